This is an optimization exercise on Yosys and OpenROAD, whose aim is small area, a short achievable clock period and few clock cycles, not a production implementation. Where RTL was checked, it was by simulation tests only, not by an equivalence proof against the original. Runs are listed by start time; runs that overlapped did not see each other's results, and the first one shown may already differ from the original design. The series may have gaps, and a smaller design here may also do less where the tests do not look. For run 19, only the layout was checked, not whether the RTL still works. No activity file was given, so power comes from the tool's default toggle rates.

File: flow/run.sh
#!/bin/bash
# synth_recipe.tcl (not shown) runs the flow's synth.tcl, then flattens the netlist and writes it again
# the make line also repeats each setting of config.mk as NAME=value (left out here)
make -C /OpenROAD-flow-scripts/flow DESIGN_CONFIG=/design/flow/config.mk WORK_HOME=/design/flow/orfs CLKGATE_MAP_FILE= SYNTH_SCRIPT=/design/flow/synth_recipe.tcl finish
File: flow/config.mk
export PLATFORM = sky130hd
export DESIGN_NAME = upc_decoder
export DESIGN_NICKNAME = upc_decoder
export VERILOG_FILES = /design/flow/design.v
export SDC_FILE = /design/flow/constraint.sdc
export NUM_CORES = 4
export LEC_CHECK = 0
export CAP_MARGIN = 20
export CORE_MARGIN = 2
export CORE_UTILIZATION = 40
export SLEW_MARGIN = 20
File: flow/constraint.sdc
create_clock -name core_clock -period 11.0 [get_ports {clk}]
set_input_delay 2.2000 -clock core_clock [delete_from_list [all_inputs] [get_ports {clk}]]
set_output_delay 2.2000 -clock core_clock [all_outputs]
set_load 0.01 [all_outputs]
File: flow/design.v
module upc_decoder (
    input  wire        clk,
    input  wire        rst,         
    input  wire [2:0]  cmd,
    output wire        done,        
    output wire        ok,          
    output reg  [2:0]  err,         
    output reg  [9:0]  len,         
    output reg  [9:0]  bw,          
    output reg         rev,         
    output reg  [9:0]  e_win,       
    output reg  [9:0]  e_bw,        
    output reg  [2:0]  gfail,       
    output reg  [1:0]  e_which,     
    output reg         e_side,      
    output reg  [6:0]  e_val,       
    output reg  [47:0] dig,         
    output reg  [7:0]  csum         
);
    localparam MAXLEN = 512;
    localparam [2:0] E_NONE      = 3'd0,
                     E_NOSTART   = 3'd1,
                     E_MALFORMED = 3'd2,
                     E_BITLEN    = 3'd3,
                     E_GUARD     = 3'd4,
                     E_CODEWORD  = 3'd5,
                     E_CHECKSUM  = 3'd6;
    localparam [3:0] S_IDLE   = 4'd0,
                     S_WIDTH  = 4'd1,
                     S_OCHK   = 4'd2,    
                     S_ORIENT = 4'd3,    
                     S_REVRUN = 4'd4,    
                     S_SAMPLE = 4'd5,
                     S_GUARD  = 4'd6,
                     S_DIGITS = 4'd7,
                     S_CHECK  = 4'd8,
                     S_FINISH = 4'd9,
                     S_DONE   = 4'd10;
    wire [1:0] op  = cmd[2:1];
    wire       pin = cmd[0];
    reg [3:0]  state;
    reg [MAXLEN-1:0] slb;           
    reg [9:0]  idx;                 
    reg [9:0]  wk;                  
    reg [9:0]  wpos;                
    reg        wfirst;              
    reg        wmixed;              
    reg [6:0]  probe;
    reg [94:0] bits;                
    reg        csok;
    wire [9:0] addr  = rev ? (len - 10'd1 - idx) : idx;
    wire       pix   = slb[addr[8:0]];
    wire       in_rng = (idx < len);
    wire       wlast   = (wpos == bw - 10'd1);
    wire       wbad    = (wpos != 10'd0) && (wmixed || (pix != wfirst));
    wire [2:0] g_start  = bits[94:92];
    wire [4:0] g_center = bits[49:45];
    wire [2:0] g_end    = bits[2:0];
    wire       g0 = (g_start  != 3'b101);
    wire       g1 = (g_center != 5'b01010);
    wire       g2 = (g_end    != 3'b101);
    function [4:0] sym_l;           
        input [6:0] c;
        case (c)
            7'd13: sym_l = 5'h10;  7'd25: sym_l = 5'h11;
            7'd19: sym_l = 5'h12;  7'd61: sym_l = 5'h13;
            7'd35: sym_l = 5'h14;  7'd49: sym_l = 5'h15;
            7'd47: sym_l = 5'h16;  7'd59: sym_l = 5'h17;
            7'd55: sym_l = 5'h18;  7'd11: sym_l = 5'h19;
            default: sym_l = 5'h00;
        endcase
    endfunction
    function [4:0] sym_r;
        input [6:0] c;
        case (c)
            7'd114: sym_r = 5'h10; 7'd102: sym_r = 5'h11;
            7'd108: sym_r = 5'h12; 7'd66:  sym_r = 5'h13;
            7'd92:  sym_r = 5'h14; 7'd78:  sym_r = 5'h15;
            7'd80:  sym_r = 5'h16; 7'd68:  sym_r = 5'h17;
            7'd72:  sym_r = 5'h18; 7'd116: sym_r = 5'h19;
            default: sym_r = 5'h00;
        endcase
    endfunction
    reg [6:0]  cw  [0:11];
    reg [4:0]  sym [0:11];
    integer j;
    always @(*) begin
        for (j = 0; j < 6; j = j + 1) begin
            cw[j]     = bits[91-7*j -: 7];
            cw[j+6]   = bits[44-7*j -: 7];
            sym[j]    = sym_l(cw[j]);
            sym[j+6]  = sym_r(cw[j+6]);
        end
    end
    reg        unk;
    reg        unk_side;
    reg [6:0]  unk_val;
    integer u;
    always @(*) begin
        unk      = 1'b0;
        unk_side = 1'b0;
        unk_val  = 7'd0;
        for (u = 11; u >= 0; u = u - 1) begin
            if (!sym[u][4]) begin
                unk      = 1'b1;
                unk_side = (u >= 6);
                unk_val  = cw[u];
            end
        end
    end
    wire [7:0] so = dig[3:0] + dig[11:8] + dig[19:16] + dig[27:24] + dig[35:32] + dig[43:40];
    wire [7:0] se = dig[7:4] + dig[15:12] + dig[23:20] + dig[31:28] + dig[39:36];
    wire [7:0] sum = 8'd3 * so + se + {4'd0, dig[47:44]};
    assign done = (state == S_DONE);
    assign ok   = done && (err == E_NONE);
    task clear_regs;
        begin
            state   <= S_IDLE;
            len     <= 10'd0;
            bw      <= 10'd0;
            rev     <= 1'b0;
            err     <= E_NONE;
            e_win   <= 10'd0;
            e_bw    <= 10'd0;
            gfail   <= 3'd0;
            e_which <= 2'd0;
            e_side  <= 1'b0;
            e_val   <= 7'd0;
            dig     <= 48'd0;
            csum    <= 8'd0;
            csok    <= 1'b0;
            bits    <= 95'd0;
            probe   <= 7'd0;
            idx     <= 10'd0;
            wk      <= 10'd0;
            wpos    <= 10'd0;
            wfirst  <= 1'b0;
            wmixed  <= 1'b0;
        end
    endtask
    task fail;
        input [2:0] code;
        begin
            err   <= code;
            state <= S_DONE;
        end
    endtask
    integer d;
    always @(posedge clk) begin
        if (rst) begin
            clear_regs;
        end else begin
            case (state)
            S_IDLE: begin
                if (op == 2'b01) begin
                    clear_regs;
                end else if (op == 2'b10) begin
                    if (len < MAXLEN) begin
                        slb[len[8:0]] <= pin;
                        len <= len + 10'd1;
                    end
                end else if (op == 2'b11) begin
                    idx   <= 10'd0;
                    state <= S_WIDTH;
                end
            end
            S_WIDTH: begin
                if (in_rng && pix) begin
                    idx <= idx + 10'd1;
                end else if (idx == 10'd0) begin
                    fail(E_NOSTART);
                end else begin
                    bw    <= idx;
                    state <= S_OCHK;
                end
            end
            S_OCHK: begin
                if ({4'd0, len} < 14'd10 * {4'd0, bw}) begin
                    fail(E_BITLEN);
                end else begin
                    idx    <= 10'd3 * bw;
                    wk     <= 10'd3;
                    wpos   <= 10'd0;
                    wmixed <= 1'b0;
                    state  <= S_ORIENT;
                end
            end
            S_ORIENT: begin
                idx <= idx + 10'd1;
                if (wpos == 10'd0) wfirst <= pix;
                if (wlast) begin
                    if (wbad) begin
                        e_win <= wk;
                        e_bw  <= bw;
                        fail(E_MALFORMED);
                    end else if (wk == 10'd9) begin
                        if (^{probe[5:0], pix}) begin
                            state <= S_SAMPLE;
                        end else begin
                            rev   <= 1'b1;
                            state <= S_REVRUN;
                        end
                        idx    <= 10'd0;
                        wk     <= 10'd0;
                    end else begin
                        wk <= wk + 10'd1;
                    end
                    probe  <= {probe[5:0], pix};
                    wpos   <= 10'd0;
                    wmixed <= 1'b0;
                end else begin
                    wpos   <= wpos + 10'd1;
                    wmixed <= wbad;
                end
            end
            S_REVRUN: begin
                if (in_rng && pix) begin
                    idx <= idx + 10'd1;
                end else if (idx == 10'd0) begin
                    fail(E_NOSTART);
                end else begin
                    bw     <= idx;
                    idx    <= 10'd0;
                    wk     <= 10'd0;
                    wpos   <= 10'd0;
                    wmixed <= 1'b0;
                    state  <= S_SAMPLE;
                end
            end
            S_SAMPLE: begin
                if (!in_rng) begin
                    if (wpos != 10'd0 || wk != 10'd95)
                        fail(E_BITLEN);
                    else
                        state <= S_GUARD;
                end else begin
                    idx <= idx + 10'd1;
                    if (wpos == 10'd0) wfirst <= pix;
                    if (wlast) begin
                        if (wbad) begin
                            e_win <= wk;
                            e_bw  <= bw;
                            fail(E_MALFORMED);
                        end else begin
                            if (wk < 10'd95) bits <= {bits[93:0], pix};
                            wk <= wk + 10'd1;
                        end
                        wpos   <= 10'd0;
                        wmixed <= 1'b0;
                    end else begin
                        wpos   <= wpos + 10'd1;
                        wmixed <= wbad;
                    end
                end
            end
            S_GUARD: begin
                gfail <= {g2, g1, g0};
                if (g0) begin
                    e_which <= 2'd0;
                    fail(E_GUARD);
                end else if (g1) begin
                    e_which <= 2'd1;
                    fail(E_GUARD);
                end else if (g2) begin
                    e_which <= 2'd2;
                    fail(E_GUARD);
                end else begin
                    state <= S_DIGITS;
                end
            end
            S_DIGITS: begin
                if (unk) begin
                    e_side <= unk_side;
                    e_val  <= unk_val;
                    fail(E_CODEWORD);
                end else begin
                    for (d = 0; d < 12; d = d + 1)
                        dig[4*d +: 4] <= sym[d][3:0];
                    state <= S_CHECK;
                end
            end
            S_CHECK: begin
                csum  <= sum;
                csok  <= (sum % 8'd10) == 8'd0;
                state <= S_FINISH;
            end
            S_FINISH: begin
                if (csok)
                    state <= S_DONE;
                else
                    fail(E_CHECKSUM);
            end
            S_DONE: begin
                if (op == 2'b01) clear_regs;
            end
            default: state <= S_IDLE;
            endcase
        end
    end
endmodule
==> results by group, run 1 <==
Run status
  – Run status: no timing/DRC/antenna violations

Final layout
  – Final #Nets: 5,266
  – Final standard cell utilization of the core: between 40 and 50%
  – Register cell area after layout: 0.02040 mm2
  – Multi-input combinational cell area: 0.02557 mm2
  – Layout Cells excl Fill: 6,813
  – Area growth syn-to-layout: 11.37%
  – Fill cell total of the finished layout: around 12k
  – Share of cells above drive strength 1: between 10% and 20%

Power
  – Peak supply drop: 0.0001797 V
  – Total leakage power: 17.70 nW
  – Power density over the cells: 187.6 mW/mm2

Drt
  – First-pass iteration count of the detailed router: 6
  – Via count: about 40k
  – Wirelength, routed: 150,800 um
  – ANT nets after route: 0
  – Starting DRC count in detailed routing: 4,332
  – DR DRC count: 0
  – Average wire per cell in the routed design: approximately 22 um
  – Routed vias/inst: 5.883

STA
  – Final number of hold-violating endpoints: 0
  – Transition at the pin with the smallest max-transition slack: 1.252 ns
  – Final setup violating endpoints: 0
  – Setup_tns: 0 ns
  – Crit path time final: 9.257 ns
  – Unrepaired setup endpoints after global routing: false
  – Total count of max-transition violations in the final report: 0
  – Post-route clock skew: 0.06868 ns
  – Hold slack: 0.4626 ns
  – Headroom to the max-slew limit: 16.50%
  – Maximum achievable frequency: 108.0 MHz
  – Share of the clock period used by the worst path after layout: 84.16%

Clock network
  – Total number of H-tree levels: 3
  – # hold bufs at CTS: 0
  – Post-CTS clock slew at the launch and capture registers of the worst setup and hold paths: 0.06 ns
  – Clock sink total: 763
  – Clk Latency, worst-skew pair: 0.71 ns
  – Number of buffers created by CTS: 92
  – Clock tree buffer depth: 3
  – Number of cells upsized or downsized after cts: 0
  – TritonCTS clock tree: built
  – Clock Root Buffer: clkbuf_16
  – Setup Fix Bufs, Post-CTS: 0

Floorplan
  – Height of the die: approximately 350 um
  – Cell row count: 127
  – Chip width: 351.2 um
  – Core outline area: ~0.12 mm2
  – Initial Utilization: 40.24%
  – Number of top-level pins: 120
  – Area enclosed by the die boundary: 0.1233 mm2

Global routing
  – Aggregate global routing overflow: 0
  – Number of antenna violations at the first check in global routing: 0
  – All-Layer GR Usage: a little under a quarter
  – Wire length of the first global-routing pass: 230,800 um
  – Maximum number of pins on one net before global-route repair: 180
  – Via count of the first global-routing pass: 37.30k

Critical path
  – Max incr delay on CP: 0.69 ns
  – Crit path max fanout: 11
  – Critical path's top delay family: adder cells
  – CP Launch Type: register
  – Critical path arrival: between 9 and 10 ns
  – Kind of end point of the critical path: register
  – Type of the setup path with the least slack: register to register
  – Data required time of the worst path: 11.55 ns
  – Combined buffer and inverter count along the critical path: 7
  – Most numerous cell on the critical path: fa_1
  – CP max-delay cell: a31oi_1

Yosys
  – Synth Register Bits: 763
  – Warning count from the yosys run: 3
  – Post-Synthesis Mean Instance Area: ~9.2 um2
  – Post-synth design cell area: 0.04821 mm2
  – Synth async-reset ratio: 0%
  – Number of library cell types mapped by synthesis: just under 100
  – Dominant synthesized flop cell: edfxtp_1
  – Gate count of the mapped netlist: between 5k and 6k
  – Register area share after synthesis: 42.31%
  – Post-synthesis net count: 5,383
  – Count of flip-flops with a built-in enable after synthesis: approximately 510

Run
  – Max Cap Viol: 0

Place
  – Number of instances in the placed design: 6,638
  – Post-detailed-placement half-perimeter wirelength: 95,880 um
  – Count of buffers from port buffering: 119
  – Placer Congestion: approximately 0.9

Min path
  – Min-delay worst type: register to register
[power breakdown]
part / total [mW] / switching, mW / leakage (nW) / internal (mW)
registers: 3.38 / 0.121 / 6.66 / 3.26
logic: 3.52 / 2.59 / 9.49 / 0.931
clock network: 3.17 / 1.33 / 1.55 / 1.84
[layout by cell type, fill, tap and decap left out, types with 31 or more instances in the layout]
master,n
a211oi_1,47
a21oi_1,293
a311oi_1,37
a31oi_1,49
and3_1,64
buf_4,81
clkbuf_16,96
clkdlybuf4s50_1,117
dfxtp_1,250
edfxtp_1,512
fa_1,41
ha_1,98
inv_1,158
mux2_2,512
mux2i_1,43
nand2_1,650
nand2b_1,35
nand3_1,254
nand4_1,31
nor2_1,737
nor3_1,98
nor4_1,40
o211ai_1,60
o21ai_0,162
o31ai_1,31
xnor2_1,74
xor2_1,45
[synth_stat cells (all sizes together), types with 26 or more instances]
| cell type | n | share of area, % |
|---|---|---|
| mux2 | 513 | 12 |
| nor2 | 742 | 5.8 |
| o21ai | 171 | 1.8 |
| nor4 | 44 | 0.58 |
| o31ai | 31 | 0.48 |
| nand2 | 655 | 5.1 |
| dfxtp | 251 | 10 |
| a311oi | 37 | 0.67 |
| a211oi | 49 | 0.77 |
| a21oi | 295 | 3.1 |
| a22oi | 26 | 0.40 |
| xnor2 | 75 | 1.4 |
| nand2b | 38 | 0.50 |
| buf | 115 | 1.4 |
| ha | 99 | 2.6 |
| edfxtp | 512 | 32 |
| nor3 | 101 | 1.1 |
| mux2i | 44 | 0.94 |
| and3 | 64 | 0.83 |
| xor2 | 45 | 0.82 |
| clkbuf | 303 | 2.4 |
| a31oi | 51 | 0.67 |
| nand3 | 256 | 2.7 |
| fa | 41 | 1.7 |
| inv | 159 | 1.2 |
| nand4 | 31 | 0.40 |
| nor2b | 31 | 0.41 |
| o211ai | 60 | 0.93 |
| a21o | 30 | 0.47 |
[state kept, by name (all words and copies together) (netlist names), 4 cells and up]
signal  cells
dig        48
bits       95
wk         10
e_win      10
probe       6
e_bw       10
wpos       10
slb       512
len        10
e_val       7
state       4
csum        8
idx        10
bw         10
[through the flow]
step | instance area [um2] | total power [mW] | worst slack (ns)
2_1_floorplan | 48290 | 5.770 | -8.237
3_3_place_gp | 50520 | 6.855 | 2.003
3_5_place_dp | 50530 | 6.870 | 1.905
4_1_cts | 53680 | 10.04 | 1.861
5_1_grt | 53690 | 10.46 | 1.145
6_report | 53700 | 10.07 | 1.743
[area by class of cell]
class	count	share of cell area [%]
Multi-Input combinational cell	3896	47.62
Sequential cell	763	37.99
Clock buffer	115	4.756
Tap cell	1612	3.756
Timing Repair Buffer	207	3.607
Inverter	161	1.149
Clock inverter	58	1.114
Antenna cell	1	0.004660
[path summary, 6_finish.rpt]
kind              endpoint  slack [ns]     start  cells after the start
setup / recovery      csok        1.74   dig[26]                     31
hold / removal    bits[94]        0.46  bits[94]                      2
setup reg to reg      csok        1.74   dig[26]                     31
hold reg to reg   bits[94]        0.46  bits[94]                      2
[routing by layer]
layer / track usage (%) / wire, um / up-vias
met2: 36.68 / 67420 / 1614
met1: 34.14 / 67060 / 19580
li1: - / - / 18630
met5: 0 / 0 / -
met3: 3.844 / 12030 / 257
met4: 7.160 / 4306 / 0
[worst register-to-register path, delay by kind of cell, from the launching register on]
family / cells / cell delay, ns
AO/OA/AOI/OAI: 7 / 1.80
AND/OR/NAND/NOR: 3 / 0.86
buffers and inverters: 7 / 0.45
XOR/XNOR: 2 / 0.41
adder cells (fa/ha/maj): 12 / 5.28
flip-flops: 1 / 0.35
[cell families after synthesis]
logic type               after synthesis  synth area share (%)
AO/OA/AOI/OAI                        972                 13.26
XOR/XNOR                             120                 2.196
adder cells (fa/ha/maj)              140                 4.272
buffers and inverters                579                 5.006
flip-flops                           763                 42.31
multiplexers                         570                 13.53
AND/OR/NAND/NOR                     2094                 19.43
Testbench counts, summed over its fixed seeds: cycles 94,769.
==> inputs of run 2 (changes only) <==
==> flow/design.v (replaced) <==
module upc_decoder (
    input  wire        clk,
    input  wire        rst,         
    input  wire [2:0]  cmd,
    output wire        done,        
    output wire        ok,          
    output reg  [2:0]  err,         
    output reg  [9:0]  len,         
    output wire [9:0]  bw,          
    output wire        rev,         
    output wire [9:0]  e_win,       
    output wire [9:0]  e_bw,        
    output wire [2:0]  gfail,       
    output reg  [1:0]  e_which,     
    output reg         e_side,      
    output reg  [6:0]  e_val,       
    output reg  [47:0] dig,         
    output reg  [7:0]  csum         
);
    localparam LIFO_N = 16;
    wire [1:0] op = cmd[2:1];
    reg idle, busy, done_r, ok_r;
    assign done = done_r;
    assign ok   = ok_r;
    wire acc_clear = (op == 2'b01) && (idle || done_r);
    wire acc_push  = (op == 2'b10) && idle && !len[9];
    wire acc_start = (op == 2'b11) && idle;
    reg push_q, pix_q, start_q, init_q;
    wire fin;                       
    wire fin_ok;                    
    always @(posedge clk) begin
        if (rst) begin
            idle   <= 1'b1;
            busy   <= 1'b0;
            done_r <= 1'b0;
            ok_r   <= 1'b0;
            len    <= 10'd0;
        end else begin
            if (acc_clear) begin
                done_r <= 1'b0;
                ok_r   <= 1'b0;
                len    <= 10'd0;
            end
            if (acc_push)
                len <= len + 10'd1;
            if (acc_start) begin
                idle <= 1'b0;
                busy <= 1'b1;
            end
            if (busy && fin) begin
                busy   <= 1'b0;
                done_r <= 1'b1;
                ok_r   <= fin_ok;
            end
            if (acc_clear)
                idle <= 1'b1;
        end
        push_q  <= !rst && acc_push;
        pix_q   <= cmd[0];
        start_q <= !rst && acc_start;
        init_q  <= rst || acc_clear;
    end
    reg [511:0] slb;
    reg         rot;
    always @(posedge clk) begin
        if (push_q || rot)
            slb <= {slb[510:0], push_q ? pix_q : slb[511]};
    end
    localparam [2:0] M_PUSH = 3'd0,     
                     M_RES  = 3'd1,     
                     M_LIFO = 3'd2,     
                     M_DIV  = 3'd3,     
                     M_ROT  = 3'd4,     
                     M_END  = 3'd5;
    reg [2:0]  mode;
    reg        fbm;                 
    reg        lead;                
    reg [9:0]  w;                   
    reg [9:0]  rem;                 
    reg        atb;                 
    reg        wfirst, wmix;
    reg [9:0]  f;                   
    reg [9:0]  since;               
    reg [9:0]  emix;                
    reg        mix_any, mix39, win9, par;
    reg [9:0]  t;                   
    reg        revr;                
    reg        misal;               
    reg [4:0]  li;                  
    reg        g_s, g_c, g_e;
    reg [6:0]  cw;
    reg        lk, lk_side;
    reg [3:0]  slot;
    reg        unk;
    wire lifo_go = (mode == M_LIFO);
    wire rot_go  = (mode == M_ROT) && (t >= emix);
    wire step    = (mode == M_PUSH) ? push_q : (lifo_go || rot_go);
    wire p       = (mode == M_PUSH) ? pix_q :
                   (mode == M_LIFO) ? slb[{5'd0, li[3:0]}] : slb[511];
    wire        first   = lead || atb;
    wire [9:0]  rem_cur = first ? w : rem;
    wire        cmpl    = (rem_cur == 10'd1);
    wire        wf_cur  = first ? p : wfirst;
    wire        mixed   = !first && (wmix || (p != wfirst));
    wire        wstep   = step && !(lead && p);    
    wire        ev      = wstep && cmpl;           
    wire        val     = wf_cur;
    wire        in39    = (mode == M_PUSH) && (f >= 10'd3) && (f <= 10'd9);
    function [4:0] sym_l;           
        input [6:0] c;
        case (c)
            7'd13: sym_l = 5'h10;  7'd25: sym_l = 5'h11;
            7'd19: sym_l = 5'h12;  7'd61: sym_l = 5'h13;
            7'd35: sym_l = 5'h14;  7'd49: sym_l = 5'h15;
            7'd47: sym_l = 5'h16;  7'd59: sym_l = 5'h17;
            7'd55: sym_l = 5'h18;  7'd11: sym_l = 5'h19;
            default: sym_l = 5'h00;
        endcase
    endfunction
    function [4:0] sym_r;
        input [6:0] c;
        case (c)
            7'd114: sym_r = 5'h10; 7'd102: sym_r = 5'h11;
            7'd108: sym_r = 5'h12; 7'd66:  sym_r = 5'h13;
            7'd92:  sym_r = 5'h14; 7'd78:  sym_r = 5'h15;
            7'd80:  sym_r = 5'h16; 7'd68:  sym_r = 5'h17;
            7'd72:  sym_r = 5'h18; 7'd116: sym_r = 5'h19;
            default: sym_r = 5'h00;
        endcase
    endfunction
    wire [6:0] cw_v   = revr ? {cw[0], cw[1], cw[2], cw[3], cw[4], cw[5], cw[6]} : cw;
    wire       side_v = lk_side ^ revr;            
    wire [4:0] sym_v  = side_v ? sym_r(cw_v) : sym_l(cw_v);
    wire [3:0] pos    = revr ? (4'd11 - slot) : slot;
    wire       w3     = ~(slot[0] ^ revr);
    wire [7:0] dval   = {4'd0, sym_v[3:0]};
    wire [7:0] csum_n = csum + dval + (w3 ? {dval[6:0], 1'b0} : 8'd0);
    wire       c10   = (csum == 8'd0)   || (csum == 8'd10)  || (csum == 8'd20)  ||
                       (csum == 8'd30)  || (csum == 8'd40)  || (csum == 8'd50)  ||
                       (csum == 8'd60)  || (csum == 8'd70)  || (csum == 8'd80)  ||
                       (csum == 8'd90)  || (csum == 8'd100) || (csum == 8'd110) ||
                       (csum == 8'd120) || (csum == 8'd130) || (csum == 8'd140) ||
                       (csum == 8'd150) || (csum == 8'd160) || (csum == 8'd170) ||
                       (csum == 8'd180) || (csum == 8'd190) || (csum == 8'd200) ||
                       (csum == 8'd210);
    wire [2:0] gf_v  = revr ? {g_s, g_c, g_e} : {g_e, g_c, g_s};
    wire       f95   = (f == 10'd95);
    reg  [2:0] r_err;
    reg        r_rev;
    reg        r_win;               
    reg        r_g;                 
    reg        r_fb;                
    reg        r_bwt;               
    always @(*) begin
        r_bwt = 1'b0;
        r_err = 3'd0;
        r_rev = 1'b0;
        r_win = 1'b0;
        r_g   = 1'b0;
        r_fb  = 1'b0;
        if (w == 10'd0) begin
            r_err = 3'd1;
        end else if (!win9) begin
            r_err = 3'd3;
        end else if (mix39) begin
            r_err = 3'd2;
        end else if (!revr) begin
            if (mix_any)            r_err = 3'd2;
            else if (!atb || !f95)  r_err = 3'd3;
            else                    r_g = 1'b1;
        end else begin
            r_rev = 1'b1;
            if (!fbm && t == 10'd0) begin
                r_err = 3'd1;
            end else if (fbm || (t == w && atb)) begin
                r_win = 1'b1;
                if (mix_any)              r_err = 3'd2;
                else if (misal || !f95)   r_err = 3'd3;
                else                      r_g = 1'b1;
            end else if (t == 10'd1 && len != 10'd95) begin
                r_err = 3'd3;       
                r_bwt = 1'b1;
            end else begin
                r_fb = 1'b1;
            end
        end
        if (r_g) begin
            if (gf_v != 3'd0)   r_err = 3'd4;
            else if (unk)       r_err = 3'd5;
            else if (!c10)      r_err = 3'd6;
        end
    end
    wire lifo_hit  = ev && mixed;
    wire lifo_last = (li == LIFO_N - 1) || ({5'd0, li} == len - 10'd1);
    wire res  = (mode == M_RES);
    assign fin = (res && !r_fb) || (mode == M_LIFO && lifo_hit);
    assign fin_ok = res && (r_err == 3'd0);
    assign bw    = w;
    assign rev   = revr;
    assign e_win = emix;
    assign e_bw  = t;
    assign gfail = {g_e, g_c, g_s};
    integer d;
    always @(posedge clk) begin
        lk <= 1'b0;
        if (init_q) begin
            mode    <= M_PUSH;
            fbm     <= 1'b0;
            lead    <= 1'b1;
            w       <= 10'd0;
            atb     <= 1'b1;
            f       <= 10'd1;
            since   <= 10'd0;
            mix_any <= 1'b0;
            mix39   <= 1'b0;
            win9    <= 1'b0;
            par     <= 1'b0;
            t       <= 10'd0;
            revr    <= 1'b0;
            misal   <= 1'b0;
            g_s     <= 1'b0;
            g_c     <= 1'b0;
            g_e     <= 1'b0;
            slot    <= 4'd0;
            unk     <= 1'b0;
            csum    <= 8'd0;
            rot     <= 1'b0;
        end else begin
            if (step && lead && p)
                w <= w + 10'd1;
            if (step && p != 1'b1 && lead)
                lead <= 1'b0;
            if (mode == M_PUSH && push_q)
                t <= pix_q ? t + 10'd1 : 10'd0;
            if (wstep) begin
                atb    <= cmpl;
                rem    <= rem_cur - 10'd1;
                wfirst <= wf_cur;
                wmix   <= mixed;
            end
            if (ev) begin
                f <= f + 10'd1;
                if (mixed) begin
                    mix_any <= 1'b1;
                    since   <= 10'd0;
                    if (!mix_any || (in39 && !mix39))
                        emix <= f;
                    if (in39)
                        mix39 <= 1'b1;
                end else begin
                    since <= since + 10'd1;
                end
                if (mode == M_PUSH && f >= 10'd3 && f <= 10'd9)
                    par <= par ^ val;
                if (mode == M_PUSH && f == 10'd9) begin
                    win9 <= 1'b1;
                    revr <= ~(par ^ val);
                end
                if (f <= 10'd2 && val != (f[0] ^ 1'b1))
                    g_s <= 1'b1;
                if (f >= 10'd45 && f <= 10'd49 && val != (f == 10'd46 || f == 10'd48))
                    g_c <= 1'b1;
                if (f >= 10'd92 && f <= 10'd94 && val != (f != 10'd93))
                    g_e <= 1'b1;
                cw <= {cw[5:0], val};
                if (f == 10'd9  || f == 10'd16 || f == 10'd23 || f == 10'd30 ||
                    f == 10'd37 || f == 10'd44) begin
                    lk      <= 1'b1;
                    lk_side <= 1'b0;
                end
                if (f == 10'd56 || f == 10'd63 || f == 10'd70 || f == 10'd77 ||
                    f == 10'd84 || f == 10'd91) begin
                    lk      <= 1'b1;
                    lk_side <= 1'b1;
                end
            end
            if (lk) begin
                for (d = 0; d < 12; d = d + 1)
                    if (pos == d[3:0]) dig[4*d +: 4] <= sym_v[3:0];
                if (!sym_v[4] && (revr || !unk)) begin
                    unk    <= 1'b1;
                    e_side <= side_v;
                    e_val  <= cw_v;
                end
                csum <= csum_n;
                slot <= slot + 4'd1;
            end
            case (mode)
            M_PUSH: if (start_q) mode <= M_RES;
            M_RES: begin
                if (r_fb) begin
                    mode    <= M_LIFO;
                    w       <= t;
                    lead    <= 1'b0;
                    atb     <= 1'b1;
                    f       <= 10'd0;
                    mix_any <= 1'b0;
                    li      <= 5'd0;
                end else begin
                    mode    <= M_END;
                    err     <= r_err;
                    revr    <= r_rev;
                    if (r_bwt) w <= t;
                    emix    <= (r_err != 3'd2) ? 10'd0 : (r_win ? since : emix);
                    t       <= (r_err == 3'd2) ? w : 10'd0;
                    if (!r_g) begin
                        g_s <= 1'b0;
                        g_c <= 1'b0;
                        g_e <= 1'b0;
                    end else if (revr) begin
                        g_s <= g_e;
                        g_e <= g_s;
                    end
                    e_which <= (r_err != 3'd4) ? 2'd0 :
                               gf_v[0] ? 2'd0 : gf_v[1] ? 2'd1 : 2'd2;
                    if (r_err != 3'd5) begin
                        e_side <= 1'b0;
                        e_val  <= 7'd0;
                    end
                    if (r_err != 3'd0 && r_err != 3'd6) begin
                        dig  <= 48'd0;
                        csum <= 8'd0;
                    end
                end
            end
            M_LIFO: begin
                li <= li + 5'd1;
                if (lifo_hit) begin
                    mode    <= M_END;
                    err     <= 3'd2;
                    emix    <= f;
                    t       <= w;
                    g_s     <= 1'b0;
                    g_c     <= 1'b0;
                    g_e     <= 1'b0;
                    e_which <= 2'd0;
                    e_side  <= 1'b0;
                    e_val   <= 7'd0;
                    dig     <= 48'd0;
                    csum    <= 8'd0;
                end else if (lifo_last) begin
                    mode <= M_DIV;
                    rem  <= len;
                end
            end
            M_DIV: begin
                if (rem >= w) begin
                    rem <= rem - w;
                end else begin
                    mode    <= M_ROT;
                    misal   <= (rem != 10'd0);
                    emix    <= 10'd512 - len + rem;    
                    t       <= 10'd0;                   
                    rot     <= 1'b1;
                    fbm     <= 1'b1;
                    atb     <= 1'b1;
                    f       <= 10'd0;
                    since   <= 10'd0;
                    mix_any <= 1'b0;
                    g_s     <= 1'b0;
                    g_c     <= 1'b0;
                    g_e     <= 1'b0;
                    slot    <= 4'd0;
                    unk     <= 1'b0;
                    csum    <= 8'd0;
                end
            end
            M_ROT: begin
                t <= t + 10'd1;
                if (t == 10'd511) begin
                    rot  <= 1'b0;
                    mode <= M_RES;
                end
            end
            default: ;
            endcase
        end
    end
endmodule
==> run 2 against run 1 <==
  * Clock power shrank 24%
  * Count of clock-buffer cells in the layout down 20
  * Wire length down 59%
  * Setup slack better by 4.1 ns
  * Largest power group is now registers
  * Cell count decreased by 53%
  * Register-to-register slack better by 4.1 ns
  * Sequential power down 13%
  * Sequential share of layout area rose by 22 points
  * Power shrank 44%
  * Synthesized area decreased by 41%
  * Non-clock buffer count fell by 69
==> results by group, run 2 <==
STA
  – Unrepaired setup endpoints after global routing: false
  – Post-route clock skew: between 0.03 and 0.04 ns
  – Final setup violating endpoints: 0
  – Setup_tns: 0 ns
  – Final number of hold-violating endpoints: 0
  – Transition at the pin with the smallest max-transition slack: between 1 and 1.5 ns
  – Final Worst Setup Slack: 5.884 ns
  – Share of the clock period used by the worst path after layout: 46.51%
  – Maximum achievable frequency: between 150 and 200 MHz
  – Total count of max-transition violations in the final report: 0
  – Crit path time final: 5.116 ns
  – Headroom to the max-slew limit: 30.24%

Critical path
  – Reg-to-reg slack, setup: slightly below 6 ns
  – Kind of end point of the critical path: register
  – Count of cells along the worst register-to-register path: 16
  – Type of the setup path with the least slack: register to register
  – Beginning of the worst register-to-register path: cw[5]
  – Crit path max fanout: 16
  – Critical path arrival: 5.60 ns
  – CP Launch Type: register
  – Critical register-to-register path endpoint: csum[7]
  – Data required time of the worst path: 11.48 ns

Drt
  – First-pass iteration count of the detailed router: 6
  – Average wire per cell in the routed design: approximately 20 um
  – DR DRC count: 0
  – Wirelength, routed: 62,170 um
  – ANT nets after route: 0
  – Via count: ~17k
  – Starting DRC count in detailed routing: 1,690
  – Routed vias/inst: 5.406

Power
  – Portion of total power attributed to sequential cells: 52.2%
  – Total leakage power: about 9.6 nW
  – Power density over the cells: 169.5 mW/mm2
  – Total power draw: 5.613 mW
  – Fraction of power consumed by the clock network: 42.9%
  – Switching portion of total power: between 20% and 30%
  – Switching power total: 1.244 mW
  – Peak supply drop: 0.0001454 V
  – Proportion of power drawn by combinational gates: between 4 and 5%
  – Internal Pwr Total: 4.369 mW

Clock network
  – Setup Fix Bufs, Post-CTS: 0
  – Number of cells upsized or downsized after cts: 0
  – Post-CTS clock slew at the launch and capture registers of the worst setup and hold paths: 0.06 ns
  – Number of buffers created by CTS: 73
  – TritonCTS clock tree: built
  – Clock Root Buffer: clkbuf_16
  – Clock tree buffer depth: 3
  – Clock sink total: about 700
  – # hold bufs at CTS: 0
  – Clk Latency, worst-skew pair: 0.63 ns
  – Total number of H-tree levels: 3

Yosys
  – Gate count of the mapped netlist: ~2.1k
  – Post-synthesis net count: around 2.1k
  – Count of flip-flops with a built-in enable after synthesis: 608
  – Top cell types by occurrence after synthesis: edfxtp_1 (608), nor2_1 (202), nand2_1 (115)
  – Number of library cell types mapped by synthesis: 90
  – Dominant cells by area after synthesis: edfxtp_1 (64%), dfxtp_1 (6.1%), ha_1 (2.7%)
  – Warning count from the yosys run: 1
  – Post-synth design cell area: 0.02866 mm2
  – Library cell with the largest summed area after synthesis: edfxtp_1
  – Dominant synthesized flop cell: edfxtp_1
  – Dominant cell by count in the synthesized netlist: edfxtp_1
  – Synth Register Bits: about 700
  – Post-Synthesis Mean Instance Area: around 14 um2
  – Register area share after synthesis: 69.86%
  – Area fraction of the dominant cell type after synthesis: a little under two thirds
  – Synth async-reset ratio: 0%

Final layout
  – Area growth syn-to-layout: 15.56%
  – Final standard cell utilization of the core: 46.49%
  – Share of cells above drive strength 1: 7.335%
  – Leading cell types in the layout, fill and taps excluded: edfxtp_1 (608), nor2_1 (202), clkdlybuf4s50_1 (119)
  – Leading cell type in the layout, fill and taps excluded: edfxtp_1
  – Fill cell total of the finished layout: between 6k and 7k
  – Flip-flop count of the largest register, all copies and words added: 512
  – Final #Nets: 2,250

Global routing
  – Aggregate global routing overflow: 0
  – Maximum number of pins on one net before global-route repair: ~220
  – All-Layer GR Usage: between 10% and 20%
  – Via count of the first global-routing pass: 16.52k
  – Number of antenna violations at the first check in global routing: 1
  – Wire length of the first global-routing pass: about 97,000 um

Min path
  – Worst hold path depth: 0
  – Worst min-delay path startpoint: slb[336]
  – Worst Hold Endpoint: slb[337]
  – Min-delay worst type: register to register

Floorplan
  – Initial Utilization: 40.23%
  – Core outline area: 0.07124 mm2
  – Number of top-level pins: 120
  – Height of the die: about 270 um
  – Cell row count: between 90 and 100
  – Area enclosed by the die boundary: around 0.074 mm2
  – Chip width: about 270 um

Run status
  – Run status: no timing/DRC/antenna violations

Place
  – Post-detailed-placement half-perimeter wirelength: 39,380 um
  – Placer Congestion: 0.8982
  – Post-placement worst setup slack: 5.891 ns
  – Count of buffers from port buffering: 119

Run
  – Max Cap Viol: 0
==> run 2: how the worst max path moves through the flow <==
stage / from / end / slack, ns
after detailed placement: cw[5] / csum[7] / 5.89
final: cw[5] / csum[7] / 5.88
after global placement: cw[5] / csum[7] / 6.07
after CTS: cw[5] / csum[7] / 5.90
after global routing: cw[5] / csum[7] / 5.53
after floorplan: push_q / slb[0] / 3.81
==> run 2: stage by stage <==
stage	instances	instance area [um2]	hold slack, ns
finish	3187	33120	0.4083
detailed placement	3051	30720	0.4045
floorplan	2069	28660	0.4003
global placement	3051	30720	0.4025
CTS	3185	33090	0.4078
global route	3186	33110	0.4143
==> run 2: power groups by stage <==
stage | logic [mW] | registers, mW | clock network (mW)
6_report | 0.272 | 2.93 | 2.41
2_1_floorplan | 0.157 | 3.00 | 0
4_1_cts | 0.272 | 2.93 | 2.49
3_5_place_dp | 0.271 | 2.99 | 0
3_3_place_gp | 0.265 | 2.99 | 0
5_1_grt | 0.296 | 2.93 | 2.59
==> run 2: layout make-up <==
cell class                      instances  area, um2  share of cell area [%]
Antenna cell                            1      2.502                0.007556
Clock buffer                           95       1949                   5.886
Clock inverter                         39      415.4                   1.254
Inverter                               77      289.0                  0.8728
Multi-Input combinational cell       1191       7886                   23.81
Sequential cell                       696      20020                   60.45
Tap cell                              950       1189                   3.589
Timing Repair Buffer                  138       1366                   4.126
==> run 2: per-layer routing <==
layer,global-route usage [%],wire [um],vias to the layer above
met5,0,0,-
met1,23.82,29300,8593
met4,6.304,1968,0
met3,2.866,3115,140
li1,-,-,7987
met2,25.15,27780,510
==> run 2: cells by family after synthesis <==
group,after synthesis,synth area share [%]
fa+ha+maj,68,3.126
xor+xnor,94,2.873
flops,696,69.86
buf+inv,182,2.650
simple gates,594,10.18
mux,68,2.585
compound gates,367,8.728
==> run 2: worst max-delay path, stage by stage, from the launching register on <==
cell and delay [ns]:
edfxtp_1 0.74, clkinv_1 0.49, o21ai_0 0.38, nand2_1 0.08, a221o_1 0.35, o221ai_1 0.19
o21a_1 0.56, inv_1 0.17, nor3_1 0.26, fa_1 0.47, ha_1 0.35, a21o_1 0.19
a21oi_1 0.22, nor2b_1 0.07, o211ai_1 0.21, xnor2_1 0.15, nor3_1 0.07
Testbench counts for the RTL of run 2, summed over its fixed seeds: cycles 47,400.
==> inputs of run 3 (changes only) <==
==> flow/flow/run.sh (new file) <==
#!/bin/bash
# Standard layout (standard.sh: the standard synthesis and ORFS flow),
# with the port buffers as buf_2 cells and repair_timing asked for more setup
# margin than the clock period needs. The constraints are the design's.
set -euo pipefail
bash standard.sh \
  "SETUP_SLACK_MARGIN=7" \
  "BUFFER_PORTS_ARGS=-buffer_cell sky130_fd_sc_hd__buf_2" \
  finish > make_finish.log 2>&1
==> flow/standard.sh (new file) <==
#!/bin/bash
# synth_recipe.tcl (not shown) runs the flow's synth.tcl, then flattens the netlist and writes it again
# the make line also repeats each setting of config.mk as NAME=value (left out here)
make -C /OpenROAD-flow-scripts/flow DESIGN_CONFIG=/design/flow/config.mk WORK_HOME=/design/flow/orfs CLKGATE_MAP_FILE= SYNTH_SCRIPT=/design/flow/synth_recipe.tcl "${@:-finish}"
removed: flow/run.sh
==> run 3 against run 2 <==
  * Via count grew 0.89%
  * Flip-flop and latch count is the same
  * Setup slack gained 1.2 ns
  * Synthesized area is the same
  * Clock skew shrank 0.011 ns
  * Synthesized cell count is the same
  * Maximum frequency grew 30%
  * Sequential power is essentially flat
  * Die area is the same
  * Critical endpoint unchanged
==> results by group, run 3 <==
STA
  – Unrepaired setup endpoints after global routing: true
  – Transition at the pin with the smallest max-transition slack: 0.9969 ns
  – Final setup violating endpoints: 0
  – Setup_tns: 0 ns
  – Share of the clock period used by the worst path after layout: 35.76%
  – Crit path time final: ~3.9 ns
  – Total count of max-transition violations in the final report: 0
  – Final number of hold-violating endpoints: 0
  – Post-route clock skew: roughly 0.020 ns
  – Maximum achievable frequency: around 250 MHz
  – Headroom to the max-slew limit: 33.54%

Yosys
  – Dominant cell by count in the synthesized netlist: edfxtp_1
  – Register area share after synthesis: 69.86%
  – Number of library cell types mapped by synthesis: 90
  – Top cell types by occurrence after synthesis: edfxtp_1 (608), nor2_1 (202), nand2_1 (115)
  – Post-synthesis net count: 2,142
  – Dominant synthesized flop cell: edfxtp_1
  – Warning count from the yosys run: 1
  – Synth Register Bits: between 600 and 700
  – Post-Synthesis Mean Instance Area: approximately 14 um2
  – Synth async-reset ratio: 0%
  – Dominant cells by area after synthesis: edfxtp_1 (64%), dfxtp_1 (6.1%), ha_1 (2.7%)
  – Count of flip-flops with a built-in enable after synthesis: between 600 and 700
  – Library cell with the largest summed area after synthesis: edfxtp_1
  – Post-synth design cell area: 0.02866 mm2
  – Gate count of the mapped netlist: ~2.1k
  – Area fraction of the dominant cell type after synthesis: 63.71%

Drt
  – Average wire per cell in the routed design: 19.37 um
  – ANT nets after route: 0
  – DR DRC count: 0
  – Wirelength, routed: 62,420 um
  – Via count: 17.38k
  – Starting DRC count in detailed routing: 1,605
  – First-pass iteration count of the detailed router: 8
  – Routed vias/inst: 5.395

Clock network
  – Clk Latency, worst-skew pair: 0.61 ns
  – Clock sink total: 696
  – # hold bufs at CTS: 0
  – Number of buffers created by CTS: 75
  – Total number of H-tree levels: 3
  – Clock Root Buffer: clkbuf_16
  – Clock tree buffer depth: 3
  – Post-CTS clock slew at the launch and capture registers of the worst setup and hold paths: 0.06 ns
  – TritonCTS clock tree: built

Critical path
  – Kind of end point of the critical path: register
  – Type of the setup path with the least slack: register to register
  – Data required time of the worst path: ~11 ns
  – Crit path max fanout: 5
  – CP max-delay cell: edfxtp_1
  – Cell chain of the critical path: buf_4 -> nor3b_2 -> a211oi_1 -> a21o_1 -> a221oi_2 -> o21ai_2 -> o22ai_4 -> buf_12 -> inv_4 -> fa_1 -> inv_1 -> ha_2 -> fa_2 -> a21o_1 -> a21oi_2 -> nor2b_1 -> o211ai_1 -> xnor2_1 -> nor3_1
  – Critical path arrival: around 4.4 ns
  – Most numerous cell on the critical path: a21o_1
  – Max incr delay on CP: 0.47 ns
  – CP Launch Type: register

Min path
  – Min-delay worst type: register to register

Run
  – Max Cap Viol: 0

Power
  – Power density over the cells: between 150 and 200 mW/mm2
  – Peak supply drop: between 0.0001 and 0.00015 V
  – Total leakage power: 9.935 nW

Final layout
  – Area growth syn-to-layout: 15.73%
  – Leading cell type in the layout, fill and taps excluded: edfxtp_1
  – Flip-flop count of the largest register, all copies and words added: 512
  – Register cell area after layout: 0.02003 mm2
  – Leading cell types in the layout, fill and taps excluded: edfxtp_1 (608), nor2_1 (200), buf_2 (119)
  – Number of diodes: 0
  – Multi-input combinational cell area: just over 0.008 mm2
  – Share of cells above drive strength 1: 15.85%
  – Final standard cell utilization of the core: 46.55%
  – Fill cell total of the finished layout: 6,238
  – Final #Nets: approximately 2.3k

Floorplan
  – Number of top-level pins: 120
  – Area enclosed by the die boundary: 0.07380 mm2
  – Initial Utilization: 40.23%
  – Cell row count: 98
  – Core outline area: around 0.07 mm2
  – Chip width: 271.7 um
  – Height of the die: 271.7 um

Run status
  – Run status: no timing/DRC/antenna violations

Global routing
  – Maximum number of pins on one net before global-route repair: 201
  – Wire length of the first global-routing pass: 96,740 um
  – Via count of the first global-routing pass: 16.60k
  – All-Layer GR Usage: roughly 16%
  – Aggregate global routing overflow: 0
  – Number of antenna violations at the first check in global routing: 0

Place
  – Post-detailed-placement half-perimeter wirelength: 38,480 um
  – Count of buffers from port buffering: 119
  – Placer Congestion: 0.9091
==> run 3: area by class of cell <==
cell class	instances	area share [%]
repair buffers	168	3.177
repair inverters	1	0.01509
clock inverters	31	1.128
flip-flops and latches	696	60.38
multi-input cells	1191	24.39
well taps	950	3.584
inverters	77	0.8903
clock buffers	108	6.436
==> run 3: final timing paths <==
check / startpoint / end / slack (ns) / cells after the start
setup / recovery: cw[1] / csum[7] / 7.07 / 19
hold / removal: slb[237] / slb[238] / 0.41 / 0
setup reg to reg: cw[1] / csum[7] / 7.07 / 19
hold reg to reg: slb[237] / slb[238] / 0.41 / 0
==> run 3: power breakdown <==
part	internal (mW)	total [mW]	switching [mW]
sequential	2.90	2.93	0.0289
clock	1.48	2.52	1.03
combinational	0.0864	0.259	0.173
total	4.47	5.71	1.24
==> run 3: per-layer routing <==
layer | track usage [%] | wire length (um) | vias to the layer above | share of wire (%)
li1 | - | - | 8049 | -
met1 | 23.62 | 28830 | 8674 | 46
met2 | 25.48 | 28470 | 554 | 46
met3 | 2.707 | 3352 | 107 | 5.4
met4 | 5.682 | 1767 | 0 | 2.8
met5 | 0 | 0 | - | 0
==> run 3: cell families (layout without fill, tap and decap cells) <==
family / count (synthesis) / count (layout) / share of synthesized area (%)
flip-flops: 696 / 696 / 69.86
AND/OR/NAND/NOR: 594 / 594 / 10.18
AO/OA/AOI/OAI: 367 / 367 / 8.728
buffers and inverters: 182 / 385 / 2.650
XOR/XNOR: 94 / 94 / 2.873
adder cells (fa/ha/maj): 68 / 68 / 3.126
multiplexers: 68 / 68 / 2.585
==> run 3: stage by stage <==
stage | area (um2) | hold slack (ns) | instances | total power [mW] | setup WS (ns)
6_report | 33170 | 0.4063 | 3222 | 5.706 | 7.067
3_3_place_gp | 30110 | 0.4026 | 3047 | 3.226 | 6.124
4_1_cts | 32910 | 0.4140 | 3210 | 5.779 | 6.955
3_5_place_dp | 30110 | 0.4045 | 3047 | 3.232 | 6.033
5_1_grt | 33170 | 0.4142 | 3222 | 5.914 | 6.898
2_1_floorplan | 28670 | 0.4003 | 2069 | 3.149 | 6.494
==> run 3: repair_timing <==
action | CTS | global route
resized for setup | 23 | 31
setup buffers | 22 | 12
endpoints found under the hold margin | 0 | 0
setup endpoints to repair | 35 | 34
gates cloned | 2 | 0
pin swaps | 5 | 11
==> run 3: critical path, delay by kind of cell (launching register included) <==
family	cells	cell delay, ns
adder cells (fa/ha/maj)	3	1.03
AO/OA/AOI/OAI	8	1.45
XOR/XNOR	1	0.15
flip-flops	1	0.47
AND/OR/NAND/NOR	3	0.29
buffers and inverters	4	0.39
==> inputs of run 4 (changes only) <==
==> flow/design.v (replaced) <==
module upc_decoder (
    input  wire        clk,
    input  wire        rst,         
    input  wire [2:0]  cmd,
    output wire        done,        
    output wire        ok,          
    output reg  [2:0]  err,         
    output reg  [9:0]  len,         
    output wire [9:0]  bw,          
    output reg         rev,         
    output wire [9:0]  e_win,       
    output reg  [9:0]  e_bw,        
    output wire [2:0]  gfail,       
    output reg  [1:0]  e_which,     
    output reg         e_side,      
    output reg  [6:0]  e_val,       
    output reg  [47:0] dig,         
    output reg  [7:0]  csum         
);
    wire [1:0] op = cmd[2:1];
    reg idle, busy, done_r, ok_r;
    assign done = done_r;
    assign ok   = ok_r;
    wire acc_clear = (op == 2'b01) && (idle || done_r);
    wire acc_push  = (op == 2'b10) && idle && !len[9];
    wire acc_start = (op == 2'b11) && idle;
    reg push_q, pix_q, start_q, init_q;
    reg l95;                        
    wire fin;                       
    wire fin_ok;                    
    always @(posedge clk) begin
        if (rst) begin
            idle   <= 1'b1;
            busy   <= 1'b0;
            done_r <= 1'b0;
            ok_r   <= 1'b0;
            len    <= 10'd0;
        end else begin
            if (acc_clear) begin
                done_r <= 1'b0;
                ok_r   <= 1'b0;
                len    <= 10'd0;
            end
            if (acc_push)
                len <= len + 10'd1;
            if (acc_start) begin
                idle <= 1'b0;
                busy <= 1'b1;
            end
            if (busy && fin) begin
                busy   <= 1'b0;
                done_r <= 1'b1;
                ok_r   <= fin_ok;
            end
            if (acc_clear)
                idle <= 1'b1;
        end
        push_q  <= !rst && acc_push;
        pix_q   <= cmd[0];
        start_q <= !rst && acc_start;
        init_q  <= rst || acc_clear;
        l95     <= (len == 10'd95);
    end
    reg m_push;                     
    reg m_res;                      
    reg m_lifo;                     
    reg m_div;                      
    reg m_rot;                      
    reg fbm;                        
    reg [511:0] slb;
    always @(posedge clk) begin
        if (push_q || m_rot)
            slb <= {slb[510:0], push_q ? pix_q : slb[511]};
    end
    reg        lead;                
    reg        lz;                  
    reg [9:0]  w;                   
    reg        w1;                  
    reg [9:0]  nx;                  
    reg        atb;                 
    reg        cm;                  
    reg        wfirst, wmix;
    reg [9:0]  f;                   
    reg        f95;                 
    reg [9:0]  since;               
    reg [9:0]  emix;                
    reg        mix_any, mix39, win9, par;
    reg [9:0]  t;                   
    reg        t0, t1, teq;         
    reg        go;                  
    reg        revr;                
    reg        misal;               
    reg        k39, k9, ks, kc, ke, kx, kl, kr, k94;
    reg        g_s, g_c, g_e;
    reg [6:0]  cw;
    reg        lk, lk_side;
    reg [3:0]  slot;
    reg        unk;
    reg        lkb;
    reg [4:0]  dw;                  
    reg        c10;                 
    function [8:0] kflags;
        input [9:0] v;
        reg a, b, c, d, e, x, l, r, n;
        begin
            a = (v >= 10'd3) && (v <= 10'd9);
            b = (v == 10'd9);
            c = (v <= 10'd2);
            d = (v >= 10'd45) && (v <= 10'd49);
            e = (v >= 10'd92) && (v <= 10'd94);
            x = c ? (v != 10'd1) : d ? (v == 10'd46 || v == 10'd48) : (v != 10'd93);
            l = (v == 10'd9)  || (v == 10'd16) || (v == 10'd23) || (v == 10'd30) ||
                (v == 10'd37) || (v == 10'd44);
            r = (v == 10'd56) || (v == 10'd63) || (v == 10'd70) || (v == 10'd77) ||
                (v == 10'd84) || (v == 10'd91);
            n = (v == 10'd94);
            kflags = {a, b, c, d, e, x, l, r, n};
        end
    endfunction
    wire lifo_last = (t == 10'd15) || (t + 10'd1 == len);
    wire step = (m_push && push_q) || m_lifo || (m_rot && go);
    wire p    = m_push ? pix_q : m_lifo ? slb[{5'd0, t[3:0]}] : slb[511];
    wire        wstep  = step && !(lead && p);     
    wire        ev     = wstep && cm;              
    wire        val    = atb ? p : wfirst;
    wire        mixed  = !atb && (wmix || (p != wfirst));
    wire [9:0]  f_inc  = f + 10'd1;
    wire [8:0]  kn     = kflags(f_inc);
    wire [9:0]  nx_inc = nx + 10'd1;
    wire [9:0]  t_inc  = t + 10'd1;
    function [4:0] sym_l;           
        input [6:0] c;
        case (c)
            7'd13: sym_l = 5'h10;  7'd25: sym_l = 5'h11;
            7'd19: sym_l = 5'h12;  7'd61: sym_l = 5'h13;
            7'd35: sym_l = 5'h14;  7'd49: sym_l = 5'h15;
            7'd47: sym_l = 5'h16;  7'd59: sym_l = 5'h17;
            7'd55: sym_l = 5'h18;  7'd11: sym_l = 5'h19;
            default: sym_l = 5'h00;
        endcase
    endfunction
    function [4:0] sym_r;
        input [6:0] c;
        case (c)
            7'd114: sym_r = 5'h10; 7'd102: sym_r = 5'h11;
            7'd108: sym_r = 5'h12; 7'd66:  sym_r = 5'h13;
            7'd92:  sym_r = 5'h14; 7'd78:  sym_r = 5'h15;
            7'd80:  sym_r = 5'h16; 7'd68:  sym_r = 5'h17;
            7'd72:  sym_r = 5'h18; 7'd116: sym_r = 5'h19;
            default: sym_r = 5'h00;
        endcase
    endfunction
    wire [6:0] cw_v   = revr ? {cw[0], cw[1], cw[2], cw[3], cw[4], cw[5], cw[6]} : cw;
    wire       side_v = lk_side ^ revr;            
    wire [4:0] sym_v  = side_v ? sym_r(cw_v) : sym_l(cw_v);
    wire [3:0] pos    = revr ? (4'd11 - slot) : slot;
    wire       w3     = ~(slot[0] ^ revr);
    wire [4:0] dw_n   = w3 ? ({1'b0, sym_v[3:0]} + {sym_v[3:0], 1'b0}) : {1'b0, sym_v[3:0]};
    function c10f;
        input [7:0] s;
        c10f = (s == 8'd0)   || (s == 8'd10)  || (s == 8'd20)  || (s == 8'd30)  ||
               (s == 8'd40)  || (s == 8'd50)  || (s == 8'd60)  || (s == 8'd70)  ||
               (s == 8'd80)  || (s == 8'd90)  || (s == 8'd100) || (s == 8'd110) ||
               (s == 8'd120) || (s == 8'd130) || (s == 8'd140) || (s == 8'd150) ||
               (s == 8'd160) || (s == 8'd170) || (s == 8'd180) || (s == 8'd190) ||
               (s == 8'd200) || (s == 8'd210);
    endfunction
    wire [2:0] gf_v  = revr ? {g_s, g_c, g_e} : {g_e, g_c, g_s};
    reg  [2:0] r_err;
    reg        r_rev;
    reg        r_win;               
    reg        r_g;                 
    reg        r_fb;                
    reg        r_bwt;               
    always @(*) begin
        r_err = 3'd0;
        r_rev = 1'b0;
        r_win = 1'b0;
        r_g   = 1'b0;
        r_fb  = 1'b0;
        r_bwt = 1'b0;
        if (lz) begin
            r_err = 3'd1;
        end else if (!win9) begin
            r_err = 3'd3;
        end else if (mix39) begin
            r_err = 3'd2;
        end else if (!revr) begin
            if (mix_any)            r_err = 3'd2;
            else if (!atb || !f95)  r_err = 3'd3;
            else                    r_g = 1'b1;
        end else begin
            r_rev = 1'b1;
            if (!fbm && t0) begin
                r_err = 3'd1;
            end else if (fbm || (teq && atb)) begin
                r_win = 1'b1;
                if (mix_any)              r_err = 3'd2;
                else if (misal || !f95)   r_err = 3'd3;
                else                      r_g = 1'b1;
            end else if (t1 && !l95) begin
                r_err = 3'd3;       
                r_bwt = 1'b1;
            end else begin
                r_fb = 1'b1;
            end
        end
        if (r_g) begin
            if (gf_v != 3'd0)   r_err = 3'd4;
            else if (unk)       r_err = 3'd5;
            else if (!c10)      r_err = 3'd6;
        end
    end
    wire lifo_hit = m_lifo && ev && mixed;
    wire res_now  = (m_push && start_q) || m_res;
    assign fin    = (res_now && !r_fb) || lifo_hit;
    assign fin_ok = res_now && (r_err == 3'd0);
    assign bw    = w;
    assign e_win = emix;
    assign gfail = {g_e, g_c, g_s};
    integer d;
    always @(posedge clk) begin
        lk  <= 1'b0;
        lkb <= 1'b0;
        c10 <= c10f(csum);
        if (init_q) begin
            m_push  <= 1'b1;
            m_res   <= 1'b0;
            m_lifo  <= 1'b0;
            m_div   <= 1'b0;
            m_rot   <= 1'b0;
            fbm     <= 1'b0;
            lead    <= 1'b1;
            lz      <= 1'b1;
            w       <= 10'd0;
            w1      <= 1'b0;
            nx      <= 10'd1;
            atb     <= 1'b1;
            cm      <= 1'b0;
            f       <= 10'd1;
            {k39, k9, ks, kc, ke, kx, kl, kr, k94} <= kflags(10'd1);
            f95     <= 1'b0;
            since   <= 10'd0;
            mix_any <= 1'b0;
            mix39   <= 1'b0;
            win9    <= 1'b0;
            par     <= 1'b0;
            t       <= 10'd0;
            t0      <= 1'b1;
            t1      <= 1'b0;
            teq     <= 1'b1;
            go      <= 1'b0;
            revr    <= 1'b0;
            misal   <= 1'b0;
            g_s     <= 1'b0;
            g_c     <= 1'b0;
            g_e     <= 1'b0;
            slot    <= 4'd0;
            unk     <= 1'b0;
            csum    <= 8'd0;
        end else begin
            if (step && lead) begin
                if (p) begin
                    w   <= w + 10'd1;
                    w1  <= lz;
                    cm  <= lz;
                    lz  <= 1'b0;
                end else begin
                    lead <= 1'b0;
                end
            end
            if (m_push && push_q) begin
                t   <= pix_q ? t_inc : 10'd0;
                t0  <= !pix_q;
                t1  <= pix_q && t0;
                teq <= pix_q ? (lead || t_inc == w) : lz;
            end
            if (wstep) begin
                atb    <= cm;
                wfirst <= val;
                wmix   <= mixed;
                if (cm) begin
                    nx <= 10'd1;
                    cm <= w1;
                end else begin
                    nx <= nx_inc;
                    cm <= (nx_inc == w);
                end
            end
            if (ev) begin
                f <= f_inc;
                {k39, k9, ks, kc, ke, kx, kl, kr, k94} <= kn;
                f95 <= k94;
                if (mixed) begin
                    mix_any <= 1'b1;
                    since   <= 10'd0;
                    if (!mix_any || (m_push && k39 && !mix39))
                        emix <= f;
                    if (m_push && k39)
                        mix39 <= 1'b1;
                end else begin
                    since <= since + 10'd1;
                end
                if (m_push && k39)
                    par <= par ^ val;
                if (m_push && k9) begin
                    win9 <= 1'b1;
                    revr <= ~(par ^ val);
                end
                if (ks && val != kx) g_s <= 1'b1;
                if (kc && val != kx) g_c <= 1'b1;
                if (ke && val != kx) g_e <= 1'b1;
                cw <= {cw[5:0], val};
                if (kl || kr) begin
                    lk      <= 1'b1;
                    lk_side <= kr;
                end
            end
            if (lk) begin
                for (d = 0; d < 12; d = d + 1)
                    if (pos == d[3:0]) dig[4*d +: 4] <= sym_v[3:0];
                if (!sym_v[4] && (revr || !unk)) begin
                    unk    <= 1'b1;
                    e_side <= side_v;
                    e_val  <= cw_v;
                end
                dw   <= dw_n;
                lkb  <= 1'b1;
                slot <= slot + 4'd1;
            end
            if (lkb)
                csum <= csum + {3'd0, dw};
            if (res_now) begin
                m_push <= 1'b0;
                m_res  <= 1'b0;
                if (r_fb) begin
                    m_lifo  <= 1'b1;
                    w       <= t;
                    w1      <= t1;
                    cm      <= t1;
                    nx      <= 10'd1;
                    lead    <= 1'b0;
                    atb     <= 1'b1;
                    f       <= 10'd0;
                    {k39, k9, ks, kc, ke, kx, kl, kr, k94} <= kflags(10'd0);
                    f95     <= 1'b0;
                    mix_any <= 1'b0;
                    t       <= 10'd0;
                end else begin
                    lkb     <= 1'b0;            
                    err     <= r_err;
                    rev     <= r_rev;
                    revr    <= r_rev;
                    emix    <= (r_err != 3'd2) ? 10'd0 : (r_win ? since : emix);
                    e_bw    <= (r_err == 3'd2) ? w : 10'd0;
                    if (r_bwt) w <= t;
                    if (!r_g) begin
                        g_s <= 1'b0;
                        g_c <= 1'b0;
                        g_e <= 1'b0;
                    end else if (revr) begin
                        g_s <= g_e;
                        g_e <= g_s;
                    end
                    e_which <= (r_err != 3'd4) ? 2'd0 :
                               gf_v[0] ? 2'd0 : gf_v[1] ? 2'd1 : 2'd2;
                    if (r_err != 3'd5) begin
                        e_side <= 1'b0;
                        e_val  <= 7'd0;
                    end
                    if (r_err != 3'd0 && r_err != 3'd6) begin
                        dig  <= 48'd0;
                        csum <= 8'd0;
                    end
                end
            end
            if (m_lifo) begin
                t <= t_inc;
                if (lifo_hit) begin
                    m_lifo  <= 1'b0;
                    lk      <= 1'b0;
                    lkb     <= 1'b0;
                    err     <= 3'd2;
                    rev     <= 1'b1;
                    emix    <= f;
                    e_bw    <= w;
                    g_s     <= 1'b0;
                    g_c     <= 1'b0;
                    g_e     <= 1'b0;
                    e_which <= 2'd0;
                    e_side  <= 1'b0;
                    e_val   <= 7'd0;
                    dig     <= 48'd0;
                    csum    <= 8'd0;
                end else if (lifo_last) begin
                    m_lifo <= 1'b0;
                    m_div  <= 1'b1;
                    nx     <= len;
                end
            end
            if (m_div) begin
                if (nx >= w) begin
                    nx <= nx - w;
                end else begin
                    m_div   <= 1'b0;
                    m_rot   <= 1'b1;
                    misal   <= (nx != 10'd0);
                    emix    <= 10'd512 - len + nx;     
                    go      <= len[9] && (nx == 10'd0);
                    t       <= 10'd0;                   
                    fbm     <= 1'b1;
                    atb     <= 1'b1;
                    cm      <= w1;
                    nx      <= 10'd1;
                    f       <= 10'd0;
                    {k39, k9, ks, kc, ke, kx, kl, kr, k94} <= kflags(10'd0);
                    f95     <= 1'b0;
                    since   <= 10'd0;
                    mix_any <= 1'b0;
                    g_s     <= 1'b0;
                    g_c     <= 1'b0;
                    g_e     <= 1'b0;
                    slot    <= 4'd0;
                    unk     <= 1'b0;
                    csum    <= 8'd0;
                end
            end
            if (m_rot) begin
                t <= t_inc;
                if (!go) begin
                    if (emix == 10'd1) go <= 1'b1;
                    emix <= emix - 10'd1;
                end
                if (t == 10'd511) begin
                    m_rot <= 1'b0;
                    m_res <= 1'b1;
                end
            end
        end
    end
endmodule
--- a/flow/flow/run.sh
+++ b/flow/flow/run.sh
@@ -4,6 +4,6 @@
 # margin than the clock period needs. The constraints are the design's.
 set -euo pipefail
 bash standard.sh \
-  "SETUP_SLACK_MARGIN=7" \
+  "SETUP_SLACK_MARGIN=8" \
   "BUFFER_PORTS_ARGS=-buffer_cell sky130_fd_sc_hd__buf_2" \
   finish > make_finish.log 2>&1
==> run 4 against run 3 <==
  * Non-clock buffer count up 178
  * Core utilization grew 4.9 points
  * Maximum frequency grew 14%
  * Combinational power shrank 7%
  * Synthesized cell count is 1.5% higher
  * Critical path type is now register to output pin
  * Worst hold slack better by 0.0072 ns
==> results by group, run 4 <==
Run status
  – Run status: no timing/DRC/antenna violations

STA
  – Final Worst Setup Slack: 7.550 ns
  – Setup_tns: 0 ns
  – Transition at the pin with the smallest max-transition slack: 1.114 ns
  – Unrepaired setup endpoints after global routing: true
  – Final number of hold-violating endpoints: 0
  – Share of the clock period used by the worst path after layout: 31.37%
  – Crit path time final: 3.450 ns
  – Final setup violating endpoints: 0
  – Headroom to the max-slew limit: 25.72%
  – Post-route clock skew: 0.02090 ns
  – Maximum achievable frequency: ~290 MHz
  – Total count of max-transition violations in the final report: 0

Place
  – Count of buffers from port buffering: 119
  – Placed standard-cell area: 0.03104 mm2
  – Placer Congestion: 0.8773
  – Post-detailed-placement half-perimeter wirelength: 37,750 um
  – Post-placement worst setup slack: 6.631 ns

Yosys
  – Gate count of the mapped netlist: 2,101
  – Dominant cell by count in the synthesized netlist: edfxtp_1
  – Number of library cell types mapped by synthesis: between 70 and 80
  – Warning count from the yosys run: 1
  – Count of flip-flops with a built-in enable after synthesis: 609
  – Post-Synthesis Mean Instance Area: 13.94 um2
  – Dominant synthesized flop cell: edfxtp_1
  – Synth async-reset ratio: 0%
  – Library cell with the largest summed area after synthesis: edfxtp_1
  – Dominant cells by area after synthesis: edfxtp_1 (62%), dfxtp_1 (8.1%), nor2_1 (2.6%)
  – Synth Register Bits: approximately 730
  – Post-synth design cell area: 0.02929 mm2
  – Post-synthesis net count: 2,160
  – Register area share after synthesis: 70.56%
  – Top cell types by occurrence after synthesis: edfxtp_1 (609), nor2_1 (203), dfxtp_1 (119)
  – Area fraction of the dominant cell type after synthesis: a little over three fifths

Power
  – Fraction of power consumed by the clock network: 43.8%
  – Total power draw: 5.819 mW
  – Portion of total power attributed to sequential cells: 52.0%
  – Switching portion of total power: 21.21%
  – Power density over the cells: roughly 160 mW/mm2
  – Switching power total: 1.234 mW
  – Internal Pwr Total: 4.584 mW
  – Proportion of power drawn by combinational gates: under 10%
  – Total leakage power: 11.40 nW
  – Peak supply drop: 0.00008947 V

Global routing
  – Aggregate global routing overflow: 0
  – Wire length of the first global-routing pass: 105,100 um
  – Maximum number of pins on one net before global-route repair: 106
  – Via count of the first global-routing pass: roughly 18k
  – All-Layer GR Usage: 17.62%
  – Number of antenna violations at the first check in global routing: 1

Floorplan
  – Chip width: 274.6 um
  – Height of the die: ~270 um
  – Initial Utilization: about two fifths
  – Number of top-level pins: 120
  – Cell row count: 99
  – Core outline area: 0.07271 mm2
  – Area enclosed by the die boundary: 0.07541 mm2

Drt
  – Routed vias/inst: 5.509
  – ANT nets after route: 0
  – Wirelength, routed: 69,870 um
  – Average wire per cell in the routed design: 20.23 um
  – Starting DRC count in detailed routing: 1,762
  – DR DRC count: 0
  – First-pass iteration count of the detailed router: 5
  – Via count: 19.03k

Final layout
  – Leading cell type in the layout, fill and taps excluded: edfxtp_1
  – Leading cell types in the layout, fill and taps excluded: edfxtp_1 (609), nor2_1 (174), buf_4 (163)
  – Area growth syn-to-layout: 27.66%
  – Share of cells above drive strength 1: 29.74%
  – Final #Nets: 2,495
  – Number of diodes: 0
  – Final design instance area without fill: roughly 0.037 mm2
  – Flip-flop count of the largest register, all copies and words added: 512
  – Final standard cell utilization of the core: roughly half

Clock network
  – TritonCTS clock tree: built
  – Clock tree buffer depth: 3
  – Clock sink total: 728
  – Total number of H-tree levels: 3
  – Post-CTS clock slew at the launch and capture registers of the worst setup and hold paths: 0.06 ns
  – Clock Root Buffer: clkbuf_16
  – # hold bufs at CTS: 0
  – Number of buffers created by CTS: 78
  – Clk Latency, worst-skew pair: 0.62 ns

Critical path
  – Critical path arrival: 1.25 ns
  – CP max-delay cell: edfxtp_1
  – Type of the setup path with the least slack: register to output pin
  – Crit path max fanout: 2
  – Kind of end point of the critical path: output pin
  – CP Launch Type: register
  – Combined buffer and inverter count along the critical path: 1
  – Reg-to-reg slack, setup: 7.61 ns
  – Cell chain of the critical path: buf_2
  – Critical path's top delay family: flip-flops
  – Data required time of the worst path: 8.80 ns
  – Max incr delay on CP: 0.45 ns

Run
  – Max Cap Viol: 0

Min path
  – Min-delay worst type: register to register
==> run 4: cell types whose count changed after synthesis, moves of 8 or more <==
cell / before / now
clkbuf_1: 62 / 82
a211oi_1: 26 / 57
dfxtp_1: 88 / 119
nor2b_1: 18 / 27
a21o_1: 23 / 15
o21ai_0: 71 / 56
a22oi_1: 19 / 5
xnor2_1: 48 / 69
nor3_1: 48 / 77
ha_1: 62 / 50
buf_2: 21 / 12
o211ai_1: 21 / 8
a22o_1: 1 / 12
inv_1: 75 / 52
==> run 4: routing by layer <==
metal / vias up / GRT usage (%) / routed length, um / share of wire (%)
li1: 8653 / - / - / -
met1: 9506 / 25.74 / 32120 / 46
met2: 705 / 26.58 / 31650 / 45
met3: 164 / 2.688 / 4046 / 5.8
met4: 0 / 6.751 / 2055 / 2.9
met5: - / 0 / 0 / 0
==> run 4: repair_timing <==
| item | CTS | global route |
|---|---|---|
| resized for setup | 226 | 219 |
| hold endpoints to repair | 0 | 0 |
| setup buffers | 132 | 74 |
| setup endpoints to repair | 464 | 444 |
| pin swaps | 34 | 96 |
| cloned | 13 | 6 |
==> run 4: cell type report <==
class,instances,area (um2)
timing repair buffer,346,3083
clock inverter,40,404.1
fill,6030,35320
multi-input combinational,1230,9588
sequential,728,20810
clock buffer,99,2103
inverter,52,209.0
tap,959,1200
==> run 4: path summary, 6_finish.rpt <==
path                 start       end  cells after the start
setup / recovery   dig[35]   dig[35]                      1
hold reg to reg   slb[383]  slb[384]                      0
setup reg to reg   slb[10]   emix[6]                     11
hold / removal    slb[383]  slb[384]                      0
==> run 4: cell families (layout without fill, tap and decap cells) <==
group	count (synthesis)	after routing	share of synthesized area [%]
simple gates	604	617	9.854
flops	728	728	70.56
fa+ha+maj	54	54	2.409
mux	69	69	2.657
xor+xnor	121	121	3.665
compound gates	369	369	8.752
buf+inv	156	537	2.102
==> run 4: per-stage QoR <==
step                hold slack (ns)  std cells
finish                       0.4134       3454
global placement             0.4042       3090
CTS                          0.4123       3374
floorplan                    0.4003       2101
detailed placement           0.4045       3090
global route                 0.4163       3454
==> run 4: power by group through the flow <==
stage               combinational, mW  sequential [mW]  clock [mW]
global route                    0.262             3.03        2.74
CTS                             0.207             3.02        2.63
global placement                0.163             3.10           0
floorplan                       0.100             3.11           0
detailed placement              0.168             3.10           0
finish                          0.242             3.03        2.55
Testbench counts for the RTL of run 4, summed over its fixed seeds: cycles 47,240.
==> inputs of run 5 (changes only) <==
--- a/flow/flow/run.sh
+++ b/flow/flow/run.sh
@@ -4,6 +4,6 @@
 # margin than the clock period needs. The constraints are the design's.
 set -euo pipefail
 bash standard.sh \
-  "SETUP_SLACK_MARGIN=8" \
+  "SETUP_SLACK_MARGIN=9" \
   "BUFFER_PORTS_ARGS=-buffer_cell sky130_fd_sc_hd__buf_2" \
   finish > make_finish.log 2>&1
==> run 5 against run 4 <==
  * Still clean on timing, DRC and antenna
  * Sequential power barely moved
  * Flip-flop and latch count did not move
  * Synthesized area did not move
  * Setup slack improved by 0.017 ns
  * Combinational power rose by 14%
  * Maximum frequency rose by 0.50%
  * Die area did not move
  * Clock power barely moved
  * Sequential share of layout area fell by 2.8 points
  * Core utilization rose by 2.7 points
==> results by group, run 5 <==
Critical path
  – Crit path max fanout: 2
  – Reg-to-reg slack, setup: ~7.6 ns
  – Beginning of the worst register-to-register path: slb[15]
  – Critical register-to-register path endpoint: emix[9]
  – Max incr delay on CP: 0.44 ns
  – Data required time of the worst path: 8.80 ns
  – CP max-delay cell: edfxtp_1
  – Combined buffer and inverter count along the critical path: 1
  – Type of the setup path with the least slack: register to output pin
  – Kind of end point of the critical path: output pin
  – Count of cells along the worst register-to-register path: 11
  – Cell chain of the critical path: buf_2
  – Critical path arrival: 1.23 ns
  – Critical path's top delay family: flip-flops
  – Crit path from: emix[9]
  – CP Launch Type: register

STA
  – Headroom to the max-slew limit: between 30% and 40%
  – Setup_tns: 0 ns
  – Unrepaired setup endpoints after global routing: true
  – Total count of max-transition violations in the final report: 0
  – Maximum achievable frequency: 291.3 MHz
  – Share of the clock period used by the worst path after layout: 31.21%
  – Final number of hold-violating endpoints: 0
  – Transition at the pin with the smallest max-transition slack: 0.9423 ns
  – Post-route clock skew: 0.02642 ns
  – Final setup violating endpoints: 0
  – Crit path time final: approximately 3.4 ns
  – Hold slack: 0.4110 ns

Place
  – Post-detailed-placement half-perimeter wirelength: 37,760 um
  – Placed standard-cell area: 0.03170 mm2
  – Placer Congestion: 0.8708
  – Count of buffers from port buffering: ~120

Clock network
  – Total number of H-tree levels: 3
  – Clk Latency, worst-skew pair: 0.63 ns
  – Clock Root Buffer: clkbuf_16
  – Clock tree buffer depth: 3
  – TritonCTS clock tree: built
  – Clock sink total: 728
  – Number of buffers created by CTS: 78
  – # hold bufs at CTS: 0
  – Post-CTS clock slew at the launch and capture registers of the worst setup and hold paths: 0.06 ns

Global routing
  – Number of antenna violations at the first check in global routing: 0
  – Wire length of the first global-routing pass: 109,000 um
  – Aggregate global routing overflow: 0
  – Via count of the first global-routing pass: 18.84k
  – Maximum number of pins on one net before global-route repair: 100
  – All-Layer GR Usage: between 10% and 20%

Drt
  – DR DRC count: 0
  – First-pass iteration count of the detailed router: 5
  – ANT nets after route: 0
  – Routed vias/inst: 5.452
  – Wirelength, routed: 71,950 um
  – Starting DRC count in detailed routing: 1,603
  – Via count: approximately 19k
  – Average wire per cell in the routed design: 20.27 um

Min path
  – Min-delay worst type: register to register
  – Worst hold path depth: 0
  – Worst Hold Endpoint: slb[139]
  – Worst min-delay path startpoint: slb[138]

Floorplan
  – Area enclosed by the die boundary: 0.07541 mm2
  – Core outline area: 0.07271 mm2
  – Cell row count: 99
  – Height of the die: 274.6 um
  – Number of top-level pins: 120
  – Chip width: between 200 and 300 um
  – Initial Utilization: 40.29%

Yosys
  – Register area share after synthesis: approximately 71%
  – Post-synth design cell area: approximately 0.03 mm2
  – Number of library cell types mapped by synthesis: 77
  – Post-Synthesis Mean Instance Area: about 14 um2
  – Count of flip-flops with a built-in enable after synthesis: 609
  – Post-synthesis net count: 2,160
  – Top cell types by occurrence after synthesis: edfxtp_1 (609), nor2_1 (203), dfxtp_1 (119)
  – Synth Register Bits: 728
  – Library cell with the largest summed area after synthesis: edfxtp_1
  – Dominant synthesized flop cell: edfxtp_1
  – Gate count of the mapped netlist: ~2.1k
  – Area fraction of the dominant cell type after synthesis: 62.43%
  – Dominant cell by count in the synthesized netlist: edfxtp_1
  – Dominant cells by area after synthesis: edfxtp_1 (62%), dfxtp_1 (8.1%), nor2_1 (2.6%)
  – Warning count from the yosys run: 1
  – Synth async-reset ratio: 0%

Final layout
  – Share of cells above drive strength 1: ~37%
  – Area growth syn-to-layout: 34.46%
  – Multi-input combinational cell area: roughly 0.01 mm2
  – Register cell area after layout: 0.02083 mm2
  – Final design instance area without fill: between 0.03 and 0.04 mm2
  – Flip-flop count of the largest register, all copies and words added: 512
  – Number of diodes: 0
  – Leading cell type in the layout, fill and taps excluded: edfxtp_1
  – Fill cell total of the finished layout: 5,776
  – Final #Nets: 2,588
  – Leading cell types in the layout, fill and taps excluded: edfxtp_1 (609), buf_4 (190), nor2_1 (170)

Run
  – Max Cap Viol: 0

Power
  – Peak supply drop: around 0.00011 V
  – Total leakage power: approximately 12 nW
  – Power density over the cells: ~150 mW/mm2

Run status
  – Run status: no timing/DRC/antenna violations
run 5: worst max-delay path by stage:
stage          endpoint  slack (ns)  cells past startpoint
6_report       e_win[9]        7.57                      1
2_1_floorplan    slb[0]        6.40                      2
4_1_cts        e_win[9]        7.53                      1
5_1_grt         dig[39]        7.53                      1
3_5_place_dp    dig[19]        6.65                      8
3_3_place_gp    dig[44]        6.82                      8
run 5: repair_timing:
action / 4_1_cts / 5_1_grt
setup endpoints to repair: 841 / 617
cloned: 26 / 3
pin swaps: 90 / 78
gates resized for setup: 296 / 157
setup buffers: 218 / 75
run 5: layout make-up:
cell class / count / share of cell area [%]
clock buffers: 102 / 5.311
inverters: 52 / 0.5559
flip-flops and latches: 728 / 52.88
clock inverters: 40 / 1.096
repair buffers: 440 / 11.15
well taps: 959 / 3.046
multi-input cells: 1229 / 25.96
run 5: cell families after synthesis:
kind of cell               after synthesis  share of synthesized area (%)
buffers and inverters                  156                          2.102
adders and majority gates               54                          2.409
muxes                                   69                          2.657
xor gates and xnor gates               121                          3.665
AOI/OAI and AO/OA                      369                          8.752
and+or+nand+nor                        604                          9.854
DFF                                    728                          70.56
run 5: per-stage QoR:
step	instances	power, mW	util (%)	worst slack (ns)
3_3_place_gp	3086	3.262	43.59	6.816
4_1_cts	3472	5.919	52.22	7.531
5_1_grt	3550	6.082	54.17	7.532
6_report	3550	5.876	54.17	7.567
3_5_place_dp	3086	3.268	43.59	6.645
2_1_floorplan	2101	3.217	-	6.399
run 5: metal layers:
metal  part of all wire [%]  GRT usage, %  up-vias  wire, um
met5                      0             0        -         0
met1                     45         26.12     9676     32630
met2                     46         28.64      671     33060
met4                    3.3         6.879        0      2353
met3                    5.4         2.941      181      3896
li1                       -             -     8826         -
run 5: where the power goes:
group          leakage [nW]  switching, mW  internal, mW
clock                  1.23           1.08          1.49
sequential             5.07         0.0232          3.00
combinational          5.91          0.151         0.126
==> inputs of run 6 (changes only) <==
--- a/flow/flow/run.sh
+++ b/flow/flow/run.sh
@@ -4,6 +4,6 @@
 # margin than the clock period needs. The constraints are the design's.
 set -euo pipefail
 bash standard.sh \
-  "SETUP_SLACK_MARGIN=9" \
+  "SETUP_SLACK_MARGIN=7.5" \
   "BUFFER_PORTS_ARGS=-buffer_cell sky130_fd_sc_hd__buf_2" \
   finish > make_finish.log 2>&1
==> run 6 against run 5 <==
  * Setup slack worse by 0.028 ns
  * Clock skew up 0.0035 ns
  * Flip-flop and latch count unchanged
  * Core utilization down 7.3 points
  * Critical path type unchanged
  * Largest cell class unchanged
  * Highest routed layer unchanged
==> results by group, run 6 <==
Yosys
  – Post-synthesis net count: 2,160
  – Top cell types by occurrence after synthesis: edfxtp_1 (609), nor2_1 (203), dfxtp_1 (119)
  – Count of flip-flops with a built-in enable after synthesis: 609
  – Post-Synthesis Mean Instance Area: 13.94 um2
  – Gate count of the mapped netlist: 2,101
  – Dominant cells by area after synthesis: edfxtp_1 (62%), dfxtp_1 (8.1%), nor2_1 (2.6%)
  – Synth Register Bits: 728
  – Number of library cell types mapped by synthesis: 77
  – Dominant cell by count in the synthesized netlist: edfxtp_1
  – Post-synth design cell area: around 0.029 mm2
  – Library cell with the largest summed area after synthesis: edfxtp_1
  – Register area share after synthesis: 70.56%
  – Synth async-reset ratio: 0%
  – Dominant synthesized flop cell: edfxtp_1
  – Warning count from the yosys run: 1
  – Area fraction of the dominant cell type after synthesis: a little over three fifths

Final layout
  – Final standard cell utilization of the core: 46.87%
  – Leading cell type in the layout, fill and taps excluded: edfxtp_1
  – Final #Nets: roughly 2.3k
  – Layout Cells excl Fill: 3,282
  – Area growth syn-to-layout: 16.35%
  – Number of diodes: 0
  – Leading cell types in the layout, fill and taps excluded: edfxtp_1 (609), nor2_1 (201), buf_2 (119)
  – Share of cells above drive strength 1: 17.05%
  – Flip-flop count of the largest register, all copies and words added: 512

Power
  – Power density over the cells: 171.3 mW/mm2
  – Total leakage power: approximately 10 nW
  – Total power draw: 5.838 mW
  – Peak supply drop: 0.0001092 V

STA
  – Headroom to the max-slew limit: between 20% and 30%
  – Transition at the pin with the smallest max-transition slack: 1.064 ns
  – Unrepaired setup endpoints after global routing: true
  – Maximum achievable frequency: roughly 290 MHz
  – Total count of max-transition violations in the final report: 0
  – Final setup violating endpoints: 0
  – Setup_tns: 0 ns
  – Final Worst Setup Slack: 7.539 ns
  – Crit path time final: 3.461 ns
  – Share of the clock period used by the worst path after layout: 31.46%
  – Post-route clock skew: roughly 0.030 ns
  – Final number of hold-violating endpoints: 0

Global routing
  – Wire length of the first global-routing pass: 97,980 um
  – Number of antenna violations at the first check in global routing: 0
  – All-Layer GR Usage: between 15 and 20%
  – Maximum number of pins on one net before global-route repair: 203
  – Aggregate global routing overflow: 0
  – Via count of the first global-routing pass: roughly 17k

Critical path
  – Critical path's top delay family: flip-flops
  – Crit path max fanout: 8
  – CP max-delay cell: dfxtp_2
  – Kind of end point of the critical path: output pin
  – Data required time of the worst path: approximately 8.8 ns
  – CP Launch Type: register
  – Type of the setup path with the least slack: register to output pin
  – Critical path arrival: 1.26 ns
  – Max incr delay on CP: 0.48 ns
  – Combined buffer and inverter count along the critical path: 1
  – Cell chain of the critical path: buf_2

Place
  – Post-detailed-placement half-perimeter wirelength: between 30,000 and 40,000 um
  – Post-placement worst setup slack: about 6.8 ns
  – Number of instances in the placed design: 3,095
  – Count of buffers from port buffering: 119
  – Placer Congestion: around 0.9

Drt
  – Metal2 WL: 28,340 um
  – Wirelength, routed: 62,880 um
  – ANT nets after route: 0
  – Met3 wire length: 3403 um
  – DR DRC count: 0
  – Met1 routed wirelength after detailed routing: 29,390 um
  – Top routing layer used: met4
  – Via count: 17.79k
  – Routed vias/inst: 5.421
  – Starting DRC count in detailed routing: 1,632
  – Average wire per cell in the routed design: 19.16 um
  – First-pass iteration count of the detailed router: 6

Floorplan
  – Chip width: 274.6 um
  – Height of the die: ~270 um
  – Initial Utilization: 40.29%
  – Core outline area: about 0.073 mm2
  – Cell row count: about 100
  – Number of top-level pins: 120
  – Area enclosed by the die boundary: 0.07541 mm2

Clock network
  – Clock tree buffer depth: 3
  – Post-CTS clock slew at the launch and capture registers of the worst setup and hold paths: 0.06 ns
  – Clock sink total: 728
  – Number of buffers created by CTS: about 80
  – Clock Root Buffer: clkbuf_16
  – Total number of H-tree levels: 3
  – Clk Latency, worst-skew pair: 0.61 ns
  – TritonCTS clock tree: built

Run
  – Max Cap Viol: 0

Run status
  – Run status: no timing/DRC/antenna violations

Min path
  – Min-delay worst type: register to register
## run 6: worst paths after layout
| check | from | to | slack [ns] | cells past startpoint |
|---|---|---|---|---|
| max reg2reg | slb[15] | emix[6] | 7.58 | 10 |
| max | len[7] | len[7] | 7.54 | 1 |
| min reg2reg | slb[510] | slb[511] | 0.40 | 0 |
| min | slb[510] | slb[511] | 0.40 | 0 |
## run 6: metal layers
metal / vias up / GRT usage (%)
met5: - / 0
met4: 0 / 5.935
met3: 133 / 2.627
met2: 564 / 24.81
met1: 8822 / 23.77
li1: 8274 / -
## run 6: what timing repair did
item                                    CTS  global route
gates resized for setup                  48            35
gates cloned                              3             1
pin swaps                                 3            16
setup buffers                            30             9
endpoints found under the setup margin  167            69
hold buffers                              0             0
## run 6: logic make-up (layout without fill, tap and decap cells)
logic type | count (synthesis) | count (layout) | share of synthesized area (%)
DFF | 728 | 728 | 70.56
and+or+nand+nor | 604 | 605 | 9.854
AOI/OAI and AO/OA | 369 | 369 | 8.752
buffers and inverters | 156 | 377 | 2.102
xor gates and xnor gates | 121 | 121 | 3.665
muxes | 69 | 69 | 2.657
adders and majority gates | 54 | 54 | 2.409
## run 6: area by class of cell
class	instances	area, um2
Fill cell	6308	38630
Sequential cell	728	20730
Multi-Input combinational cell	1218	8159
Clock buffer	100	2160
Tap cell	959	1200
Timing Repair Buffer	181	1197
Clock inverter	44	440.4
Inverter	52	196.4
## run 6: report_power, final
part	internal, mW	total, mW	switching (mW)
Clock	1.58	2.63	1.05
Combinational	0.0565	0.172	0.116
Sequential	3.01	3.03	0.0234
## run 6: through the flow
stage,instance area (um2),hold WS (ns)
floorplan,29320,0.4003
detailed placement,30870,0.4045
global route,34080,0.4107
finish,34080,0.4032
global placement,30870,0.4028
CTS,33870,0.4000
==> inputs of run 7 (changes only) <==
--- a/flow/config.mk
+++ b/flow/config.mk
@@ -8,4 +8,6 @@
 export CAP_MARGIN = 20
 export CORE_MARGIN = 2
 export CORE_UTILIZATION = 40
+export CTS_BUF_LIST = sky130_fd_sc_hd__clkbuf_8
+export CTS_CLUSTER_SIZE = 30
 export SLEW_MARGIN = 20
==> run 7 against run 6 <==
  * Still clean on timing, DRC and antenna
  * Sequential power barely moved
  * Global-route usage grew 0.56 points
  * Sequential share of layout area decreased by 0.84 points
  * Synthesized cell count is the same
  * Final area rose by 1.7%
  * Setup slack got worse by 0.081 ns
  * Worst hold slack worse by 0.021 ns
  * Count of clock-buffer cells in the layout is 26 higher
  * Power is 5.1% lower
  * Wire length grew 3.5%
  * Flip-flop and latch count unchanged
  * Maximum frequency is 2.3% lower
  * Critical path type unchanged
==> results by group, run 7 <==
Final layout
  – Leading cell type in the layout, fill and taps excluded: edfxtp_1
  – Fill cell total of the finished layout: approximately 6.3k
  – Layout Cells excl Fill: 3,439
  – Final design instance area without fill: about 0.035 mm2
  – Final standard cell utilization of the core: about 48%
  – Area growth syn-to-layout: 18.38%
  – Flip-flop count of the largest register, all copies and words added: just over 500
  – Leading cell types in the layout, fill and taps excluded: edfxtp_1 (609), nor2_1 (202), buf_4 (136)
  – Final #Nets: 2,438
  – Share of cells above drive strength 1: about a fifth

Clock network
  – Post-CTS clock slew at the launch and capture registers of the worst setup and hold paths: 0.06 ns
  – Clk Latency, worst-skew pair: 0.76 ns
  – Clock sink total: 728
  – Clock tree buffer depth: 3
  – Clock Root Buffer: clkbuf_8
  – Number of buffers created by CTS: about 120
  – TritonCTS clock tree: built
  – Total number of H-tree levels: 3

STA
  – Share of the clock period used by the worst path after layout: 32.20%
  – Setup_tns: 0 ns
  – Crit path time final: 3.542 ns
  – Unrepaired setup endpoints after global routing: true
  – Headroom to the max-slew limit: between 20 and 30%
  – Hold slack: 0.3822 ns
  – Total count of max-transition violations in the final report: 0
  – Transition at the pin with the smallest max-transition slack: 1.057 ns
  – Final Worst Setup Slack: 7.458 ns
  – Post-route clock skew: between 0.05 and 0.06 ns
  – Final setup violating endpoints: 0
  – Maximum achievable frequency: between 200 and 300 MHz
  – Final number of hold-violating endpoints: 0

Global routing
  – Wire length of the first global-routing pass: just over 100,000 um
  – Aggregate global routing overflow: 0
  – Number of antenna violations at the first check in global routing: 1
  – Maximum number of pins on one net before global-route repair: 203
  – All-Layer GR Usage: 16.91%
  – Via count of the first global-routing pass: 17.88k

Floorplan
  – Chip width: 274.6 um
  – Area enclosed by the die boundary: around 0.075 mm2
  – Initial Utilization: 40.29%
  – Core outline area: 0.07271 mm2
  – Height of the die: 274.6 um
  – Number of top-level pins: 120
  – Cell row count: 99

Yosys
  – Dominant cells by area after synthesis: edfxtp_1 (62%), dfxtp_1 (8.1%), nor2_1 (2.6%)
  – Number of library cell types mapped by synthesis: between 70 and 80
  – Count of flip-flops with a built-in enable after synthesis: approximately 610
  – Synth async-reset ratio: 0%
  – Synth Register Bits: 728
  – Gate count of the mapped netlist: between 2k and 2.5k
  – Post-synth design cell area: 0.02929 mm2
  – Top cell types by occurrence after synthesis: edfxtp_1 (609), nor2_1 (203), dfxtp_1 (119)
  – Warning count from the yosys run: 1
  – Dominant synthesized flop cell: edfxtp_1
  – Library cell with the largest summed area after synthesis: edfxtp_1
  – Area fraction of the dominant cell type after synthesis: 62.43%
  – Register area share after synthesis: a little over two thirds
  – Dominant cell by count in the synthesized netlist: edfxtp_1
  – Post-Synthesis Mean Instance Area: 13.94 um2
  – Post-synthesis net count: 2,160

Critical path
  – Kind of end point of the critical path: output pin
  – Data required time of the worst path: 8.80 ns
  – Cell chain of the critical path: buf_2
  – CP max-delay cell: edfxtp_1
  – Crit path max fanout: 2
  – Combined buffer and inverter count along the critical path: 1
  – Critical path's top delay family: flip-flops
  – Type of the setup path with the least slack: register to output pin
  – Max incr delay on CP: 0.45 ns
  – CP Launch Type: register
  – Critical path arrival: 1.34 ns

Place
  – Number of instances in the placed design: 3,095
  – Post-detailed-placement half-perimeter wirelength: approximately 38,000 um
  – Placer Congestion: 0.8775
  – Count of buffers from port buffering: ~120
  – Post-placement worst setup slack: 6.844 ns
  – Placed standard-cell area: just over 0.03 mm2

Drt
  – DR DRC count: 0
  – Wirelength, routed: between 60,000 and 70,000 um
  – Routed vias/inst: 5.336
  – Average wire per cell in the routed design: 18.92 um
  – Starting DRC count in detailed routing: 1,706
  – ANT nets after route: 0
  – First-pass iteration count of the detailed router: 7
  – Via count: around 18k

Run
  – Max Cap Viol: 0

Power
  – Total leakage power: 10.61 nW
  – Total power draw: between 5 and 6 mW
  – Peak supply drop: 0.00009096 V
  – Power density over the cells: ~160 mW/mm2

Run status
  – Run status: no timing/DRC/antenna violations

Min path
  – Min-delay worst type: register to register
==> run 7: logic make-up (layout without fill, tap and decap cells) <==
group | after synthesis | count (layout) | synth area share (%)
AND/OR/NAND/NOR | 604 | 605 | 9.854
multiplexers | 69 | 69 | 2.657
AO/OA/AOI/OAI | 369 | 369 | 8.752
adder cells (fa/ha/maj) | 54 | 54 | 2.409
XOR/XNOR | 121 | 121 | 3.665
other | 0 | 1 | 0
buffers and inverters | 156 | 533 | 2.102
flip-flops | 728 | 728 | 70.56
==> run 7: worst paths after layout <==
kind                              start       end  slack, ns  depth (start not counted)
worst max-delay path            emix[2]  e_win[2]       7.46                          1
worst min-delay path            slb[38]   slb[39]       0.38                          0
worst max register to register     revr     dw[4]       7.56                         15
worst min register to register  slb[38]   slb[39]       0.38                          0
==> run 7: layout make-up <==
| type | instances | area, um2 | share of cell area [%] |
|---|---|---|---|
| inverters | 52 | 196.4 | 0.5665 |
| well taps | 959 | 1200 | 3.460 |
| clock buffers | 126 | 1734 | 5.001 |
| flip-flops and latches | 728 | 20800 | 59.99 |
| multi-input cells | 1218 | 8145 | 23.49 |
| clock inverters | 92 | 618.1 | 1.782 |
| repair buffers | 263 | 1979 | 5.708 |
| diodes | 1 | 2.502 | 0.007216 |
==> run 7: metal layers <==
metal	share of wire (%)	vias to the layer above	track usage, %
li1	-	8538	-
met1	47	9073	24.23
met2	45	594	25.54
met3	5.4	144	3.064
met4	2.7	0	6.765
met5	0	-	0
==> run 7: power by group <==
group	total (mW)	internal, mW	switching [mW]	leakage (nW)
clock	2.31	1.22	1.10	1.30
combinational	0.201	0.0788	0.122	4.25
sequential	3.03	3.00	0.0226	5.06
==> run 7: repair_timing <==
action                     CTS  global route
setup endpoints to repair  245           151
setup buffers               99            22
cloned                       3             1
gates resized for setup    114            38
pin swaps                    3            10
hold buffers                 0             0
==> inputs of run 8 (changes only) <==
--- a/flow/design.v
+++ b/flow/design.v
@@ -9,7 +9,7 @@
     output wire [9:0]  bw,          
     output reg         rev,         
     output wire [9:0]  e_win,       
-    output reg  [9:0]  e_bw,        
+    output wire [9:0]  e_bw,        
     output wire [2:0]  gfail,       
     output reg  [1:0]  e_which,     
     output reg         e_side,      
@@ -21,10 +21,11 @@
     reg idle, busy, done_r, ok_r;
     assign done = done_r;
     assign ok   = ok_r;
-    wire acc_clear = (op == 2'b01) && (idle || done_r);
-    wire acc_push  = (op == 2'b10) && idle && !len[9];
-    wire acc_start = (op == 2'b11) && idle;
-    reg push_q, pix_q, start_q, init_q;
+    wire acc_clear = !rst && (op == 2'b01) && (idle || done_r);
+    wire acc_push  = !rst && (op == 2'b10) && idle && !len[9];
+    wire acc_start = !rst && (op == 2'b11) && idle;
+    wire init      = rst || acc_clear;
+    wire pix       = cmd[0];
     reg l95;                        
     wire fin;                       
     wire fin_ok;                    
@@ -45,9 +46,9 @@
                 len <= len + 10'd1;
             if (acc_start) begin
                 idle <= 1'b0;
-                busy <= 1'b1;
+                busy <= !fin;
             end
-            if (busy && fin) begin
+            if ((busy || acc_start) && fin) begin
                 busy   <= 1'b0;
                 done_r <= 1'b1;
                 ok_r   <= fin_ok;
@@ -55,11 +56,10 @@
             if (acc_clear)
                 idle <= 1'b1;
         end
-        push_q  <= !rst && acc_push;
-        pix_q   <= cmd[0];
-        start_q <= !rst && acc_start;
-        init_q  <= rst || acc_clear;
-        l95     <= (len == 10'd95);
+        if (rst || acc_clear)
+            l95 <= 1'b0;
+        else if (acc_push)
+            l95 <= (len == 10'd94);
     end
     reg m_push;                     
     reg m_res;                      
@@ -69,8 +69,8 @@
     reg fbm;                        
     reg [511:0] slb;
     always @(posedge clk) begin
-        if (push_q || m_rot)
-            slb <= {slb[510:0], push_q ? pix_q : slb[511]};
+        if (acc_push || m_rot)
+            slb <= {slb[510:0], m_rot ? slb[511] : pix};
     end
     reg        lead;                
     reg        lz;                  
@@ -118,8 +118,8 @@
         end
     endfunction
     wire lifo_last = (t == 10'd15) || (t + 10'd1 == len);
-    wire step = (m_push && push_q) || m_lifo || (m_rot && go);
-    wire p    = m_push ? pix_q : m_lifo ? slb[{5'd0, t[3:0]}] : slb[511];
+    wire step = (m_push && acc_push) || m_lifo || (m_rot && go);
+    wire p    = m_push ? pix : m_lifo ? slb[{5'd0, t[3:0]}] : slb[511];
     wire        wstep  = step && !(lead && p);     
     wire        ev     = wstep && cm;              
     wire        val    = atb ? p : wfirst;
@@ -212,18 +212,19 @@
         end
     end
     wire lifo_hit = m_lifo && ev && mixed;
-    wire res_now  = (m_push && start_q) || m_res;
+    wire res_now  = (m_push && acc_start) || m_res;
     assign fin    = (res_now && !r_fb) || lifo_hit;
     assign fin_ok = res_now && (r_err == 3'd0);
     assign bw    = w;
     assign e_win = emix;
+    assign e_bw  = since;
     assign gfail = {g_e, g_c, g_s};
     integer d;
     always @(posedge clk) begin
         lk  <= 1'b0;
         lkb <= 1'b0;
         c10 <= c10f(csum);
-        if (init_q) begin
+        if (init) begin
             m_push  <= 1'b1;
             m_res   <= 1'b0;
             m_lifo  <= 1'b0;
@@ -269,11 +270,11 @@
                     lead <= 1'b0;
                 end
             end
-            if (m_push && push_q) begin
-                t   <= pix_q ? t_inc : 10'd0;
-                t0  <= !pix_q;
-                t1  <= pix_q && t0;
-                teq <= pix_q ? (lead || t_inc == w) : lz;
+            if (m_push && acc_push) begin
+                t   <= pix ? t_inc : 10'd0;
+                t0  <= !pix;
+                t1  <= pix && t0;
+                teq <= pix ? (lead || t_inc == w) : lz;
             end
             if (wstep) begin
                 atb    <= cm;
@@ -352,7 +353,7 @@
                     rev     <= r_rev;
                     revr    <= r_rev;
                     emix    <= (r_err != 3'd2) ? 10'd0 : (r_win ? since : emix);
-                    e_bw    <= (r_err == 3'd2) ? w : 10'd0;
+                    since   <= (r_err == 3'd2) ? w : 10'd0;
                     if (r_bwt) w <= t;
                     if (!r_g) begin
                         g_s <= 1'b0;
@@ -383,7 +384,7 @@
                     err     <= 3'd2;
                     rev     <= 1'b1;
                     emix    <= f;
-                    e_bw    <= w;
+                    since   <= w;
                     g_s     <= 1'b0;
                     g_c     <= 1'b0;
                     g_e     <= 1'b0;
--- a/flow/config.mk
+++ b/flow/config.mk
@@ -8,6 +8,4 @@
 export CAP_MARGIN = 20
 export CORE_MARGIN = 2
 export CORE_UTILIZATION = 40
-export CTS_BUF_LIST = sky130_fd_sc_hd__clkbuf_8
-export CTS_CLUSTER_SIZE = 30
 export SLEW_MARGIN = 20
==> run 8 against run 7 <==
  * Still clean on timing, DRC and antenna
  * Sequential power fell by 2%
  * Count of clock-buffer cells in the layout fell by 28
  * Critical path depth rose by 9
  * Highest routed layer unchanged
  * Critical path type is now input port to register
==> results by group, run 8 <==
Run status
  – Run status: no timing/DRC/antenna violations

Clock network
  – TritonCTS clock tree: built
  – Clock sink total: 714
  – Clock Root Buffer: clkbuf_16
  – Clk Latency, worst-skew pair: around 0.63 ns
  – Total number of H-tree levels: 3
  – Clock tree buffer depth: 3
  – Post-CTS clock slew at the launch and capture registers of the worst setup and hold paths: 0.06 ns
  – Number of buffers created by CTS: 75

Yosys
  – Dominant synthesized flop cell: edfxtp_1
  – Dominant cell by count in the synthesized netlist: edfxtp_1
  – Dominant cells by area after synthesis: edfxtp_1 (62%), dfxtp_1 (7.9%), nor2_1 (2.8%)
  – Post-synthesis net count: 2,187
  – Post-synth design cell area: 0.02919 mm2
  – Warning count from the yosys run: 1
  – Top cell types by occurrence after synthesis: edfxtp_1 (599), nor2_1 (221), nand2_1 (134)
  – Count of flip-flops with a built-in enable after synthesis: 599
  – Synth Register Bits: 714
  – Library cell with the largest summed area after synthesis: edfxtp_1
  – Gate count of the mapped netlist: 2,127
  – Number of library cell types mapped by synthesis: 84
  – Area fraction of the dominant cell type after synthesis: 61.62%
  – Post-Synthesis Mean Instance Area: 13.72 um2
  – Synth async-reset ratio: 0%
  – Register area share after synthesis: about 70%

Drt
  – ANT nets after route: 0
  – DR DRC count: 0
  – Routed vias/inst: 5.509
  – Via count: 19.12k
  – Wirelength, routed: 72,880 um
  – Average wire per cell in the routed design: 21.00 um
  – Starting DRC count in detailed routing: approximately 1.6k
  – First-pass iteration count of the detailed router: 10

Min path
  – Worst min-delay path startpoint: slb[261]
  – Min-delay worst type: register to register

Power
  – Total leakage power: 11.52 nW
  – Switching power total: roughly 1.2 mW
  – Proportion of power drawn by combinational gates: 4.5%
  – Portion of total power attributed to sequential cells: 50.6%
  – Switching portion of total power: 21.04%
  – Peak supply drop: 0.0001056 V
  – Internal Pwr Total: 4.626 mW
  – Power density over the cells: 158.0 mW/mm2
  – Fraction of power consumed by the clock network: 44.9%

Critical path
  – Crit path max fanout: 6
  – CP Launch Type: input port
  – Count of cells along the worst register-to-register path: 9
  – Beginning of the worst register-to-register path: t[0]
  – Crit path to: emix[5]
  – Reg-to-reg slack, setup: 7.40 ns
  – Critical register-to-register path endpoint: nx[9]
  – Data required time of the worst path: 11.34 ns
  – Critical path arrival: around 4.2 ns
  – Kind of end point of the critical path: register
  – Crit path from: rst
  – Type of the setup path with the least slack: input port to register

Place
  – Placer Congestion: 0.9020
  – Count of buffers from port buffering: 119
  – Post-detailed-placement half-perimeter wirelength: around 40,000 um

STA
  – Total count of max-transition violations in the final report: 0
  – Final number of hold-violating endpoints: 0
  – Hold slack: 0.3987 ns
  – Unrepaired setup endpoints after global routing: true
  – Final setup violating endpoints: 0
  – Crit path time final: 3.839 ns
  – Maximum achievable frequency: 260.5 MHz
  – Setup_tns: 0 ns
  – Transition at the pin with the smallest max-transition slack: approximately 1.0 ns
  – Post-route clock skew: about 0.038 ns
  – Headroom to the max-slew limit: 31.85%
  – Share of the clock period used by the worst path after layout: 34.90%

Final layout
  – Leading cell types in the layout, fill and taps excluded: edfxtp_1 (599), nor2_1 (168), buf_4 (134)
  – Leading cell type in the layout, fill and taps excluded: edfxtp_1
  – Area growth syn-to-layout: 27.03%
  – Flip-flop count of the largest register, all copies and words added: around 500
  – Share of cells above drive strength 1: roughly 28%
  – Final #Nets: between 2k and 3k
  – Number of diodes: 0

Floorplan
  – Area enclosed by the die boundary: 0.07516 mm2
  – Cell row count: 99
  – Height of the die: 274.1 um
  – Core outline area: a little over 0.07 mm2
  – Initial Utilization: around two fifths
  – Number of top-level pins: 120
  – Chip width: 274.1 um

Global routing
  – Aggregate global routing overflow: 0
  – Met3 track demand over resource in global routing: 3.258%
  – Most congested layer reported by global routing: met2
  – Via count of the first global-routing pass: 17.77k
  – Grt met1 use: 25.53%
  – All-Layer GR Usage: 17.87%
  – Wire length of the first global-routing pass: 104,600 um
  – Met2 GRT Util: between 20% and 30%
  – Maximum number of pins on one net before global-route repair: between 90 and 100
  – Number of antenna violations at the first check in global routing: 0

Run
  – Max Cap Viol: 0
[run 8: cell count changes in the layout (fill, tap and decap cells not counted), moves of 31 or more]
| cell | before | now |
|---|---|---|
| a211oi_1 | 57 | 16 |
| clkbuf_16 | 1 | 101 |
| clkbuf_8 | 126 | 0 |
| nor2_1 | 202 | 168 |
| nor2_2 | 1 | 41 |
| nor3_1 | 76 | 45 |
[run 8: final cells by class]
class                      instances  area [um2]
clock buffer                      98        2006
clock inverter                    39       561.8
fill                            6063       35510
inverter                          55       222.7
multi-input combinational       1254        9206
sequential                       714       20380
tap                              959        1200
timing repair buffer             351        3510
[run 8: power by group through the flow]
stage	clock [mW]	sequential (mW)	combinational, mW
4_1_cts	2.69	2.97	0.211
5_1_grt	2.80	2.97	0.282
3_5_place_dp	0	3.03	0.163
2_1_floorplan	0	3.04	0.100
3_3_place_gp	0	3.03	0.158
6_report	2.63	2.97	0.264
[run 8: timing repair]
item	4_1_cts	5_1_grt
setup buffers	75	91
setup endpoints to repair	760	574
hold buffers	0	0
gates resized for setup	183	171
pin swaps	35	65
cloned	19	39
[run 8: cell families after synthesis]
group	after synthesis	synth area share [%]
AND/OR/NAND/NOR	620	10.08
XOR/XNOR	123	3.690
AO/OA/AOI/OAI	355	8.508
flip-flops	714	69.50
multiplexers	88	3.330
adder cells (fa/ha/maj)	55	2.460
buffers and inverters	172	2.430
[run 8: worst min-delay path by stage]
stage | to | slack, ns | depth (start not counted)
after floorplan | slb[100] | 0.40 | 0
after global placement | slb[369] | 0.40 | 0
after detailed placement | slb[237] | 0.40 | 0
after CTS | slb[282] | 0.40 | 0
after global routing | slb[262] | 0.40 | 0
final | slb[262] | 0.40 | 0
[run 8: critical path, stage by stage]
cell,delay [ns]
buf_12,0.10
or3_4,0.39
o31ai_4,0.30
nand2_2,0.11
nor2_4,0.12
buf_8,0.14
nand3_4,0.16
mux2_4,0.38
a211oi_2,0.19
o21ai_1,0.08
[run 8: metrics by stage]
step	instance area, um2	setup slack (ns)	total power, mW	util [%]	std cells
after floorplan	29350	4.062	3.144	-	2127
after global placement	30750	5.394	3.189	42.37	3109
after detailed placement	30760	5.239	3.195	42.38	3109
after CTS	34920	7.232	5.868	48.11	3340
after global routing	37080	7.128	6.049	51.09	3470
final	37080	7.161	5.859	51.09	3470
[run 8: routing by layer]
metal | part of all wire (%) | vias up | wire length [um]
li1 | - | 8679 | -
met1 | 45 | 9547 | 33110
met2 | 45 | 710 | 32540
met3 | 6.2 | 181 | 4528
met4 | 3.7 | 0 | 2700
met5 | 0 | - | 0
Testbench counts for the RTL of run 8, summed over its fixed seeds: cycles 47,080.
==> inputs of run 9 (changes only) <==
--- a/flow/config.mk
+++ b/flow/config.mk
@@ -8,4 +8,5 @@
 export CAP_MARGIN = 20
 export CORE_MARGIN = 2
 export CORE_UTILIZATION = 40
+export CTS_CLUSTER_SIZE = 30
 export SLEW_MARGIN = 20
==> run 9 against run 8 <==
  * Wire length is the same
  * Via count is the same
  * Register-to-register slack is essentially flat
  * Power is the same
  * Die area is the same
  * Count of clock-buffer cells in the layout is the same
  * First-iteration DRC count is the same
  * Final area is the same
  * Synthesized cell count is the same
==> results by group, run 9 <==
Clock network
  – Total number of H-tree levels: 3
  – Post-CTS clock slew at the launch and capture registers of the worst setup and hold paths: roughly 0.060 ns
  – Clk Latency, worst-skew pair: 0.63 ns
  – Number of buffers created by CTS: 75
  – Clock tree buffer depth: 3
  – Clock Root Buffer: clkbuf_16
  – TritonCTS clock tree: built
  – # hold bufs at CTS: 0
  – Clock sink total: 714

Drt
  – ANT nets after route: 0
  – DR DRC count: 0
  – Routed vias/inst: about 5.5
  – Starting DRC count in detailed routing: 1,617
  – Via count: 19.12k
  – Wirelength, routed: 72,880 um
  – Average wire per cell in the routed design: 21.00 um
  – First-pass iteration count of the detailed router: 10

Critical path
  – CP Launch Type: input port
  – Critical path arrival: 4.18 ns
  – Crit path max fanout: 6
  – Kind of end point of the critical path: register
  – Data required time of the worst path: 11.34 ns
  – Beginning of the worst register-to-register path: t[0]
  – Critical register-to-register path endpoint: nx[9]
  – Type of the setup path with the least slack: input port to register
  – Count of cells along the worst register-to-register path: 9
  – Reg-to-reg slack, setup: 7.40 ns

Min path
  – Min-delay worst type: register to register
  – Worst min-delay path startpoint: slb[261]
  – Worst hold path depth: 0
  – Worst Hold Endpoint: slb[262]

Global routing
  – Via count of the first global-routing pass: 17.77k
  – Wire length of the first global-routing pass: 104,600 um
  – All-Layer GR Usage: 17.87%
  – Maximum number of pins on one net before global-route repair: 94
  – Number of antenna violations at the first check in global routing: 0
  – Aggregate global routing overflow: 0

Yosys
  – Synth Register Bits: 714
  – Warning count from the yosys run: 1
  – Count of flip-flops with a built-in enable after synthesis: 599
  – Dominant cells by area after synthesis: edfxtp_1 (62%), dfxtp_1 (7.9%), nor2_1 (2.8%)
  – Post-Synthesis Mean Instance Area: ~14 um2
  – Library cell with the largest summed area after synthesis: edfxtp_1
  – Post-synthesis net count: 2,187
  – Dominant cell by count in the synthesized netlist: edfxtp_1
  – Area fraction of the dominant cell type after synthesis: 61.62%
  – Dominant synthesized flop cell: edfxtp_1
  – Number of library cell types mapped by synthesis: 84
  – Synth async-reset ratio: 0%
  – Top cell types by occurrence after synthesis: edfxtp_1 (599), nor2_1 (221), nand2_1 (134)
  – Gate count of the mapped netlist: 2,127
  – Register area share after synthesis: 69.50%
  – Post-synth design cell area: 0.02919 mm2

STA
  – Share of the clock period used by the worst path after layout: 34.90%
  – Post-route clock skew: 0.03773 ns
  – Headroom to the max-slew limit: 31.85%
  – Final number of hold-violating endpoints: 0
  – Maximum achievable frequency: 260.5 MHz
  – Setup_tns: 0 ns
  – Transition at the pin with the smallest max-transition slack: 0.9964 ns
  – Total count of max-transition violations in the final report: 0
  – Final setup violating endpoints: 0
  – Crit path time final: 3.839 ns
  – Unrepaired setup endpoints after global routing: true

Floorplan
  – Chip width: between 200 and 300 um
  – Cell row count: 99
  – Number of top-level pins: 120
  – Core outline area: 0.07259 mm2
  – Initial Utilization: 40.22%
  – Area enclosed by the die boundary: 0.07516 mm2
  – Height of the die: 274.1 um

Power
  – Total leakage power: 11.52 nW
  – Switching power total: 1.233 mW
  – Total power draw: 5.859 mW
  – Peak supply drop: 0.0001056 V
  – Proportion of power drawn by combinational gates: 4.5%
  – Portion of total power attributed to sequential cells: between 50% and 60%
  – Internal Pwr Total: about 4.6 mW
  – Switching portion of total power: 21.04%
  – Power density over the cells: roughly 160 mW/mm2
  – Fraction of power consumed by the clock network: 44.9%

Place
  – Placer Congestion: between 0.9 and 1
  – Count of buffers from port buffering: about 120
  – Post-detailed-placement half-perimeter wirelength: 39,980 um

Run status
  – Run status: no timing/DRC/antenna violations

Final layout
  – Area growth syn-to-layout: 27.03%
  – Share of cells above drive strength 1: 28.04%
  – Leading cell types in the layout, fill and taps excluded: edfxtp_1 (599), nor2_1 (168), buf_4 (134)
  – Final standard cell utilization of the core: 51.09%
  – Final #Nets: 2,511
  – Flip-flop count of the largest register, all copies and words added: between 500 and 600
  – Leading cell type in the layout, fill and taps excluded: edfxtp_1
  – Number of diodes: 0

Run
  – Max Cap Viol: 0
==> run 9: repair_timing <==
item / CTS / global route
setup buffers: 75 / 91
gates cloned: 19 / 39
gates resized for setup: 183 / 171
pin swaps: 35 / 65
setup endpoints to repair: 760 / 574
==> run 9: layer usage <==
| metal | part of all wire (%) | track usage, % | up-vias |
|---|---|---|---|
| li1 | - | - | 8679 |
| met1 | 45 | 25.53 | 9547 |
| met2 | 45 | 26.54 | 710 |
| met4 | 3.7 | 8.138 | 0 |
| met3 | 6.2 | 3.258 | 181 |
| met5 | 0 | 0 | - |
==> run 9: critical path, cell delays in order <==
cell      delay, ns
buf_12         0.10
or3_4          0.39
o31ai_4        0.30
nand2_2        0.11
nor2_4         0.12
buf_8          0.14
nand3_4        0.16
mux2_4         0.38
a211oi_2       0.19
o21ai_1        0.08
==> run 9: final cells by class <==
cell class	instances	area, um2
fill	6063	35510
clock buffer	98	2006
multi-input combinational	1254	9206
inverter	55	222.7
clock inverter	39	561.8
timing repair buffer	351	3510
tap	959	1200
sequential	714	20380
==> run 9: how the worst max path moves through the flow <==
stage / start / endpoint / slack (ns)
2_1_floorplan: rst / slb[0] / 4.06
3_3_place_gp: rst / slb[147] / 5.39
3_5_place_dp: rst / slb[170] / 5.24
4_1_cts: cmd[1] / emix[3] / 7.23
5_1_grt: rst / emix[0] / 7.13
6_report: rst / emix[5] / 7.16
==> run 9: cell families (layout without fill, tap and decap cells) <==
kind of cell	count (synthesis)	in the layout	synth area share, %
flip-flops	714	714	69.50
buffers and inverters	172	543	2.430
AO/OA/AOI/OAI	355	361	8.508
XOR/XNOR	123	123	3.690
adder cells (fa/ha/maj)	55	55	2.460
multiplexers	88	88	3.330
AND/OR/NAND/NOR	620	627	10.08
==> run 9: stage by stage <==
step,cells,setup WS [ns],cell area (um2),hold WS [ns]
3_3_place_gp,3109,5.394,30750,0.4005
6_report,3470,7.161,37080,0.3987
3_5_place_dp,3109,5.239,30760,0.4045
2_1_floorplan,2127,4.062,29350,0.4003
5_1_grt,3470,7.128,37080,0.4003
4_1_cts,3340,7.232,34920,0.4037
==> run 9: power groups by stage <==
stage / registers, mW / clock network (mW) / logic (mW)
CTS: 2.97 / 2.69 / 0.211
finish: 2.97 / 2.63 / 0.264
global placement: 3.03 / 0 / 0.158
detailed placement: 3.03 / 0 / 0.163
floorplan: 3.04 / 0 / 0.100
global route: 2.97 / 2.80 / 0.282
==> inputs of run 10 (changes only) <==
--- a/flow/design.v
+++ b/flow/design.v
@@ -21,11 +21,10 @@
     reg idle, busy, done_r, ok_r;
     assign done = done_r;
     assign ok   = ok_r;
-    wire acc_clear = !rst && (op == 2'b01) && (idle || done_r);
-    wire acc_push  = !rst && (op == 2'b10) && idle && !len[9];
-    wire acc_start = !rst && (op == 2'b11) && idle;
-    wire init      = rst || acc_clear;
-    wire pix       = cmd[0];
+    wire acc_clear = (op == 2'b01) && (idle || done_r);
+    wire acc_push  = (op == 2'b10) && idle && !len[9];
+    wire acc_start = (op == 2'b11) && idle;
+    reg push_q, pix_q, start_q, init_q;
     reg l95;                        
     wire fin;                       
     wire fin_ok;                    
@@ -46,9 +45,9 @@
                 len <= len + 10'd1;
             if (acc_start) begin
                 idle <= 1'b0;
-                busy <= !fin;
+                busy <= 1'b1;
             end
-            if ((busy || acc_start) && fin) begin
+            if (busy && fin) begin
                 busy   <= 1'b0;
                 done_r <= 1'b1;
                 ok_r   <= fin_ok;
@@ -56,10 +55,11 @@
             if (acc_clear)
                 idle <= 1'b1;
         end
-        if (rst || acc_clear)
-            l95 <= 1'b0;
-        else if (acc_push)
-            l95 <= (len == 10'd94);
+        push_q  <= !rst && acc_push;
+        pix_q   <= cmd[0];
+        start_q <= !rst && acc_start;
+        init_q  <= rst || acc_clear;
+        l95     <= (len == 10'd95);
     end
     reg m_push;                     
     reg m_res;                      
@@ -69,8 +69,8 @@
     reg fbm;                        
     reg [511:0] slb;
     always @(posedge clk) begin
-        if (acc_push || m_rot)
-            slb <= {slb[510:0], m_rot ? slb[511] : pix};
+        if (push_q || m_rot)
+            slb <= {slb[510:0], push_q ? pix_q : slb[511]};
     end
     reg        lead;                
     reg        lz;                  
@@ -118,8 +118,8 @@
         end
     endfunction
     wire lifo_last = (t == 10'd15) || (t + 10'd1 == len);
-    wire step = (m_push && acc_push) || m_lifo || (m_rot && go);
-    wire p    = m_push ? pix : m_lifo ? slb[{5'd0, t[3:0]}] : slb[511];
+    wire step = (m_push && push_q) || m_lifo || (m_rot && go);
+    wire p    = m_push ? pix_q : m_lifo ? slb[{5'd0, t[3:0]}] : slb[511];
     wire        wstep  = step && !(lead && p);     
     wire        ev     = wstep && cm;              
     wire        val    = atb ? p : wfirst;
@@ -212,7 +212,7 @@
         end
     end
     wire lifo_hit = m_lifo && ev && mixed;
-    wire res_now  = (m_push && acc_start) || m_res;
+    wire res_now  = (m_push && start_q) || m_res;
     assign fin    = (res_now && !r_fb) || lifo_hit;
     assign fin_ok = res_now && (r_err == 3'd0);
     assign bw    = w;
@@ -224,7 +224,7 @@
         lk  <= 1'b0;
         lkb <= 1'b0;
         c10 <= c10f(csum);
-        if (init) begin
+        if (init_q) begin
             m_push  <= 1'b1;
             m_res   <= 1'b0;
             m_lifo  <= 1'b0;
@@ -270,11 +270,11 @@
                     lead <= 1'b0;
                 end
             end
-            if (m_push && acc_push) begin
-                t   <= pix ? t_inc : 10'd0;
-                t0  <= !pix;
-                t1  <= pix && t0;
-                teq <= pix ? (lead || t_inc == w) : lz;
+            if (m_push && push_q) begin
+                t   <= pix_q ? t_inc : 10'd0;
+                t0  <= !pix_q;
+                t1  <= pix_q && t0;
+                teq <= pix_q ? (lead || t_inc == w) : lz;
             end
             if (wstep) begin
                 atb    <= cm;
--- a/flow/config.mk
+++ b/flow/config.mk
@@ -8,5 +8,4 @@
 export CAP_MARGIN = 20
 export CORE_MARGIN = 2
 export CORE_UTILIZATION = 40
-export CTS_CLUSTER_SIZE = 30
 export SLEW_MARGIN = 20
==> run 10 against run 9 <==
  * Core utilization fell by 4.5 points
  * Combinational power fell by 35%
  * Setup slack improved by 0.33 ns
  * Largest power group unchanged
==> results by group, run 10 <==
Run status
  – Run status: no timing/DRC/antenna violations

Run
  – Max Cap Viol: 0

Clock network
  – TritonCTS clock tree: built
  – Clk Latency, worst-skew pair: 0.63 ns
  – Post-CTS clock slew at the launch and capture registers of the worst setup and hold paths: roughly 0.06 ns
  – Clock sink total: 718
  – Number of buffers created by CTS: 77
  – Clock Root Buffer: clkbuf_16
  – Clock tree buffer depth: 3
  – Total number of H-tree levels: 3

Floorplan
  – Height of the die: 274.6 um
  – Initial Utilization: 40.28%
  – Chip width: ~270 um
  – Core outline area: just over 0.07 mm2
  – Area enclosed by the die boundary: 0.07540 mm2
  – Number of top-level pins: 120
  – Cell row count: 99

Critical path
  – Cell chain of the critical path: buf_2
  – Type of the setup path with the least slack: register to output pin
  – Critical path arrival: 1.30 ns
  – Max incr delay on CP: around 0.48 ns
  – Critical path's top delay family: flip-flops
  – Data required time of the worst path: 8.80 ns
  – Crit path max fanout: 2
  – CP Launch Type: register
  – Kind of end point of the critical path: output pin
  – Reg-to-reg slack, setup: approximately 7.6 ns
  – Combined buffer and inverter count along the critical path: 1
  – CP max-delay cell: edfxtp_1

Drt
  – DR DRC count: 0
  – Routed vias/inst: 5.353
  – ANT nets after route: 0
  – First-pass iteration count of the detailed router: 6
  – Average wire per cell in the routed design: 19.26 um
  – Via count: 17.62k
  – Starting DRC count in detailed routing: around 1.3k
  – Wirelength, routed: 63,400 um

STA
  – Headroom to the max-slew limit: roughly 30%
  – Final setup violating endpoints: 0
  – Final number of hold-violating endpoints: 0
  – Transition at the pin with the smallest max-transition slack: 1.060 ns
  – Maximum achievable frequency: 285.3 MHz
  – Total count of max-transition violations in the final report: 0
  – Post-route clock skew: 0.03239 ns
  – Unrepaired setup endpoints after global routing: true
  – Hold slack: roughly 0.4 ns
  – Share of the clock period used by the worst path after layout: 31.86%
  – Setup_tns: 0 ns
  – Crit path time final: 3.505 ns

Yosys
  – Library cell with the largest summed area after synthesis: edfxtp_1
  – Dominant cell by count in the synthesized netlist: edfxtp_1
  – Parity-gate share of the synthesized area counting xor and xnor cells: 3.653%
  – Synth async-reset ratio: 0%
  – Dominant cells by area after synthesis: edfxtp_1 (61%), dfxtp_1 (8.1%), nor2_1 (2.5%)
  – Synth Register Bits: slightly above 700
  – Compound-gate portion of the synthesized area: approximately 9%
  – Post-synthesis net count: about 2.2k
  – Post-Synthesis Mean Instance Area: 13.85 um2
  – Adder-cell share of the synthesized area: 2.410%
  – Main combinational cell family by area after synthesis: simple AND/OR/NAND/NOR gates
  – Dominant synthesized flop cell: edfxtp_1
  – Area fraction of the dominant cell type after synthesis: 61.42%
  – Number of library cell types mapped by synthesis: 89
  – Warning count from the yosys run: 1
  – Area fraction in and, or, nand and nor cells after synthesis: 10.33%
  – Mux share of post-synthesis cell area: 2.905%
  – Count of flip-flops with a built-in enable after synthesis: about 600
  – Top cell types by occurrence after synthesis: edfxtp_1 (599), nor2_1 (197), nand2_1 (132)
  – Register area share after synthesis: 69.55%
  – Gate count of the mapped netlist: 2,114
  – Post-synth design cell area: 0.02929 mm2

Global routing
  – Maximum number of pins on one net before global-route repair: 189
  – Number of antenna violations at the first check in global routing: 0
  – Aggregate global routing overflow: 0
  – Via count of the first global-routing pass: about 17k
  – Wire length of the first global-routing pass: between 90,000 and 100,000 um
  – All-Layer GR Usage: 16.42%

Final layout
  – Final #Nets: about 2.3k
  – Leading cell type in the layout, fill and taps excluded: edfxtp_1
  – Fill cell total of the finished layout: 6,276
  – Area growth syn-to-layout: 15.62%
  – Multi-input combinational cell area: between 0.008 and 0.009 mm2
  – Flip-flop count of the largest register, all copies and words added: between 500 and 600
  – Register cell area after layout: 0.02044 mm2
  – Leading cell types in the layout, fill and taps excluded: edfxtp_1 (599), nor2_1 (194), nand2_1 (131)
  – Share of cells above drive strength 1: 17.83%
  – Number of diodes: 0

Min path
  – Min-delay worst type: register to register

Place
  – Placer Congestion: 0.8727
  – Post-detailed-placement half-perimeter wirelength: approximately 38,000 um
  – Count of buffers from port buffering: 119

Power
  – Power density over the cells: 168.0 mW/mm2
  – Total leakage power: 9.870 nW
  – Total power draw: 5.689 mW
  – Peak supply drop: 0.0001433 V
## run 10: cell types whose count changed in the layout (fill, tap and decap cells not counted), moves of 13 or more
cell / before / now
buf_16: 14 / 0
clkbuf_16: 101 / 78
nor2_4: 13 / 0
buf_12: 17 / 4
buf_6: 29 / 4
o21ai_0: 54 / 72
nor2_2: 41 / 3
nor2_1: 168 / 194
buf_4: 134 / 46
a21oi_1: 66 / 84
a32oi_1: 2 / 15
## run 10: layout make-up
cell class / instances / share of cell area, %
clock inverters: 52 / 1.537
well taps: 959 / 3.544
flip-flops and latches: 718 / 60.38
repair buffers: 175 / 3.266
multi-input cells: 1245 / 24.85
inverters: 54 / 0.5986
clock buffers: 89 / 5.823
## run 10: what timing repair did
item	in CTS	in global routing
hold buffers	0	0
gates cloned	1	2
pin swaps	2	4
resized for setup	54	29
setup buffers	18	17
endpoints found under the setup margin	448	198
## run 10: cells by family (layout without fill, tap and decap cells)
group / after synthesis / in the layout
DFF: 718 / 718
and+or+nand+nor: 616 / 616
AOI/OAI and AO/OA: 375 / 377
buffers and inverters: 153 / 370
xor gates and xnor gates: 119 / 119
muxes: 79 / 79
adders and majority gates: 54 / 54
## run 10: power by group
group / leakage, nW / internal [mW] / switching [mW]
Clock: 1.20 / 1.45 / 1.09
Combinational: 3.72 / 0.0565 / 0.116
Sequential: 4.95 / 2.96 / 0.0197
Total: 9.87 / 4.47 / 1.22
## run 10: final timing paths
check / startpoint / to / cells after the start
max reg2reg: t[4] / nx[0] / 8
min reg2reg: slb[56] / slb[57] / 0
max: e_val[0] / e_val[0] / 1
min: slb[56] / slb[57] / 0
## run 10: per-stage QoR
step	setup WS (ns)	instances	cell area [um2]	util (%)
2_1_floorplan	6.401	2114	29300	-
3_3_place_gp	6.357	3112	30790	42.35
3_5_place_dp	6.213	3112	30790	42.35
4_1_cts	7.479	3272	33570	46.17
5_1_grt	7.443	3292	33860	46.57
6_report	7.495	3292	33860	46.57
## run 10: routing by layer
layer | GRT usage [%] | wire [um] | vias to the layer above
li1 | - | - | 8294
met1 | 22.66 | 29120 | 8742
met2 | 25.48 | 29030 | 460
met3 | 2.994 | 2947 | 125
met4 | 7.137 | 2298 | 0
met5 | 0 | 0 | -
Testbench counts for the RTL of run 10, summed over its fixed seeds: cycles 47,240.
==> inputs of run 11 (changes only) <==
--- a/flow/config.mk
+++ b/flow/config.mk
@@ -7,5 +7,6 @@
 export LEC_CHECK = 0
 export CAP_MARGIN = 20
 export CORE_MARGIN = 2
-export CORE_UTILIZATION = 40
+export CORE_UTILIZATION = 65
+export PLACE_DENSITY = 0.8
 export SLEW_MARGIN = 20
==> run 11 against run 10 <==
  * Wire length rose by 7.6%
  * Final area shrank 2.2%
  * Sequential share of layout area increased by 1.3 points
  * Core utilization rose by 28 points
  * Critical path depth unchanged
  * Worst hold slack got worse by 0.00067 ns
  * Clock power decreased by 4%
  * Register-to-register slack worse by 0.09 ns
  * Clock skew rose by 0.0012 ns
  * Combinational power is essentially flat
  * Synthesized cell count did not move
  * Critical path type unchanged
  * Largest power group unchanged
  * Highest routed layer is now met5
==> results by group, run 11 <==
Run status
  – Run status: no timing/DRC/antenna violations

STA
  – Hold slack: 0.4031 ns
  – Final number of hold-violating endpoints: 0
  – Transition at the pin with the smallest max-transition slack: around 1.1 ns
  – Headroom to the max-slew limit: about 27%
  – Setup_tns: 0 ns
  – Final setup violating endpoints: 0
  – Post-route clock skew: 0.03362 ns
  – Maximum achievable frequency: ~290 MHz
  – Final Worst Setup Slack: 7.521 ns
  – Share of the clock period used by the worst path after layout: 31.63%
  – Unrepaired setup endpoints after global routing: true
  – Total count of max-transition violations in the final report: 0
  – Crit path time final: approximately 3.5 ns

Drt
  – DR DRC count: 0
  – Wirelength, routed: 68,200 um
  – Average wire per cell in the routed design: 23.48 um
  – First-pass iteration count of the detailed router: 5
  – Via count: 18.45k
  – Routed vias/inst: 6.352
  – Starting DRC count in detailed routing: 2,361
  – ANT nets after route: 0

Power
  – Peak supply drop: between 0.0001 and 0.00015 V
  – Power density over the cells: 168.2 mW/mm2
  – Total leakage power: 9.716 nW
  – Total power draw: 5.570 mW

Final layout
  – Final design instance area without fill: roughly 0.033 mm2
  – Fill cell total of the finished layout: 2,770
  – Final #Nets: 2,312
  – Leading cell type in the layout, fill and taps excluded: edfxtp_1
  – Layout Cells excl Fill: 2,904
  – Flip-flop count of the largest register, all copies and words added: between 500 and 600
  – Area growth syn-to-layout: 13.06%
  – Share of cells above drive strength 1: 16.75%
  – Leading cell types in the layout, fill and taps excluded: edfxtp_1 (599), nor2_1 (195), nand2_1 (131)
  – Final standard cell utilization of the core: ~75%

Yosys
  – Parity-gate share of the synthesized area counting xor and xnor cells: 3.653%
  – Main combinational cell family by area after synthesis: simple AND/OR/NAND/NOR gates
  – Synth async-reset ratio: 0%
  – Top cell types by occurrence after synthesis: edfxtp_1 (599), nor2_1 (197), nand2_1 (132)
  – Dominant cell by count in the synthesized netlist: edfxtp_1
  – Library cell with the largest summed area after synthesis: edfxtp_1
  – Gate count of the mapped netlist: 2,114
  – Area fraction of the dominant cell type after synthesis: 61.42%
  – Count of flip-flops with a built-in enable after synthesis: 599
  – Dominant synthesized flop cell: edfxtp_1
  – Warning count from the yosys run: 1
  – Post-Synthesis Mean Instance Area: 13.85 um2
  – Register area share after synthesis: 69.55%
  – Mux share of post-synthesis cell area: around 2.9%
  – Adder-cell share of the synthesized area: 2.410%
  – Number of library cell types mapped by synthesis: 89
  – Compound-gate portion of the synthesized area: about 8.9%
  – Synth Register Bits: slightly above 700
  – Post-synth design cell area: 0.02929 mm2
  – Post-synthesis net count: 2,173
  – Area fraction in and, or, nand and nor cells after synthesis: 10.33%
  – Dominant cells by area after synthesis: edfxtp_1 (61%), dfxtp_1 (8.1%), nor2_1 (2.5%)

Critical path
  – Crit path max fanout: 2
  – Number of cells on the critical path: 1
  – Crit path to: e_val[0]
  – CP Launch Type: register
  – Cell chain of the critical path: buf_2
  – Kind of end point of the critical path: output pin
  – Count of cells along the worst register-to-register path: 10
  – Crit path from: e_val[0]
  – Type of the setup path with the least slack: register to output pin
  – Reg-to-reg slack, setup: around 7.6 ns
  – Data required time of the worst path: about 9 ns
  – Critical register-to-register path endpoint: t[2]
  – Max incr delay on CP: 0.48 ns
  – Beginning of the worst register-to-register path: w[7]
  – Combined buffer and inverter count along the critical path: 1
  – CP max-delay cell: edfxtp_1
  – Critical path's top delay family: flip-flops
  – Critical path arrival: roughly 1.3 ns

Min path
  – Min-delay worst type: register to register
  – Worst hold path depth: 0

Run
  – Max Cap Viol: 0

Place
  – Post-detailed-placement half-perimeter wirelength: 37,340 um
  – Number of instances in the placed design: ~2.7k
  – Post-placement worst setup slack: 6.274 ns
  – Count of buffers from port buffering: between 100 and 150
  – Placer Congestion: 0.9242
  – Placed standard-cell area: 0.03030 mm2

Floorplan
  – Chip width: roughly 220 um
  – Number of top-level pins: 120
  – Core outline area: about 0.044 mm2
  – Cell row count: 77
  – Height of the die: about 220 um
  – Initial Utilization: 66.08%
  – Area enclosed by the die boundary: 0.04677 mm2

Global routing
  – Aggregate global routing overflow: 0
  – Via count of the first global-routing pass: between 15k and 20k
  – All-Layer GR Usage: 28.27%
  – Maximum number of pins on one net before global-route repair: ~220
  – Wire length of the first global-routing pass: about 100,000 um
  – Number of antenna violations at the first check in global routing: 2

Clock network
  – TritonCTS clock tree: built
  – Post-CTS clock slew at the launch and capture registers of the worst setup and hold paths: 0.09 ns
  – Clock Root Buffer: clkbuf_16
  – Clock sink total: 718
  – Clock tree buffer depth: 3
  – Number of buffers created by CTS: 72
  – Clk Latency, worst-skew pair: 0.63 ns
  – Total number of H-tree levels: 3
  – # hold bufs at CTS: 0
## run 11: area by class of cell
class	instances	area (um2)	area share [%]
antenna	1	2.502	0.007557
clock buffer	91	1957	5.910
clock inverter	41	309.0	0.9333
inverter	54	202.7	0.6121
multi-input combinational	1245	8426	25.44
sequential	718	20440	61.72
tap	592	740.7	2.237
timing repair buffer	162	1040	3.140
## run 11: timing repair
action | 4_1_cts | 5_1_grt
gates cloned | 1 | 3
pin swaps | 3 | 5
gates resized for setup | 45 | 35
endpoints found under the hold margin | 0 | 0
setup buffers | 17 | 9
endpoints found under the setup margin | 176 | 136
## run 11: cell families after synthesis
kind of cell,Yosys count
flip-flops,718
buffers and inverters,153
multiplexers,79
AND/OR/NAND/NOR,616
XOR/XNOR,119
adder cells (fa/ha/maj),54
AO/OA/AOI/OAI,375
## run 11: worst min-delay path by stage
stage | startpoint | to | slack, ns
2_1_floorplan | slb[99] | slb[100] | 0.40
3_3_place_gp | slb[283] | slb[284] | 0.40
3_5_place_dp | slb[114] | slb[115] | 0.40
4_1_cts | slb[330] | slb[331] | 0.41
5_1_grt | slb[102] | slb[103] | 0.41
6_report | slb[102] | slb[103] | 0.40
## run 11: power by group
| part | switching (mW) | internal, mW |
|---|---|---|
| clock | 1.09 | 1.32 |
| sequential | 0.0229 | 2.96 |
| combinational | 0.114 | 0.0546 |
| total | 1.23 | 4.34 |
## run 11: layer usage
| metal | track usage (%) | part of all wire [%] |
|---|---|---|
| met5 | 0 | 0.019 |
| met3 | 4.856 | 7.8 |
| met1 | 42.07 | 43 |
| met4 | 8.950 | 3.2 |
| met2 | 43.16 | 46 |
==> inputs of run 12 (changes only) <==
--- a/flow/design.v
+++ b/flow/design.v
@@ -117,7 +117,7 @@
             kflags = {a, b, c, d, e, x, l, r, n};
         end
     endfunction
-    wire lifo_last = (t == 10'd15) || (t + 10'd1 == len);
+    wire lifo_last = (t[3:0] == 4'd15);
     wire step = (m_push && push_q) || m_lifo || (m_rot && go);
     wire p    = m_push ? pix_q : m_lifo ? slb[{5'd0, t[3:0]}] : slb[511];
     wire        wstep  = step && !(lead && p);     
@@ -128,6 +128,7 @@
     wire [8:0]  kn     = kflags(f_inc);
     wire [9:0]  nx_inc = nx + 10'd1;
     wire [9:0]  t_inc  = t + 10'd1;
+    wire [10:0] nx_sub = {1'b0, nx} - {1'b0, w};
     function [4:0] sym_l;           
         input [6:0] c;
         case (c)
@@ -335,11 +336,12 @@
                 m_push <= 1'b0;
                 m_res  <= 1'b0;
                 if (r_fb) begin
-                    m_lifo  <= 1'b1;
+                    m_lifo  <= (len[9:4] != 6'd0);
+                    m_div   <= (len[9:4] == 6'd0);
+                    nx      <= (len[9:4] == 6'd0) ? len : 10'd1;
                     w       <= t;
                     w1      <= t1;
                     cm      <= t1;
-                    nx      <= 10'd1;
                     lead    <= 1'b0;
                     atb     <= 1'b1;
                     f       <= 10'd0;
@@ -400,8 +402,8 @@
                 end
             end
             if (m_div) begin
-                if (nx >= w) begin
-                    nx <= nx - w;
+                if (!nx_sub[10]) begin
+                    nx <= nx_sub[9:0];
                 end else begin
                     m_div   <= 1'b0;
                     m_rot   <= 1'b1;
@@ -428,10 +430,7 @@
             end
             if (m_rot) begin
                 t <= t_inc;
-                if (!go) begin
-                    if (emix == 10'd1) go <= 1'b1;
-                    emix <= emix - 10'd1;
-                end
+                if (t_inc == emix) go <= 1'b1;
                 if (t == 10'd511) begin
                     m_rot <= 1'b0;
                     m_res <= 1'b1;
--- a/flow/config.mk
+++ b/flow/config.mk
@@ -7,6 +7,5 @@
 export LEC_CHECK = 0
 export CAP_MARGIN = 20
 export CORE_MARGIN = 2
-export CORE_UTILIZATION = 65
-export PLACE_DENSITY = 0.8
+export CORE_UTILIZATION = 40
 export SLEW_MARGIN = 20
==> run 12 against run 11 <==
  * Clock power rose by 5%
  * Combinational power is essentially flat
  * Synthesized cell count shrank 5.1%
  * Critical endpoint is now emix[8]
  * Largest cell class unchanged
  * Largest power group unchanged
==> results by group, run 12 <==
Drt
  – Via count: ~17k
  – Average wire per cell in the routed design: 18.50 um
  – DR DRC count: 0
  – Routed vias/inst: 5.303
  – Wirelength, routed: 58,840 um
  – First-pass iteration count of the detailed router: 8
  – Starting DRC count in detailed routing: roughly 1.4k
  – ANT nets after route: 0

STA
  – Crit path time final: roughly 3.5 ns
  – Final number of hold-violating endpoints: 0
  – Headroom to the max-slew limit: between 10% and 20%
  – Unrepaired setup endpoints after global routing: true
  – Total count of max-transition violations in the final report: 0
  – Final Worst Setup Slack: 7.506 ns
  – Final setup violating endpoints: 0
  – Share of the clock period used by the worst path after layout: between 30% and 40%
  – Post-route clock skew: ~0.028 ns
  – Transition at the pin with the smallest max-transition slack: 1.203 ns
  – Maximum achievable frequency: 286.2 MHz
  – Setup_tns: 0 ns

Global routing
  – Wire length of the first global-routing pass: 91,690 um
  – Number of antenna violations at the first check in global routing: 0
  – Aggregate global routing overflow: 0
  – Via count of the first global-routing pass: 16.19k
  – All-Layer GR Usage: roughly 16%
  – Maximum number of pins on one net before global-route repair: 195

Critical path
  – Crit path max fanout: 13
  – Critical path arrival: approximately 3.9 ns
  – Type of the setup path with the least slack: register to register
  – Data required time of the worst path: about 11 ns
  – Max incr delay on CP: 0.51 ns
  – Cell chain of the critical path: mux4_2 -> and2_1 -> o41a_1 -> a31oi_4 -> buf_4 -> and2_4 -> nand3_4 -> and3_2 -> a221o_1
  – Kind of end point of the critical path: register
  – CP Launch Type: register
  – CP max-delay cell: mux4_2

Yosys
  – Dominant cells by area after synthesis: edfxtp_1 (63%), dfxtp_1 (8.4%), nor2_1 (2.6%)
  – Dominant cell by count in the synthesized netlist: edfxtp_1
  – Post-synthesis net count: 2,064
  – Warning count from the yosys run: 1
  – Area fraction of the dominant cell type after synthesis: 63.40%
  – Number of library cell types mapped by synthesis: ~80
  – Synth Register Bits: between 700 and 800
  – Register area share after synthesis: a little over 70%
  – Dominant synthesized flop cell: edfxtp_1
  – Top cell types by occurrence after synthesis: edfxtp_1 (599), nor2_1 (196), nand2_1 (129)
  – Gate count of the mapped netlist: roughly 2k
  – Post-synth design cell area: 0.02837 mm2
  – Post-Synthesis Mean Instance Area: between 10 and 15 um2
  – Library cell with the largest summed area after synthesis: edfxtp_1
  – Synth async-reset ratio: 0%
  – Count of flip-flops with a built-in enable after synthesis: 599

Final layout
  – Leading cell types in the layout, fill and taps excluded: edfxtp_1 (599), nor2_1 (195), nand2_1 (129)
  – Final standard cell utilization of the core: between 40% and 50%
  – Number of diodes: 0
  – Flip-flop count of the largest register, all copies and words added: a little over 500
  – Share of cells above drive strength 1: 17.50%
  – Area growth syn-to-layout: 16.46%
  – Final #Nets: between 2k and 2.5k
  – Leading cell type in the layout, fill and taps excluded: edfxtp_1

Clock network
  – Clock Root Buffer: clkbuf_16
  – Clock tree buffer depth: 3
  – Clk Latency, worst-skew pair: 0.62 ns
  – Post-CTS clock slew at the launch and capture registers of the worst setup and hold paths: 0.06 ns
  – Number of buffers created by CTS: 77
  – # hold bufs at CTS: 0
  – Total number of H-tree levels: 3
  – Clock sink total: 718
  – TritonCTS clock tree: built

Floorplan
  – Core outline area: 0.07015 mm2
  – Area enclosed by the die boundary: 0.07308 mm2
  – Cell row count: 97
  – Chip width: 270.3 um
  – Height of the die: 270.3 um
  – Initial Utilization: 40.45%
  – Number of top-level pins: 120

Run status
  – Run status: no timing/DRC/antenna violations

Min path
  – Min-delay worst type: register to register

Place
  – Post-placement worst setup slack: a little over 6 ns
  – Count of buffers from port buffering: roughly 120
  – Placer Congestion: 0.8749
  – Post-detailed-placement half-perimeter wirelength: 35,680 um

Power
  – Peak supply drop: 0.0001220 V
  – Total leakage power: 9.621 nW
  – Power density over the cells: 172.3 mW/mm2

Run
  – Max Cap Viol: 0
-- run 12: changes by cell type after synthesis, sizes merged, moves of 9 or more --
| cell | before | now |
|---|---|---|
| a221o | 0 | 15 |
| a211oi | 36 | 49 |
| a21oi | 86 | 95 |
| a32oi | 15 | 4 |
| a31o | 10 | 1 |
| nand3 | 60 | 41 |
| mux2i | 61 | 31 |
| a31oi | 27 | 16 |
| o21ai | 84 | 63 |
-- run 12: worst paths after layout --
kind              startpoint  endpoint  slack (ns)  depth (start not counted)
hold reg to reg     slb[216]  slb[217]        0.41                          0
setup reg to reg        t[0]   emix[8]        7.51                          9
hold / removal      slb[216]  slb[217]        0.41                          0
setup / recovery        t[0]   emix[8]        7.51                          9
-- run 12: cell families (layout without fill, tap and decap cells) --
kind of cell / after synthesis / in the layout / share of synthesized area (%)
AOI/OAI and AO/OA: 358 / 358 / 8.771
xor gates and xnor gates: 120 / 120 / 3.704
adders and majority gates: 53 / 53 / 2.434
buffers and inverters: 136 / 367 / 1.971
DFF: 718 / 718 / 71.79
muxes: 41 / 41 / 1.570
and+or+nand+nor: 581 / 583 / 9.755
-- run 12: cell type report --
cell class	instances	area [um2]
clock buffers	99	2061
clock inverters	43	439.2
fillers	6146	37110
inverters	49	190.2
multi-input cells	1155	7641
flip-flops and latches	718	20440
well taps	940	1176
repair buffers	176	1096
-- run 12: worst max-delay path: cells and delay by family (launching register included) --
kind | cells | cell delay [ns]
AOI/OAI and AO/OA | 3 | 1.10
and+or+nand+nor | 4 | 0.99
muxes | 1 | 0.51
DFF | 1 | 0.44
buffers and inverters | 1 | 0.17
-- run 12: stage by stage --
step / hold slack (ns) / area, um2 / total power [mW] / cells
2_1_floorplan: 0.4003 / 28390 / 3.151 / 2007
3_3_place_gp: 0.4050 / 29940 / 3.201 / 2996
3_5_place_dp: 0.4045 / 29940 / 3.206 / 2996
4_1_cts: 0.4105 / 32710 / 5.770 / 3153
5_1_grt: 0.4170 / 33040 / 5.898 / 3180
6_report: 0.4083 / 33040 / 5.693 / 3180
-- run 12: timing repair --
item                                    CTS  global route
setup buffers                            13            26
gates cloned                              2             1
endpoints found under the setup margin  554           268
hold endpoints to repair                  0             0
pin swaps                                 2             5
gates resized for setup                  60            29
-- run 12: metal layers --
layer | GRT usage, % | part of all wire, % | vias to the layer above
li1 | - | - | 7910
met1 | 21.57 | 46 | 8331
met2 | 23.96 | 45 | 483
met3 | 3.458 | 5.1 | 141
met4 | 6.368 | 3.6 | 0
met5 | 0 | 0 | -
-- run 12: where the power goes --
part,internal (mW),switching (mW),leakage [nW],total [mW]
Sequential,2.96,0.0222,4.95,2.99
Combinational,0.0552,0.114,3.45,0.169
Clock,1.48,1.06,1.22,2.54
Testbench counts for the RTL of run 12, summed over its fixed seeds: cycles 47,240.
==> inputs of run 13 (changes only) <==
--- a/flow/design.v
+++ b/flow/design.v
@@ -226,6 +226,13 @@
         lkb <= 1'b0;
         c10 <= c10f(csum);
         if (init_q) begin
+            err     <= 3'd0;
+            rev     <= 1'b0;
+            emix    <= 10'd0;
+            e_which <= 2'd0;
+            e_side  <= 1'b0;
+            e_val   <= 7'd0;
+            dig     <= 48'd0;
             m_push  <= 1'b1;
             m_res   <= 1'b0;
             m_lifo  <= 1'b0;
--- a/flow/flow/run.sh
+++ b/flow/flow/run.sh
@@ -4,6 +4,6 @@
 # margin than the clock period needs. The constraints are the design's.
 set -euo pipefail
 bash standard.sh \
-  "SETUP_SLACK_MARGIN=7.5" \
+  "SETUP_SLACK_MARGIN=7.7" \
   "BUFFER_PORTS_ARGS=-buffer_cell sky130_fd_sc_hd__buf_2" \
   finish > make_finish.log 2>&1
--- a/flow/config.mk
+++ b/flow/config.mk
@@ -7,5 +7,6 @@
 export LEC_CHECK = 0
 export CAP_MARGIN = 20
 export CORE_MARGIN = 2
-export CORE_UTILIZATION = 40
+export CORE_UTILIZATION = 65
+export PLACE_DENSITY = 0.8
 export SLEW_MARGIN = 20
==> run 13 against run 12 <==
  * Core utilization increased by 30 points
  * Cell count fell by 7.3%
  * Synthesized area fell by 0.34%
  * Global-route usage grew 15 points
  * Largest power group unchanged
  * Setup slack gained 0.14 ns
  * Final area grew 0.84%
  * Flip-flop and latch count stayed put
  * Critical path depth is 8 lower
  * Sequential power shrank 3%
  * Largest cell class unchanged
  * First-iteration DRC count is 73% higher
==> results by group, run 13 <==
STA
  – Unrepaired setup endpoints after global routing: true
  – Share of the clock period used by the worst path after layout: 30.47%
  – Post-route clock skew: 0.01698 ns
  – Total count of max-transition violations in the final report: 0
  – Final number of hold-violating endpoints: 0
  – Final Worst Setup Slack: 7.648 ns
  – Final setup violating endpoints: 0
  – Transition at the pin with the smallest max-transition slack: 1.049 ns
  – Crit path time final: 3.352 ns
  – Setup_tns: 0 ns
  – Headroom to the max-slew limit: 30.10%
  – Maximum achievable frequency: 298.4 MHz

Final layout
  – Final #Nets: 2,365
  – Area growth syn-to-layout: 17.85%
  – Final standard cell utilization of the core: between 70 and 80%
  – Leading cell types in the layout, fill and taps excluded: edfxtp_1 (527), nor2_1 (177), nand2_1 (148)
  – Layout Cells excl Fill: 2,948
  – Flip-flop count of the largest register, all copies and words added: between 500 and 600
  – Number of diodes: 0
  – Leading cell type in the layout, fill and taps excluded: edfxtp_1
  – Share of cells above drive strength 1: between 20% and 30%

Yosys
  – Top cell types by occurrence after synthesis: edfxtp_1 (527), dfxtp_1 (191), nor2_1 (180)
  – Dominant cell by count in the synthesized netlist: edfxtp_1
  – Synth Register Bits: around 720
  – Compound-gate portion of the synthesized area: 9.855%
  – Area fraction in and, or, nand and nor cells after synthesis: a little over a tenth
  – Synth async-reset ratio: 0%
  – Main combinational cell family by area after synthesis: simple AND/OR/NAND/NOR gates
  – Post-synth design cell area: 0.02827 mm2
  – Dominant cells by area after synthesis: edfxtp_1 (56%), dfxtp_1 (14%), xnor2_1 (2.4%)
  – Dominant synthesized flop cell: edfxtp_1
  – Count of flip-flops with a built-in enable after synthesis: 527
  – Gate count of the mapped netlist: 2,104
  – Mux share of post-synthesis cell area: 1.805%
  – Post-Synthesis Mean Instance Area: approximately 13 um2
  – Library cell with the largest summed area after synthesis: edfxtp_1
  – Adder-cell share of the synthesized area: 2.407%
  – Area fraction of the dominant cell type after synthesis: 55.97%
  – Number of library cell types mapped by synthesis: 87
  – Post-synthesis net count: 2,161
  – Parity-gate share of the synthesized area counting xor and xnor cells: 3.531%
  – Warning count from the yosys run: 1
  – Register area share after synthesis: a little over two thirds

Floorplan
  – Height of the die: 212.6 um
  – Initial Utilization: 65.78%
  – Area enclosed by the die boundary: 0.04518 mm2
  – Cell row count: 76
  – Chip width: 212.6 um
  – Core outline area: 0.04298 mm2
  – Number of top-level pins: 120

Drt
  – Wirelength, routed: 70,460 um
  – First-pass iteration count of the detailed router: 8
  – Via count: 18.54k
  – Routed vias/inst: about 6.3
  – ANT nets after route: 0
  – DR DRC count: 0
  – Starting DRC count in detailed routing: 2,505
  – Average wire per cell in the routed design: 23.90 um

Min path
  – Min-delay worst type: register to register

Place
  – Post-placement worst setup slack: 7.083 ns
  – Number of instances in the placed design: 2,724
  – Post-detailed-placement half-perimeter wirelength: 37,660 um
  – Placer Congestion: 0.9471
  – Count of buffers from port buffering: 119

Critical path
  – Max incr delay on CP: 0.38 ns
  – CP max-delay cell: dfxtp_1
  – Combined buffer and inverter count along the critical path: 1
  – Critical register-to-register path endpoint: ok_r
  – CP Launch Type: register
  – Reg-to-reg slack, setup: around 7.8 ns
  – Crit path from: dig[24]
  – Critical path's top delay family: flip-flops
  – Crit path to: dig[24]
  – Cell chain of the critical path: buf_2
  – Beginning of the worst register-to-register path: t[3]
  – Kind of end point of the critical path: output pin
  – Count of cells along the worst register-to-register path: 9
  – Data required time of the worst path: around 8.8 ns
  – Crit path max fanout: 2
  – Type of the setup path with the least slack: register to output pin
  – Critical path arrival: 1.15 ns
  – Number of cells on the critical path: 1

Power
  – Total power draw: 5.537 mW
  – Power density over the cells: 166.2 mW/mm2
  – Peak supply drop: about 0.00018 V
  – Total leakage power: 10.22 nW

Clock network
  – Clock sink total: 718
  – Post-CTS clock slew at the launch and capture registers of the worst setup and hold paths: 0.07 ns
  – Total number of H-tree levels: 3
  – Number of buffers created by CTS: slightly above 70
  – Clk Latency, worst-skew pair: 0.62 ns
  – Clock tree buffer depth: 3
  – Clock Root Buffer: clkbuf_16
  – TritonCTS clock tree: built
  – # hold bufs at CTS: 0

Global routing
  – Via count of the first global-routing pass: 17.66k
  – Aggregate global routing overflow: 0
  – Number of antenna violations at the first check in global routing: 0
  – Wire length of the first global-routing pass: 104,600 um
  – All-Layer GR Usage: just over 30%
  – Maximum number of pins on one net before global-route repair: about 110

Run status
  – Run status: no timing/DRC/antenna violations

Run
  – Max Cap Viol: 0
==> run 13: cell types whose count changed after synthesis, moves of 13 or more <==
cell	before	now
a21oi_1	95	82
a211oi_2	13	0
o21ai_0	62	82
nor2_1	196	180
a21o_1	8	23
nand2_1	129	150
nand3_1	40	53
a22oi_1	8	22
nor2b_1	17	30
a221o_1	15	0
edfxtp_1	599	527
dfxtp_1	119	191
==> run 13: stage by stage <==
stage / cell area, um2 / hold WS (ns)
global placement: 29300 / 0.4015
CTS: 32850 / 0.4055
global route: 33320 / 0.4143
detailed placement: 29300 / 0.4045
finish: 33320 / 0.4140
floorplan: 28310 / 0.4003
==> run 13: worst min-delay path by stage <==
stage	from	end	slack, ns	depth (start not counted)
2_1_floorplan	slb[99]	slb[100]	0.40	0
3_3_place_gp	slb[480]	slb[481]	0.40	0
3_5_place_dp	slb[116]	slb[117]	0.40	0
4_1_cts	slb[454]	slb[455]	0.41	0
5_1_grt	slb[470]	slb[471]	0.41	0
6_report	slb[468]	slb[469]	0.41	0
==> run 13: power by group <==
group | switching, mW | internal (mW) | leakage, nW
clock | 1.09 | 1.44 | 1.16
combinational | 0.0824 | 0.0277 | 4.17
sequential | 0.00921 | 2.88 | 4.89
==> run 13: timing repair <==
action,4_1_cts,5_1_grt
pin swaps,2,3
setup buffers,71,25
gates resized for setup,212,80
endpoints found under the setup margin,317,273
==> run 13: cell type report <==
class / instances / area, um2
Clock buffer: 86 / 1876
Sequential cell: 718 / 19920
Clock inverter: 42 / 501.7
Fill cell: 2586 / 9659
Timing Repair Buffer: 233 / 1942
Multi-Input combinational cell: 1225 / 8124
Inverter: 59 / 225.2
Tap cell: 585 / 732.0
==> run 13: per-layer routing <==
metal / wire (um) / vias up / global-route usage, %
met3: 5656 / 222 / 5.436
li1: - / 8235 / -
met2: 33060 / 998 / 48.78
met5: 0 / - / 0
met1: 29110 / 9087 / 43.92
met4: 2625 / 0 / 10.39
==> run 13: cell families after synthesis <==
family,count (synthesis)
simple gates,604
compound gates,406
mux,49
flops,718
xor+xnor,114
fa+ha+maj,52
buf+inv,161
Testbench counts for the RTL of run 13, summed over its fixed seeds: cycles 47,240.
==> inputs of run 14 (changes only) <==
--- a/flow/config.mk
+++ b/flow/config.mk
@@ -7,6 +7,5 @@
 export LEC_CHECK = 0
 export CAP_MARGIN = 20
 export CORE_MARGIN = 2
-export CORE_UTILIZATION = 65
-export PLACE_DENSITY = 0.8
+export CORE_UTILIZATION = 40
 export SLEW_MARGIN = 20
==> run 14 against run 13 <==
  * Largest power group unchanged
  * Via count shrank 4.9%
  * Flip-flop and latch count stayed put
  * Critical path type unchanged
  * Core utilization down 29 points
  * Power fell by 0.83%
  * Maximum frequency grew 0.16%
  * First-iteration DRC count is 44% lower
  * Synthesized area unchanged
  * Clock skew rose by 0.024 ns
  * Synthesized cell count stayed put
  * Critical endpoint is now bw[1]
==> results by group, run 14 <==
Run status
  – Run status: no timing/DRC/antenna violations

Power
  – Total leakage power: 10.25 nW
  – Peak supply drop: 0.0001319 V
  – Total power draw: 5.491 mW
  – Power density over the cells: 162.0 mW/mm2

Critical path
  – Count of cells along the worst register-to-register path: 13
  – Number of cells on the critical path: 2
  – CP Launch Type: register
  – Max incr delay on CP: 0.32 ns
  – Beginning of the worst register-to-register path: w[1]
  – Critical path arrival: 1.15 ns
  – Crit path max fanout: 2
  – Data required time of the worst path: 8.80 ns
  – Critical register-to-register path endpoint: t[2]
  – Reg-to-reg slack, setup: 7.84 ns
  – Cell chain of the critical path: buf_6 -> buf_6
  – Kind of end point of the critical path: output pin
  – Combined buffer and inverter count along the critical path: 2
  – CP max-delay cell: dfxtp_2
  – Critical path's top delay family: flip-flops
  – Most numerous cell on the critical path: buf_6
  – Type of the setup path with the least slack: register to output pin

STA
  – Final setup violating endpoints: 0
  – Share of the clock period used by the worst path after layout: 30.42%
  – Unrepaired setup endpoints after global routing: true
  – Headroom to the max-slew limit: 33.25%
  – Setup_tns: 0 ns
  – Transition at the pin with the smallest max-transition slack: 1.001 ns
  – Maximum achievable frequency: 298.8 MHz
  – Final number of hold-violating endpoints: 0
  – Final Worst Setup Slack: 7.654 ns
  – Crit path time final: about 3.3 ns
  – Total count of max-transition violations in the final report: 0
  – Hold slack: 0.3913 ns
  – Post-route clock skew: 0.04147 ns

Final layout
  – Leading cell types in the layout, fill and taps excluded: edfxtp_1 (527), nor2_1 (178), nand2_1 (148)
  – Layout Cells excl Fill: 3,306
  – Number of diodes: 0
  – Final standard cell utilization of the core: 48.39%
  – Area growth syn-to-layout: 19.86%
  – Flip-flop count of the largest register, all copies and words added: 512
  – Final #Nets: ~2.4k
  – Leading cell type in the layout, fill and taps excluded: edfxtp_1
  – Final design instance area without fill: 0.03389 mm2
  – Share of cells above drive strength 1: 22.19%

Yosys
  – Count of flip-flops with a built-in enable after synthesis: 527
  – Area fraction of the dominant cell type after synthesis: a little under three fifths
  – Post-synth design cell area: 0.02827 mm2
  – Top cell types by occurrence after synthesis: edfxtp_1 (527), dfxtp_1 (191), nor2_1 (180)
  – Warning count from the yosys run: 1
  – Number of library cell types mapped by synthesis: between 80 and 90
  – Synth Register Bits: 718
  – Library cell with the largest summed area after synthesis: edfxtp_1
  – Post-Synthesis Mean Instance Area: 13.44 um2
  – Gate count of the mapped netlist: 2,104
  – Synth async-reset ratio: 0%
  – Dominant cell by count in the synthesized netlist: edfxtp_1
  – Dominant synthesized flop cell: edfxtp_1
  – Post-synthesis net count: roughly 2.2k
  – Dominant cells by area after synthesis: edfxtp_1 (56%), dfxtp_1 (14%), xnor2_1 (2.4%)
  – Register area share after synthesis: 69.49%

Global routing
  – Maximum number of pins on one net before global-route repair: just under 100
  – Wire length of the first global-routing pass: 96,470 um
  – Number of antenna violations at the first check in global routing: 0
  – Met2 GRT Util: 24.67%
  – Aggregate global routing overflow: 0
  – Via count of the first global-routing pass: between 15k and 20k
  – All-Layer GR Usage: 16.55%
  – Grt met1 use: 23.34%
  – Met3 track demand over resource in global routing: under 10%
  – Most congested layer reported by global routing: met2

Floorplan
  – Initial Utilization: 40.38%
  – Chip width: 269.9 um
  – Area enclosed by the die boundary: 0.07283 mm2
  – Height of the die: between 200 and 300 um
  – Number of top-level pins: 120
  – Core outline area: approximately 0.070 mm2
  – Cell row count: 97

Place
  – Count of buffers from port buffering: about 120
  – Placed standard-cell area: 0.02975 mm2
  – Post-placement worst setup slack: 6.936 ns
  – Number of instances in the placed design: 3,080
  – Placer Congestion: slightly below 0.9
  – Post-detailed-placement half-perimeter wirelength: approximately 38,000 um

Drt
  – DR DRC count: 0
  – Routed vias/inst: 5.333
  – Via count: 17.63k
  – First-pass iteration count of the detailed router: 5
  – Wirelength, routed: 62,260 um
  – Average wire per cell in the routed design: 18.83 um
  – Starting DRC count in detailed routing: ~1.4k
  – ANT nets after route: 0

Clock network
  – Post-CTS clock slew at the launch and capture registers of the worst setup and hold paths: 0.06 ns
  – Number of buffers created by CTS: 75
  – Total number of H-tree levels: 3
  – Clk Latency, worst-skew pair: 0.63 ns
  – Clock sink total: 718
  – TritonCTS clock tree: built
  – Clock Root Buffer: clkbuf_16
  – # hold bufs at CTS: 0
  – Clock tree buffer depth: 3

Min path
  – Worst min-delay path startpoint: slb[288]
  – Min-delay worst type: register to register
  – Worst hold path depth: 0
  – Worst Hold Endpoint: slb[289]

Run
  – Max Cap Viol: 0
[run 14: cell counts after synthesis]
No cell type changed its count.
[run 14: worst max-delay path by stage]
| stage | startpoint | end | slack, ns |
|---|---|---|---|
| floorplan | m_rot | slb[0] | 6.37 |
| global placement | t[1] | lk_side | 7.12 |
| detailed placement | t[1] | lk_side | 6.94 |
| CTS | w[1] | bw[1] | 7.63 |
| global route | w[1] | bw[1] | 7.62 |
| finish | w[1] | bw[1] | 7.65 |
[run 14: cell type report]
| cell class | count | area, um2 |
|---|---|---|
| Fill cell | 6134 | 36140 |
| Sequential cell | 718 | 19930 |
| Multi-Input combinational cell | 1225 | 8061 |
| Timing Repair Buffer | 227 | 2062 |
| Clock buffer | 100 | 2047 |
| Tap cell | 940 | 1176 |
| Clock inverter | 37 | 395.4 |
| Inverter | 59 | 221.5 |
[run 14: worst register-to-register path, delay by kind of cell, from the launching register on]
kind	cells	cell delay, ns
AO/OA/AOI/OAI	7	1.45
adder cells (fa/ha/maj)	1	0.45
buffers and inverters	4	0.70
flip-flops	1	0.32
AND/OR/NAND/NOR	1	0.17
[run 14: per-layer routing]
layer  share of wire (%)  vias up  wire length (um)
li1                    -     8218                 -
met1                  46     8757             28640
met2                  44      523             27450
met3                 6.2      134              3849
met4                 3.7        0              2320
met5                   0        -                 0
[run 14: power breakdown]
group | internal, mW | switching [mW] | total (mW)
clock network | 1.46 | 1.03 | 2.49
logic | 0.0271 | 0.0797 | 0.107
registers | 2.88 | 0.00818 | 2.89
total | 4.37 | 1.12 | 5.49
[run 14: logic make-up after synthesis]
group | after synthesis | share of synthesized area (%)
flip-flops | 718 | 69.49
AND/OR/NAND/NOR | 604 | 10.43
AO/OA/AOI/OAI | 406 | 9.855
buffers and inverters | 161 | 2.483
XOR/XNOR | 114 | 3.531
adder cells (fa/ha/maj) | 52 | 2.407
multiplexers | 49 | 1.805
[run 14: what timing repair did]
| action | in CTS | in global routing |
|---|---|---|
| endpoints found under the setup margin | 355 | 181 |
| pin swaps | 3 | 0 |
| hold endpoints to repair | 0 | 0 |
| gates resized for setup | 253 | 57 |
| setup buffers | 71 | 18 |
==> inputs of run 15 (changes only) <==
==> flow/flow/run.sh (replaced) <==
#!/bin/bash
# Standard layout (standard.sh: the standard synthesis and ORFS flow),
# with the port buffers as buf_2 cells, repair_timing asked for more setup
# margin than the clock period needs, and no dummy loads in the clock tree.
# The constraints are the design's.
set -euo pipefail
bash standard.sh \
  "SETUP_SLACK_MARGIN=7.7" \
  "BUFFER_PORTS_ARGS=-buffer_cell sky130_fd_sc_hd__buf_2" \
  "CTS_ARGS=-sink_clustering_enable -repair_clock_nets -dont_use_dummy_load" \
  finish > make_finish.log 2>&1
--- a/flow/config.mk
+++ b/flow/config.mk
@@ -7,5 +7,6 @@
 export LEC_CHECK = 0
 export CAP_MARGIN = 20
 export CORE_MARGIN = 2
-export CORE_UTILIZATION = 40
+export CORE_UTILIZATION = 65
+export PLACE_DENSITY = 0.8
 export SLEW_MARGIN = 20
==> run 15 against run 14 <==
  * Core utilization increased by 27 points
  * Sequential power about the same
  * Register-to-register slack got worse by 0.10 ns
  * Cell count decreased by 13%
  * Global-route usage increased by 13 points
  * Critical path depth decreased by 1
  * Worst hold slack about the same
  * Synthesized area unchanged
  * Power decreased by 7.5%
  * Non-clock buffer count increased by 6
  * Synthesized cell count unchanged
  * Maximum frequency increased by 1.2%
  * Critical path type unchanged
  * Highest routed layer unchanged
==> results by group, run 15 <==
Final layout
  – Area growth syn-to-layout: 14.64%
  – Final #Nets: approximately 2.4k
  – Final design instance area without fill: 0.03241 mm2
  – Leading cell type in the layout, fill and taps excluded: edfxtp_1
  – Final standard cell utilization of the core: between 70 and 80%
  – Flip-flop count of the largest register, all copies and words added: just over 500
  – Fill cell total of the finished layout: 2,723
  – Number of diodes: 0
  – Layout Cells excl Fill: 2,891
  – Leading cell types in the layout, fill and taps excluded: edfxtp_1 (527), nor2_1 (179), nand2_1 (148)
  – Share of cells above drive strength 1: 19.25%

Power
  – Peak supply drop: 0.0001280 V
  – Power density over the cells: 156.6 mW/mm2
  – Fraction of power consumed by the clock network: approximately two fifths
  – Portion of total power attributed to sequential cells: 57.0%
  – Proportion of power drawn by combinational gates: 2.1%
  – Switching power total: 1.032 mW
  – Total power draw: 5.078 mW
  – Total leakage power: a little under 10 nW
  – Internal Pwr Total: a little over 4 mW
  – Switching portion of total power: 20.33%

Yosys
  – Number of library cell types mapped by synthesis: 87
  – Warning count from the yosys run: 1
  – Dominant cells by area after synthesis: edfxtp_1 (56%), dfxtp_1 (14%), xnor2_1 (2.4%)
  – Synth Register Bits: between 700 and 800
  – Post-synthesis net count: roughly 2.2k
  – Dominant cell by count in the synthesized netlist: edfxtp_1
  – Register area share after synthesis: between 60 and 70%
  – Top cell types by occurrence after synthesis: edfxtp_1 (527), dfxtp_1 (191), nor2_1 (180)
  – Post-synth design cell area: 0.02827 mm2
  – Post-Synthesis Mean Instance Area: between 10 and 15 um2
  – Gate count of the mapped netlist: 2,104
  – Library cell with the largest summed area after synthesis: edfxtp_1
  – Count of flip-flops with a built-in enable after synthesis: 527
  – Area fraction of the dominant cell type after synthesis: 55.97%
  – Synth async-reset ratio: 0%
  – Dominant synthesized flop cell: edfxtp_1

Floorplan
  – Height of the die: around 210 um
  – Core outline area: 0.04298 mm2
  – Area enclosed by the die boundary: 0.04518 mm2
  – Cell row count: 76
  – Initial Utilization: 65.78%
  – Number of top-level pins: between 100 and 150
  – Chip width: 212.6 um

Global routing
  – Aggregate global routing overflow: 0
  – Via count of the first global-routing pass: 17.24k
  – All-Layer GR Usage: between 20 and 30%
  – Wire length of the first global-routing pass: ~100,000 um
  – Maximum number of pins on one net before global-route repair: 107
  – Number of antenna violations at the first check in global routing: 0

Place
  – Placer Congestion: between 0.9 and 1
  – Number of instances in the placed design: ~2.7k
  – Count of buffers from port buffering: about 120
  – Post-detailed-placement half-perimeter wirelength: 37,660 um
  – Placed standard-cell area: 0.02930 mm2

Clock network
  – Clock sink total: 718
  – Total number of H-tree levels: 3
  – TritonCTS clock tree: built
  – Clock Root Buffer: clkbuf_16
  – Number of buffers created by CTS: slightly above 70
  – Clock tree buffer depth: 3
  – Clk Latency, worst-skew pair: between 0.6 and 0.7 ns
  – Post-CTS clock slew at the launch and capture registers of the worst setup and hold paths: around 0.06 ns
  – # hold bufs at CTS: 0

STA
  – Total count of max-transition violations in the final report: 0
  – Post-route clock skew: 0.05382 ns
  – Transition at the pin with the smallest max-transition slack: 1.035 ns
  – Crit path time final: 3.308 ns
  – Final setup violating endpoints: 0
  – Final number of hold-violating endpoints: 0
  – Headroom to the max-slew limit: 31.03%
  – Setup_tns: 0 ns
  – Unrepaired setup endpoints after global routing: true
  – Share of the clock period used by the worst path after layout: 30.07%
  – Maximum achievable frequency: between 300 and 400 MHz

Drt
  – Starting DRC count in detailed routing: between 2k and 2.5k
  – Via count: 18.24k
  – ANT nets after route: 0
  – Routed vias/inst: 6.308
  – Wirelength, routed: 67,440 um
  – Top routing layer used: met4
  – Metal2 WL: roughly 32,000 um
  – DR DRC count: 0
  – First-pass iteration count of the detailed router: 6
  – Met1 routed wirelength after detailed routing: roughly 29,000 um
  – Average wire per cell in the routed design: 23.33 um
  – Met3 wire length: slightly below 5000 um

Run status
  – Run status: no timing/DRC/antenna violations

Critical path
  – CP Launch Type: register
  – Critical path arrival: 1.11 ns
  – Type of the setup path with the least slack: register to output pin
  – Kind of end point of the critical path: output pin
  – Cell chain of the critical path: buf_6
  – Data required time of the worst path: 8.80 ns
  – Combined buffer and inverter count along the critical path: 1
  – Crit path max fanout: 2
  – CP max-delay cell: dfxtp_4
  – Max incr delay on CP: 0.39 ns
  – Critical path's top delay family: flip-flops

Min path
  – Min-delay worst type: register to register

Run
  – Max Cap Viol: 0
-- run 15: cell counts after synthesis --
Identical to the previous run, type by type.
-- run 15: per-layer routing --
| metal | vias to the layer above | global-route usage [%] |
|---|---|---|
| met4 | 0 | 10.15 |
| met1 | 9017 | 41.96 |
| met2 | 889 | 47.17 |
| met3 | 164 | 5.155 |
| li1 | 8166 | - |
| met5 | - | 0 |
-- run 15: final timing paths --
| path | from | to | slack, ns | cells past startpoint |
|---|---|---|---|---|
| setup / recovery | w[9] | bw[9] | 7.69 | 1 |
| setup reg to reg | t[3] | ok_r | 7.74 | 9 |
| hold reg to reg | slb[470] | slb[471] | 0.39 | 0 |
| hold / removal | slb[470] | slb[471] | 0.39 | 0 |
-- run 15: layout make-up --
cell class | instances | area (um2) | area share (%)
flip-flops and latches | 718 | 19870 | 61.30
inverters | 59 | 225.2 | 0.6948
well taps | 585 | 732.0 | 2.258
multi-input cells | 1225 | 8107 | 25.01
repair buffers | 233 | 1705 | 5.261
clock buffers | 71 | 1777 | 5.481
-- run 15: kinds of logic after synthesis --
| family | Yosys count | synth area share [%] |
|---|---|---|
| AO/OA/AOI/OAI | 406 | 9.855 |
| XOR/XNOR | 114 | 3.531 |
| buffers and inverters | 161 | 2.483 |
| flip-flops | 718 | 69.49 |
| multiplexers | 49 | 1.805 |
| adder cells (fa/ha/maj) | 52 | 2.407 |
| AND/OR/NAND/NOR | 604 | 10.43 |
-- run 15: stage by stage --
| step | setup slack, ns | hold WS, ns |
|---|---|---|
| floorplan | 6.365 | 0.4003 |
| global placement | 7.142 | 0.4015 |
| detailed placement | 7.083 | 0.4045 |
| CTS | 7.669 | 0.3909 |
| global route | 7.613 | 0.3872 |
| finish | 7.692 | 0.3910 |
-- run 15: power groups by stage --
stage | logic (mW) | clock network (mW) | registers (mW)
floorplan | 0.0757 | 0 | 2.97
global placement | 0.0973 | 0 | 2.96
detailed placement | 0.101 | 0 | 2.96
CTS | 0.105 | 2.12 | 2.89
global route | 0.118 | 2.21 | 2.89
finish | 0.108 | 2.08 | 2.89
-- run 15: timing repair --
item	4_1_cts	5_1_grt
endpoints found under the setup margin	287	213
setup buffers	67	29
resized for setup	153	51
pin swaps	2	3
==> inputs of run 16 (changes only) <==
--- a/flow/flow/run.sh
+++ b/flow/flow/run.sh
@@ -5,7 +5,7 @@
 # The constraints are the design's.
 set -euo pipefail
 bash standard.sh \
-  "SETUP_SLACK_MARGIN=7.7" \
+  "SETUP_SLACK_MARGIN=7.5" \
   "BUFFER_PORTS_ARGS=-buffer_cell sky130_fd_sc_hd__buf_2" \
   "CTS_ARGS=-sink_clustering_enable -repair_clock_nets -dont_use_dummy_load" \
   finish > make_finish.log 2>&1
==> run 16 against run 15 <==
  * Worst hold slack improved by 0.011 ns
  * Flip-flop and latch count stayed put
  * Setup slack worse by 0.15 ns
  * Final area down 3.8%
  * Non-clock buffer count decreased by 87
  * Sequential share of layout area increased by 1.8 points
==> results by group, run 16 <==
Run status
  – Run status: no timing/DRC/antenna violations

Global routing
  – Aggregate global routing overflow: 0
  – Grt met1 use: between 30% and 40%
  – Met3 track demand over resource in global routing: under 10%
  – Number of antenna violations at the first check in global routing: 0
  – Most congested layer reported by global routing: met2
  – Via count of the first global-routing pass: 16.14k
  – All-Layer GR Usage: about 27%
  – Wire length of the first global-routing pass: 93,120 um
  – Maximum number of pins on one net before global-route repair: 206
  – Met2 GRT Util: 41.60%

Final layout
  – Final #Nets: 2,276
  – Share of cells above drive strength 1: 13.04%
  – Number of diodes: 0
  – Leading cell type in the layout, fill and taps excluded: edfxtp_1
  – Final design instance area without fill: 0.03118 mm2
  – Leading cell types in the layout, fill and taps excluded: edfxtp_1 (527), nor2_1 (179), dfxtp_1 (169)
  – Area growth syn-to-layout: 10.28%
  – Flip-flop count of the largest register, all copies and words added: 512

Critical path
  – Number of cells on the critical path: 2
  – Kind of end point of the critical path: output pin
  – Crit path to: bw[1]
  – Combined buffer and inverter count along the critical path: 2
  – Cell chain of the critical path: buf_6 -> buf_2
  – Crit path max fanout: 10
  – Count of cells along the worst register-to-register path: 12
  – Max incr delay on CP: ~0.34 ns
  – CP max-delay cell: dfxtp_1
  – Crit path from: w[1]
  – Data required time of the worst path: 8.80 ns
  – Type of the setup path with the least slack: register to output pin
  – Critical path arrival: 1.26 ns
  – Critical register-to-register path endpoint: dw[4]
  – Beginning of the worst register-to-register path: cw[6]
  – CP Launch Type: register
  – Critical path's top delay family: flip-flops
  – Reg-to-reg slack, setup: between 7 and 8 ns

Place
  – Placer Congestion: about 0.97
  – Post-placement worst setup slack: 7.039 ns
  – Count of buffers from port buffering: 119
  – Post-detailed-placement half-perimeter wirelength: between 30,000 and 40,000 um
  – Placed standard-cell area: approximately 0.029 mm2

Drt
  – Starting DRC count in detailed routing: roughly 2.2k
  – DR DRC count: 0
  – ANT nets after route: 0
  – First-pass iteration count of the detailed router: 6
  – Routed vias/inst: between 6 and 7
  – Wirelength, routed: slightly above 60,000 um
  – Average wire per cell in the routed design: ~22 um
  – Via count: around 17k

STA
  – Unrepaired setup endpoints after global routing: true
  – Setup_tns: 0 ns
  – Headroom to the max-slew limit: 29.79%
  – Total count of max-transition violations in the final report: 0
  – Share of the clock period used by the worst path after layout: 31.43%
  – Maximum achievable frequency: 289.3 MHz
  – Final Worst Setup Slack: between 7 and 8 ns
  – Crit path time final: 3.457 ns
  – Final setup violating endpoints: 0
  – Final number of hold-violating endpoints: 0
  – Hold slack: 0.4021 ns
  – Transition at the pin with the smallest max-transition slack: about 1.1 ns
  – Post-route clock skew: about 0.049 ns

Clock network
  – Number of buffers created by CTS: 69
  – Post-CTS clock slew at the launch and capture registers of the worst setup and hold paths: 0.06 ns
  – Clk Latency, worst-skew pair: about 0.6 ns
  – TritonCTS clock tree: built
  – Clock sink total: 718
  – Clock tree buffer depth: 3
  – Clock Root Buffer: clkbuf_16
  – Total number of H-tree levels: 3

Floorplan
  – Chip width: around 210 um
  – Initial Utilization: ~66%
  – Cell row count: 76
  – Area enclosed by the die boundary: 0.04518 mm2
  – Core outline area: 0.04298 mm2
  – Height of the die: 212.6 um
  – Number of top-level pins: 120

Yosys
  – Dominant synthesized flop cell: edfxtp_1
  – Top cell types by occurrence after synthesis: edfxtp_1 (527), dfxtp_1 (191), nor2_1 (180)
  – Synth Register Bits: 718
  – Count of flip-flops with a built-in enable after synthesis: 527
  – Library cell with the largest summed area after synthesis: edfxtp_1
  – Register area share after synthesis: 69.49%
  – Gate count of the mapped netlist: 2,104
  – Synth async-reset ratio: 0%
  – Dominant cell by count in the synthesized netlist: edfxtp_1
  – Area fraction of the dominant cell type after synthesis: 55.97%
  – Dominant cells by area after synthesis: edfxtp_1 (56%), dfxtp_1 (14%), xnor2_1 (2.4%)
  – Warning count from the yosys run: 1
  – Post-synth design cell area: approximately 0.028 mm2
  – Number of library cell types mapped by synthesis: just under 90
  – Post-Synthesis Mean Instance Area: 13.44 um2
  – Post-synthesis net count: 2,161

Min path
  – Min-delay worst type: register to register
  – Worst min-delay path startpoint: slb[325]

Power
  – Peak supply drop: 0.0001249 V
  – Switching power total: 0.9963 mW
  – Proportion of power drawn by combinational gates: 2.0%
  – Power density over the cells: around 160 mW/mm2
  – Total leakage power: 9.319 nW
  – Fraction of power consumed by the clock network: between 40 and 50%
  – Portion of total power attributed to sequential cells: 57.9%
  – Internal Pwr Total: 4.024 mW
  – Switching portion of total power: between 10% and 20%

Run
  – Max Cap Viol: 0
run 16: cell count changes in the layout (fill, tap and decap cells not counted), sizes merged:
cell      before  now
buf          230  146
clkinvlp       1    0
clkbuf        74   69
inv           57   58
run 16: cells by family (layout without fill, tap and decap cells):
kind of cell,after synthesis,count (layout),share of synthesized area (%)
DFF,718,718,69.49
and+or+nand+nor,604,604,10.43
AOI/OAI and AO/OA,406,406,9.855
buffers and inverters,161,274,2.483
xor gates and xnor gates,114,114,3.531
adders and majority gates,52,52,2.407
muxes,49,49,1.805
run 16: how the worst min path moves through the flow:
| stage | depth (start not counted) | slack, ns | endpoint |
|---|---|---|---|
| 6_report | 0 | 0.40 | slb[326] |
| 4_1_cts | 0 | 0.40 | slb[25] |
| 2_1_floorplan | 0 | 0.40 | slb[100] |
| 3_3_place_gp | 0 | 0.40 | slb[189] |
| 3_5_place_dp | 0 | 0.40 | slb[102] |
| 5_1_grt | 0 | 0.41 | slb[328] |
run 16: power groups by stage:
stage                     clock network [mW]  logic, mW  registers, mW
after detailed placement                   0      0.100           2.96
final                                   2.01      0.102           2.91
after floorplan                            0     0.0753           2.97
after CTS                               2.06      0.101           2.91
after global placement                     0     0.0969           2.96
after global routing                    2.14      0.112           2.91
run 16: what timing repair did:
item,in CTS,in global routing
setup buffers,5,6
hold buffers,0,0
pin swaps,2,0
setup endpoints to repair,131,111
gates resized for setup,22,12
run 16: metal layers:
metal / part of all wire, % / vias up / routed length, um
met5: 0 / - / 0
li1: - / 8010 / -
met3: 6.7 / 155 / 4120
met2: 46 / 755 / 28330
met1: 44 / 8469 / 26890
met4: 3.4 / 0 / 2090
run 16: through the flow:
| stage | util, % | power [mW] | cells |
|---|---|---|---|
| detailed placement | 68.11 | 3.064 | 2722 |
| CTS | 72.32 | 5.063 | 2796 |
| finish | 72.54 | 5.020 | 2802 |
| global placement | 68.11 | 3.060 | 2722 |
| floorplan | - | 3.043 | 2104 |
| global route | 72.54 | 5.157 | 2802 |
run 16: final cells by class:
cell class              count  area, um2
fillers                  2825      11800
well taps                 585      732.0
inverters                  59      221.5
clock buffers              69       1727
flip-flops and latches    718      19680
multi-input cells        1225       7980
repair buffers            146      835.8
==> inputs of run 17 (changes only) <==
--- a/flow/flow/run.sh
+++ b/flow/flow/run.sh
@@ -5,7 +5,7 @@
 # The constraints are the design's.
 set -euo pipefail
 bash standard.sh \
-  "SETUP_SLACK_MARGIN=7.5" \
+  "SETUP_SLACK_MARGIN=7.6" \
   "BUFFER_PORTS_ARGS=-buffer_cell sky130_fd_sc_hd__buf_2" \
   "CTS_ARGS=-sink_clustering_enable -repair_clock_nets -dont_use_dummy_load" \
   finish > make_finish.log 2>&1
==> run 17 against run 16 <==
  * Largest power group unchanged
  * Critical path type unchanged
  * Still clean on timing, DRC and antenna
  * Largest cell class unchanged
  * Synthesized cell count is the same
  * Maximum frequency grew 2.5%
  * Global-route usage grew 0.22 points
  * Critical endpoint is now bw[5]
==> results by group, run 17 <==
STA
  – Final number of hold-violating endpoints: 0
  – Unrepaired setup endpoints after global routing: true
  – Share of the clock period used by the worst path after layout: 30.67%
  – Transition at the pin with the smallest max-transition slack: 1.056 ns
  – Setup_tns: 0 ns
  – Hold slack: between 0.3 and 0.4 ns
  – Post-route clock skew: 0.04302 ns
  – Headroom to the max-slew limit: 29.61%
  – Maximum achievable frequency: around 300 MHz
  – Crit path time final: 3.373 ns
  – Final setup violating endpoints: 0
  – Total count of max-transition violations in the final report: 0

Drt
  – Via count: 17.49k
  – Routed vias/inst: about 6.2
  – Average wire per cell in the routed design: approximately 22 um
  – ANT nets after route: 0
  – Wirelength, routed: 62,150 um
  – Starting DRC count in detailed routing: 2,223
  – DR DRC count: 0
  – First-pass iteration count of the detailed router: 6

Yosys
  – Area fraction of the dominant cell type after synthesis: between 50% and 60%
  – Top cell types by occurrence after synthesis: edfxtp_1 (527), dfxtp_1 (191), nor2_1 (180)
  – Dominant cells by area after synthesis: edfxtp_1 (56%), dfxtp_1 (14%), xnor2_1 (2.4%)
  – Post-synth design cell area: 0.02827 mm2
  – Synth Register Bits: between 700 and 800
  – Synth async-reset ratio: 0%
  – Count of flip-flops with a built-in enable after synthesis: 527
  – Dominant synthesized flop cell: edfxtp_1
  – Post-Synthesis Mean Instance Area: between 10 and 15 um2
  – Post-synthesis net count: 2,161
  – Register area share after synthesis: a little over two thirds
  – Dominant cell by count in the synthesized netlist: edfxtp_1
  – Number of library cell types mapped by synthesis: just under 90
  – Warning count from the yosys run: 1
  – Library cell with the largest summed area after synthesis: edfxtp_1
  – Gate count of the mapped netlist: 2,104

Min path
  – Worst Hold Endpoint: slb[326]
  – Min-delay worst type: register to register
  – Worst hold path depth: 0
  – Worst min-delay path startpoint: slb[325]

Clock network
  – Total number of H-tree levels: 3
  – Clock Root Buffer: clkbuf_16
  – # hold bufs at CTS: 0
  – Clk Latency, worst-skew pair: roughly 0.60 ns
  – Post-CTS clock slew at the launch and capture registers of the worst setup and hold paths: 0.07 ns
  – TritonCTS clock tree: built
  – Number of buffers created by CTS: 69
  – Clock sink total: 718
  – Clock tree buffer depth: 3

Global routing
  – Maximum number of pins on one net before global-route repair: 206
  – Wire length of the first global-routing pass: 93,680 um
  – Via count of the first global-routing pass: 16.15k
  – All-Layer GR Usage: 27.23%
  – Aggregate global routing overflow: 0
  – Number of antenna violations at the first check in global routing: 0

Critical path
  – Crit path max fanout: 7
  – Critical register-to-register path endpoint: dw[4]
  – Count of cells along the worst register-to-register path: 12
  – Type of the setup path with the least slack: register to output pin
  – Critical path's top delay family: flip-flops
  – Kind of end point of the critical path: output pin
  – CP Launch Type: register
  – Critical path arrival: 1.17 ns
  – Max incr delay on CP: 0.43 ns
  – CP max-delay cell: dfxtp_4
  – Data required time of the worst path: 8.80 ns
  – Cell chain of the critical path: buf_2
  – Reg-to-reg slack, setup: between 7 and 8 ns
  – Beginning of the worst register-to-register path: revr
  – Combined buffer and inverter count along the critical path: 1

Final layout
  – Leading cell type in the layout, fill and taps excluded: edfxtp_1
  – Final design instance area without fill: 0.03146 mm2
  – Register cell area after layout: 0.01976 mm2
  – Multi-input combinational cell area: 0.007995 mm2
  – Final standard cell utilization of the core: 73.19%
  – Fill cell total of the finished layout: 2,788
  – Area growth syn-to-layout: 11.26%
  – Final #Nets: 2,296
  – Flip-flop count of the largest register, all copies and words added: 512
  – Leading cell types in the layout, fill and taps excluded: edfxtp_1 (527), nor2_1 (179), nand2_1 (148)
  – Number of diodes: 0
  – Share of cells above drive strength 1: 15.24%

Power
  – Internal Pwr Total: 4.021 mW
  – Proportion of power drawn by combinational gates: 2.1%
  – Total leakage power: roughly 9.5 nW
  – Power density over the cells: 159.5 mW/mm2
  – Switching power total: 0.9973 mW
  – Portion of total power attributed to sequential cells: 57.8%
  – Peak supply drop: 0.0001251 V
  – Switching portion of total power: between 10% and 20%
  – Fraction of power consumed by the clock network: approximately 40%

Floorplan
  – Initial Utilization: 65.78%
  – Number of top-level pins: 120
  – Area enclosed by the die boundary: between 0.04 and 0.05 mm2
  – Cell row count: 76
  – Core outline area: 0.04298 mm2
  – Height of the die: 212.6 um
  – Chip width: 212.6 um

Run
  – Max Cap Viol: 0

Place
  – Count of buffers from port buffering: 119
  – Post-detailed-placement half-perimeter wirelength: 36,140 um
  – Placed standard-cell area: 0.02927 mm2
  – Placer Congestion: 0.9661

Run status
  – Run status: no timing/DRC/antenna violations
## run 17: cell counts after synthesis
No cell type changed its count.
## run 17: through the flow
| stage | setup WS (ns) | std cells | power, mW |
|---|---|---|---|
| floorplan | 6.365 | 2104 | 3.043 |
| global placement | 7.037 | 2722 | 3.060 |
| detailed placement | 7.039 | 2722 | 3.064 |
| CTS | 7.600 | 2801 | 5.060 |
| finish | 7.627 | 2822 | 5.018 |
| global route | 7.485 | 2822 | 5.152 |
## run 17: layer usage
metal / up-vias / wire length [um] / track usage (%)
met4: 0 / 1917 / 9.211
met5: - / 0 / 0
met1: 8583 / 27090 / 39.61
met2: 732 / 29160 / 42.31
met3: 145 / 3983 / 4.313
li1: 8029 / - / -
## run 17: cell type report
cell class / instances / area share (%)
Multi-Input combinational cell: 1225 / 25.41
Clock buffer: 69 / 5.489
Timing Repair Buffer: 166 / 3.269
Inverter: 59 / 0.7040
Tap cell: 585 / 2.327
Sequential cell: 718 / 62.80
## run 17: power by group through the flow
| stage | logic, mW | clock network [mW] | registers (mW) |
|---|---|---|---|
| after floorplan | 0.0753 | 0 | 2.97 |
| after global placement | 0.0969 | 0 | 2.96 |
| after detailed placement | 0.100 | 0 | 2.96 |
| after CTS | 0.101 | 2.06 | 2.90 |
| after global routing | 0.112 | 2.14 | 2.90 |
| final | 0.103 | 2.01 | 2.90 |
## run 17: worst max-delay path by stage
stage / start / end / slack, ns / cells past startpoint
2_1_floorplan: m_rot / slb[0] / 6.37 / 2
3_3_place_gp: revr / dw[2] / 7.04 / 10
3_5_place_dp: t[1] / lk_side / 7.04 / 8
4_1_cts: emix[7] / e_win[7] / 7.60 / 1
5_1_grt: revr / dw[4] / 7.49 / 12
6_report: w[5] / bw[5] / 7.63 / 1
## run 17: kinds of logic (layout without fill, tap and decap cells)
| group | Yosys count | after routing | synth area share, % |
|---|---|---|---|
| simple gates | 604 | 604 | 10.43 |
| flops | 718 | 718 | 69.49 |
| buf+inv | 161 | 294 | 2.483 |
| fa+ha+maj | 52 | 52 | 2.407 |
| mux | 49 | 49 | 1.805 |
| compound gates | 406 | 406 | 9.855 |
| xor+xnor | 114 | 114 | 3.531 |
## run 17: what timing repair did
action / in CTS / in global routing
setup buffers: 10 / 21
gates resized for setup: 67 / 18
pin swaps: 2 / 0
setup endpoints to repair: 179 / 189
==> inputs of run 18 (changes only) <==
--- a/flow/design.v
+++ b/flow/design.v
@@ -90,7 +90,7 @@
     reg        go;                  
     reg        revr;                
     reg        misal;               
-    reg        k39, k9, ks, kc, ke, kx, kl, kr, k94;
+    wire       k39, k9, ks, kc, ke, kx, kl, kr, k94;
     reg        g_s, g_c, g_e;
     reg [6:0]  cw;
     reg        lk, lk_side;
@@ -125,7 +125,7 @@
     wire        val    = atb ? p : wfirst;
     wire        mixed  = !atb && (wmix || (p != wfirst));
     wire [9:0]  f_inc  = f + 10'd1;
-    wire [8:0]  kn     = kflags(f_inc);
+    assign {k39, k9, ks, kc, ke, kx, kl, kr, k94} = kflags(f);
     wire [9:0]  nx_inc = nx + 10'd1;
     wire [9:0]  t_inc  = t + 10'd1;
     wire [10:0] nx_sub = {1'b0, nx} - {1'b0, w};
@@ -247,7 +247,6 @@
             atb     <= 1'b1;
             cm      <= 1'b0;
             f       <= 10'd1;
-            {k39, k9, ks, kc, ke, kx, kl, kr, k94} <= kflags(10'd1);
             f95     <= 1'b0;
             since   <= 10'd0;
             mix_any <= 1'b0;
@@ -298,7 +297,6 @@
             end
             if (ev) begin
                 f <= f_inc;
-                {k39, k9, ks, kc, ke, kx, kl, kr, k94} <= kn;
                 f95 <= k94;
                 if (mixed) begin
                     mix_any <= 1'b1;
@@ -352,7 +350,6 @@
                     lead    <= 1'b0;
                     atb     <= 1'b1;
                     f       <= 10'd0;
-                    {k39, k9, ks, kc, ke, kx, kl, kr, k94} <= kflags(10'd0);
                     f95     <= 1'b0;
                     mix_any <= 1'b0;
                     t       <= 10'd0;
@@ -423,7 +420,6 @@
                     cm      <= w1;
                     nx      <= 10'd1;
                     f       <= 10'd0;
-                    {k39, k9, ks, kc, ke, kx, kl, kr, k94} <= kflags(10'd0);
                     f95     <= 1'b0;
                     since   <= 10'd0;
                     mix_any <= 1'b0;
==> run 18 against run 17 <==
  * Die area fell by 3.1%
  * Sequential power is essentially flat
  * Flip-flop and latch count decreased by 9
  * Synthesized cell count is 7.7% lower
  * First-iteration DRC count fell by 24%
  * Clock power shrank 2%
  * Critical endpoint is now e_win[4]
  * Largest cell class unchanged
==> results by group, run 18 <==
Yosys
  – Warning count from the yosys run: 1
  – Number of library cell types mapped by synthesis: 93
  – Count of flip-flops with a built-in enable after synthesis: 527
  – Gate count of the mapped netlist: 1,941
  – Dominant synthesized flop cell: edfxtp_1
  – Synth async-reset ratio: 0%
  – Dominant cells by area after synthesis: edfxtp_1 (58%), dfxtp_1 (13%), nor2_1 (2.7%)
  – Top cell types by occurrence after synthesis: edfxtp_1 (527), nor2_1 (197), dfxtp_1 (182)
  – Post-Synthesis Mean Instance Area: 14.10 um2
  – Post-synthesis net count: between 1.5k and 2k
  – Post-synth design cell area: 0.02738 mm2
  – Register area share after synthesis: 71.11%
  – Synth Register Bits: approximately 710
  – Library cell with the largest summed area after synthesis: edfxtp_1
  – Area fraction of the dominant cell type after synthesis: 57.80%
  – Dominant cell by count in the synthesized netlist: edfxtp_1

Power
  – Total power draw: just under 5 mW
  – Power density over the cells: 162.3 mW/mm2
  – Total leakage power: about 9 nW
  – Peak supply drop: 0.0001298 V

STA
  – Post-route clock skew: 0.04319 ns
  – Unrepaired setup endpoints after global routing: true
  – Final Worst Setup Slack: 7.616 ns
  – Crit path time final: 3.384 ns
  – Final number of hold-violating endpoints: 0
  – Transition at the pin with the smallest max-transition slack: 0.9926 ns
  – Share of the clock period used by the worst path after layout: 30.76%
  – Hold slack: slightly below 0.4 ns
  – Headroom to the max-slew limit: between 30 and 40%
  – Maximum achievable frequency: 295.5 MHz
  – Setup_tns: 0 ns
  – Final setup violating endpoints: 0
  – Total count of max-transition violations in the final report: 0

Min path
  – Worst hold path depth: 0
  – Worst min-delay path startpoint: slb[39]
  – Min-delay worst type: register to register
  – Worst Hold Endpoint: slb[40]

Drt
  – Starting DRC count in detailed routing: approximately 1.7k
  – ANT nets after route: 0
  – Via count: 16.13k
  – First-pass iteration count of the detailed router: 6
  – Routed vias/inst: 6.174
  – Average wire per cell in the routed design: 21.26 um
  – Wirelength, routed: 55,530 um
  – DR DRC count: 0

Clock network
  – Post-CTS clock slew at the launch and capture registers of the worst setup and hold paths: 0.06 ns
  – Total number of H-tree levels: 3
  – Clock Root Buffer: clkbuf_16
  – Number of buffers created by CTS: 68
  – # hold bufs at CTS: 0
  – Clock tree buffer depth: 3
  – Clock sink total: just over 700
  – TritonCTS clock tree: built
  – Clk Latency, worst-skew pair: 0.61 ns

Place
  – Number of instances in the placed design: 2,523
  – Post-detailed-placement half-perimeter wirelength: approximately 33,000 um
  – Placed standard-cell area: 0.02833 mm2
  – Count of buffers from port buffering: approximately 120
  – Placer Congestion: 0.9052
  – Post-placement worst setup slack: around 7 ns

Global routing
  – Via count of the first global-routing pass: 15.11k
  – Maximum number of pins on one net before global-route repair: around 220
  – Number of antenna violations at the first check in global routing: 0
  – Aggregate global routing overflow: 0
  – Wire length of the first global-routing pass: between 80,000 and 90,000 um
  – All-Layer GR Usage: 25.17%

Critical path
  – Max incr delay on CP: between 0.4 and 0.5 ns
  – Critical path's top delay family: flip-flops
  – Crit path max fanout: 3
  – Cell chain of the critical path: buf_2
  – Critical register-to-register path endpoint: dw[4]
  – Kind of end point of the critical path: output pin
  – Data required time of the worst path: 8.80 ns
  – CP Launch Type: register
  – Combined buffer and inverter count along the critical path: 1
  – Beginning of the worst register-to-register path: cw[1]
  – Reg-to-reg slack, setup: 7.67 ns
  – Count of cells along the worst register-to-register path: 13
  – Critical path arrival: 1.18 ns
  – CP max-delay cell: dfxtp_1
  – Number of cells on the critical path: 1
  – Type of the setup path with the least slack: register to output pin

Floorplan
  – Height of the die: 209.2 um
  – Initial Utilization: 65.56%
  – Core outline area: 0.04176 mm2
  – Chip width: 209.2 um
  – Area enclosed by the die boundary: 0.04378 mm2
  – Cell row count: 75
  – Number of top-level pins: 120

Final layout
  – Area growth syn-to-layout: 11.11%
  – Leading cell types in the layout, fill and taps excluded: edfxtp_1 (527), nor2_1 (195), dfxtp_1 (136)
  – Final #Nets: 2,132
  – Flip-flop count of the largest register, all copies and words added: roughly 500
  – Share of cells above drive strength 1: roughly 16%
  – Fill cell total of the finished layout: 2,639
  – Number of diodes: 0
  – Leading cell type in the layout, fill and taps excluded: edfxtp_1
  – Layout Cells excl Fill: 2,612
  – Final standard cell utilization of the core: 72.85%
  – Final design instance area without fill: roughly 0.030 mm2

Run status
  – Run status: no timing/DRC/antenna violations

Run
  – Max Cap Viol: 0
## run 18: cell families after synthesis
group	count (synthesis)	share of synthesized area (%)
buf+inv	141	2.290
xor+xnor	110	3.519
fa+ha+maj	52	2.486
simple gates	530	9.515
compound gates	349	9.204
flops	709	71.11
mux	50	1.874
## run 18: layer usage
metal / vias to the layer above / global-route usage (%) / wire (um) / share of wire, %
li1: 7497 / - / - / -
met1: 7905 / 37.97 / 25410 / 46
met2: 616 / 37.62 / 24980 / 45
met3: 108 / 4.418 / 3657 / 6.6
met4: 0 / 8.251 / 1489 / 2.7
met5: - / 0 / 0 / 0
## run 18: how the worst max path moves through the flow
stage | start | to | slack (ns)
2_1_floorplan | m_rot | slb[0] | 6.37
3_3_place_gp | revr | dw[4] | 6.96
3_5_place_dp | revr | dw[4] | 6.83
4_1_cts | cw[2] | dw[4] | 7.57
5_1_grt | cw[1] | dw[4] | 7.52
6_report | emix[4] | e_win[4] | 7.62
## run 18: area by class of cell
cell class / count / area (um2) / area share [%]
flip-flops and latches: 709 / 19560 / 64.30
multi-input cells: 1096 / 7430 / 24.42
clock buffers: 68 / 1702 / 5.594
repair buffers: 146 / 847.1 / 2.785
well taps: 539 / 674.4 / 2.217
inverters: 54 / 209.0 / 0.6869
## run 18: power by group
part | switching, mW | internal [mW]
clock network | 0.884 | 1.09
registers | 0.00902 | 2.86
logic | 0.0741 | 0.0233
total | 0.967 | 3.97
## run 18: timing repair
action | 4_1_cts | 5_1_grt
gates resized for setup | 53 | 34
setup buffers | 2 | 14
pin swaps | 3 | 3
gates cloned | 2 | 3
endpoints found under the setup margin | 336 | 346
Testbench counts for the RTL of run 18, summed over its fixed seeds: cycles 47,240.
==> inputs of run 19 (changes only) <==
--- a/flow/design.v
+++ b/flow/design.v
@@ -25,7 +25,7 @@
     wire acc_push  = (op == 2'b10) && idle && !len[9];
     wire acc_start = (op == 2'b11) && idle;
     reg push_q, pix_q, start_q, init_q;
-    reg l95;                        
+    wire l95 = (len == 10'd95);
     wire fin;                       
     wire fin_ok;                    
     always @(posedge clk) begin
@@ -59,7 +59,6 @@
         pix_q   <= cmd[0];
         start_q <= !rst && acc_start;
         init_q  <= rst || acc_clear;
-        l95     <= (len == 10'd95);
     end
     reg m_push;                     
     reg m_res;                      
@@ -86,7 +85,9 @@
     reg [9:0]  emix;                
     reg        mix_any, mix39, win9, par;
     reg [9:0]  t;                   
-    reg        t0, t1, teq;         
+    wire       t0  = (t == 10'd0);
+    wire       t1  = (t == 10'd1);
+    wire       teq = (t == w);
     reg        go;                  
     reg        revr;                
     reg        misal;               
@@ -254,9 +255,6 @@
             win9    <= 1'b0;
             par     <= 1'b0;
             t       <= 10'd0;
-            t0      <= 1'b1;
-            t1      <= 1'b0;
-            teq     <= 1'b1;
             go      <= 1'b0;
             revr    <= 1'b0;
             misal   <= 1'b0;
@@ -279,9 +277,6 @@
             end
             if (m_push && push_q) begin
                 t   <= pix_q ? t_inc : 10'd0;
-                t0  <= !pix_q;
-                t1  <= pix_q && t0;
-                teq <= pix_q ? (lead || t_inc == w) : lz;
             end
             if (wstep) begin
                 atb    <= cm;
==> run 19 against run 18 <==
  * Still clean on timing, DRC and antenna
  * Register-to-register slack got worse by 0.04 ns
  * Core utilization rose by 1.7 points
  * Global-route usage rose by 1.5 points
  * Die area rose by 0.52%
  * Clock skew rose by 0.018 ns
  * Synthesized cell count rose by 0.93%
  * Combinational power rose by 21%
  * Via count rose by 4.5%
  * Final area rose by 2.5%
  * Critical path type unchanged
==> results by group, run 19 <==
Min path
  – Min-delay worst type: register to register
  – Worst hold path depth: 0

Critical path
  – Critical path's top delay family: flip-flops
  – CP Launch Type: register
  – Count of cells along the worst register-to-register path: 11
  – Number of cells on the critical path: 1
  – Critical path arrival: between 1 and 1.5 ns
  – Crit path max fanout: 4
  – Data required time of the worst path: 8.80 ns
  – Cell chain of the critical path: buf_2
  – Max incr delay on CP: approximately 0.44 ns
  – CP max-delay cell: dfxtp_2
  – Combined buffer and inverter count along the critical path: 1
  – Type of the setup path with the least slack: register to output pin
  – Kind of end point of the critical path: output pin

STA
  – Transition at the pin with the smallest max-transition slack: 1.415 ns
  – Maximum achievable frequency: ~300 MHz
  – Final number of hold-violating endpoints: 0
  – Headroom to the max-slew limit: under 10%
  – Total count of max-transition violations in the final report: 0
  – Crit path time final: ~3.4 ns
  – Setup_tns: 0 ns
  – Final Worst Setup Slack: 7.622 ns
  – Share of the clock period used by the worst path after layout: 30.71%
  – Unrepaired setup endpoints after global routing: false
  – Post-route clock skew: 0.06166 ns
  – Hold slack: between 0.3 and 0.4 ns
  – Final setup violating endpoints: 0

Drt
  – Wirelength, routed: approximately 60,000 um
  – ANT nets after route: 0
  – Average wire per cell in the routed design: 22.45 um
  – Starting DRC count in detailed routing: 1,810
  – DR DRC count: 0
  – Via count: ~17k
  – First-pass iteration count of the detailed router: 8
  – Routed vias/inst: 6.333

Final layout
  – Number of diodes: 0
  – Leading cell type in the layout, fill and taps excluded: edfxtp_1
  – Fill cell total of the finished layout: roughly 2.6k
  – Flip-flop count of the largest register, all copies and words added: 512
  – Leading cell types in the layout, fill and taps excluded: edfxtp_1 (527), nor2_1 (179), dfxtp_1 (122)
  – Layout Cells excl Fill: 2,662
  – Final #Nets: 2,183
  – Final standard cell utilization of the core: 74.51%
  – Area growth syn-to-layout: 13.31%
  – Share of cells above drive strength 1: a little under a fifth

Clock network
  – Clock sink total: between 700 and 800
  – Clk Latency, worst-skew pair: around 0.61 ns
  – Total number of H-tree levels: 3
  – Clock Root Buffer: clkbuf_16
  – # hold bufs at CTS: 0
  – Clock tree buffer depth: 3
  – Post-CTS clock slew at the launch and capture registers of the worst setup and hold paths: 0.06 ns
  – Number of buffers created by CTS: 69
  – TritonCTS clock tree: built

Floorplan
  – Number of top-level pins: 120
  – Cell row count: 75
  – Height of the die: 209.8 um
  – Chip width: 209.8 um
  – Initial Utilization: roughly 66%
  – Core outline area: 0.04185 mm2
  – Area enclosed by the die boundary: 0.04401 mm2

Yosys
  – Warning count from the yosys run: 1
  – Post-Synthesis Mean Instance Area: ~14 um2
  – Dominant synthesized flop cell: edfxtp_1
  – Synth async-reset ratio: 0%
  – Area fraction of the dominant cell type after synthesis: 57.50%
  – Top cell types by occurrence after synthesis: edfxtp_1 (527), nor2_1 (181), dfxtp_1 (178)
  – Synth Register Bits: 705
  – Dominant cells by area after synthesis: edfxtp_1 (57%), dfxtp_1 (13%), mux2i_1 (2.7%)
  – Register area share after synthesis: 70.45%
  – Count of flip-flops with a built-in enable after synthesis: between 500 and 600
  – Post-synthesis net count: 2,017
  – Dominant cell by count in the synthesized netlist: edfxtp_1
  – Library cell with the largest summed area after synthesis: edfxtp_1
  – Gate count of the mapped netlist: roughly 2k
  – Post-synth design cell area: roughly 0.028 mm2
  – Number of library cell types mapped by synthesis: 86

Global routing
  – Wire length of the first global-routing pass: 90,160 um
  – Number of antenna violations at the first check in global routing: 0
  – Via count of the first global-routing pass: ~16k
  – Aggregate global routing overflow: 0
  – All-Layer GR Usage: around a quarter
  – Maximum number of pins on one net before global-route repair: 256

Power
  – Total leakage power: 9.356 nW
  – Power density over the cells: 159.5 mW/mm2
  – Peak supply drop: 0.0001614 V

Run status
  – Run status: no timing/DRC/antenna violations

Place
  – Post-placement worst setup slack: 6.745 ns
  – Post-detailed-placement half-perimeter wirelength: between 30,000 and 40,000 um
  – Count of buffers from port buffering: 119
  – Placer Congestion: 0.9391
  – Number of instances in the placed design: 2,539

Run
  – Max Cap Viol: 0
run 19: timing repair:
action                                  in CTS  in global routing
pin swaps                                    0                  7
cloned                                       0                  1
setup buffers                               37                 15
endpoints found under the setup margin     180                118
gates resized for setup                     87                 55
run 19: cells by family after synthesis:
group                      share of synthesized area [%]
adders and majority gates                          2.519
DFF                                                70.45
AOI/OAI and AO/OA                                  8.378
and+or+nand+nor                                    9.369
buffers and inverters                              2.055
muxes                                              3.510
xor gates and xnor gates                           3.723
run 19: through the flow:
step	power, mW	area (um2)
detailed placement	3.027	28540
global route	5.115	31190
finish	4.975	31190
global placement	3.024	28540
CTS	5.009	30770
floorplan	3.001	27540
run 19: area by class of cell:
type / count / area (um2) / share of cell area [%]
clock buffers: 69 / 1727 / 5.537
inverters: 53 / 198.9 / 0.6379
well taps: 539 / 674.4 / 2.162
flip-flops and latches: 705 / 19510 / 62.56
repair buffers: 183 / 1142 / 3.663
multi-input cells: 1113 / 7935 / 25.44
run 19: path summary, 6_finish.rpt:
kind / startpoint / endpoint / slack, ns
max: emix[5] / e_win[5] / 7.62
min: slb[445] / slb[446] / 0.37
max reg2reg: cw[5] / dw[2] / 7.63
min reg2reg: slb[445] / slb[446] / 0.37
run 19: where the power goes:
part	switching [mW]	internal [mW]
combinational	0.0852	0.0330
clock	0.896	1.10
sequential	0.0129	2.85
run 19: metal layers:
layer | wire (um) | global-route usage, % | part of all wire [%] | vias up
li1 | - | - | - | 7630
met1 | 25810 | 38.37 | 43 | 8268
met2 | 27030 | 40.55 | 45 | 766
met3 | 4475 | 5.177 | 7.5 | 195
met4 | 2444 | 11.01 | 4.1 | 0
met5 | 0 | 0 | 0 | -
==> inputs of run 20 (changes only) <==
--- a/flow/design.v
+++ b/flow/design.v
@@ -25,7 +25,7 @@
     wire acc_push  = (op == 2'b10) && idle && !len[9];
     wire acc_start = (op == 2'b11) && idle;
     reg push_q, pix_q, start_q, init_q;
-    wire l95 = (len == 10'd95);
+    reg l95;                        
     wire fin;                       
     wire fin_ok;                    
     always @(posedge clk) begin
@@ -59,6 +59,7 @@
         pix_q   <= cmd[0];
         start_q <= !rst && acc_start;
         init_q  <= rst || acc_clear;
+        l95     <= (len == 10'd95);
     end
     reg m_push;                     
     reg m_res;                      
@@ -85,9 +86,7 @@
     reg [9:0]  emix;                
     reg        mix_any, mix39, win9, par;
     reg [9:0]  t;                   
-    wire       t0  = (t == 10'd0);
-    wire       t1  = (t == 10'd1);
-    wire       teq = (t == w);
+    reg        t0, t1, teq;         
     reg        go;                  
     reg        revr;                
     reg        misal;               
@@ -255,6 +254,9 @@
             win9    <= 1'b0;
             par     <= 1'b0;
             t       <= 10'd0;
+            t0      <= 1'b1;
+            t1      <= 1'b0;
+            teq     <= 1'b1;
             go      <= 1'b0;
             revr    <= 1'b0;
             misal   <= 1'b0;
@@ -277,6 +279,9 @@
             end
             if (m_push && push_q) begin
                 t   <= pix_q ? t_inc : 10'd0;
+                t0  <= !pix_q;
+                t1  <= pix_q && t0;
+                teq <= pix_q ? (lead || t_inc == w) : lz;
             end
             if (wstep) begin
                 atb    <= cm;
--- a/flow/flow/run.sh
+++ b/flow/flow/run.sh
@@ -5,7 +5,7 @@
 # The constraints are the design's.
 set -euo pipefail
 bash standard.sh \
-  "SETUP_SLACK_MARGIN=7.6" \
+  "SETUP_SLACK_MARGIN=7.55" \
   "BUFFER_PORTS_ARGS=-buffer_cell sky130_fd_sc_hd__buf_2" \
   "CTS_ARGS=-sink_clustering_enable -repair_clock_nets -dont_use_dummy_load" \
   finish > make_finish.log 2>&1
==> run 20 against run 19 <==
  * Die area shrank 0.52%
  * Global-route usage down 1.6 points
  * Synthesized area fell by 0.53%
  * Setup slack worse by 0.034 ns
  * Still clean
  * Highest routed layer unchanged
==> results by group, run 20 <==
Yosys
  – Dominant synthesized flop cell: edfxtp_1
  – Synth async-reset ratio: 0%
  – Count of flip-flops with a built-in enable after synthesis: 527
  – Dominant cells by area after synthesis: edfxtp_1 (58%), dfxtp_1 (13%), nor2_1 (2.7%)
  – Number of library cell types mapped by synthesis: 93
  – Area fraction of the dominant cell type after synthesis: 57.80%
  – Post-synthesis net count: 1,998
  – Top cell types by occurrence after synthesis: edfxtp_1 (527), nor2_1 (197), dfxtp_1 (182)
  – Post-synth design cell area: 0.02738 mm2
  – Warning count from the yosys run: 1
  – Library cell with the largest summed area after synthesis: edfxtp_1
  – Gate count of the mapped netlist: 1,941
  – Register area share after synthesis: 71.11%
  – Post-Synthesis Mean Instance Area: 14.10 um2
  – Synth Register Bits: 709
  – Dominant cell by count in the synthesized netlist: edfxtp_1

Critical path
  – CP max-delay cell: dfxtp_2
  – Crit path max fanout: 8
  – Data required time of the worst path: 8.80 ns
  – CP Launch Type: register
  – Max incr delay on CP: 0.47 ns
  – Critical path's top delay family: flip-flops
  – Cell chain of the critical path: buf_2
  – Combined buffer and inverter count along the critical path: 1
  – Type of the setup path with the least slack: register to output pin
  – Beginning of the worst register-to-register path: revr
  – Kind of end point of the critical path: output pin
  – Crit path from: len[9]
  – Critical path arrival: 1.21 ns

Final layout
  – Fill cell total of the finished layout: 2,649
  – Final #Nets: 2,131
  – Flip-flop count of the largest register, all copies and words added: 512
  – Number of diodes: 0
  – Leading cell types in the layout, fill and taps excluded: edfxtp_1 (527), nor2_1 (195), dfxtp_1 (151)
  – Share of cells above drive strength 1: between 10% and 20%
  – Final standard cell utilization of the core: 72.75%
  – Area growth syn-to-layout: 10.96%
  – Final design instance area without fill: 0.03038 mm2
  – Leading cell type in the layout, fill and taps excluded: edfxtp_1
  – Layout Cells excl Fill: 2,611

Drt
  – Starting DRC count in detailed routing: between 1.5k and 2k
  – Routed vias/inst: ~6.2
  – First-pass iteration count of the detailed router: 5
  – DR DRC count: 0
  – Average wire per cell in the routed design: between 20 and 25 um
  – ANT nets after route: 0
  – Wirelength, routed: 55,380 um
  – Via count: 16.09k

Global routing
  – Wire length of the first global-routing pass: 85,060 um
  – Number of antenna violations at the first check in global routing: 0
  – Maximum number of pins on one net before global-route repair: 215
  – All-Layer GR Usage: 25.11%
  – Aggregate global routing overflow: 0
  – Via count of the first global-routing pass: ~15k

Power
  – Peak supply drop: 0.0001283 V
  – Portion of total power attributed to sequential cells: between 50% and 60%
  – Fraction of power consumed by the clock network: 39.9%
  – Power density over the cells: between 150 and 200 mW/mm2
  – Switching portion of total power: between 10% and 20%
  – Total leakage power: 8.864 nW
  – Proportion of power drawn by combinational gates: 2.0%
  – Total power draw: 4.940 mW
  – Internal Pwr Total: 3.973 mW
  – Switching power total: 0.9669 mW

Floorplan
  – Number of top-level pins: 120
  – Chip width: 209.2 um
  – Cell row count: 75
  – Area enclosed by the die boundary: 0.04378 mm2
  – Core outline area: 0.04176 mm2
  – Height of the die: 209.2 um
  – Initial Utilization: 65.56%

Clock network
  – TritonCTS clock tree: built
  – Post-CTS clock slew at the launch and capture registers of the worst setup and hold paths: 0.06 ns
  – # hold bufs at CTS: 0
  – Clk Latency, worst-skew pair: 0.61 ns
  – Clock tree buffer depth: 3
  – Total number of H-tree levels: 3
  – Clock Root Buffer: clkbuf_16
  – Number of buffers created by CTS: 68
  – Clock sink total: 709

STA
  – Total count of max-transition violations in the final report: 0
  – Transition at the pin with the smallest max-transition slack: roughly 1.1 ns
  – Final Worst Setup Slack: approximately 7.6 ns
  – Setup_tns: 0 ns
  – Unrepaired setup endpoints after global routing: true
  – Headroom to the max-slew limit: 29.35%
  – Final number of hold-violating endpoints: 0
  – Maximum achievable frequency: 293.1 MHz
  – Final setup violating endpoints: 0
  – Hold slack: 0.3936 ns
  – Share of the clock period used by the worst path after layout: 31.02%
  – Crit path time final: between 3 and 4 ns
  – Post-route clock skew: between 0.04 and 0.05 ns

Place
  – Post-detailed-placement half-perimeter wirelength: 32,700 um
  – Post-placement worst setup slack: 6.828 ns
  – Number of instances in the placed design: 2,523
  – Placed standard-cell area: roughly 0.028 mm2
  – Placer Congestion: just over 0.9
  – Count of buffers from port buffering: 119

Run
  – Max Cap Viol: 0

Run status
  – Run status: no timing/DRC/antenna violations

Min path
  – Worst min-delay path startpoint: slb[39]
  – Min-delay worst type: register to register
==> run 20: changes by cell type in the layout (fill, tap and decap cells not counted), moves of 7 or more <==
cell       delta
a211oi_1     +25
a211oi_2     +11
and3_1        -8
buf_4        -33
dfxtp_1      +29
dfxtp_2      -10
dfxtp_4      -15
mux2i_1      -34
nand4_1       +9
nor2_1       +16
nor4_1        +7
o2bb2ai_1     -8
or3_1        -11
xnor2_1       -7
==> run 20: path summary, 6_finish.rpt <==
path / end / depth (start not counted) / slack (ns)
max: len[9] / 1 / 7.59
min: slb[40] / 0 / 0.39
max reg2reg: dw[4] / 13 / 7.70
min reg2reg: slb[40] / 0 / 0.39
==> run 20: final cells by class <==
class                      count  area [um2]  share of cell area (%)
clock buffer                  68        1702                   5.602
inverter                      54       205.2                  0.6755
multi-input combinational   1095        7432                   24.47
sequential                   709       19520                   64.26
tap                          539       674.4                   2.220
timing repair buffer         146       844.6                   2.780
==> run 20: logic make-up (layout without fill, tap and decap cells) <==
family | count (synthesis) | in the layout | synth area share (%)
DFF | 709 | 709 | 71.11
adders and majority gates | 52 | 52 | 2.486
AOI/OAI and AO/OA | 349 | 349 | 9.204
and+or+nand+nor | 530 | 534 | 9.515
muxes | 50 | 50 | 1.874
xor gates and xnor gates | 110 | 110 | 3.519
buffers and inverters | 141 | 268 | 2.290
==> run 20: worst reg2reg max path, cell delays in order, from the launching register on <==
cell and delay, ns:
dfxtp_1 0.37, buf_12 0.26, mux2_2 0.45, mux2_2 0.30, o221ai_1 0.25, a41oi_2 0.19, nand3_1 0.12, o21a_2 0.18
inv_1 0.10, ha_1 0.31, a21o_1 0.16, a21oi_1 0.17, xor2_1 0.16, nor2_1 0.05
==> run 20: repair_timing <==
action / CTS / global route
setup buffers: 2 / 14
hold endpoints to repair: 0 / 0
cloned: 1 / 3
pin swaps: 3 / 4
resized for setup: 31 / 33
setup endpoints to repair: 310 / 337
==> run 20: power groups by stage <==
stage	Sequential (mW)	Combinational, mW	Clock, mW
after floorplan	2.93	0.0703	0
after global placement	2.93	0.0896	0
after detailed placement	2.93	0.0926	0
after CTS	2.87	0.0939	2.02
after global routing	2.87	0.106	2.10
final	2.87	0.0966	1.97
==> run 20: per-layer routing <==
layer  wire length [um]  GRT usage [%]
met5                  0              0
met4               1417          8.227
met3               3565          4.539
met2              25130          37.62
met1              25270          37.72
Testbench counts for the RTL of run 20, summed over its fixed seeds: cycles 47,240.
==> inputs of run 21 (changes only) <==
--- a/flow/flow/run.sh
+++ b/flow/flow/run.sh
@@ -5,7 +5,7 @@
 # The constraints are the design's.
 set -euo pipefail
 bash standard.sh \
-  "SETUP_SLACK_MARGIN=7.55" \
+  "SETUP_SLACK_MARGIN=7.65" \
   "BUFFER_PORTS_ARGS=-buffer_cell sky130_fd_sc_hd__buf_2" \
   "CTS_ARGS=-sink_clustering_enable -repair_clock_nets -dont_use_dummy_load" \
   finish > make_finish.log 2>&1
==> run 21 against run 20 <==
  * Still clean on timing, DRC and antenna
  * Count of clock-buffer cells in the layout increased by 2
  * Setup slack improved by 0.045 ns
  * Maximum frequency increased by 1.3%
  * Wire length increased by 1.9%
  * Global-route usage increased by 0.15 points
  * Synthesized cell count unchanged
  * Sequential share of layout area decreased by 0.68 points
  * Via count increased by 1.5%
  * Critical path type is now register to register
  * Critical endpoint is now ok_r
  * Largest power group unchanged
  * Highest routed layer unchanged
==> results by group, run 21 <==
Clock network
  – Clock tree buffer depth: 3
  – Clock sink total: 709
  – # hold bufs at CTS: 0
  – Total number of H-tree levels: 3
  – Number of buffers created by CTS: 70
  – Clk Latency, worst-skew pair: roughly 0.6 ns
  – Post-CTS clock slew at the launch and capture registers of the worst setup and hold paths: about 0.06 ns
  – TritonCTS clock tree: built
  – Clock Root Buffer: clkbuf_16

Yosys
  – Dominant synthesized flop cell: edfxtp_1
  – Register area share after synthesis: 71.11%
  – Gate count of the mapped netlist: 1,941
  – Count of flip-flops with a built-in enable after synthesis: roughly 530
  – Post-synth design cell area: 0.02738 mm2
  – Synth Register Bits: 709
  – Post-Synthesis Mean Instance Area: approximately 14 um2
  – Dominant cell by count in the synthesized netlist: edfxtp_1
  – Area fraction of the dominant cell type after synthesis: between 50 and 60%
  – Warning count from the yosys run: 1
  – Top cell types by occurrence after synthesis: edfxtp_1 (527), nor2_1 (197), dfxtp_1 (182)
  – Post-synthesis net count: 1,998
  – Dominant cells by area after synthesis: edfxtp_1 (58%), dfxtp_1 (13%), nor2_1 (2.7%)
  – Number of library cell types mapped by synthesis: 93
  – Library cell with the largest summed area after synthesis: edfxtp_1
  – Synth async-reset ratio: 0%

Drt
  – DR DRC count: 0
  – Routed vias/inst: 6.175
  – Wirelength, routed: approximately 56,000 um
  – First-pass iteration count of the detailed router: 7
  – Starting DRC count in detailed routing: 1,699
  – Via count: 16.33k
  – Average wire per cell in the routed design: 21.33 um
  – ANT nets after route: 0

Place
  – Placer Congestion: roughly 0.93
  – Post-detailed-placement half-perimeter wirelength: 32,300 um
  – Count of buffers from port buffering: 119
  – Post-placement worst setup slack: 6.362 ns

Min path
  – Min-delay worst type: register to register
  – Worst min-delay path startpoint: slb[478]
  – Worst Hold Endpoint: slb[479]
  – Worst hold path depth: 0

Global routing
  – Met3 track demand over resource in global routing: 4.539%
  – Grt met1 use: a little under two fifths
  – All-Layer GR Usage: about a quarter
  – Via count of the first global-routing pass: 15.65k
  – Maximum number of pins on one net before global-route repair: 101
  – Met2 GRT Util: about 38%
  – Aggregate global routing overflow: 0
  – Wire length of the first global-routing pass: approximately 86,000 um
  – Most congested layer reported by global routing: met2
  – Number of antenna violations at the first check in global routing: 0

Power
  – Total leakage power: 9.088 nW
  – Total power draw: between 4 and 5 mW
  – Power density over the cells: 161.1 mW/mm2
  – Peak supply drop: 0.0001161 V

Critical path
  – Beginning of the worst register-to-register path: m_lifo
  – Data required time of the worst path: 11.46 ns
  – CP Launch Type: register
  – Reg-to-reg slack, setup: 7.63 ns
  – CP max-delay cell: dfxtp_1
  – Type of the setup path with the least slack: register to register
  – Critical path arrival: 3.83 ns
  – Crit path max fanout: 14
  – Kind of end point of the critical path: register
  – Cell chain of the critical path: inv_1 -> or4_4 -> nand3_1 -> o2111a_1 -> o2111ai_4 -> a21boi_1 -> mux2i_1
  – Critical register-to-register path endpoint: ok_r
  – Count of cells along the worst register-to-register path: 7
  – Max incr delay on CP: 0.66 ns

STA
  – Share of the clock period used by the worst path after layout: 30.61%
  – Unrepaired setup endpoints after global routing: true
  – Final Worst Setup Slack: 7.633 ns
  – Headroom to the max-slew limit: 41.49%
  – Setup_tns: 0 ns
  – Total count of max-transition violations in the final report: 0
  – Final setup violating endpoints: 0
  – Final number of hold-violating endpoints: 0
  – Crit path time final: 3.367 ns
  – Transition at the pin with the smallest max-transition slack: between 0.8 and 0.9 ns
  – Post-route clock skew: approximately 0.044 ns
  – Maximum achievable frequency: 297.0 MHz

Final layout
  – Area growth syn-to-layout: 12.64%
  – Share of cells above drive strength 1: a little under a fifth
  – Final #Nets: 2,165
  – Fill cell total of the finished layout: 2,585
  – Leading cell type in the layout, fill and taps excluded: edfxtp_1
  – Number of diodes: 0
  – Leading cell types in the layout, fill and taps excluded: edfxtp_1 (527), nor2_1 (195), dfxtp_1 (127)
  – Flip-flop count of the largest register, all copies and words added: around 510

Floorplan
  – Number of top-level pins: 120
  – Height of the die: 209.2 um
  – Core outline area: roughly 0.042 mm2
  – Area enclosed by the die boundary: 0.04378 mm2
  – Initial Utilization: 65.56%
  – Chip width: 209.2 um
  – Cell row count: 75

Run status
  – Run status: no timing/DRC/antenna violations

Run
  – Max Cap Viol: 0
run 21: layer usage:
layer	vias to the layer above	part of all wire [%]
li1	7565	-
met1	8054	46
met2	596	45
met3	118	6.6
met4	0	2.9
met5	-	0
run 21: final cells by class:
| type | instances | area [um2] | area share [%] |
|---|---|---|---|
| Sequential cell | 709 | 19610 | 63.58 |
| Inverter | 54 | 207.7 | 0.6735 |
| Timing Repair Buffer | 177 | 1066 | 3.457 |
| Clock buffer | 70 | 1752 | 5.680 |
| Multi-Input combinational cell | 1096 | 7531 | 24.42 |
| Tap cell | 539 | 674.4 | 2.187 |
run 21: worst max-delay path by stage:
stage,startpoint,end,cells past startpoint
6_report,m_lifo,ok_r,7
5_1_grt,cw[1],dw[4],15
4_1_cts,cw[6],dw[4],13
3_5_place_dp,revr,dw[4],12
3_3_place_gp,revr,dw[4],12
2_1_floorplan,m_rot,slb[0],2
run 21: logic make-up (layout without fill, tap and decap cells):
| family | Yosys count | count (layout) | share of synthesized area (%) |
|---|---|---|---|
| flops | 709 | 709 | 71.11 |
| simple gates | 530 | 534 | 9.515 |
| compound gates | 349 | 350 | 9.204 |
| buf+inv | 141 | 301 | 2.290 |
| xor+xnor | 110 | 110 | 3.519 |
| fa+ha+maj | 52 | 52 | 2.486 |
| mux | 50 | 50 | 1.874 |
run 21: through the flow:
stage          area, um2  util [%]  instances  hold slack [ns]
2_1_floorplan      27400         -       1941           0.4003
3_3_place_gp       28330     67.85       2524           0.4020
3_5_place_dp       28330     67.85       2524           0.4045
4_1_cts            30440     72.89       2614           0.3875
5_1_grt            30840     73.85       2645           0.4023
6_report           30840     73.85       2645           0.3879
run 21: repair_timing:
item | CTS | global route
gates cloned | 1 | 4
endpoints found under the setup margin | 451 | 317
pin swaps | 3 | 6
gates resized for setup | 88 | 36
setup buffers | 19 | 27
run 21: power by group:
| group | internal (mW) | total (mW) | switching [mW] | leakage, nW |
|---|---|---|---|---|
| registers | 2.86 | 2.87 | 0.00866 | 4.78 |
| clock network | 1.12 | 2.00 | 0.884 | 0.863 |
| logic | 0.0253 | 0.101 | 0.0754 | 3.45 |
| total | 4.00 | 4.97 | 0.968 | 9.09 |
run 21: worst max-delay path, delay by kind of cell (launching register included):
family                 cells  cell delay [ns]
flip-flops                 1             0.66
buffers and inverters      1             0.21
multiplexers               1             0.23
AO/OA/AOI/OAI              3             1.46
AND/OR/NAND/NOR            2             0.70

afterwards: timing with drivers on the ports:
The results above use ideal ports. As a check the final layouts listed here were re-extracted and re-timed, cells and wires unchanged.
Step 1: set_driving_cell puts a clkbuf_16 on clk and a buf_2 on each other input, an assumption about the parent block.
Step 2 adds t to the input delays and takes it off the output delays; t is the mean of the earliest and latest rising clock arrival at the registers after step 1. Input paths then give back, and output paths get back, about the clock's delay inside the block.
Slacks: ideal ports / drivers / drivers and shift; pairs: ideal ports / drivers.
run	t, ns	setup WS [ns]	latest minus earliest clock arrival (ns)	worst register clock-pin slew, ns
run 1	0.740	1.743 / 1.743 / 1.743	0.069 / 0.069	0.07 / 0.07
run 2	0.674	5.884 / 5.884 / 5.884	0.030 / 0.030	0.07 / 0.07
run 3	0.661	7.067 / 7.067 / 6.835	0.024 / 0.023	0.06 / 0.06
run 4	0.673	7.550 / 7.486 / 7.437	0.021 / 0.021	0.06 / 0.06
run 5	0.688	7.567 / 7.500 / 7.497	0.029 / 0.029	0.07 / 0.07
run 6	0.665	7.539 / 7.474 / 7.075	0.032 / 0.031	0.06 / 0.06
run 7	0.784	7.458 / 7.401 / 7.067	0.058 / 0.057	0.07 / 0.07
run 8	0.670	7.161 / 7.127 / 6.457	0.038 / 0.037	0.07 / 0.07
run 9	0.670	7.161 / 7.127 / 6.457	0.038 / 0.037	0.07 / 0.07
run 10	0.681	7.495 / 7.432 / 7.263	0.033 / 0.033	0.06 / 0.06
run 11	0.672	7.521 / 7.463 / 7.292	0.036 / 0.036	0.09 / 0.09
run 12	0.671	7.506 / 7.463 / 7.472	0.031 / 0.031	0.07 / 0.07
run 13	0.677	7.648 / 7.584 / 7.390	0.020 / 0.021	0.07 / 0.07
run 14	0.669	7.654 / 7.590 / 7.355	0.048 / 0.048	0.07 / 0.07
run 15	0.659	7.692 / 7.628 / 7.379	0.065 / 0.064	0.07 / 0.07
run 16	0.632	7.543 / 7.484 / 7.176	0.055 / 0.054	0.07 / 0.07
run 17	0.638	7.627 / 7.561 / 7.137	0.045 / 0.046	0.07 / 0.07
run 18	0.637	7.616 / 7.559 / 7.177	0.061 / 0.061	0.06 / 0.06
run 19	0.635	7.622 / 7.563 / 7.297	0.065 / 0.065	0.07 / 0.07
run 20	0.637	7.588 / 7.532 / 7.189	0.059 / 0.059	0.06 / 0.06
run 21	0.630	7.633 / 7.608 / 7.239	0.058 / 0.058	0.06 / 0.06
After both steps setup and hold are still met in every run listed.
